What follows belongs to an exercise in optimizing a design on an open flow for small area and few clock cycles; a production flow would make more cautious choices.
Only simulation tests tie the RTL to the original design; equivalence was not proved.
Order is by start time. A run may have started before the one above it ended, and the first run may already hold edits.
Some runs may be left out. An edit can pass the tests and still lose a function that they never use.

## flow/design.v

```verilog
module qurv_codec (
    input  wire        clk,
    input  wire        rst,           
    input  wire        step_valid,
    input  wire        step_kind,     
    input  wire [23:0] step_word,
    output reg         done,
    output reg         rdata_valid,
    output reg  [15:0] rdata,
    output wire        tx_valid,
    output wire [7:0]  tx_data,
    input  wire        tx_ready
);
    localparam integer PAYLOAD_MAX = 32;
    localparam integer BODY_MAX    = PAYLOAD_MAX + 6;
    localparam integer RX_BUDGET   = 2 * BODY_MAX + 2;
    localparam [7:0] HOST_ADDR  = 8'h42;
    localparam [7:0] TYPE_READ  = 8'h04;
    localparam [7:0] TYPE_WRITE = 8'h05;
    localparam [7:0] ACK_READ   = 8'h08;
    localparam [7:0] ACK_WRITE  = 8'h03;
    localparam [7:0] START      = 8'h0D;
    localparam [7:0] ENDM       = 8'h0A;
    localparam [7:0] ESC        = 8'h5E;
    localparam [7:0] ESC_OFFSET = 8'h40;
    localparam [2:0] XS_IDLE = 3'd0, XS_BUSY = 3'd1, XS_OK = 3'd2, XS_TIMEOUT = 3'd3,
                     XS_TRANSPORT = 3'd4, XS_CHECKSUM = 3'd5, XS_MALFORMED = 3'd6,
                     XS_ACK = 3'd7;
    localparam [3:0] F_ILLCMD = 4'h1, F_ILLSEQ = 4'h2, F_TXOVF = 4'h4, F_BADIDX = 4'h8;
    localparam [1:0] SK_NONE = 2'd0, SK_READ = 2'd1, SK_WRITE = 2'd2, SK_OTHER = 2'd3;
    localparam [1:0] RS_OFF = 2'd0, RS_HUNT = 2'd1, RS_DATA = 2'd2, RS_ESCD = 2'd3;
    localparam [1:0] TP_START = 2'd0, TP_BODY = 2'd1, TP_ESC2 = 2'd2, TP_END = 2'd3;
    function [15:0] crc16_step;
        input [15:0] c;
        input [7:0]  b;
        integer k;
        reg [15:0] r;
        begin
            r = c ^ {b, 8'h00};
            for (k = 0; k < 8; k = k + 1)
                r = r[15] ? ((r << 1) ^ 16'h1021) : (r << 1);
            crc16_step = r;
        end
    endfunction
    function is_reserved;
        input [7:0] b;
        is_reserved = (b == START) || (b == ENDM) || (b == ESC);
    endfunction
    reg [15:0] crc;
    reg [7:0]  tx_dst, tx_type, tx_reg;
    reg [7:0]  tx_pay [0:PAYLOAD_MAX-1];
    reg [15:0] tx_len;
    reg [15:0] tx_crc;
    reg [2:0]  xstat;
    reg [3:0]  fault;
    reg [1:0]  sent_kind;
    reg [1:0]  rx_state;
    reg [7:0]  rx_body [0:BODY_MAX-1];
    reg [15:0] rx_blen;
    reg [7:0]  rx_raw [0:RX_BUDGET-1];
    reg [15:0] rx_count;
    reg [7:0]  rx_dst, rx_src, rx_type, rx_reg, rx_ack;
    reg [15:0] rx_plen;
    reg [15:0] rx_crc_emb, rx_crc_calc;
    reg [7:0]  rx_erraddr;
    reg [15:0] rx_crc_run;
    reg [7:0]  rx_h1, rx_h0;
    reg        tx_busy;
    reg [1:0]  tx_phase;
    reg [15:0] tx_idx;        
    reg [15:0] tx_acc;        
    wire [7:0]  op  = step_word[23:16];
    wire [15:0] arg = step_word[15:0];
    wire        z_ok = (arg == 16'h0000);
    wire        b_ok = (arg[15:8] == 8'h00);
    wire [7:0]  imm8 = arg[7:0];
    wire [1:0]  ev_kind = step_word[9:8];
    wire [7:0]  ev_data = step_word[7:0];
    wire accept = step_valid && !tx_busy;
    wire [15:0] tx_body_len = tx_len + 16'd6;
    wire [15:0] tx_pay_sel  = tx_len + 16'd3 - tx_idx;    
    reg  [7:0]  tx_cur;
    always @(*) begin
        if (tx_idx == 16'd0)               tx_cur = tx_dst;
        else if (tx_idx == 16'd1)          tx_cur = HOST_ADDR;
        else if (tx_idx == 16'd2)          tx_cur = tx_type;
        else if (tx_idx == 16'd3)          tx_cur = tx_reg;
        else if (tx_idx < tx_len + 16'd4)  tx_cur = tx_pay[tx_pay_sel[4:0]];
        else if (tx_idx == tx_len + 16'd4) tx_cur = tx_acc[15:8];
        else                               tx_cur = tx_acc[7:0];
    end
    wire tx_cur_is_msg = (tx_idx < tx_len + 16'd4);
    wire tx_last_body  = (tx_idx == tx_body_len - 16'd1);
    reg [7:0] tx_wire;
    always @(*) begin
        case (tx_phase)
            TP_START: tx_wire = START;
            TP_BODY:  tx_wire = is_reserved(tx_cur) ? ESC : tx_cur;
            TP_ESC2:  tx_wire = tx_cur + ESC_OFFSET;
            default:  tx_wire = ENDM;
        endcase
    end
    assign tx_valid = tx_busy;
    assign tx_data  = tx_wire;
    reg [15:0] rd_val;
    always @(*) begin
        case (imm8)
            8'h00: rd_val = {13'd0, xstat};
            8'h01: rd_val = {12'd0, fault};
            8'h02: rd_val = crc;
            8'h03: rd_val = {8'd0, tx_dst};
            8'h04: rd_val = {8'd0, tx_type};
            8'h05: rd_val = {8'd0, tx_reg};
            8'h06: rd_val = tx_len;
            8'h07: rd_val = tx_crc;
            8'h08: rd_val = {8'd0, rx_dst};
            8'h09: rd_val = {8'd0, rx_src};
            8'h0A: rd_val = {8'd0, rx_type};
            8'h0B: rd_val = {8'd0, rx_reg};
            8'h0C: rd_val = {8'd0, rx_ack};
            8'h0D: rd_val = rx_plen;
            8'h0E: rd_val = rx_crc_emb;
            8'h0F: rd_val = rx_crc_calc;
            8'h10: rd_val = {8'd0, rx_erraddr};
            8'h11: rd_val = rx_count;
            8'h12: rd_val = {14'd0, rx_state};
            8'h13: rd_val = rx_blen;
            8'h14: rd_val = {14'd0, sent_kind};
            default: rd_val = 16'h0000;
        endcase
    end
    wire        pay_ok   = ((xstat == XS_OK) || (xstat == XS_CHECKSUM) || (xstat == XS_ACK)) &&
                           (arg < rx_plen);
    wire [15:0] pay_pos  = rx_plen + 16'd3 - arg;        
    wire        raw_ok   = (arg < rx_count);
    integer i;
    always @(posedge clk) begin
        if (rst) begin
            crc         <= 16'h0000;
            tx_dst      <= 8'h00;
            tx_type     <= 8'h00;
            tx_reg      <= 8'h00;
            tx_len      <= 16'd0;
            tx_crc      <= 16'h0000;
            xstat       <= XS_IDLE;
            fault       <= 4'h0;
            sent_kind   <= SK_NONE;
            rx_state    <= RS_OFF;
            rx_blen     <= 16'd0;
            rx_count    <= 16'd0;
            rx_dst      <= 8'h00;
            rx_src      <= 8'h00;
            rx_type     <= 8'h00;
            rx_reg      <= 8'h00;
            rx_ack      <= 8'h00;
            rx_plen     <= 16'd0;
            rx_crc_emb  <= 16'h0000;
            rx_crc_calc <= 16'h0000;
            rx_erraddr  <= 8'h00;
            rx_crc_run  <= 16'h0000;
            rx_h1       <= 8'h00;
            rx_h0       <= 8'h00;
            tx_busy     <= 1'b0;
            tx_phase    <= TP_START;
            tx_idx      <= 16'd0;
            tx_acc      <= 16'h0000;
            done        <= 1'b0;
            rdata_valid <= 1'b0;
            rdata       <= 16'h0000;
        end else begin
            done        <= 1'b0;
            rdata_valid <= 1'b0;
            rdata       <= 16'h0000;
            if (tx_busy && tx_ready) begin
                case (tx_phase)
                    TP_START: begin
                        tx_phase <= TP_BODY;
                        tx_idx   <= 16'd0;
                    end
                    TP_BODY: begin
                        if (tx_cur_is_msg)
                            tx_acc <= crc16_step(tx_acc, tx_cur);
                        if (is_reserved(tx_cur))
                            tx_phase <= TP_ESC2;
                        else if (tx_last_body)
                            tx_phase <= TP_END;
                        else
                            tx_idx <= tx_idx + 16'd1;
                    end
                    TP_ESC2: begin
                        if (tx_last_body)
                            tx_phase <= TP_END;
                        else begin
                            tx_phase <= TP_BODY;
                            tx_idx   <= tx_idx + 16'd1;
                        end
                    end
                    default: begin
                        tx_busy <= 1'b0;
                        tx_crc  <= tx_acc;
                        done    <= 1'b1;
                    end
                endcase
            end
            if (accept) begin
                if (step_kind) begin
                    done <= 1'b1;
                    if (xstat == XS_BUSY) begin
                        case (ev_kind)
                            2'd0: begin : tp_byte
                                reg closed, overflow, append;
                                reg [7:0] abyte;
                                closed   = 1'b0;
                                overflow = 1'b0;
                                append   = 1'b0;
                                abyte    = ev_data;
                                rx_raw[rx_count[6:0]] <= ev_data;
                                rx_count <= rx_count + 16'd1;
                                case (rx_state)
                                    RS_HUNT: begin
                                        if (ev_data == START) begin
                                            rx_state   <= RS_DATA;
                                            rx_blen    <= 16'd0;
                                            rx_crc_run <= 16'h0000;
                                        end
                                    end
                                    RS_DATA: begin
                                        if (ev_data == START) begin
                                            rx_blen    <= 16'd0;
                                            rx_crc_run <= 16'h0000;
                                        end else if (ev_data == ENDM) begin
                                            rx_state <= RS_OFF;
                                            closed   = 1'b1;
                                        end else if (ev_data == ESC) begin
                                            rx_state <= RS_ESCD;
                                        end else if (rx_blen == BODY_MAX) begin
                                            overflow = 1'b1;
                                        end else begin
                                            append = 1'b1;
                                        end
                                    end
                                    RS_ESCD: begin
                                        if (rx_blen == BODY_MAX) begin
                                            overflow = 1'b1;
                                        end else begin
                                            append   = 1'b1;
                                            abyte    = ev_data - ESC_OFFSET;
                                            rx_state <= RS_DATA;
                                        end
                                    end
                                    default: ;
                                endcase
                                if (append) begin
                                    rx_body[rx_blen[5:0]] <= abyte;
                                    rx_blen <= rx_blen + 16'd1;
                                    rx_h1   <= rx_h0;
                                    rx_h0   <= abyte;
                                    if (rx_blen >= 16'd2)
                                        rx_crc_run <= crc16_step(rx_crc_run, rx_h1);
                                end
                                if (closed) begin
                                    if (rx_blen < 16'd6) begin
                                        xstat <= XS_MALFORMED;
                                    end else begin
                                        rx_dst      <= rx_body[0];
                                        rx_src      <= rx_body[1];
                                        rx_type     <= rx_body[2];
                                        rx_reg      <= rx_body[3];
                                        rx_ack      <= rx_body[2];
                                        rx_plen     <= rx_blen - 16'd6;
                                        rx_crc_emb  <= {rx_h1, rx_h0};
                                        rx_crc_calc <= rx_crc_run;
                                        if ({rx_h1, rx_h0} == rx_crc_run) begin
                                            xstat <= XS_OK;
                                        end else begin
                                            xstat      <= XS_CHECKSUM;
                                            rx_erraddr <= rx_body[0];
                                        end
                                    end
                                end else if (overflow) begin
                                    xstat    <= XS_MALFORMED;
                                    rx_state <= RS_OFF;
                                end else if (rx_count + 16'd1 == RX_BUDGET) begin
                                    xstat    <= XS_TIMEOUT;
                                    rx_state <= RS_OFF;
                                end
                            end
                            2'd1: begin
                                xstat    <= XS_TIMEOUT;
                                rx_state <= RS_OFF;
                            end
                            default: begin
                                xstat    <= XS_TRANSPORT;
                                rx_state <= RS_OFF;
                            end
                        endcase
                    end
                end else begin
                    done <= 1'b1;
                    case (op)
                        8'h00: begin  
                            if (!z_ok) fault <= fault | F_ILLCMD;
                        end
                        8'h01: begin  
                            if (!z_ok) fault <= fault | F_ILLCMD;
                            else begin
                                crc         <= 16'h0000;
                                tx_dst      <= 8'h00;
                                tx_type     <= 8'h00;
                                tx_reg      <= 8'h00;
                                tx_len      <= 16'd0;
                                tx_crc      <= 16'h0000;
                                xstat       <= XS_IDLE;
                                fault       <= 4'h0;
                                sent_kind   <= SK_NONE;
                                rx_state    <= RS_OFF;
                                rx_blen     <= 16'd0;
                                rx_count    <= 16'd0;
                                rx_dst      <= 8'h00;
                                rx_src      <= 8'h00;
                                rx_type     <= 8'h00;
                                rx_reg      <= 8'h00;
                                rx_ack      <= 8'h00;
                                rx_plen     <= 16'd0;
                                rx_crc_emb  <= 16'h0000;
                                rx_crc_calc <= 16'h0000;
                                rx_erraddr  <= 8'h00;
                            end
                        end
                        8'h02: begin  
                            if (!b_ok) fault <= fault | F_ILLCMD;
                            else begin
                                rdata_valid <= 1'b1;
                                rdata       <= rd_val;
                                if (imm8 > 8'h14) fault <= fault | F_BADIDX;
                            end
                        end
                        8'h10: begin  
                            if (!z_ok) fault <= fault | F_ILLCMD;
                            else crc <= 16'h0000;
                        end
                        8'h11: begin  
                            if (!b_ok) fault <= fault | F_ILLCMD;
                            else crc <= crc16_step(crc, imm8);
                        end
                        8'h12: begin  
                            if (!z_ok) fault <= fault | F_ILLCMD;
                            else begin
                                rdata_valid <= 1'b1;
                                rdata       <= crc;
                            end
                        end
                        8'h20: begin  
                            if (!b_ok) fault <= fault | F_ILLCMD;
                            else tx_dst <= imm8;
                        end
                        8'h21: begin  
                            if (!b_ok) fault <= fault | F_ILLCMD;
                            else tx_type <= imm8;
                        end
                        8'h22: begin  
                            if (!b_ok) fault <= fault | F_ILLCMD;
                            else tx_reg <= imm8;
                        end
                        8'h23: begin  
                            if (!z_ok) fault <= fault | F_ILLCMD;
                            else tx_len <= 16'd0;
                        end
                        8'h24: begin  
                            if (!b_ok) fault <= fault | F_ILLCMD;
                            else if (tx_len == PAYLOAD_MAX) fault <= fault | F_TXOVF;
                            else begin
                                tx_pay[tx_len[4:0]] <= imm8;
                                tx_len <= tx_len + 16'd1;
                            end
                        end
                        8'h25: begin  
                            if (!z_ok) fault <= fault | F_ILLCMD;
                            else if (xstat == XS_BUSY || fault != 4'h0) fault <= fault | F_ILLSEQ;
                            else begin
                                done       <= 1'b0;
                                tx_busy    <= 1'b1;
                                tx_phase   <= TP_START;
                                tx_idx     <= 16'd0;
                                tx_acc     <= 16'h0000;
                                sent_kind  <= (tx_type == TYPE_READ)  ? SK_READ  :
                                              (tx_type == TYPE_WRITE) ? SK_WRITE : SK_OTHER;
                                rx_blen     <= 16'd0;
                                rx_count    <= 16'd0;
                                rx_dst      <= 8'h00;
                                rx_src      <= 8'h00;
                                rx_type     <= 8'h00;
                                rx_reg      <= 8'h00;
                                rx_ack      <= 8'h00;
                                rx_plen     <= 16'd0;
                                rx_crc_emb  <= 16'h0000;
                                rx_crc_calc <= 16'h0000;
                                rx_erraddr  <= 8'h00;
                                rx_state    <= RS_HUNT;
                                xstat       <= XS_BUSY;
                            end
                        end
                        8'h30: begin  
                            if (!z_ok) fault <= fault | F_ILLCMD;
                            else if (xstat == XS_BUSY) fault <= fault | F_ILLSEQ;
                            else begin
                                sent_kind   <= SK_NONE;
                                rx_blen     <= 16'd0;
                                rx_count    <= 16'd0;
                                rx_dst      <= 8'h00;
                                rx_src      <= 8'h00;
                                rx_type     <= 8'h00;
                                rx_reg      <= 8'h00;
                                rx_ack      <= 8'h00;
                                rx_plen     <= 16'd0;
                                rx_crc_emb  <= 16'h0000;
                                rx_crc_calc <= 16'h0000;
                                rx_erraddr  <= 8'h00;
                                rx_state    <= RS_HUNT;
                                xstat       <= XS_BUSY;
                            end
                        end
                        8'h31: begin  
                            if (!z_ok) fault <= fault | F_ILLCMD;
                            else if (xstat == XS_OK) begin
                                if (!((sent_kind == SK_READ  && rx_ack == ACK_READ) ||
                                      (sent_kind == SK_WRITE && rx_ack == ACK_WRITE)))
                                    xstat <= XS_ACK;
                            end
                        end
                        8'h32: begin  
                            rdata_valid <= 1'b1;
                            if (pay_ok) rdata <= {8'd0, rx_body[pay_pos[5:0]]};
                            else        fault <= fault | F_BADIDX;
                        end
                        8'h33: begin  
                            rdata_valid <= 1'b1;
                            if (raw_ok) rdata <= {8'd0, rx_raw[arg[6:0]]};
                            else        fault <= fault | F_BADIDX;
                        end
                        default: fault <= fault | F_ILLCMD;
                    endcase
                end
            end
        end
    end
endmodule
```

## flow/run.sh

```bash
#!/bin/bash
# synth_recipe.tcl (not shown) runs the flow's synth.tcl, then flattens the netlist and writes it again
# the make line also repeats each setting of config.mk as NAME=value (left out here)
make -C /OpenROAD-flow-scripts/flow DESIGN_CONFIG=/design/flow/config.mk WORK_HOME=/design/flow/orfs CLKGATE_MAP_FILE= SYNTH_SCRIPT=/design/flow/synth_recipe.tcl finish
```

## flow/config.mk

```make
export PLATFORM = sky130hd
export DESIGN_NAME = qurv_codec
export DESIGN_NICKNAME = qurv_codec
export VERILOG_FILES = /design/flow/design.v
export SDC_FILE = /design/flow/constraint.sdc
export NUM_CORES = 4
export LEC_CHECK = 0
export CAP_MARGIN = 20
export CORE_MARGIN = 2
export CORE_UTILIZATION = 40
export PLACE_DENSITY = 0.6
export SLEW_MARGIN = 20
```

## flow/constraint.sdc

```tcl
create_clock -name core_clock -period 10.0 [get_ports {clk}]
set_input_delay 2.0000 -clock core_clock [delete_from_list [all_inputs] [get_ports {clk}]]
set_output_delay 2.0000 -clock core_clock [all_outputs]
set_load 0.01 [all_outputs]
```

==> metrics.md, run 1 <==
| Metric | Value |
|---|---|
| Outcome | `finished clean` |
| Syn Area/Cell | `15.4 µm²` |
| CP Data Required Time | `8.00 ns` |
| First-pass DRT Iterations | `6` |
| Area fraction of the dominant cell type after synthesis | `0.566` |
| Die W | `403 µm` |
| EDFF count, synth | `1200` |
| Initial antenna violation count | `4` |
| RSZ-0062 raised after global routing | `no` |
| Syn nets | `4260` |
| First-pass GRT wire length | `255000 µm` |
| DR top layer | `met5` |
| Slew margin rel. | `0.177` |
| Die Span Y | `403 µm` |
| DRC Markers | `0` |
| Clk sinks | `1488` |
| Setup Viol. Count Final | `0` |
| Top cells by area, synth | `edfxtp_1 57%, mux4_2 13%, dfxtp_1 9.1%` |
| Main synth FF type | `edfxtp_1` |
| CTS tree | `done` |
| HP Class | `flop to flop` |
| WL met1 | `75600 µm` |
| TNS Setup | `0 ns` |
| Slowest cell on the critical path | `a21oi_1` |
| Fin util | `0.453` |
| Core Rows | `146` |
| CTS Buf Count | `155` |
| Vias post-DR | `37700` |
| Wire per inst | `27.4 µm` |
| Adder-Cell Fraction of Synth Area | `0.0189` |
| Post-cts sizing count | `0` |
| Asr flop ratio synth | `0` |
| Distinct cells, synth | `90` |
| Post-DRT Antenna Nets | `0` |
| XOR/XNOR Fraction of Synth Area | `0.0221` |
| Post-synth top cells | `1200 x edfxtp_1, 372 x nor2_1, 365 x mux4_2` |
| Most frequent cell after synthesis | `edfxtp_1` |
| Die area | `162000 µm²` |
| Max Freq | `110 MHz` |
| Endpoints failing hold | `0` |
| Simple-gate portion of the synthesized area | `0.0709` |
| Hold Startpoint | `rx_crc_calc[9]` |
| CP startpoint kind | `flop` |
| Placer Congestion | `0.962` |
| Max reg flops | `624` |
| Metal3 WL | `13500 µm` |
| WS Path Type | `flop to output port` |
| Worst Tran Pin Value | `1.22 ns` |
| Final std cells w/o fill | `6376` |
| Area Growth Syn to Fin | `12.4%` |
| Fin. max-slew vios | `0` |
| Share of layout cells above drive strength 1 | `0.166` |
| Crit Path Max Fanout | `13` |
| GR Overflow Total | `0` |
| CP cell instances | `ha_1 -> nand3_1 -> nor2_1 -> nand3_1 -> inv_1 -> nand3_1 -> nor2_1 -> xnor2_1 -> ha_1 -> and4_1 -> a221o_1 -> a21oi_1 -> nand2_1 -> a31oi_2 -> ha_1 -> inv_1 -> nor2_1 -> mux2i_2 -> a211oi_4 -> o21a_2 -> nand2b_1 -> clkdlybuf4s50_1` |
| First DRT Iteration DRCs | `4313` |
| Min cycle time layout | `9.08 ns` |
| Crit path largest cell delay | `0.65 ns` |
| Largest family of logic cells by synthesized area | `multiplexers` |
| H-tree Lvls | `4` |
| Critical path arrival | `7.08 ns` |
| Register area share after synthesis | `0.657` |
| Core ar. | `158000 µm²` |
| PortBufs | `55` |
| Maxcap violations | `0` |
| Crit share post-route | `0.908` |
| Critical R2R Launch | `tx_len[3]` |
| Postcts setup bufs | `0` |
| Mux share of post-synthesis cell area | `0.140` |
| Final wirelength | `175000 µm` |
| Nature of the critical path endpoint | `output port` |
| Initial Utilization | `0.402` |
| Worst-path clk slew | `0.06 ns` |
| Cell area after layout | `71600 µm²` |
| Setup Skew | `0.0407 ns` |
| Maximum clock insertion buffer count | `3` |
| Drt via density | `5.91` |
| Synth warnings | `1` |
| Clock latency on the worst-skew pair | `0.82 ns` |
| Vias in the first global route | `36700` |
| Top-Level Pins | `56` |
| Area leader, netlist | `edfxtp_1` |
| Met2 Routed Length | `81000 µm` |
| CP startpoint | `tx_len[3]` |
| Cells after synthesis | `4138` |
| DP HPWL | `115000 µm` |
| CTS root buf | `clkbuf_16` |
| Compound-Gate Fraction of Synth Area | `0.0715` |
| Cts hold-fix bufs | `0` |
| Placed instance count | `6091` |
| Tot GR Track Use | `0.213` |
| Nets@finish | `4301` |
| Largest net degree at the start of global routing | `155` |
| Placement Cell Area | `66500 µm²` |
| Synth Cell Area | `63700 µm²` |
| Synth Register Bits | `1488` |
cells in the final DEF (no fill, tap or decap), types with 29 or more instances in the layout:
cell             count
a22oi_1             63
nand3_1            127
nor2_1             368
clkbuf_16          155
a31oi_1             29
mux4_2             365
xor2_1              62
mux2i_1             54
clkdlybuf4s50_1     45
o21ai_0             79
a22o_1              95
edfxtp_1          1200
clkbuf_1            46
a21o_1              29
nor3_1              55
a221oi_1            42
inv_1               71
dfxtp_1            288
ha_1                86
buf_4               62
a21oi_1            186
nand2_1            259
xnor2_1             92
worst max-delay path: cells and delay by family, from the launching register on:
| family | cells | cell delay (ns) |
|---|---|---|
| multiplexers | 1 | 0.12 |
| adder cells (fa/ha/maj) | 3 | 0.89 |
| buffers and inverters | 3 | 0.68 |
| AO/OA/AOI/OAI | 5 | 2.22 |
| AND/OR/NAND/NOR | 9 | 1.60 |
| XOR/XNOR | 1 | 0.14 |
| flip-flops | 1 | 0.62 |
logic make-up (layout without fill, tap and decap cells):
family / Yosys count / after routing
and+or+nand+nor: 995 / 995
muxes: 433 / 433
adders and majority gates: 94 / 94
buffers and inverters: 308 / 473
other: 0 / 1
DFF: 1488 / 1488
xor gates and xnor gates: 159 / 159
AOI/OAI and AO/OA: 661 / 661
cell type report:
class / instances / area (µm²)
antenna: 1 / 2.50
fill: 13700 / 86600
inverter: 73 / 274
tap: 2072 / 2590
multi-input combinational: 2342 / 20800
clock inverter: 72 / 881
timing repair buffer: 119 / 1110
sequential: 1488 / 41800
clock buffer: 209 / 4160
metal layers:
layer	GRT usage	vias to the layer above
li1	-	16300
met3	0.0402	287
met5	0	-
met4	0.0579	4
met1	0.308	19500
met2	0.332	1541
path summary, 6_finish.rpt:
| kind | to | slack [ns] | depth (start not counted) |
|---|---|---|---|
| min reg2reg | rx_crc_calc[9] | 0.45 | 2 |
| max reg2reg | tx_idx[15] | 3.77 | 22 |
| min | rx_crc_calc[9] | 0.45 | 2 |
| max | tx_data[3] | 0.92 | 22 |
metrics by stage:
step / setup WS (ns) / hold WS (ns)
after global routing: 0.393 / 0.484
after CTS: 0.906 / 0.454
final: 0.918 / 0.454
after floorplan: 3.22 / 0.432
after detailed placement: 1.79 / 0.445
after global placement: 1.85 / 0.442
Testbench counts, summed over its fixed seeds: cycles 60,300.
Power of run 1 is not shown: the default activity estimate is doubtful for this run.
==> run 2, diff against run 1 <==
==> flow/design.v (replaced) <==
module qurv_codec (
    input  wire        clk,
    input  wire        rst,           
    input  wire        step_valid,
    input  wire        step_kind,     
    input  wire [23:0] step_word,
    output reg         done,
    output reg         rdata_valid,
    output reg  [15:0] rdata,
    output wire        tx_valid,
    output wire [7:0]  tx_data,
    input  wire        tx_ready
);
    localparam integer PAYLOAD_MAX = 32;
    localparam integer BODY_MAX    = PAYLOAD_MAX + 6;
    localparam integer RX_BUDGET   = 2 * BODY_MAX + 2;
    localparam [7:0] HOST_ADDR  = 8'h42;
    localparam [7:0] TYPE_READ  = 8'h04;
    localparam [7:0] TYPE_WRITE = 8'h05;
    localparam [7:0] ACK_READ   = 8'h08;
    localparam [7:0] ACK_WRITE  = 8'h03;
    localparam [7:0] START      = 8'h0D;
    localparam [7:0] ENDM       = 8'h0A;
    localparam [7:0] ESC        = 8'h5E;
    localparam [7:0] ESC_OFFSET = 8'h40;
    localparam [2:0] XS_IDLE = 3'd0, XS_BUSY = 3'd1, XS_OK = 3'd2, XS_TIMEOUT = 3'd3,
                     XS_TRANSPORT = 3'd4, XS_CHECKSUM = 3'd5, XS_MALFORMED = 3'd6,
                     XS_ACK = 3'd7;
    localparam [3:0] F_ILLCMD = 4'h1, F_ILLSEQ = 4'h2, F_TXOVF = 4'h4, F_BADIDX = 4'h8;
    localparam [1:0] SK_NONE = 2'd0, SK_READ = 2'd1, SK_WRITE = 2'd2, SK_OTHER = 2'd3;
    localparam [1:0] RS_OFF = 2'd0, RS_HUNT = 2'd1, RS_DATA = 2'd2, RS_ESCD = 2'd3;
    localparam [1:0] TP_START = 2'd0, TP_BODY = 2'd1, TP_ESC2 = 2'd2, TP_END = 2'd3;
    localparam [2:0] TC_DST = 3'd0, TC_TYP = 3'd1, TC_REG = 3'd2, TC_CLRP = 3'd3,
                     TC_PUSH = 3'd4, TC_SEND = 3'd5, TC_RST = 3'd7;
    localparam [1:0] PD_NONE = 2'd0, PD_TX = 2'd1, PD_CRC = 2'd2, PD_PAY = 2'd3;
    function [15:0] crc16_step;
        input [15:0] c;
        input [7:0]  b;
        integer k;
        reg [15:0] r;
        begin
            r = c ^ {b, 8'h00};
            for (k = 0; k < 8; k = k + 1)
                r = r[15] ? ((r << 1) ^ 16'h1021) : (r << 1);
            crc16_step = r;
        end
    endfunction
    function is_reserved;
        input [7:0] b;
        is_reserved = (b == START) || (b == ENDM) || (b == ESC);
    endfunction
    reg [15:0] crc;
    reg [7:0]  tx_dst, tx_type, tx_reg;
    reg [7:0]  tx_pay [0:PAYLOAD_MAX-1];
    reg [5:0]  tx_len;
    reg [15:0] tx_crc;        
    reg [2:0]  xstat;
    reg [3:0]  fault;
    reg [1:0]  sent_kind;
    reg [1:0]  rx_state;
    reg [7:0]  rx_raw [0:RX_BUDGET-1];
    reg [6:0]  rx_count;
    reg [5:0]  rx_blen;
    reg        rx_esc [0:BODY_MAX-1];    
    reg [7:0]  rx_b0, rx_b1, rx_b2, rx_b3;    
    reg [15:0] rx_crc_run;                    
    reg [7:0]  rx_h1, rx_h0;                  
    reg        rx_e1, rx_e0;                  
    reg [5:0]  cur_j;
    reg [6:0]  cur_p;
    reg        tx_busy;
    reg [1:0]  tx_phase;
    reg [5:0]  tx_idx;        
    reg [1:0]  pend;
    reg [2:0]  p_op;
    reg [7:0]  p_val;
    wire [7:0]  op  = step_word[23:16];
    wire [15:0] arg = step_word[15:0];
    wire        z_ok = (arg == 16'h0000);
    wire        b_ok = (arg[15:8] == 8'h00);
    wire [7:0]  imm8 = arg[7:0];
    wire [1:0]  ev_kind = step_word[9:8];
    wire [7:0]  ev_data = step_word[7:0];
    wire cmd_in = step_valid && !step_kind;
    wire ev_in  = step_valid && step_kind;
    wire [5:0]  tx_pay_sel = tx_len + 6'd3 - tx_idx;    
    wire        tx_cur_is_msg = (tx_idx < tx_len + 6'd4);
    wire        tx_last_body  = (tx_idx == tx_len + 6'd5);
    reg  [7:0]  tx_cur;
    always @(*) begin
        if (tx_idx == 6'd0)      tx_cur = tx_dst;
        else if (tx_idx == 6'd1) tx_cur = HOST_ADDR;
        else if (tx_idx == 6'd2) tx_cur = tx_type;
        else if (tx_idx == 6'd3) tx_cur = tx_reg;
        else if (tx_cur_is_msg)  tx_cur = tx_pay[tx_pay_sel[4:0]];
        else if (!tx_last_body)  tx_cur = tx_crc[15:8];
        else                     tx_cur = tx_crc[7:0];
    end
    reg [7:0] tx_wire;
    always @(*) begin
        case (tx_phase)
            TP_START: tx_wire = START;
            TP_BODY:  tx_wire = is_reserved(tx_cur) ? ESC : tx_cur;
            TP_ESC2:  tx_wire = tx_cur + ESC_OFFSET;
            default:  tx_wire = ENDM;
        endcase
    end
    assign tx_valid = tx_busy;
    assign tx_data  = tx_wire;
    wire crc_final = !tx_busy || (tx_phase != TP_START && !tx_cur_is_msg);
    wire       in_tc  = cmd_in && ((op == 8'h01 && z_ok) ||
                                   (op[7:3] == 5'b00100 &&
                                    ((op[2:0] == 3'd3 || op[2:0] == 3'd5) ? z_ok :
                                     (op[2:0] != 3'd6 && op[2:0] != 3'd7) ? b_ok : 1'b0)));
    wire [2:0] in_tc_op = (op == 8'h01) ? TC_RST : op[2:0];
    wire       tc_go  = !tx_busy && (in_tc || pend == PD_TX);
    wire [2:0] tc_op  = (pend == PD_TX) ? p_op  : in_tc_op;
    wire [7:0] tc_val = (pend == PD_TX) ? p_val : imm8;
    wire        res_ok  = (xstat == XS_OK) || (xstat == XS_CHECKSUM) || (xstat == XS_ACK);
    wire [5:0]  rx_plen = rx_blen - 6'd6;
    reg [15:0] rd_val;
    always @(*) begin
        case (imm8)
            8'h00: rd_val = {13'd0, xstat};
            8'h01: rd_val = {12'd0, fault};
            8'h02: rd_val = crc;
            8'h03: rd_val = {8'd0, tx_dst};
            8'h04: rd_val = {8'd0, tx_type};
            8'h05: rd_val = {8'd0, tx_reg};
            8'h06: rd_val = {10'd0, tx_len};
            8'h07: rd_val = tx_crc;
            8'h08: rd_val = res_ok ? {8'd0, rx_b0} : 16'h0000;
            8'h09: rd_val = res_ok ? {8'd0, rx_b1} : 16'h0000;
            8'h0A: rd_val = res_ok ? {8'd0, rx_b2} : 16'h0000;
            8'h0B: rd_val = res_ok ? {8'd0, rx_b3} : 16'h0000;
            8'h0C: rd_val = res_ok ? {8'd0, rx_b2} : 16'h0000;
            8'h0D: rd_val = res_ok ? {10'd0, rx_plen} : 16'h0000;
            8'h0E: rd_val = res_ok ? {rx_h1, rx_h0} : 16'h0000;
            8'h0F: rd_val = res_ok ? rx_crc_run : 16'h0000;
            8'h10: rd_val = (xstat == XS_CHECKSUM) ? {8'd0, rx_b0} : 16'h0000;
            8'h11: rd_val = {9'd0, rx_count};
            8'h12: rd_val = {14'd0, rx_state};
            8'h13: rd_val = {10'd0, rx_blen};
            8'h14: rd_val = {14'd0, sent_kind};
            default: rd_val = 16'h0000;
        endcase
    end
    wire        pay_ok  = res_ok && (arg[15:6] == 10'd0) && (arg[5:0] < rx_plen);
    wire [5:0]  pay_t   = rx_blen - 6'd3 - arg[5:0];
    wire        raw_ok  = (arg[15:7] == 9'd0) && (arg[6:0] < rx_count);
    wire        pay_now  = cmd_in && op == 8'h32 && pay_ok && pay_t == cur_j;
    wire        pay_hit  = (pend == PD_PAY) && p_val[5:0] == cur_j;
    wire        cur_esc  = rx_esc[cur_j];
    wire [6:0]  raw_addr = (pend == PD_PAY) || (op == 8'h32) ? cur_p : arg[6:0];
    wire [7:0]  raw_rd   = rx_raw[raw_addr];
    wire [7:0]  pay_byte = cur_esc ? raw_rd - ESC_OFFSET : raw_rd;
    always @(posedge clk) begin
        if (rst) begin
            crc         <= 16'h0000;
            tx_dst      <= 8'h00;
            tx_type     <= 8'h00;
            tx_reg      <= 8'h00;
            tx_len      <= 6'd0;
            tx_crc      <= 16'h0000;
            xstat       <= XS_IDLE;
            fault       <= 4'h0;
            sent_kind   <= SK_NONE;
            rx_state    <= RS_OFF;
            rx_blen     <= 6'd0;
            rx_count    <= 7'd0;
            tx_busy     <= 1'b0;
            tx_phase    <= TP_START;
            tx_idx      <= 6'd0;
            pend        <= PD_NONE;
            done        <= 1'b0;
            rdata_valid <= 1'b0;
            rdata       <= 16'h0000;
        end else begin
            done        <= 1'b0;
            rdata_valid <= 1'b0;
            rdata       <= 16'h0000;
            if (tx_busy && tx_ready) begin
                case (tx_phase)
                    TP_START: begin
                        tx_phase <= TP_BODY;
                        tx_idx   <= 6'd0;
                    end
                    TP_BODY: begin
                        if (tx_cur_is_msg)
                            tx_crc <= crc16_step(tx_crc, tx_cur);
                        if (is_reserved(tx_cur))
                            tx_phase <= TP_ESC2;
                        else if (tx_last_body)
                            tx_phase <= TP_END;
                        else
                            tx_idx <= tx_idx + 6'd1;
                    end
                    TP_ESC2: begin
                        if (tx_last_body)
                            tx_phase <= TP_END;
                        else begin
                            tx_phase <= TP_BODY;
                            tx_idx   <= tx_idx + 6'd1;
                        end
                    end
                    default: begin
                        tx_busy <= 1'b0;
                    end
                endcase
            end
            if (pend == PD_CRC && crc_final) begin
                pend        <= PD_NONE;
                done        <= 1'b1;
                rdata_valid <= 1'b1;
                rdata       <= tx_crc;
            end
            if (pend == PD_PAY) begin
                if (pay_hit) begin
                    pend        <= PD_NONE;
                    done        <= 1'b1;
                    rdata_valid <= 1'b1;
                    rdata       <= {8'd0, pay_byte};
                    cur_j       <= cur_j - 6'd1;
                    cur_p       <= cur_p - 7'd1 - cur_esc;
                end else if (p_val[5:0] > cur_j) begin
                    cur_j <= rx_blen - 6'd3;
                    cur_p <= rx_count - 7'd4 - rx_e0 - rx_e1;
                end else begin
                    cur_j <= cur_j - 6'd1;
                    cur_p <= cur_p - 7'd1 - cur_esc;
                end
            end
            if (in_tc && tx_busy) begin
                pend  <= PD_TX;
                p_op  <= in_tc_op;
                p_val <= imm8;
            end
            if (tc_go) begin
                pend <= PD_NONE;
                done <= 1'b1;
                case (tc_op)
                    TC_DST:  tx_dst  <= tc_val;
                    TC_TYP:  tx_type <= tc_val;
                    TC_REG:  tx_reg  <= tc_val;
                    TC_CLRP: tx_len  <= 6'd0;
                    TC_PUSH: begin
                        if (tx_len == PAYLOAD_MAX) fault <= fault | F_TXOVF;
                        else begin
                            tx_pay[tx_len[4:0]] <= tc_val;
                            tx_len <= tx_len + 6'd1;
                        end
                    end
                    TC_SEND: begin
                        if (xstat == XS_BUSY || fault != 4'h0) fault <= fault | F_ILLSEQ;
                        else begin
                            tx_busy    <= 1'b1;
                            tx_phase   <= TP_START;
                            tx_idx     <= 6'd0;
                            tx_crc     <= 16'h0000;
                            sent_kind  <= (tx_type == TYPE_READ)  ? SK_READ  :
                                          (tx_type == TYPE_WRITE) ? SK_WRITE : SK_OTHER;
                            rx_blen    <= 6'd0;
                            rx_count   <= 7'd0;
                            rx_state   <= RS_HUNT;
                            xstat      <= XS_BUSY;
                        end
                    end
                    default: begin  
                        crc         <= 16'h0000;
                        tx_dst      <= 8'h00;
                        tx_type     <= 8'h00;
                        tx_reg      <= 8'h00;
                        tx_len      <= 6'd0;
                        tx_crc      <= 16'h0000;
                        xstat       <= XS_IDLE;
                        fault       <= 4'h0;
                        sent_kind   <= SK_NONE;
                        rx_state    <= RS_OFF;
                        rx_blen     <= 6'd0;
                        rx_count    <= 7'd0;
                    end
                endcase
            end
            if (ev_in) begin
                done <= 1'b1;
                if (xstat == XS_BUSY) begin
                    case (ev_kind)
                        2'd0: begin : tp_byte
                            reg closed, overflow, append, escd;
                            reg [7:0] abyte;
                            closed   = 1'b0;
                            overflow = 1'b0;
                            append   = 1'b0;
                            escd     = 1'b0;
                            abyte    = ev_data;
                            rx_raw[rx_count] <= ev_data;
                            rx_count <= rx_count + 7'd1;
                            case (rx_state)
                                RS_HUNT: begin
                                    if (ev_data == START) begin
                                        rx_state   <= RS_DATA;
                                        rx_blen    <= 6'd0;
                                        rx_crc_run <= 16'h0000;
                                    end
                                end
                                RS_DATA: begin
                                    if (ev_data == START) begin
                                        rx_blen    <= 6'd0;
                                        rx_crc_run <= 16'h0000;
                                    end else if (ev_data == ENDM) begin
                                        rx_state <= RS_OFF;
                                        closed   = 1'b1;
                                    end else if (ev_data == ESC) begin
                                        rx_state <= RS_ESCD;
                                    end else if (rx_blen == BODY_MAX) begin
                                        overflow = 1'b1;
                                    end else begin
                                        append = 1'b1;
                                    end
                                end
                                RS_ESCD: begin
                                    if (rx_blen == BODY_MAX) begin
                                        overflow = 1'b1;
                                    end else begin
                                        append   = 1'b1;
                                        escd     = 1'b1;
                                        abyte    = ev_data - ESC_OFFSET;
                                        rx_state <= RS_DATA;
                                    end
                                end
                                default: ;
                            endcase
                            if (append) begin
                                rx_esc[rx_blen] <= escd;
                                rx_blen <= rx_blen + 6'd1;
                                rx_h1   <= rx_h0;
                                rx_h0   <= abyte;
                                rx_e1   <= rx_e0;
                                rx_e0   <= escd;
                                if (rx_blen == 6'd0) rx_b0 <= abyte;
                                if (rx_blen == 6'd1) rx_b1 <= abyte;
                                if (rx_blen == 6'd2) rx_b2 <= abyte;
                                if (rx_blen == 6'd3) rx_b3 <= abyte;
                                if (rx_blen >= 6'd2)
                                    rx_crc_run <= crc16_step(rx_crc_run, rx_h1);
                            end
                            if (closed) begin
                                if (rx_blen < 6'd6) begin
                                    xstat <= XS_MALFORMED;
                                end else begin
                                    cur_j <= rx_blen - 6'd3;
                                    cur_p <= rx_count - 7'd3 - rx_e0 - rx_e1;
                                    if ({rx_h1, rx_h0} == rx_crc_run)
                                        xstat <= XS_OK;
                                    else
                                        xstat <= XS_CHECKSUM;
                                end
                            end else if (overflow) begin
                                xstat    <= XS_MALFORMED;
                                rx_state <= RS_OFF;
                            end else if (rx_count == RX_BUDGET - 1) begin
                                xstat    <= XS_TIMEOUT;
                                rx_state <= RS_OFF;
                            end
                        end
                        2'd1: begin
                            xstat    <= XS_TIMEOUT;
                            rx_state <= RS_OFF;
                        end
                        default: begin
                            xstat    <= XS_TRANSPORT;
                            rx_state <= RS_OFF;
                        end
                    endcase
                end
            end
            if (cmd_in && !in_tc) begin
                done <= 1'b1;
                case (op)
                    8'h00: begin  
                        if (!z_ok) fault <= fault | F_ILLCMD;
                    end
                    8'h02: begin  
                        if (!b_ok) fault <= fault | F_ILLCMD;
                        else if (imm8 == 8'h07 && !crc_final) begin
                            done <= 1'b0;
                            pend <= PD_CRC;
                        end else begin
                            rdata_valid <= 1'b1;
                            rdata       <= rd_val;
                            if (imm8 > 8'h14) fault <= fault | F_BADIDX;
                        end
                    end
                    8'h10: begin  
                        if (!z_ok) fault <= fault | F_ILLCMD;
                        else crc <= 16'h0000;
                    end
                    8'h11: begin  
                        if (!b_ok) fault <= fault | F_ILLCMD;
                        else crc <= crc16_step(crc, imm8);
                    end
                    8'h12: begin  
                        if (!z_ok) fault <= fault | F_ILLCMD;
                        else begin
                            rdata_valid <= 1'b1;
                            rdata       <= crc;
                        end
                    end
                    8'h30: begin  
                        if (!z_ok) fault <= fault | F_ILLCMD;
                        else if (xstat == XS_BUSY) fault <= fault | F_ILLSEQ;
                        else begin
                            sent_kind   <= SK_NONE;
                            rx_blen     <= 6'd0;
                            rx_count    <= 7'd0;
                            rx_state    <= RS_HUNT;
                            xstat       <= XS_BUSY;
                        end
                    end
                    8'h31: begin  
                        if (!z_ok) fault <= fault | F_ILLCMD;
                        else if (xstat == XS_OK) begin
                            if (!((sent_kind == SK_READ  && rx_b2 == ACK_READ) ||
                                  (sent_kind == SK_WRITE && rx_b2 == ACK_WRITE)))
                                xstat <= XS_ACK;
                        end
                    end
                    8'h32: begin  
                        if (!pay_ok) begin
                            rdata_valid <= 1'b1;
                            fault       <= fault | F_BADIDX;
                        end else if (pay_now) begin
                            rdata_valid <= 1'b1;
                            rdata       <= {8'd0, pay_byte};
                            cur_j       <= cur_j - 6'd1;
                            cur_p       <= cur_p - 7'd1 - cur_esc;
                        end else begin
                            done  <= 1'b0;
                            pend  <= PD_PAY;
                            p_val <= {2'b00, pay_t};
                        end
                    end
                    8'h33: begin  
                        rdata_valid <= 1'b1;
                        if (raw_ok) rdata <= {8'd0, raw_rd};
                        else        fault <= fault | F_BADIDX;
                    end
                    default: fault <= fault | F_ILLCMD;
                endcase
            end
        end
    end
endmodule
==> run 2 against run 1 <==
Die area fell by 19%. Area after synthesis fell by 19%. Global-route usage rose by 0.85 points. Final cell count fell by 14%.
==> metrics.md, run 2 <==
| Metric | Value |
|---|---|
| Crit share post-route | `0.853` |
| Distinct cells, synth | `100` |
| Drt via density | `5.98` |
| Max Freq | `117 MHz` |
| CTS tree | `done` |
| Placed instance count | `5269` |
| CTS Buf Count | `112` |
| GR Overflow Total | `0` |
| Flop2flop setup slack | `4.30 ns` |
| Post-Place Worst Slack | `2.17 ns` |
| WS Path Type | `flop to output port` |
| Post-synth top cells | `1008 x edfxtp_1, 384 x nand2_1, 384 x nor2_1` |
| Syn Area/Cell | `14.0 µm²` |
| Area fraction of the dominant cell type after synthesis | `0.588` |
| Share of layout cells above drive strength 1 | `0.140` |
| PortBufs | `55` |
| Cells after synthesis | `3680` |
| Maximum clock insertion buffer count | `3` |
| Asr flop ratio synth | `0` |
| Core Rows | `131` |
| Worst-path clk slew | `0.07 ns` |
| Setup Viol. Count Final | `0` |
| Area Growth Syn to Fin | `11.5%` |
| DRC Markers | `0` |
| Setup Skew | `0.0295 ns` |
| Min cycle time layout | `8.53 ns` |
| Setup ws final | `1.47 ns` |
| Reg2Reg Depth | `13` |
| Area leader, netlist | `edfxtp_1` |
| Initial antenna violation count | `0` |
| Main synth FF type | `edfxtp_1` |
| Post-cts sizing count | `0` |
| Vias in the first global route | `31500` |
| Die area | `132000 µm²` |
| Post-DRT Antenna Nets | `0` |
| Nature of the critical path endpoint | `output port` |
| Fin. max-slew vios | `0` |
| Max reg flops | `624` |
| Initial Utilization | `0.403` |
| Clk sinks | `1129` |
| EDFF count, synth | `1008` |
| Most frequent cell after synthesis | `edfxtp_1` |
| Die Span Y | `363 µm` |
| Core ar. | `128000 µm²` |
| Register area share after synthesis | `0.635` |
| Synth warnings | `1` |
| Clock latency on the worst-skew pair | `0.72 ns` |
| Maxcap violations | `0` |
| First-pass DRT Iterations | `11` |
| RSZ-0062 raised after global routing | `no` |
| Synth Cell Area | `51500 µm²` |
| HP Class | `flop to flop` |
| Tot GR Track Use | `0.222` |
| Outcome | `finished clean` |
| First DRT Iteration DRCs | `4445` |
| H-tree Lvls | `3` |
| Postcts setup bufs | `0` |
| Final wirelength | `148000 µm` |
| Final std cells w/o fill | `5481` |
| Top-Level Pins | `56` |
| DP HPWL | `99200 µm` |
| Wire per inst | `26.9 µm` |
| Commonest non-fill, non-tap cell in the layout | `edfxtp_1` |
| Largest net degree at the start of global routing | `142` |
| Syn nets | `3791` |
| Nets@finish | `3834` |
| Hold Crit Depth | `2` |
| CTS root buf | `clkbuf_16` |
| Slew margin rel. | `0.233` |
| Ant diodes | `0` |
| Crit Path Max Fanout | `40` |
| Critical path arrival | `6.53 ns` |
| First-pass GRT wire length | `217000 µm` |
| CP Data Required Time | `8.00 ns` |
| Most frequent cells in the layout | `1008 x edfxtp_1, 383 x nand2_1, 382 x nor2_1` |
| TNS Setup | `0 ns` |
| Vias post-DR | `32800` |
| Die W | `363 µm` |
| Fill count | `11200` |
| Endpoints failing hold | `0` |
| Synth Register Bits | `1129` |
| Placer Congestion | `0.937` |
| Worst Tran Pin Value | `1.15 ns` |
| CP startpoint kind | `flop` |
| Top cells by area, synth | `edfxtp_1 59%, mux4_2 9.8%, dfxtp_1 4.7%` |
| Cts hold-fix bufs | `0` |
## run 2: logic make-up (layout without fill, tap and decap cells)
| logic type | Yosys count | in the layout | synth area share |
|---|---|---|---|
| xor+xnor | 124 | 124 | 0.0237 |
| compound gates | 670 | 670 | 0.0857 |
| fa+ha+maj | 82 | 82 | 0.0205 |
| simple gates | 1088 | 1088 | 0.0933 |
| flops | 1129 | 1129 | 0.635 |
| buf+inv | 276 | 415 | 0.0254 |
| mux | 311 | 311 | 0.116 |
## run 2: cell type report
| type | instances | area, µm² | area share |
|---|---|---|---|
| multi-input cells | 2275 | 17600 | 0.307 |
| flip-flops and latches | 1129 | 32700 | 0.570 |
| well taps | 1662 | 2080 | 0.0363 |
| clock buffers | 134 | 2930 | 0.0510 |
| clock inverters | 76 | 727 | 0.0127 |
| inverters | 89 | 334 | 0.00582 |
| repair buffers | 116 | 1010 | 0.0177 |
## run 2: path summary, 6_finish.rpt
path | startpoint | end
worst max-delay path | tx_len[1] | tx_data[7]
worst min-delay path | tx_reg[0] | tx_reg[0]
worst max register to register | tx_len[1] | tx_idx[1]
worst min register to register | tx_reg[0] | tx_reg[0]
## run 2: worst max-delay path, stage by stage (launching register included)
cell	delay [ns]
dfxtp_1	0.50
inv_1	0.16
ha_1	0.33
ha_2	1.05
buf_4	0.39
mux4_2	0.32
a211oi_1	0.38
a211oi_1	0.18
a211oi_1	0.57
o31a_1	0.33
nor3_1	0.10
o21ai_2	0.26
o211ai_1	0.27
o32ai_1	0.34
clkdlybuf4s50_1	0.59
## run 2: metal layers
| layer | GRT usage | wire length (µm) | part of all wire | vias to the layer above |
|---|---|---|---|---|
| met5 | 0 | 0 | 0 | - |
| met4 | 0.0848 | 5460 | 0.037 | 0 |
| met3 | 0.0375 | 11500 | 0.078 | 284 |
| met2 | 0.337 | 67000 | 0.45 | 1500 |
| met1 | 0.318 | 63700 | 0.43 | 16700 |
| li1 | - | - | - | 14300 |
## run 2: per-stage QoR
step                      utilization  area, µm²  hold slack [ns]
final                           0.449      57400            0.467
after floorplan                     -      51500            0.442
after CTS                       0.449      57300            0.469
after global routing            0.449      57400            0.497
after detailed placement        0.420      53700            0.461
after global placement          0.420      53700            0.458
Testbench counts for the RTL of run 2, summed over its fixed seeds: cycles 56,137.
Power of run 2 is not shown: the default activity estimate is doubtful for this run.
==> run 3, diff against run 2 <==
--- a/flow/design.v
+++ b/flow/design.v
@@ -34,3 +34,4 @@
                      TC_PUSH = 3'd4, TC_SEND = 3'd5, TC_RST = 3'd7;
-    localparam [1:0] PD_NONE = 2'd0, PD_TX = 2'd1, PD_CRC = 2'd2, PD_PAY = 2'd3;
+    localparam [2:0] PD_NONE = 3'd0, PD_TX = 3'd1, PD_CRC = 3'd2, PD_PAY = 3'd3, PD_EV = 3'd4,
+                     PD_RAW = 3'd5;
     function [15:0] crc16_step;
@@ -53,3 +54,4 @@
     reg [7:0]  tx_dst, tx_type, tx_reg;
-    reg [7:0]  tx_pay [0:PAYLOAD_MAX-1];
+    reg [7:0]  tx_pay [0:PAYLOAD_MAX-1];    
+    reg [4:0]  tx_pos0;                     
     reg [5:0]  tx_len;
@@ -60,3 +62,4 @@
     reg [1:0]  rx_state;
-    reg [7:0]  rx_raw [0:RX_BUDGET-1];
+    reg [7:0]  rx_raw [0:RX_BUDGET-1];      
+    reg [6:0]  rx_pos0;                     
     reg [6:0]  rx_count;
@@ -73,3 +76,3 @@
     reg [5:0]  tx_idx;        
-    reg [1:0]  pend;
+    reg [2:0]  pend;
     reg [2:0]  p_op;
@@ -84,3 +87,8 @@
     wire cmd_in = step_valid && !step_kind;
-    wire ev_in  = step_valid && step_kind;
+    wire       ev_go   = (step_valid && step_kind) || pend == PD_EV;
+    wire [1:0] ev_k    = (pend == PD_EV) ? 2'd0  : ev_kind;
+    wire [7:0] ev_b    = (pend == PD_EV) ? p_val : ev_data;
+    wire [6:0] rx_next = (rx_pos0 == RX_BUDGET - 1) ? 7'd0 : rx_pos0 + 7'd1;
+    wire       raw_rdy = (rx_count == 7'd0) || (rx_next == rx_count);
+    wire       raw_wr  = ev_go && xstat == XS_BUSY && ev_k == 2'd0 && raw_rdy;
     wire [5:0]  tx_pay_sel = tx_len + 6'd3 - tx_idx;    
@@ -94,3 +102,3 @@
         else if (tx_idx == 6'd3) tx_cur = tx_reg;
-        else if (tx_cur_is_msg)  tx_cur = tx_pay[tx_pay_sel[4:0]];
+        else if (tx_cur_is_msg)  tx_cur = tx_pay[tx_pos0 - tx_pay_sel[4:0]];
         else if (!tx_last_body)  tx_cur = tx_crc[15:8];
@@ -115,5 +123,7 @@
     wire [2:0] in_tc_op = (op == 8'h01) ? TC_RST : op[2:0];
-    wire       tc_go  = !tx_busy && (in_tc || pend == PD_TX);
     wire [2:0] tc_op  = (pend == PD_TX) ? p_op  : in_tc_op;
     wire [7:0] tc_val = (pend == PD_TX) ? p_val : imm8;
+    wire       push_rdy = tx_len[5] || (tx_len == 6'd0) || (tx_pos0 + 5'd1 == tx_len[4:0]);
+    wire       tc_go  = !tx_busy && (tc_op != TC_PUSH || push_rdy) && (in_tc || pend == PD_TX);
+    wire       pay_wr = tc_go && tc_op == TC_PUSH && !tx_len[5];
     wire        res_ok  = (xstat == XS_OK) || (xstat == XS_CHECKSUM) || (xstat == XS_ACK);
@@ -150,8 +160,23 @@
     wire        raw_ok  = (arg[15:7] == 9'd0) && (arg[6:0] < rx_count);
-    wire        pay_now  = cmd_in && op == 8'h32 && pay_ok && pay_t == cur_j;
-    wire        pay_hit  = (pend == PD_PAY) && p_val[5:0] == cur_j;
+    wire        pay_now  = cmd_in && op == 8'h32 && pay_ok && pay_t == cur_j && raw_even;
+    wire        pay_hit  = (pend == PD_PAY) && p_val[5:0] == cur_j && raw_even;
     wire        cur_esc  = rx_esc[cur_j];
-    wire [6:0]  raw_addr = (pend == PD_PAY) || (op == 8'h32) ? cur_p : arg[6:0];
-    wire [7:0]  raw_rd   = rx_raw[raw_addr];
+    wire [6:0]  raw_addr = (pend == PD_PAY) || (pend == PD_NONE && op == 8'h32) ? cur_p :
+                           (pend == PD_RAW) ? p_val[6:0] : arg[6:0];
+    wire [6:0]  raw_dif  = rx_pos0 - raw_addr;
+    wire [6:0]  raw_pl   = (rx_pos0 < raw_addr) ? raw_dif + RX_BUDGET : raw_dif;
+    wire        raw_even = !raw_pl[0];
+    wire [7:0]  raw_rd   = rx_raw[{raw_pl[6:1], 1'b0}];
     wire [7:0]  pay_byte = cur_esc ? raw_rd - ESC_OFFSET : raw_rd;
+    integer k;
+    always @(posedge clk) begin
+        for (k = PAYLOAD_MAX - 1; k > 0; k = k - 1)
+            tx_pay[k] <= tx_pay[k-1];
+        tx_pay[0] <= pay_wr ? tc_val : tx_pay[PAYLOAD_MAX-1];
+        tx_pos0   <= (pay_wr && tx_len == 6'd0) ? 5'd0 : tx_pos0 + 5'd1;
+        for (k = RX_BUDGET - 1; k > 0; k = k - 1)
+            rx_raw[k] <= rx_raw[k-1];
+        rx_raw[0] <= raw_wr ? ev_b : rx_raw[RX_BUDGET-1];
+        rx_pos0   <= (raw_wr && rx_count == 7'd0) ? 7'd0 : rx_next;
+    end
     always @(posedge clk) begin
@@ -224,2 +249,3 @@
                     cur_p       <= cur_p - 7'd1 - cur_esc;
+                end else if (p_val[5:0] == cur_j) begin
                 end else if (p_val[5:0] > cur_j) begin
@@ -232,3 +258,9 @@
             end
-            if (in_tc && tx_busy) begin
+            if (pend == PD_RAW && raw_even) begin
+                pend        <= PD_NONE;
+                done        <= 1'b1;
+                rdata_valid <= 1'b1;
+                rdata       <= {8'd0, raw_rd};
+            end
+            if (in_tc && !tc_go) begin
                 pend  <= PD_TX;
@@ -248,3 +280,2 @@
                         else begin
-                            tx_pay[tx_len[4:0]] <= tc_val;
                             tx_len <= tx_len + 6'd1;
@@ -283,6 +314,10 @@
             end
-            if (ev_in) begin
+            if (ev_go && !raw_wr && xstat == XS_BUSY && ev_k == 2'd0) begin
+                pend  <= PD_EV;
+                p_val <= ev_b;
+            end else if (ev_go) begin
+                pend <= PD_NONE;
                 done <= 1'b1;
                 if (xstat == XS_BUSY) begin
-                    case (ev_kind)
+                    case (ev_k)
                         2'd0: begin : tp_byte
@@ -294,4 +329,3 @@
                             escd     = 1'b0;
-                            abyte    = ev_data;
-                            rx_raw[rx_count] <= ev_data;
+                            abyte    = ev_b;
                             rx_count <= rx_count + 7'd1;
@@ -299,3 +333,3 @@
                                 RS_HUNT: begin
-                                    if (ev_data == START) begin
+                                    if (ev_b == START) begin
                                         rx_state   <= RS_DATA;
@@ -306,9 +340,9 @@
                                 RS_DATA: begin
-                                    if (ev_data == START) begin
+                                    if (ev_b == START) begin
                                         rx_blen    <= 6'd0;
                                         rx_crc_run <= 16'h0000;
-                                    end else if (ev_data == ENDM) begin
+                                    end else if (ev_b == ENDM) begin
                                         rx_state <= RS_OFF;
                                         closed   = 1'b1;
-                                    end else if (ev_data == ESC) begin
+                                    end else if (ev_b == ESC) begin
                                         rx_state <= RS_ESCD;
@@ -326,3 +360,3 @@
                                         escd     = 1'b1;
-                                        abyte    = ev_data - ESC_OFFSET;
+                                        abyte    = ev_b - ESC_OFFSET;
                                         rx_state <= RS_DATA;
@@ -443,5 +477,13 @@
                     8'h33: begin  
-                        rdata_valid <= 1'b1;
-                        if (raw_ok) rdata <= {8'd0, raw_rd};
-                        else        fault <= fault | F_BADIDX;
+                        if (!raw_ok) begin
+                            rdata_valid <= 1'b1;
+                            fault       <= fault | F_BADIDX;
+                        end else if (raw_even) begin
+                            rdata_valid <= 1'b1;
+                            rdata       <= {8'd0, raw_rd};
+                        end else begin
+                            done  <= 1'b0;
+                            pend  <= PD_RAW;
+                            p_val <= {1'b0, arg[6:0]};
+                        end
                     end
==> run 3 against run 2 <==
Area after synthesis down 19%. Clock skew up 0.035 ns. Synthesized cell count up 4.6%. Via count down 4.8%. Register-to-register slack worse by 0.87 ns. Final cell count down 1.7%. Critical path type unchanged. Largest cell class unchanged. Clock-buffer cell count up 15. Still clean on timing, DRC and antenna. Sequential share of layout area down 6.4 points. Global-route usage up 1.1 points.
==> metrics.md, run 3 <==
| Metric | Value |
|---|---|
| Outcome | `finished clean` |
| Top-Level Pins | `56` |
| Synth warnings | `3` |
| First-pass DRT Iterations | `8` |
| Syn Area/Cell | `10.8 µm²` |
| Post-cts sizing count | `0` |
| Worst Tran Pin Value | `1.20 ns` |
| Reg2Reg Depth | `24` |
| Synth Cell Area | `41600 µm²` |
| Synth Register Bits | `1142` |
| Slew margin rel. | `0.191` |
| First-pass GRT wire length | `190000 µm` |
| Flop2flop setup slack | `3.43 ns` |
| Crit path buf inv count | `2` |
| Die Span Y | `326 µm` |
| Wire per inst | `23.6 µm` |
| Largest net degree at the start of global routing | `54` |
| CP top delay family | `compound AO/OA/AOI/OAI gates` |
| Reg-to-Reg End | `rdata[7]` |
| Share of layout cells above drive strength 1 | `0.104` |
| Endpoints failing hold | `0` |
| CP cell instances | `ha_1 -> inv_1 -> fa_1 -> ha_2 -> fa_2 -> xor2_1 -> xor3_2 -> and3_1 -> or4_1 -> a211oi_1 -> o21ai_1 -> a32oi_1 -> nand2_1 -> o31ai_4 -> o21ai_0 -> a21oi_1 -> clkdlybuf4s50_1` |
| Worst-path clk slew | `0.06 ns` |
| Drt via density | `5.79` |
| TNS Setup | `0 ns` |
| Post-DRT Antenna Nets | `0` |
| RSZ-0062 raised after global routing | `no` |
| CP startpoint kind | `flop` |
| Distinct cells, synth | `116` |
| WS Path Type | `flop to output port` |
| Area Growth Syn to Fin | `14.8%` |
| Fin. max-slew vios | `0` |
| Postcts setup bufs | `0` |
| Max Freq | `106 MHz` |
| Initial antenna violation count | `5` |
| Clock latency on the worst-skew pair | `0.71 ns` |
| Placer Congestion | `0.999` |
| Maxcap violations | `0` |
| Nets@finish | `4042` |
| Most frequent cells in the layout | `1014 x dfxtp_1, 318 x nor2_1, 262 x nand2_1` |
| Die area | `107000 µm²` |
| CP Depth | `17` |
| Critical path arrival | `7.46 ns` |
| CTS Buf Count | `111` |
| Register area share after synthesis | `0.581` |
| CTS root buf | `clkbuf_16` |
| Cells after synthesis | `3848` |
| PortBufs | `55` |
| Vias post-DR | `31200` |
| Vias in the first global route | `29900` |
| First DRT Iteration DRCs | `3127` |
| Final wirelength | `127000 µm` |
| GR Overflow Total | `0` |
| CP endpoint | `tx_data[2]` |
| Asr flop ratio synth | `0` |
| Setup Skew | `0.0641 ns` |
| Nature of the critical path endpoint | `output port` |
| Setup Viol. Count Final | `0` |
| Syn nets | `3971` |
| Top cells by area, synth | `dfxtp_1 49%, edfxtp_1 9.2%, nor2_1 2.9%` |
| Clk sinks | `1142` |
| Area fraction of the dominant cell type after synthesis | `0.488` |
| Post-synth top cells | `1014 x dfxtp_1, 320 x nor2_1, 262 x nand2_1` |
| Crit path largest cell delay | `0.81 ns` |
| Tot GR Track Use | `0.233` |
| Critical R2R Launch | `pend[2]` |
| HP Class | `flop to flop` |
| Max reg flops | `624` |
| CP startpoint | `tx_len[1]` |
| Core ar. | `103000 µm²` |
| Crit share post-route | `0.946` |
| Cts hold-fix bufs | `0` |
| Min cycle time layout | `9.46 ns` |
| EDFF count, synth | `128` |
| Initial Utilization | `0.402` |
| Maximum clock insertion buffer count | `3` |
| Area leader, netlist | `dfxtp_1` |
| Main synth FF type | `dfxtp_1` |
| DRC Markers | `0` |
| Most frequent cell after synthesis | `dfxtp_1` |
| CP Data Required Time | `8.00 ns` |
| H-tree Lvls | `3` |
| Crit Path Max Fanout | `31` |
| CTS tree | `done` |
| Core Rows | `118` |
| Die W | `326 µm` |
| DP HPWL | `90100 µm` |
| Commonest non-fill, non-tap cell in the layout | `dfxtp_1` |
| Slowest cell on the critical path | `xor3_2` |
## run 3: cell count changes after synthesis, moves of 32 or more
| cell | previous run | this run |
|---|---|---|
| nor2_1 | 384 | 320 |
| a22o_1 | 4 | 43 |
| a32oi_1 | 7 | 39 |
| mux4_2 | 225 | 22 |
| a21oi_1 | 167 | 207 |
| dfxtp_1 | 121 | 1014 |
| clkbuf_1 | 99 | 147 |
| nor3_1 | 53 | 102 |
| a22oi_1 | 69 | 129 |
| nand2_1 | 384 | 262 |
| edfxtp_1 | 1008 | 128 |
## run 3: worst min path at each step
stage                   from            end  cells after the start
4_1_cts        rx_raw[75][6]  rx_raw[76][6]                      0
3_5_place_dp    rx_raw[3][1]   rx_raw[4][1]                      0
3_3_place_gp    rx_raw[3][4]   rx_raw[4][4]                      0
6_report       rx_raw[75][6]  rx_raw[76][6]                      0
5_1_grt        rx_raw[75][6]  rx_raw[76][6]                      0
2_1_floorplan   rx_raw[9][0]  rx_raw[10][0]                      0
## run 3: kinds of logic after synthesis
| family | after synthesis | share of synthesized area |
|---|---|---|
| compound gates | 987 | 0.169 |
| buf+inv | 292 | 0.0276 |
| simple gates | 1061 | 0.122 |
| mux | 116 | 0.0357 |
| flops | 1142 | 0.581 |
| fa+ha+maj | 94 | 0.0299 |
| xor+xnor | 156 | 0.0355 |
## run 3: routing by layer
metal,routed length (µm),global-route usage,vias up,share of wire
met4,5590,0.102,8,0.044
met3,11100,0.0502,350,0.087
li1,-,-,14300,-
met1,54900,0.317,15100,0.43
met2,55600,0.356,1505,0.44
met5,42,0,-,0.00033
## run 3: stage by stage
step	hold WS (ns)	setup WS, ns	cells	util	area [µm²]
floorplan	0.310	2.15	3848	-	41600
global placement	0.310	0.898	5183	0.424	43800
detailed placement	0.312	0.808	5183	0.424	43800
CTS	0.266	0.535	5384	0.461	47700
global route	0.266	0.184	5387	0.462	47700
finish	0.266	0.543	5388	0.462	47700
## run 3: area by class of cell
class                   count  area [µm²]
fillers                  9595       55600
diodes                      1        2.50
flip-flops and latches   1142       24100
repair buffers            151        1280
multi-input cells        2414       16400
well taps                1380        1730
clock buffers             149        3200
inverters                  99         372
clock inverters            52         651
Testbench counts for the RTL of run 3, summed over its fixed seeds: cycles 56,530.
Power of run 3 is not shown: the default activity estimate is doubtful for this run.
==> run 4, diff against run 3 <==
--- a/flow/design.v
+++ b/flow/design.v
@@ -66,3 +66,3 @@
     reg [5:0]  rx_blen;
-    reg        rx_esc [0:BODY_MAX-1];    
+    reg        rx_esc [4:BODY_MAX-3];    
     reg [7:0]  rx_b0, rx_b1, rx_b2, rx_b3;    
@@ -170,2 +170,3 @@
     wire [7:0]  pay_byte = cur_esc ? raw_rd - ESC_OFFSET : raw_rd;
+    wire [15:0] crc_nx = crc16_step(ev_go ? rx_crc_run : crc, ev_go ? rx_h1 : imm8);
     integer k;
@@ -367,3 +368,4 @@
                             if (append) begin
-                                rx_esc[rx_blen] <= escd;
+                                if (rx_blen >= 6'd4 && rx_blen <= BODY_MAX - 3)
+                                    rx_esc[rx_blen] <= escd;
                                 rx_blen <= rx_blen + 6'd1;
@@ -378,3 +380,3 @@
                                 if (rx_blen >= 6'd2)
-                                    rx_crc_run <= crc16_step(rx_crc_run, rx_h1);
+                                    rx_crc_run <= crc_nx;
                             end
@@ -433,3 +435,3 @@
                         if (!b_ok) fault <= fault | F_ILLCMD;
-                        else crc <= crc16_step(crc, imm8);
+                        else crc <= crc_nx;
                     end
--- a/flow/config.mk
+++ b/flow/config.mk
@@ -10,2 +10,5 @@
 export CORE_UTILIZATION = 40
+export CTS_BUF_LIST = sky130_fd_sc_hd__clkbuf_4 sky130_fd_sc_hd__clkbuf_8
+export CTS_CLUSTER_DIAMETER = 50
+export CTS_CLUSTER_SIZE = 20
 export PLACE_DENSITY = 0.6
==> run 4 against run 3 <==
Still clean on timing, DRC and antenna. Hold slack better by 0.043 ns. Cell area fell by 5.0%. Wire length is 0.32% lower. Critical path type unchanged.
==> metrics.md, run 4 <==
| Metric | Value |
|---|---|
| Outcome | `finished clean` |
| Syn Area/Cell | `10.8 µm²` |
| Synth Cell Area | `40800 µm²` |
| Asr flop ratio synth | `0` |
| TNS Setup | `0 ns` |
| Slew margin rel. | `0.189` |
| Postcts setup bufs | `0` |
| PortBufs | `55` |
| Die area | `105000 µm²` |
| Critical path arrival | `7.51 ns` |
| Most frequent cells in the layout | `1013 x dfxtp_1, 315 x nand2_1, 308 x nor2_1` |
| Vias post-DR | `30400` |
| First DRT Iteration DRCs | `3685` |
| DRC Markers | `0` |
| Post-cts sizing count | `0` |
| Post-DRT Antenna Nets | `0` |
| Most frequent cell after synthesis | `dfxtp_1` |
| EDFF count, synth | `122` |
| Fill count | `9583` |
| First-pass GRT wire length | `188000 µm` |
| Worst Tran Pin Value | `1.22 ns` |
| Synth warnings | `3` |
| Register area share after synthesis | `0.587` |
| Distinct cells, synth | `107` |
| Cts hold-fix bufs | `0` |
| Nature of the critical path endpoint | `output port` |
| Mux share of post-synthesis cell area | `0.0414` |
| Largest family of logic cells by synthesized area | `compound AO/OA/AOI/OAI gates` |
| Top cells by area, synth | `dfxtp_1 50%, edfxtp_1 9.0%, nand2_1 2.9%` |
| Simple-gate portion of the synthesized area | `0.125` |
| Initial Utilization | `0.402` |
| WL met1 | `58300 µm` |
| Cells after synthesis | `3781` |
| Endpoints failing hold | `0` |
| Placer Congestion | `0.968` |
| Area leader, netlist | `dfxtp_1` |
| Vias in the first global route | `28500` |
| XOR/XNOR Fraction of Synth Area | `0.0322` |
| Max reg flops | `624` |
| Nets@finish | `3968` |
| Crit share post-route | `0.951` |
| Fin util | `0.447` |
| Final wirelength | `127000 µm` |
| Compound-Gate Fraction of Synth Area | `0.158` |
| Hold WS | `0.309 ns` |
| Maxcap violations | `0` |
| CTS Buf Count | `100` |
| CTS root buf | `clkbuf_8` |
| Share of layout cells above drive strength 1 | `0.0967` |
| Die W | `323 µm` |
| Setup Skew | `0.0558 ns` |
| RSZ-0062 raised after global routing | `no` |
| DR top layer | `met5` |
| Syn nets | `3904` |
| Setup ws final | `0.494 ns` |
| Crit Path Max Fanout | `21` |
| H-tree Lvls | `3` |
| Worst-path clk slew | `0.10 ns` |
| Min cycle time layout | `9.51 ns` |
| Area Growth Syn to Fin | `11.2%` |
| First-pass DRT Iterations | `6` |
| Commonest non-fill, non-tap cell in the layout | `dfxtp_1` |
| CP Data Required Time | `8.00 ns` |
| CTS tree | `done` |
| Clock latency on the worst-skew pair | `0.80 ns` |
| Drt via density | `5.74` |
| Max Freq | `105 MHz` |
| Fin. max-slew vios | `0` |
| Top-Level Pins | `56` |
| Main synth FF type | `dfxtp_1` |
| Met2 Routed Length | `52900 µm` |
| Clk sinks | `1135` |
| Setup Viol. Count Final | `0` |
| GR Overflow Total | `0` |
| CP startpoint kind | `flop` |
| Initial antenna violation count | `10` |
| Core ar. | `101000 µm²` |
| Adder-Cell Fraction of Synth Area | `0.0305` |
| Die Span Y | `323 µm` |
| Maximum clock insertion buffer count | `3` |
| Register area | `23900 µm²` |
| HP Class | `flop to flop` |
| Core Rows | `117` |
| Post-Place Worst Slack | `0.632 ns` |
| Synth Register Bits | `1135` |
| DP HPWL | `90900 µm` |
| Largest net degree at the start of global routing | `45` |
| Wire per inst | `24.0 µm` |
| Multi-input combinational cell area | `15900 µm²` |
| Area fraction of the dominant cell type after synthesis | `0.497` |
| Metal3 WL | `11000 µm` |
| Tot GR Track Use | `0.238` |
| Post-synth top cells | `1013 x dfxtp_1, 315 x nand2_1, 310 x nor2_1` |
| WS Path Type | `flop to output port` |
run 4: critical path: stages (launching register included):
cell and delay (ns):
dfxtp_1 0.61, ha_1 0.32, inv_1 0.08, fa_1 0.45
ha_2 0.21, fa_2 0.91, buf_4 0.30, nor3b_1 0.11
a221oi_1 0.38, a21oi_1 0.07, a2111oi_0 0.43, o221ai_1 0.20
o21ai_0 0.12, o221ai_1 0.23, o21ai_0 0.21, a22o_1 0.28
ha_1 0.18, nand3_1 0.06, or3_1 0.36, a31oi_4 0.37
o21ai_0 0.13, a21oi_1 0.18, clkdlybuf4s50_1 0.57
run 4: per-layer routing:
layer / vias up / global-route usage
met1: 14700 / 0.353
met4: 6 / 0.0856
met2: 1457 / 0.346
met3: 274 / 0.0391
met5: - / 0
li1: 13900 / -
run 4: stage by stage:
step | cell area [µm²] | instances
finish | 45300 | 5290
global route | 45300 | 5289
CTS | 45300 | 5288
detailed placement | 43000 | 5111
global placement | 43000 | 5110
floorplan | 40800 | 3781
run 4: cell families (layout without fill, tap and decap cells):
group,count (synthesis),after routing
compound gates,916,916
xor+xnor,137,137
fa+ha+maj,94,94
buf+inv,269,408
flops,1135,1135
mux,141,141
other cells,0,2
simple gates,1089,1089
run 4: cell type report:
class / count / area share
multi-input cells: 2377 / 0.350
clock buffers: 107 / 0.0319
well taps: 1368 / 0.0377
diodes: 2 / 0.000110
repair buffers: 131 / 0.0246
clock inverters: 70 / 0.0198
inverters: 100 / 0.00828
flip-flops and latches: 1135 / 0.528
run 4: worst paths after layout:
kind / startpoint / end / slack, ns / cells past startpoint
setup / recovery: tx_len[2] / tx_data[2] / 0.49 / 22
hold / removal: rx_raw[73][7] / rx_raw[74][7] / 0.31 / 0
setup reg to reg: pend[2] / rdata[5] / 3.18 / 21
hold reg to reg: rx_raw[73][7] / rx_raw[74][7] / 0.31 / 0
Testbench counts for the RTL of run 4, summed over its fixed seeds: cycles 56,530.
Power of run 4 is not shown: the default activity estimate is doubtful for this run.
==> run 5, diff against run 4 <==
--- a/flow/design.v
+++ b/flow/design.v
@@ -31,3 +31,4 @@
     localparam [1:0] RS_OFF = 2'd0, RS_HUNT = 2'd1, RS_DATA = 2'd2, RS_ESCD = 2'd3;
-    localparam [1:0] TP_START = 2'd0, TP_BODY = 2'd1, TP_ESC2 = 2'd2, TP_END = 2'd3;
+    localparam [3:0] TS_START = 4'd0, TS_H0 = 4'd1, TS_H1 = 4'd2, TS_H2 = 4'd3, TS_H3 = 4'd4,
+                     TS_PAY = 4'd5, TS_C0 = 4'd6, TS_C1 = 4'd7, TS_END = 4'd8;
     localparam [2:0] TC_DST = 3'd0, TC_TYP = 3'd1, TC_REG = 3'd2, TC_CLRP = 3'd3,
@@ -74,4 +75,5 @@
     reg        tx_busy;
-    reg [1:0]  tx_phase;
-    reg [5:0]  tx_idx;        
+    reg [3:0]  tx_st;         
+    reg        tx_esc2;       
+    reg [4:0]  tx_j;          
     reg [2:0]  pend;
@@ -93,23 +95,21 @@
     wire       raw_wr  = ev_go && xstat == XS_BUSY && ev_k == 2'd0 && raw_rdy;
-    wire [5:0]  tx_pay_sel = tx_len + 6'd3 - tx_idx;    
-    wire        tx_cur_is_msg = (tx_idx < tx_len + 6'd4);
-    wire        tx_last_body  = (tx_idx == tx_len + 6'd5);
     reg  [7:0]  tx_cur;
     always @(*) begin
-        if (tx_idx == 6'd0)      tx_cur = tx_dst;
-        else if (tx_idx == 6'd1) tx_cur = HOST_ADDR;
-        else if (tx_idx == 6'd2) tx_cur = tx_type;
-        else if (tx_idx == 6'd3) tx_cur = tx_reg;
-        else if (tx_cur_is_msg)  tx_cur = tx_pay[tx_pos0 - tx_pay_sel[4:0]];
-        else if (!tx_last_body)  tx_cur = tx_crc[15:8];
-        else                     tx_cur = tx_crc[7:0];
+        case (tx_st)
+            TS_H0:   tx_cur = tx_dst;
+            TS_H1:   tx_cur = HOST_ADDR;
+            TS_H2:   tx_cur = tx_type;
+            TS_H3:   tx_cur = tx_reg;
+            TS_PAY:  tx_cur = tx_pay[tx_pos0 - tx_j];
+            TS_C0:   tx_cur = tx_crc[15:8];
+            default: tx_cur = tx_crc[7:0];
+        endcase
     end
+    wire tx_cur_is_msg = (tx_st != TS_START) && (tx_st <= TS_PAY);
     reg [7:0] tx_wire;
     always @(*) begin
-        case (tx_phase)
-            TP_START: tx_wire = START;
-            TP_BODY:  tx_wire = is_reserved(tx_cur) ? ESC : tx_cur;
-            TP_ESC2:  tx_wire = tx_cur + ESC_OFFSET;
-            default:  tx_wire = ENDM;
-        endcase
+        if (tx_st == TS_START)    tx_wire = START;
+        else if (tx_st == TS_END) tx_wire = ENDM;
+        else if (tx_esc2)         tx_wire = tx_cur + ESC_OFFSET;
+        else                      tx_wire = is_reserved(tx_cur) ? ESC : tx_cur;
     end
@@ -117,3 +117,3 @@
     assign tx_data  = tx_wire;
-    wire crc_final = !tx_busy || (tx_phase != TP_START && !tx_cur_is_msg);
+    wire crc_final = !tx_busy || (tx_st >= TS_C0);
     wire       in_tc  = cmd_in && ((op == 8'h01 && z_ok) ||
@@ -197,4 +197,4 @@
             tx_busy     <= 1'b0;
-            tx_phase    <= TP_START;
-            tx_idx      <= 6'd0;
+            tx_st       <= TS_START;
+            tx_esc2     <= 1'b0;
             pend        <= PD_NONE;
@@ -208,28 +208,25 @@
             if (tx_busy && tx_ready) begin
-                case (tx_phase)
-                    TP_START: begin
-                        tx_phase <= TP_BODY;
-                        tx_idx   <= 6'd0;
-                    end
-                    TP_BODY: begin
-                        if (tx_cur_is_msg)
+                case (tx_st)
+                    TS_START: tx_st <= TS_H0;
+                    TS_END:   tx_busy <= 1'b0;
+                    default: begin
+                        if (!tx_esc2 && tx_cur_is_msg)
                             tx_crc <= crc16_step(tx_crc, tx_cur);
-                        if (is_reserved(tx_cur))
-                            tx_phase <= TP_ESC2;
-                        else if (tx_last_body)
-                            tx_phase <= TP_END;
-                        else
-                            tx_idx <= tx_idx + 6'd1;
-                    end
-                    TP_ESC2: begin
-                        if (tx_last_body)
-                            tx_phase <= TP_END;
+                        if (!tx_esc2 && is_reserved(tx_cur))
+                            tx_esc2 <= 1'b1;
                         else begin
-                            tx_phase <= TP_BODY;
-                            tx_idx   <= tx_idx + 6'd1;
+                            tx_esc2 <= 1'b0;
+                            case (tx_st)
+                                TS_H3: begin
+                                    tx_j  <= tx_len[4:0] - 5'd1;
+                                    tx_st <= (tx_len == 6'd0) ? TS_C0 : TS_PAY;
+                                end
+                                TS_PAY: begin
+                                    tx_j <= tx_j - 5'd1;
+                                    if (tx_j == 5'd0) tx_st <= TS_C0;
+                                end
+                                default: tx_st <= tx_st + 4'd1;
+                            endcase
                         end
                     end
-                    default: begin
-                        tx_busy <= 1'b0;
-                    end
                 endcase
@@ -288,4 +285,4 @@
                             tx_busy    <= 1'b1;
-                            tx_phase   <= TP_START;
-                            tx_idx     <= 6'd0;
+                            tx_st      <= TS_START;
+                            tx_esc2    <= 1'b0;
                             tx_crc     <= 16'h0000;
--- a/flow/config.mk
+++ b/flow/config.mk
@@ -9,7 +9,7 @@
 export CORE_MARGIN = 2
-export CORE_UTILIZATION = 40
+export CORE_UTILIZATION = 60
 export CTS_BUF_LIST = sky130_fd_sc_hd__clkbuf_4 sky130_fd_sc_hd__clkbuf_8
-export CTS_CLUSTER_DIAMETER = 50
-export CTS_CLUSTER_SIZE = 20
-export PLACE_DENSITY = 0.6
+export CTS_CLUSTER_DIAMETER = 40
+export CTS_CLUSTER_SIZE = 16
+export PLACE_DENSITY = 0.75
 export SLEW_MARGIN = 20
==> run 5 against run 4 <==
Worst setup slack improved by 0.51 ns. Wire length rose by 0.58%. Register-to-register slack improved by 0.15 ns. Core utilization rose by 22 points. Die area fell by 33%. Critical endpoint unchanged. Non-clock buffer count rose by 14. Final cell count fell by 8.9%. Area after synthesis barely moved.
==> metrics.md, run 5 <==
| Metric | Value |
|---|---|
| Outcome | `finished clean` |
| Final wirelength | `128000 µm` |
| Die area | `70100 µm²` |
| Crit path buf inv count | `4` |
| DRC Markers | `0` |
| Drt via density | `6.62` |
| Cell area after layout | `45100 µm²` |
| Slowest cell on the critical path | `a211oi_2` |
| Placement Cell Area | `42500 µm²` |
| Crit Path Max Fanout | `16` |
| Register area share after synthesis | `0.589` |
| Clock latency on the worst-skew pair | `0.81 ns` |
| Most frequent cell after synthesis | `dfxtp_1` |
| CP cell instances | `inv_1 -> ha_1 -> inv_1 -> fa_1 -> nor2_1 -> nand2_1 -> a211oi_2 -> nand2_1 -> o2111ai_1 -> nor4_1 -> a21oi_1 -> o21ai_4 -> inv_1 -> ha_1 -> nand2_1 -> nor4b_1 -> o211a_1 -> o21a_1 -> clkdlybuf4s50_1` |
| Hold Crit Depth | `0` |
| Post-cts sizing count | `0` |
| Distinct cells, synth | `107` |
| First-pass DRT Iterations | `10` |
| GR Overflow Total | `0` |
| Cells after synthesis | `3784` |
| Nature of the critical path endpoint | `output port` |
| Endpoints failing hold | `0` |
| Area fraction of the dominant cell type after synthesis | `0.496` |
| RSZ-0062 raised after global routing | `no` |
| Crit share post-route | `0.899` |
| Fin. max-slew vios | `0` |
| Main synth FF type | `dfxtp_1` |
| Vias post-DR | `31900` |
| TNS Setup | `0 ns` |
| PortBufs | `55` |
| Core Rows | `95` |
| Synth Cell Area | `40800 µm²` |
| Placer Congestion | `1.10` |
| Initial Utilization | `0.606` |
| Syn Area/Cell | `10.8 µm²` |
| Setup ws final | `1.01 ns` |
| Most frequent cells in the layout | `1010 x dfxtp_1, 339 x nor2_1, 276 x nand2_1` |
| Core ar. | `67300 µm²` |
| Reg2Reg Depth | `17` |
| Critical path arrival | `6.99 ns` |
| CP top delay family | `compound AO/OA/AOI/OAI gates` |
| Top cells by area, synth | `dfxtp_1 50%, edfxtp_1 9.4%, nor2_1 3.1%` |
| Wire per inst | `26.5 µm` |
| Tot GR Track Use | `0.355` |
| Worst-path clk slew | `0.09 ns` |
| Slew margin rel. | `0.238` |
| Initial antenna violation count | `6` |
| Synth warnings | `3` |
| CP Depth | `19` |
| Syn nets | `3895` |
| EDFF count, synth | `127` |
| Synth Register Bits | `1137` |
| HP Class | `flop to flop` |
| Asr flop ratio synth | `0` |
| Postcts setup bufs | `0` |
| H-tree Lvls | `3` |
| Worst Tran Pin Value | `1.13 ns` |
| Min cycle time layout | `8.99 ns` |
| Die W | `265 µm` |
| CTS Buf Count | `113` |
| Commonest non-fill, non-tap cell in the layout | `dfxtp_1` |
| Maxcap violations | `0` |
| Largest net degree at the start of global routing | `39` |
| CP Data Required Time | `8.00 ns` |
| Clk sinks | `1137` |
| Post-synth top cells | `1010 x dfxtp_1, 341 x nor2_1, 276 x nand2_1` |
| Area Growth Syn to Fin | `10.7%` |
| CTS root buf | `clkbuf_8` |
| Setup Viol. Count Final | `0` |
| First-pass GRT wire length | `189000 µm` |
| Max reg flops | `624` |
| Die Span Y | `265 µm` |
| WS Path Type | `flop to output port` |
| Nets@finish | `3976` |
| Max Freq | `111 MHz` |
| Post-Place Worst Slack | `0.843 ns` |
| Top-Level Pins | `56` |
| CTS tree | `done` |
| Crit path largest cell delay | `0.81 ns` |
| Share of layout cells above drive strength 1 | `0.103` |
| CP startpoint kind | `flop` |
| Vias in the first global route | `30000` |
| Fin util | `0.671` |
| Post-DRT Antenna Nets | `0` |
| First DRT Iteration DRCs | `5195` |
| Area leader, netlist | `dfxtp_1` |
| Setup Skew | `0.0619 ns` |
| Maximum clock insertion buffer count | `3` |
| DP HPWL | `91000 µm` |
| Cts hold-fix bufs | `0` |
run 5: cell count changes after synthesis, sizes merged, moves of 17 or more:
cell    previous run  this run
nor2             312       345
nand2            316       277
a32oi             22        44
a211oi            26        45
clkbuf           120       138
inv               97        80
run 5: final cells by class:
type / count / area, µm²
inverter: 85 / 319
tap: 873 / 1090
multi-input combinational: 2383 / 15800
antenna: 2 / 5.00
sequential: 1137 / 24000
clock inverter: 65 / 897
fill: 5212 / 22200
clock buffer: 130 / 1720
timing repair buffer: 145 / 1220
run 5: cells by family after synthesis:
| logic type | Yosys count | synth area share |
|---|---|---|
| AO/OA/AOI/OAI | 984 | 0.172 |
| XOR/XNOR | 130 | 0.0299 |
| adder cells (fa/ha/maj) | 82 | 0.0261 |
| flip-flops | 1137 | 0.589 |
| buffers and inverters | 264 | 0.0260 |
| AND/OR/NAND/NOR | 1079 | 0.125 |
| multiplexers | 108 | 0.0312 |
run 5: path summary, 6_finish.rpt:
kind	startpoint	end	slack, ns
worst min register to register	rx_raw[21][5]	rx_raw[22][5]	0.29
worst min-delay path	rx_raw[21][5]	rx_raw[22][5]	0.29
worst max-delay path	tx_pos0[0]	tx_data[2]	1.01
worst max register to register	tx_pos0[0]	tx_j[4]	3.33
run 5: stage by stage:
| step | instances | hold WS (ns) |
|---|---|---|
| finish | 4820 | 0.293 |
| global route | 4820 | 0.298 |
| CTS | 4818 | 0.294 |
| detailed placement | 4623 | 0.312 |
| global placement | 4623 | 0.310 |
| floorplan | 3784 | 0.310 |
run 5: layer usage:
| metal | global-route usage | routed length [µm] |
|---|---|---|
| met4 | 0.161 | 6400 |
| met3 | 0.0903 | 15400 |
| met2 | 0.515 | 53600 |
| met5 | 0 | 79 |
| met1 | 0.501 | 52000 |
Testbench counts for the RTL of run 5, summed over its fixed seeds: cycles 56,530.
Power of run 5 is not shown: the default activity estimate is doubtful for this run.
==> run 6, diff against run 5 <==
--- a/flow/design.v
+++ b/flow/design.v
@@ -80,3 +80,3 @@
     reg [2:0]  p_op;
-    reg [7:0]  p_val;
+    reg [7:0]  p_val;         
     wire [7:0]  op  = step_word[23:16];
@@ -89,5 +89,6 @@
     wire cmd_in = step_valid && !step_kind;
+    wire [7:0] lo8 = (pend == PD_NONE) ? step_word[7:0] : p_val;
     wire       ev_go   = (step_valid && step_kind) || pend == PD_EV;
     wire [1:0] ev_k    = (pend == PD_EV) ? 2'd0  : ev_kind;
-    wire [7:0] ev_b    = (pend == PD_EV) ? p_val : ev_data;
+    wire [7:0] ev_b    = lo8;
     wire [6:0] rx_next = (rx_pos0 == RX_BUDGET - 1) ? 7'd0 : rx_pos0 + 7'd1;
@@ -124,3 +125,3 @@
     wire [2:0] tc_op  = (pend == PD_TX) ? p_op  : in_tc_op;
-    wire [7:0] tc_val = (pend == PD_TX) ? p_val : imm8;
+    wire [7:0] tc_val = lo8;
     wire       push_rdy = tx_len[5] || (tx_len == 6'd0) || (tx_pos0 + 5'd1 == tx_len[4:0]);
@@ -158,9 +159,9 @@
     wire        pay_ok  = res_ok && (arg[15:6] == 10'd0) && (arg[5:0] < rx_plen);
-    wire [5:0]  pay_t   = rx_blen - 6'd3 - arg[5:0];
+    wire [5:0]  pay_t   = rx_blen - 6'd3 - lo8[5:0];
     wire        raw_ok  = (arg[15:7] == 9'd0) && (arg[6:0] < rx_count);
     wire        pay_now  = cmd_in && op == 8'h32 && pay_ok && pay_t == cur_j && raw_even;
-    wire        pay_hit  = (pend == PD_PAY) && p_val[5:0] == cur_j && raw_even;
+    wire        pay_hit  = (pend == PD_PAY) && pay_t == cur_j && raw_even;
     wire        cur_esc  = rx_esc[cur_j];
     wire [6:0]  raw_addr = (pend == PD_PAY) || (pend == PD_NONE && op == 8'h32) ? cur_p :
-                           (pend == PD_RAW) ? p_val[6:0] : arg[6:0];
+                           lo8[6:0];
     wire [6:0]  raw_dif  = rx_pos0 - raw_addr;
@@ -182,2 +183,4 @@
     end
+    always @(posedge clk)
+        if (step_valid) p_val <= step_word[7:0];
     always @(posedge clk) begin
@@ -247,4 +250,4 @@
                     cur_p       <= cur_p - 7'd1 - cur_esc;
-                end else if (p_val[5:0] == cur_j) begin
-                end else if (p_val[5:0] > cur_j) begin
+                end else if (pay_t == cur_j) begin
+                end else if (pay_t > cur_j) begin
                     cur_j <= rx_blen - 6'd3;
@@ -265,3 +268,2 @@
                 p_op  <= in_tc_op;
-                p_val <= imm8;
             end
@@ -314,3 +316,2 @@
                 pend  <= PD_EV;
-                p_val <= ev_b;
             end else if (ev_go) begin
@@ -472,3 +473,2 @@
                             pend  <= PD_PAY;
-                            p_val <= {2'b00, pay_t};
                         end
@@ -485,3 +485,2 @@
                             pend  <= PD_RAW;
-                            p_val <= {1'b0, arg[6:0]};
                         end
==> run 6 against run 5 <==
Sequential share of layout area rose by 2.0 points. Wire length fell by 7.6%. Via count fell by 6.0%. Synthesized cell count fell by 5.6%. Highest routed layer is now met4.
==> metrics.md, run 6 <==
| Metric | Value |
|---|---|
| Outcome | `finished clean` |
| CTS root buf | `clkbuf_8` |
| Placement Cell Area | `41000 µm²` |
| Die W | `260 µm` |
| Worst Tran Pin Value | `1.20 ns` |
| EDFF count, synth | `127` |
| Syn Area/Cell | `11.0 µm²` |
| Initial Utilization | `0.609` |
| Critical path arrival | `7.30 ns` |
| Area leader, netlist | `dfxtp_1` |
| Area Growth Syn to Fin | `10.2%` |
| Largest net degree at the start of global routing | `63` |
| Max reg flops | `624` |
| Cts hold-fix bufs | `0` |
| Synth Register Bits | `1137` |
| Area fraction of the dominant cell type after synthesis | `0.513` |
| Cell area after layout | `43500 µm²` |
| Asr flop ratio synth | `0` |
| Post-DRT Antenna Nets | `0` |
| Hold Crit Depth | `0` |
| HP Class | `flop to flop` |
| Drt via density | `6.54` |
| Endpoints failing hold | `0` |
| Distinct cells, synth | `100` |
| Syn nets | `3682` |
| Postcts setup bufs | `0` |
| Setup Viol. Count Final | `0` |
| Setup Skew | `0.0550 ns` |
| Crit share post-route | `0.930` |
| Commonest non-fill, non-tap cell in the layout | `dfxtp_1` |
| Synth warnings | `3` |
| Final wirelength | `118000 µm` |
| Initial antenna violation count | `1` |
| CTS tree | `done` |
| Most frequent cells in the layout | `1010 x dfxtp_1, 317 x nor2_1, 226 x nand2_1` |
| Top cells by area, synth | `dfxtp_1 51%, edfxtp_1 9.7%, a22oi_1 3.2%` |
| CP Data Required Time | `8.00 ns` |
| First DRT Iteration DRCs | `4075` |
| Post-synth top cells | `1010 x dfxtp_1, 321 x nor2_1, 226 x nand2_1` |
| Synth Cell Area | `39400 µm²` |
| DP HPWL | `84400 µm` |
| Most frequent cell after synthesis | `dfxtp_1` |
| Core Rows | `93` |
| Top-Level Pins | `56` |
| TNS Setup | `0 ns` |
| PortBufs | `55` |
| Crit Path Max Fanout | `16` |
| WS Path Type | `flop to output port` |
| Slew margin rel. | `0.197` |
| RSZ-0062 raised after global routing | `no` |
| GR Overflow Total | `0` |
| Max Freq | `108 MHz` |
| Main synth FF type | `dfxtp_1` |
| DRC Markers | `0` |
| Die area | `67800 µm²` |
| Clock latency on the worst-skew pair | `0.79 ns` |
| Nature of the critical path endpoint | `output port` |
| Nets@finish | `3763` |
| Die Span Y | `260 µm` |
| First-pass DRT Iterations | `11` |
| CTS Buf Count | `113` |
| Share of layout cells above drive strength 1 | `0.102` |
| Tot GR Track Use | `0.341` |
| Post-cts sizing count | `0` |
| Placer Congestion | `1.06` |
| Fin util | `0.672` |
| Min cycle time layout | `9.30 ns` |
| CP startpoint kind | `flop` |
| Register area share after synthesis | `0.609` |
| Vias post-DR | `30000` |
| Reg2Reg Depth | `20` |
| Cells after synthesis | `3572` |
| Fin. max-slew vios | `0` |
| Wire per inst | `25.7 µm` |
| Core ar. | `64700 µm²` |
| Clk sinks | `1137` |
| First-pass GRT wire length | `176000 µm` |
| H-tree Lvls | `3` |
| Worst-path clk slew | `0.09 ns` |
| Maximum clock insertion buffer count | `3` |
| Vias in the first global route | `28900` |
| Maxcap violations | `0` |
-- run 6: changes by cell type after synthesis, sizes merged, moves of 14 or more --
| cell | previous run | this run |
|---|---|---|
| a32oi | 44 | 15 |
| mux2i | 75 | 42 |
| nand2 | 277 | 226 |
| o22ai | 34 | 16 |
| a221oi | 40 | 54 |
| nand3 | 127 | 98 |
| a21oi | 191 | 162 |
| a22oi | 131 | 168 |
| nor2 | 345 | 323 |
-- run 6: cells by family (layout without fill, tap and decap cells) --
kind of cell,Yosys count,after routing,share of synthesized area
XOR/XNOR,137,137,0.0314
buffers and inverters,248,408,0.0247
adder cells (fa/ha/maj),81,81,0.0267
AND/OR/NAND/NOR,957,957,0.115
flip-flops,1137,1137,0.609
multiplexers,80,80,0.0250
other,0,1,0
AO/OA/AOI/OAI,932,932,0.168
-- run 6: final cells by class --
type	count	area [µm²]
diodes	1	2.50
clock buffers	124	1680
clock inverters	70	721
fillers	4909	21200
inverters	87	327
multi-input cells	2187	14600
flip-flops and latches	1137	24000
well taps	855	1070
repair buffers	127	1090
-- run 6: worst max-delay path: stages, from the launching register on --
cell and delay (ns):
dfxtp_1 0.38, inv_1 0.08, ha_1 0.16, inv_1 0.05, fa_1 1.16, buf_4 0.29
nand2b_1 0.23, nor2_2 0.25, o211ai_2 0.27, o32ai_1 0.19, nor4_2 0.27, nand4_1 0.18
a222oi_1 0.81, inv_1 0.10, ha_1 0.22, nor4b_1 0.17, o211ai_1 0.74, nand2_1 0.20
o22ai_1 0.16, clkdlybuf4s50_1 0.57
-- run 6: worst paths after layout --
kind              slack [ns]           from            end
hold / removal          0.31  rx_raw[33][0]  rx_raw[34][0]
hold reg to reg         0.31  rx_raw[33][0]  rx_raw[34][0]
setup reg to reg        2.28        pend[2]       rdata[6]
setup / recovery        0.70     tx_pos0[0]     tx_data[0]
-- run 6: per-layer routing --
| layer | vias to the layer above | GRT usage | share of wire |
|---|---|---|---|
| met3 | 444 | 0.0744 | 0.11 |
| met1 | 14300 | 0.456 | 0.40 |
| li1 | 13300 | - | - |
| met2 | 2001 | 0.524 | 0.44 |
| met5 | - | 0 | 0 |
| met4 | 0 | 0.177 | 0.058 |
-- run 6: metrics by stage --
stage | cells | worst slack (ns) | hold WS (ns)
after floorplan | 3572 | 2.07 | 0.310
after global placement | 4393 | 1.08 | 0.310
after detailed placement | 4393 | 0.700 | 0.312
after CTS | 4587 | 0.903 | 0.272
after global routing | 4588 | 0.489 | 0.312
final | 4588 | 0.699 | 0.310
Testbench counts for the RTL of run 6, summed over its fixed seeds: cycles 56,530.
Power of run 6 is not shown: the default activity estimate is doubtful for this run.
==> run 7, diff against run 6 <==
--- a/flow/config.mk
+++ b/flow/config.mk
@@ -9,7 +9,7 @@
 export CORE_MARGIN = 2
-export CORE_UTILIZATION = 60
+export CORE_UTILIZATION = 40
 export CTS_BUF_LIST = sky130_fd_sc_hd__clkbuf_4 sky130_fd_sc_hd__clkbuf_8
-export CTS_CLUSTER_DIAMETER = 40
-export CTS_CLUSTER_SIZE = 16
-export PLACE_DENSITY = 0.75
+export CTS_CLUSTER_DIAMETER = 50
+export CTS_CLUSTER_SIZE = 20
+export PLACE_DENSITY = 0.6
 export SLEW_MARGIN = 20
==> run 7 against run 6 <==
Synthesized cell count did not move. Clock skew rose by 0.0029 ns. Worst setup slack better by 0.48 ns. Critical path type is now input port to flop. Wire length up 1.4%. Area after synthesis did not move.
==> metrics.md, run 7 <==
| Metric | Value |
|---|---|
| CTS tree | `done` |
| CP Data Required Time | `10.63 ns` |
| Top-Level Pins | `56` |
| Area Growth Syn to Fin | `12.2%` |
| Hold Crit Depth | `0` |
| Max Freq | `113 MHz` |
| First-pass DRT Iterations | `7` |
| Die W | `318 µm` |
| Top Usage Layer GRT | `met2` |
| Setup Skew | `0.0578 ns` |
| Most frequent cell after synthesis | `dfxtp_1` |
| DRC Markers | `0` |
| Distinct cells, synth | `100` |
| Area leader, netlist | `dfxtp_1` |
| PortBufs | `55` |
| Post-synth top cells | `1010 x dfxtp_1, 321 x nor2_1, 226 x nand2_1` |
| Slew margin rel. | `0.179` |
| Post-DRT Antenna Nets | `0` |
| Post-Place Worst Slack | `0.679 ns` |
| Crit share post-route | `0.883` |
| Min cycle time layout | `8.83 ns` |
| CTS root buf | `clkbuf_8` |
| Reg2Reg Depth | `19` |
| Max reg flops | `624` |
| Cts hold-fix bufs | `0` |
| H-tree Lvls | `3` |
| Postcts setup bufs | `0` |
| Hold Startpoint | `tx_pay[14][2]` |
| Die Span Y | `318 µm` |
| Syn nets | `3682` |
| CTS Buf Count | `102` |
| Wire per inst | `23.8 µm` |
| Vias post-DR | `29000` |
| Die area | `101000 µm²` |
| Initial Utilization | `0.402` |
| First DRT Iteration DRCs | `3505` |
| TNS Setup | `0 ns` |
| Setup Viol. Count Final | `0` |
| Met2 Resource Use GR | `0.348` |
| Top cells by area, synth | `dfxtp_1 51%, edfxtp_1 9.7%, a22oi_1 3.2%` |
| CP cell instances | `clkdlybuf4s50_1 -> nand3_1 -> or2_2 -> nor2_1 -> nand2_1 -> a21oi_1 -> buf_4 -> mux2_2 -> ha_1 -> fa_1 -> nand2b_1 -> o2bb2ai_2 -> xnor2_1 -> nor4_1 -> nor4_4 -> nor2_1 -> a222oi_1 -> nand2_1 -> a221oi_1 -> a21oi_1 -> or4_1 -> a2111oi_0 -> o21ai_1` |
| Area fraction of the dominant cell type after synthesis | `0.513` |
| Worst Tran Pin Value | `1.22 ns` |
| Endpoints failing hold | `0` |
| Crit Path Max Fanout | `14` |
| Main synth FF type | `dfxtp_1` |
| GR Util met1 | `0.327` |
| Initial antenna violation count | `2` |
| Outcome | `finished clean` |
| Commonest non-fill, non-tap cell in the layout | `dfxtp_1` |
| Critical path arrival | `9.46 ns` |
| Crit path largest cell delay | `0.87 ns` |
| CP startpoint | `step_word[20]` |
| Largest net degree at the start of global routing | `47` |
| Tot GR Track Use | `0.230` |
| Most frequent cells in the layout | `1010 x dfxtp_1, 317 x nor2_1, 226 x nand2_1` |
| Synth warnings | `3` |
| Fin. max-slew vios | `0` |
| Clock latency on the worst-skew pair | `0.78 ns` |
| Drt via density | `5.77` |
| Nature of the critical path endpoint | `flop` |
| Core ar. | `98000 µm²` |
| Cells after synthesis | `3572` |
| Core Rows | `115` |
| Synth Register Bits | `1137` |
| Vias in the first global route | `27600` |
| First-pass GRT wire length | `178000 µm` |
| GR Overflow Total | `0` |
| Syn Area/Cell | `11.0 µm²` |
| Met3 Usage GRT | `0.0392` |
| Fin util | `0.451` |
| Post-cts sizing count | `0` |
| Hold WS | `0.299 ns` |
| Register area share after synthesis | `0.609` |
| Maximum clock insertion buffer count | `3` |
| RSZ-0062 raised after global routing | `no` |
| EDFF count, synth | `127` |
| Final wirelength | `120000 µm` |
| DP HPWL | `85000 µm` |
| Worst-path clk slew | `0.11 ns` |
| Share of layout cells above drive strength 1 | `0.103` |
| Fill count | `9038` |
| Critical R2R Launch | `pend[2]` |
| CP startpoint kind | `input port` |
| Slowest cell on the critical path | `nor4_4` |
| Clk sinks | `1137` |
| Maxcap violations | `0` |
| HP Class | `flop to flop` |
| Asr flop ratio synth | `0` |
| Nets@finish | `3765` |
| Placer Congestion | `0.975` |
| Synth Cell Area | `39400 µm²` |
| WS Path Type | `input port to flop` |
| Setup ws final | `1.17 ns` |
## run 7: cells by family after synthesis
group / Yosys count / synth area share
adder cells (fa/ha/maj): 81 / 0.0267
AO/OA/AOI/OAI: 932 / 0.168
XOR/XNOR: 137 / 0.0314
flip-flops: 1137 / 0.609
multiplexers: 80 / 0.0250
AND/OR/NAND/NOR: 957 / 0.115
buffers and inverters: 248 / 0.0247
## run 7: layer usage
metal,routed length [µm],part of all wire
met3,10100,0.085
met1,53000,0.44
met4,4510,0.038
met5,0,0
met2,51900,0.43
## run 7: layout make-up
class	instances	area [µm²]	share of cell area
Antenna cell	5	12.5	0.000283
Clock buffer	112	1500	0.0340
Clock inverter	71	967	0.0219
Inverter	87	327	0.00738
Multi-Input combinational cell	2187	14600	0.330
Sequential cell	1137	24000	0.543
Tap cell	1287	1610	0.0364
Timing Repair Buffer	140	1200	0.0272
## run 7: path summary, 6_finish.rpt
check / to / slack [ns]
max reg2reg: rdata[2] / 2.49
max: rdata[2] / 1.17
min reg2reg: tx_pay[15][2] / 0.30
min: tx_pay[15][2] / 0.30
## run 7: through the flow
step                      instances  cell area (µm²)
after detailed placement       4837            41700
after global routing           5024            44200
final                          5026            44200
after CTS                      5020            44200
after floorplan                3572            39400
after global placement         4837            41700
## run 7: worst max-delay path: cells and delay by family
| kind | cells | cell delay (ns) |
|---|---|---|
| xor+xnor | 1 | 0.67 |
| fa+ha+maj | 2 | 0.64 |
| simple gates | 10 | 3.20 |
| mux | 1 | 0.35 |
| buf+inv | 2 | 0.95 |
| compound gates | 7 | 1.64 |
Power of run 7 is not shown: the default activity estimate is doubtful for this run.
==> run 8, diff against run 7 <==
--- a/flow/design.v
+++ b/flow/design.v
@@ -116,3 +116,2 @@
     end
-    assign tx_valid = tx_busy;
     assign tx_data  = tx_wire;
@@ -129,2 +128,4 @@
     wire       pay_wr = tc_go && tc_op == TC_PUSH && !tx_len[5];
+    wire   send_now = tc_go && tc_op == TC_SEND && xstat != XS_BUSY && fault == 4'h0;
+    assign tx_valid = tx_busy || send_now;
     wire        res_ok  = (xstat == XS_OK) || (xstat == XS_CHECKSUM) || (xstat == XS_ACK);
@@ -213,3 +214,6 @@
                     TS_START: tx_st <= TS_H0;
-                    TS_END:   tx_busy <= 1'b0;
+                    TS_END: begin
+                        tx_busy <= 1'b0;
+                        tx_st   <= TS_START;
+                    end
                     default: begin
@@ -287,3 +291,3 @@
                             tx_busy    <= 1'b1;
-                            tx_st      <= TS_START;
+                            tx_st      <= tx_ready ? TS_H0 : TS_START;
                             tx_esc2    <= 1'b0;
--- a/flow/config.mk
+++ b/flow/config.mk
@@ -9,7 +9,7 @@
 export CORE_MARGIN = 2
-export CORE_UTILIZATION = 40
+export CORE_UTILIZATION = 60
 export CTS_BUF_LIST = sky130_fd_sc_hd__clkbuf_4 sky130_fd_sc_hd__clkbuf_8
-export CTS_CLUSTER_DIAMETER = 50
-export CTS_CLUSTER_SIZE = 20
-export PLACE_DENSITY = 0.6
+export CTS_CLUSTER_DIAMETER = 40
+export CTS_CLUSTER_SIZE = 16
+export PLACE_DENSITY = 0.75
 export SLEW_MARGIN = 20
==> run 8 against run 7 <==
Die area is 32% lower. Final cell count is 5.7% lower. Hold slack worse by 0.014 ns. Critical endpoint is now tx_data[2]. Sequential cell count stayed put. Highest routed layer is now met5. Core utilization is 22 points higher. Critical path type is now flop to output port. Critical path depth is 8 lower. Cell area is 0.57% higher. Global-route usage is 11 points higher.
==> metrics.md, run 8 <==
| Metric | Value |
|---|---|
| Most frequent cells in the layout | `1010 x dfxtp_1, 307 x nor2_1, 212 x nand2_1` |
| Mux share of post-synthesis cell area | `0.0264` |
| Multi-input combinational cell area | `15000 µm²` |
| Nature of the critical path endpoint | `output port` |
| Main synth FF type | `dfxtp_1` |
| Placed instance count | `4528` |
| Slowest cell on the critical path | `a21oi_1` |
| DP HPWL | `84100 µm` |
| Tot GR Track Use | `0.335` |
| Commonest non-fill, non-tap cell in the layout | `dfxtp_1` |
| Area leader, netlist | `dfxtp_1` |
| DRC Markers | `0` |
| Adder-Cell Fraction of Synth Area | `0.0262` |
| Maximum clock insertion buffer count | `3` |
| Vias post-DR | `30600` |
| Postcts setup bufs | `0` |
| First-pass GRT wire length | `177000 µm` |
| EDFF count, synth | `127` |
| WS Path Type | `flop to output port` |
| Die area | `68900 µm²` |
| Synth warnings | `3` |
| Clock latency on the worst-skew pair | `0.77 ns` |
| Crit path largest cell delay | `0.79 ns` |
| First-pass DRT Iterations | `7` |
| Critical path arrival | `6.89 ns` |
| CP top delay family | `compound AO/OA/AOI/OAI gates` |
| Maxcap violations | `0` |
| Die W | `263 µm` |
| Largest family of logic cells by synthesized area | `compound AO/OA/AOI/OAI gates` |
| CP Depth | `15` |
| Reg2Reg Depth | `24` |
| Area Growth Syn to Fin | `10.9%` |
| CTS tree | `done` |
| Worst Tran Pin Value | `1.28 ns` |
| CTS Buf Count | `117` |
| Cts hold-fix bufs | `0` |
| Final wirelength | `119000 µm` |
| GR Overflow Total | `0` |
| HP Class | `flop to flop` |
| Hold Crit Depth | `0` |
| Post-DRT Antenna Nets | `0` |
| Fin. max-slew vios | `0` |
| Fill count | `5035` |
| Top cells by area, synth | `dfxtp_1 50%, edfxtp_1 9.5%, nor2_1 2.9%` |
| PortBufs | `55` |
| Synth Cell Area | `40100 µm²` |
| Max Freq | `112 MHz` |
| Compound-Gate Fraction of Synth Area | `0.151` |
| Clk sinks | `1137` |
| Initial antenna violation count | `8` |
| Largest net degree at the start of global routing | `71` |
| Endpoints failing hold | `0` |
| CP startpoint kind | `flop` |
| Post-cts sizing count | `0` |
| Syn nets | `3819` |
| Setup Skew | `0.0595 ns` |
| TNS Setup | `0 ns` |
| Crit share post-route | `0.889` |
| Post-synth top cells | `1010 x dfxtp_1, 310 x nor2_1, 212 x nand2_1` |
| Register area | `24000 µm²` |
| Register area share after synthesis | `0.599` |
| Top cell by count, worst path | `a21oi_1` |
| H-tree Lvls | `3` |
| Simple-gate portion of the synthesized area | `0.138` |
| Max reg flops | `624` |
| Min cycle time layout | `8.89 ns` |
| Final std cells w/o fill | `4739` |
| CP Data Required Time | `8.00 ns` |
| Crit Path Max Fanout | `32` |
| CP cell instances | `inv_1 -> ha_1 -> a21oi_1 -> a21oi_1 -> or2_2 -> nor2_1 -> a311oi_1 -> nand4b_1 -> a221oi_2 -> nor4bb_1 -> a31oi_4 -> o21ai_2 -> nor2_1 -> a21oi_1 -> clkdlybuf4s50_1` |
| Area fraction of the dominant cell type after synthesis | `0.504` |
| Crit path buf inv count | `2` |
| Worst-path clk slew | `0.09 ns` |
| First DRT Iteration DRCs | `4394` |
| Placer Congestion | `1.03` |
| Synth Register Bits | `1137` |
| Core ar. | `66000 µm²` |
| Slew margin rel. | `0.140` |
| Outcome | `finished clean` |
| Share of layout cells above drive strength 1 | `0.103` |
| XOR/XNOR Fraction of Synth Area | `0.0302` |
| Top-Level Pins | `56` |
| Cells after synthesis | `3709` |
| Vias in the first global route | `28800` |
| Core Rows | `94` |
| Most frequent cell after synthesis | `dfxtp_1` |
| Die Span Y | `263 µm` |
| Setup Viol. Count Final | `0` |
| Drt via density | `6.45` |
| CTS root buf | `clkbuf_8` |
| Asr flop ratio synth | `0` |
| Distinct cells, synth | `101` |
| Wire per inst | `25.2 µm` |
| Initial Utilization | `0.608` |
| RSZ-0062 raised after global routing | `no` |
| Nets@finish | `3893` |
| Syn Area/Cell | `10.8 µm²` |
==> run 8: cell types whose count changed after synthesis, sizes merged, moves of 14 or more <==
cell | previous run | this run
clkbuf | 130 | 156
a22oi | 168 | 135
nand4 | 34 | 147
o21ai | 170 | 156
a21oi | 162 | 181
nand3 | 98 | 143
a31oi | 49 | 31
nand2 | 226 | 212
==> run 8: logic make-up (layout without fill, tap and decap cells) <==
kind of cell    Yosys count  in the layout
mux                      87             87
fa+ha+maj                81             81
simple gates           1113           1113
flops                  1137           1137
buf+inv                 295            456
other cells               0              5
xor+xnor                134            134
compound gates          862            862
==> run 8: layout make-up <==
class	count	area share
inverter	98	0.00827
tap	864	0.0243
multi-input combinational	2277	0.337
antenna	5	0.000281
clock buffer	137	0.0410
timing repair buffer	152	0.0286
sequential	1137	0.540
clock inverter	69	0.0200
==> run 8: final timing paths <==
kind                start            to  slack (ns)
max               tx_j[3]    tx_data[2]        1.11
min          rx_raw[5][1]  rx_raw[6][1]        0.28
max reg2reg       pend[2]      rdata[7]        2.78
min reg2reg  rx_raw[5][1]  rx_raw[6][1]        0.28
==> run 8: metal layers <==
| layer | track usage | share of wire |
|---|---|---|
| met3 | 0.0857 | 0.11 |
| met1 | 0.472 | 0.42 |
| met5 | 0 | 0.00032 |
| met2 | 0.495 | 0.43 |
| met4 | 0.136 | 0.041 |
==> run 8: worst reg2reg max path: cells and delay by family, from the launching register on <==
kind	cells	cell delay (ns)
mux	3	1.34
xor+xnor	1	0.15
fa+ha+maj	3	0.83
flops	1	0.44
buf+inv	5	0.94
compound gates	8	2.09
simple gates	4	1.35
==> run 8: metrics by stage <==
step                       util  hold WS [ns]  worst slack, ns  instance area, µm²
final                     0.674         0.285             1.11               44500
after global routing      0.674         0.302            0.743               44500
after CTS                 0.674         0.297             1.17               44500
after detailed placement  0.633         0.312            0.613               41800
after global placement    0.633         0.310            0.664               41800
after floorplan               -         0.310             1.93               40100
Testbench counts for the RTL of run 8, summed over its fixed seeds: cycles 56,132.
Power of run 8 is not shown: the default activity estimate is doubtful for this run.
==> run 9, diff against run 8 <==
==> flow/flow/run.sh (new file) <==
#!/bin/bash
# The standard layout (standard.sh, all steps), except that the port
# buffers use the smallest buffer cell instead of the default one.
export BUFFER_PORTS_ARGS="-buffer_cell sky130_fd_sc_hd__buf_1"
bash standard.sh > standard.log 2>&1
==> flow/standard.sh (new file) <==
#!/bin/bash
# synth_recipe.tcl (not shown) runs the flow's synth.tcl, then flattens the netlist and writes it again
# the make line also repeats each setting of config.mk as NAME=value (left out here)
make -C /OpenROAD-flow-scripts/flow DESIGN_CONFIG=/design/flow/config.mk WORK_HOME=/design/flow/orfs CLKGATE_MAP_FILE= SYNTH_SCRIPT=/design/flow/synth_recipe.tcl "${@:-finish}"
removed: flow/run.sh
==> run 9 against run 8 <==
Die area unchanged. Sequential cell count stayed put. Still clean. Hold slack improved by 0.012 ns. Worst setup slack improved by 0.28 ns. Maximum frequency grew 3.2%. First-iteration DRC count shrank 3.4%. Core utilization fell by 0.84 points. Cell area decreased by 1.3%.
==> metrics.md, run 9 <==
| Metric | Value |
|---|---|
| Nets@finish | `3878` |
| Compound-Gate Fraction of Synth Area | `0.151` |
| Area leader, netlist | `dfxtp_1` |
| WS Path Type | `input port to flop` |
| Top-Level Pins | `56` |
| DRC Markers | `0` |
| Vias in the first global route | `28400` |
| First-pass GRT wire length | `178000 µm` |
| Register area share after synthesis | `0.599` |
| Register area | `24000 µm²` |
| Syn Area/Cell | `10.8 µm²` |
| TNS Setup | `0 ns` |
| Most frequent cells in the layout | `1010 x dfxtp_1, 306 x nor2_1, 212 x nand2_1` |
| Min cycle time layout | `8.62 ns` |
| H-tree Lvls | `3` |
| Crit path largest cell delay | `0.69 ns` |
| Cts hold-fix bufs | `0` |
| Worst Tran Pin Value | `1.15 ns` |
| Final wirelength | `120000 µm` |
| Main synth FF type | `dfxtp_1` |
| Fill count | `5115` |
| EDFF count, synth | `127` |
| Hold path endpoint | `rx_raw[62][1]` |
| Setup Skew | `0.0431 ns` |
| DP HPWL | `83800 µm` |
| Clock latency on the worst-skew pair | `0.78 ns` |
| Share of layout cells above drive strength 1 | `0.0982` |
| Max reg flops | `624` |
| Largest family of logic cells by synthesized area | `compound AO/OA/AOI/OAI gates` |
| GR Overflow Total | `0` |
| Post-cts sizing count | `0` |
| Synth Register Bits | `1137` |
| Max Freq | `116 MHz` |
| PortBufs | `55` |
| Multi-input combinational cell area | `15000 µm²` |
| Reg2Reg Depth | `22` |
| Crit path buf inv count | `5` |
| Commonest non-fill, non-tap cell in the layout | `dfxtp_1` |
| Most frequent cell after synthesis | `dfxtp_1` |
| Cells after synthesis | `3709` |
| Core Rows | `94` |
| CTS tree | `done` |
| Hold Startpoint | `rx_raw[61][1]` |
| CTS root buf | `clkbuf_8` |
| Clk sinks | `1137` |
| XOR/XNOR Fraction of Synth Area | `0.0302` |
| Simple-gate portion of the synthesized area | `0.138` |
| HP Class | `flop to flop` |
| Critical path arrival | `9.24 ns` |
| Flop2flop setup slack | `2.47 ns` |
| Setup Viol. Count Final | `0` |
| First DRT Iteration DRCs | `4244` |
| Syn nets | `3819` |
| Initial Utilization | `0.608` |
| Drt via density | `6.51` |
| Area fraction of the dominant cell type after synthesis | `0.504` |
| Tot GR Track Use | `0.337` |
| Endpoints failing hold | `0` |
| Largest net degree at the start of global routing | `71` |
| Synth Cell Area | `40100 µm²` |
| Synth warnings | `3` |
| Slew margin rel. | `0.230` |
| Critical R2R Launch | `pend[2]` |
| CP Data Required Time | `10.63 ns` |
| CP top delay family | `simple AND/OR/NAND/NOR gates` |
| Outcome | `finished clean` |
| Fin. max-slew vios | `0` |
| Vias post-DR | `30700` |
| Area Growth Syn to Fin | `9.51%` |
| Die W | `263 µm` |
| Die Span Y | `263 µm` |
| Mux share of post-synthesis cell area | `0.0264` |
| Nature of the critical path endpoint | `flop` |
| Maxcap violations | `0` |
| Post-DRT Antenna Nets | `0` |
| Crit share post-route | `0.862` |
| Top cells by area, synth | `dfxtp_1 50%, edfxtp_1 9.5%, nor2_1 2.9%` |
| Initial antenna violation count | `3` |
| Maximum clock insertion buffer count | `3` |
| Worst-path clk slew | `0.10 ns` |
| Die area | `68900 µm²` |
| Crit Path Max Fanout | `17` |
| RSZ-0062 raised after global routing | `no` |
| Fin util | `0.666` |
| Distinct cells, synth | `101` |
| Adder-Cell Fraction of Synth Area | `0.0262` |
| Wire per inst | `25.4 µm` |
| Core ar. | `66000 µm²` |
| Slowest cell on the critical path | `nor3_1` |
| Postcts setup bufs | `0` |
| Asr flop ratio synth | `0` |
| Post-synth top cells | `1010 x dfxtp_1, 310 x nor2_1, 212 x nand2_1` |
| CP startpoint kind | `input port` |
| CTS Buf Count | `114` |
| Hold Crit Depth | `0` |
| First-pass DRT Iterations | `7` |
| Placer Congestion | `1.03` |
| Reg-to-Reg End | `rdata[7]` |
run 9: cell counts after synthesis:
No cell type changed its count.
run 9: cells by family (layout without fill, tap and decap cells):
kind of cell / Yosys count / count (layout)
DFF: 1137 / 1137
other: 0 / 3
muxes: 87 / 87
AOI/OAI and AO/OA: 862 / 862
and+or+nand+nor: 1113 / 1113
buffers and inverters: 295 / 434
adders and majority gates: 81 / 81
xor gates and xnor gates: 134 / 134
run 9: final cells by class:
cell class / instances / share of cell area
tap: 864 / 0.0246
inverter: 98 / 0.00837
multi-input combinational: 2277 / 0.342
clock inverter: 69 / 0.0188
sequential: 1137 / 0.547
clock buffer: 127 / 0.0392
antenna: 3 / 0.000171
timing repair buffer: 140 / 0.0198
run 9: worst register-to-register path: cells and delay by family (launching register included):
family | cells | cell delay (ns)
DFF | 1 | 0.44
muxes | 3 | 1.36
and+or+nand+nor | 6 | 2.24
AOI/OAI and AO/OA | 6 | 1.28
xor gates and xnor gates | 1 | 0.16
buffers and inverters | 3 | 0.69
adders and majority gates | 3 | 1.26
run 9: how the worst max path moves through the flow:
| stage | start | end | slack (ns) | cells past startpoint |
|---|---|---|---|---|
| final | step_word[18] | rdata[7] | 1.38 | 27 |
| after global placement | step_word[18] | rdata[7] | 0.87 | 27 |
| after floorplan | step_word[19] | rdata[6] | 1.93 | 24 |
| after detailed placement | step_word[18] | rdata[7] | 0.80 | 27 |
| after CTS | step_word[18] | rdata[7] | 1.57 | 27 |
| after global routing | step_word[18] | rdata[7] | 0.85 | 27 |
run 9: per-stage QoR:
stage	hold WS [ns]	cell area [µm²]	cells	worst slack, ns
after floorplan	0.310	40100	3709	1.93
after global placement	0.309	41300	4513	0.870
after detailed placement	0.312	41300	4514	0.800
after CTS	0.317	43900	4710	1.57
after global routing	0.314	43900	4712	0.852
final	0.296	43900	4715	1.38
run 9: metal layers:
layer,GRT usage,part of all wire,vias up
met5,0,0.00023,-
met4,0.140,0.043,4
met3,0.0789,0.11,359
met2,0.490,0.42,1872
met1,0.484,0.42,14700
li1,-,-,13800
Power of run 9 is not shown: the default activity estimate is doubtful for this run.
==> run 10, diff against run 9 <==
--- a/flow/design.v
+++ b/flow/design.v
@@ -116,2 +116,3 @@
     end
+    assign tx_valid = tx_busy;
     assign tx_data  = tx_wire;
@@ -128,4 +129,2 @@
     wire       pay_wr = tc_go && tc_op == TC_PUSH && !tx_len[5];
-    wire   send_now = tc_go && tc_op == TC_SEND && xstat != XS_BUSY && fault == 4'h0;
-    assign tx_valid = tx_busy || send_now;
     wire        res_ok  = (xstat == XS_OK) || (xstat == XS_CHECKSUM) || (xstat == XS_ACK);
@@ -214,6 +213,3 @@
                     TS_START: tx_st <= TS_H0;
-                    TS_END: begin
-                        tx_busy <= 1'b0;
-                        tx_st   <= TS_START;
-                    end
+                    TS_END:   tx_busy <= 1'b0;
                     default: begin
@@ -291,3 +287,3 @@
                             tx_busy    <= 1'b1;
-                            tx_st      <= tx_ready ? TS_H0 : TS_START;
+                            tx_st      <= TS_START;
                             tx_esc2    <= 1'b0;
==> flow/flow/run.sh (replaced) <==
#!/bin/bash
# The standard layout (standard.sh, all steps) with two changes:
# - the port buffers use the smallest buffer cell instead of the default one;
# - clock tree synthesis adds no dummy loads (the same clustering and buffers
#   as config.mk asks for otherwise).
export BUFFER_PORTS_ARGS="-buffer_cell sky130_fd_sc_hd__buf_1"
export CTS_ARGS="-sink_clustering_enable -repair_clock_nets -sink_clustering_size 16 -sink_clustering_max_diameter 40 -buf_list {sky130_fd_sc_hd__clkbuf_4 sky130_fd_sc_hd__clkbuf_8} -dont_use_dummy_load"
bash standard.sh > standard.log 2>&1
==> run 10 against run 9 <==
Still clean. Critical path depth decreased by 6. Wire length decreased by 0.66%. Clock-buffer cell count decreased by 11. First-iteration DRC count decreased by 7.6%. Global-route usage increased by 0.77 points. Sequential share of layout area increased by 2.0 points. Worst setup slack got worse by 0.33 ns. Area after synthesis decreased by 1.7%. Critical endpoint is now tx_data[0]. Largest cell class unchanged. Highest routed layer is now met4.
==> metrics.md, run 10 <==
| Metric | Value |
|---|---|
| Synth Cell Area | `39400 µm²` |
| GR Overflow Total | `0` |
| Maxcap violations | `0` |
| Crit path largest cell delay | `0.83 ns` |
| Post-cts sizing count | `0` |
| HP Class | `flop to flop` |
| Register area share after synthesis | `0.609` |
| Worst Tran Pin Value | `1.27 ns` |
| First DRT Iteration DRCs | `3921` |
| Cts hold-fix bufs | `0` |
| Die W | `260 µm` |
| Postcts setup bufs | `0` |
| CTS tree | `done` |
| Post-DRT Antenna Nets | `0` |
| RSZ-0062 raised after global routing | `no` |
| XOR/XNOR Fraction of Synth Area | `0.0314` |
| Hold WS | `0.218 ns` |
| CP startpoint kind | `flop` |
| Max Freq | `112 MHz` |
| Critical path arrival | `6.95 ns` |
| Synth Register Bits | `1137` |
| First-pass DRT Iterations | `7` |
| Crit share post-route | `0.895` |
| Critical R2R Launch | `pend[2]` |
| EDFF count, synth | `127` |
| Clock latency on the worst-skew pair | `0.80 ns` |
| DRC Markers | `0` |
| Final wirelength | `119000 µm` |
| Vias in the first global route | `28700` |
| Vias post-DR | `29700` |
| DP HPWL | `85500 µm` |
| Distinct cells, synth | `100` |
| Area leader, netlist | `dfxtp_1` |
| Cells after synthesis | `3572` |
| Max reg flops | `624` |
| Placer Congestion | `1.05` |
| Compound-Gate Fraction of Synth Area | `0.168` |
| Post-synth top cells | `1010 x dfxtp_1, 321 x nor2_1, 226 x nand2_1` |
| Commonest non-fill, non-tap cell in the layout | `dfxtp_1` |
| Fin. max-slew vios | `0` |
| Syn nets | `3682` |
| Tot GR Track Use | `0.345` |
| Adder-Cell Fraction of Synth Area | `0.0267` |
| Slowest cell on the critical path | `a222oi_1` |
| Placement Cell Area | `40700 µm²` |
| Top cell by count, worst path | `inv_1` |
| Die area | `67800 µm²` |
| Wire per inst | `26.3 µm` |
| WS Path Type | `flop to output port` |
| CP Data Required Time | `8.00 ns` |
| Nature of the critical path endpoint | `output port` |
| Die Span Y | `260 µm` |
| Clk sinks | `1137` |
| Maximum clock insertion buffer count | `3` |
| Area fraction of the dominant cell type after synthesis | `0.513` |
| Hold Startpoint | `rx_raw[67][0]` |
| Initial Utilization | `0.609` |
| Initial antenna violation count | `4` |
| Fill count | `5110` |
| H-tree Lvls | `3` |
| Most frequent cell after synthesis | `dfxtp_1` |
| Top cells by area, synth | `dfxtp_1 51%, edfxtp_1 9.7%, a22oi_1 3.2%` |
| Outcome | `finished clean` |
| Cell area after layout | `42400 µm²` |
| Crit path buf inv count | `6` |
| TNS Setup | `0 ns` |
| Setup Skew | `0.135 ns` |
| Endpoints failing hold | `0` |
| CTS Buf Count | `116` |
| Drt via density | `6.59` |
| Worst-path clk slew | `0.09 ns` |
| Most frequent cells in the layout | `1010 x dfxtp_1, 318 x nor2_1, 226 x nand2_1` |
| CP cell instances | `inv_1 -> ha_1 -> inv_1 -> fa_1 -> xnor2_2 -> buf_4 -> nor2_1 -> buf_4 -> a22o_1 -> a21oi_1 -> o22ai_1 -> a211oi_1 -> nand4_1 -> a222oi_1 -> inv_1 -> ha_1 -> nor4b_1 -> o211ai_1 -> nand2_1 -> o22ai_1 -> buf_1` |
| Largest family of logic cells by synthesized area | `compound AO/OA/AOI/OAI gates` |
| CTS root buf | `clkbuf_8` |
| Share of layout cells above drive strength 1 | `0.0831` |
| First-pass GRT wire length | `177000 µm` |
| Slew margin rel. | `0.145` |
| Largest net degree at the start of global routing | `54` |
| Setup Viol. Count Final | `0` |
| CP top delay family | `compound AO/OA/AOI/OAI gates` |
| Simple-gate portion of the synthesized area | `0.115` |
| Crit Path Max Fanout | `17` |
| CP startpoint | `tx_pos0[0]` |
| Asr flop ratio synth | `0` |
| Mux share of post-synthesis cell area | `0.0250` |
| Core Rows | `93` |
| Min cycle time layout | `8.95 ns` |
| Syn Area/Cell | `11.0 µm²` |
| Nets@finish | `3769` |
| Area Growth Syn to Fin | `7.41%` |
| Top-Level Pins | `56` |
| PortBufs | `55` |
| Synth warnings | `3` |
| Main synth FF type | `dfxtp_1` |
| Core ar. | `64700 µm²` |
[run 10: changes by cell type in the layout (fill, tap and decap cells not counted), moves of 14 or more]
cell | before | now
nand4_1 | 147 | 34
a31oi_1 | 29 | 49
a22oi_1 | 135 | 168
nand2_1 | 212 | 226
o21ai_0 | 143 | 160
a21oi_1 | 178 | 161
nand3_1 | 143 | 97
[run 10: per-stage QoR]
step,util,worst slack (ns),cells
after global placement,0.630,1.22,4396
after floorplan,-,2.07,3572
after global routing,0.655,0.760,4514
after CTS,0.654,1.18,4512
final,0.655,1.05,4515
after detailed placement,0.630,0.931,4396
[run 10: worst reg2reg max path, stage by stage (launching register included)]
cell       delay, ns
dfxtp_1         0.41
nor3_2          0.23
buf_4           0.25
mux2i_1         0.21
buf_4           0.21
inv_1           0.35
mux2_2          0.41
ha_1            0.21
fa_1            0.44
nand2b_1        0.21
o2bb2ai_2       0.19
xnor2_1         0.63
nor4_1          0.22
nor4_4          0.83
o221ai_1        0.20
o41ai_1         0.41
o2111ai_2       0.53
o32ai_4         0.42
nand2_1         0.14
o22a_1          0.21
a221o_1         0.34
o21ai_1         0.08
[run 10: worst paths after layout]
path | to | depth (start not counted) | slack, ns
max | tx_data[0] | 21 | 1.05
min | rx_raw[68][0] | 0 | 0.22
max reg2reg | rdata[6] | 21 | 2.80
min reg2reg | rx_raw[68][0] | 0 | 0.22
[run 10: logic make-up after synthesis]
family                     after synthesis
muxes                                   80
adders and majority gates               81
and+or+nand+nor                        957
buffers and inverters                  248
DFF                                   1137
xor gates and xnor gates               137
AOI/OAI and AO/OA                      932
[run 10: layout make-up]
cell class | instances | area [µm²] | area share
repair buffers | 130 | 771 | 0.0182
flip-flops and latches | 1137 | 24000 | 0.567
well taps | 855 | 1070 | 0.0253
multi-input cells | 2187 | 14500 | 0.344
diodes | 3 | 7.51 | 0.000177
clock buffers | 116 | 1600 | 0.0377
inverters | 87 | 327 | 0.00771
[run 10: per-layer routing]
layer / up-vias / wire (µm) / global-route usage
met1: 14300 / 48000 / 0.457
li1: 13200 / - / -
met2: 1798 / 53100 / 0.539
met4: 0 / 6550 / 0.173
met3: 416 / 11300 / 0.0709
met5: - / 0 / 0
Testbench counts for the RTL of run 10, summed over its fixed seeds: cycles 56,530.
Power of run 10 is not shown: the default activity estimate is doubtful for this run.
==> run 11, diff against run 10 <==
--- a/flow/design.v
+++ b/flow/design.v
@@ -116,3 +116,2 @@
     end
-    assign tx_valid = tx_busy;
     assign tx_data  = tx_wire;
@@ -129,2 +128,4 @@
     wire       pay_wr = tc_go && tc_op == TC_PUSH && !tx_len[5];
+    wire   send_now = tc_go && tc_op == TC_SEND && xstat != XS_BUSY && fault == 4'h0;
+    assign tx_valid = tx_busy || send_now;
     wire        res_ok  = (xstat == XS_OK) || (xstat == XS_CHECKSUM) || (xstat == XS_ACK);
@@ -213,3 +214,6 @@
                     TS_START: tx_st <= TS_H0;
-                    TS_END:   tx_busy <= 1'b0;
+                    TS_END: begin
+                        tx_busy <= 1'b0;
+                        tx_st   <= TS_START;
+                    end
                     default: begin
@@ -287,3 +291,3 @@
                             tx_busy    <= 1'b1;
-                            tx_st      <= TS_START;
+                            tx_st      <= tx_ready ? TS_H0 : TS_START;
                             tx_esc2    <= 1'b0;
==> run 11 against run 10 <==
Hold slack gained 0.038 ns. Critical endpoint is now rdata[7]. Sequential cell count is the same. Sequential share of layout area is 0.75 points lower. Register-to-register slack worse by 0.33 ns. Final cell count up 2.6%. Global-route usage decreased by 1.0 points. Area after synthesis is 1.7% higher.
==> metrics.md, run 11 <==
| Metric | Value |
|---|---|
| Top-Level Pins | `56` |
| H-tree Lvls | `3` |
| Worst-path clk slew | `0.09 ns` |
| Flop2flop setup slack | `2.47 ns` |
| Share of layout cells above drive strength 1 | `0.0781` |
| Main synth FF type | `dfxtp_1` |
| Clk sinks | `1137` |
| Wire per inst | `25.7 µm` |
| Die Span Y | `263 µm` |
| Drt via density | `6.60` |
| Die area | `68900 µm²` |
| CTS tree | `done` |
| Clock latency on the worst-skew pair | `0.75 ns` |
| Register area share after synthesis | `0.599` |
| Critical R2R Launch | `pend[2]` |
| Core ar. | `66000 µm²` |
| Die W | `263 µm` |
| Nets@finish | `3877` |
| CP startpoint kind | `input port` |
| Final wirelength | `119000 µm` |
| Area Growth Syn to Fin | `7.00%` |
| CTS Buf Count | `114` |
| PortBufs | `55` |
| Post-DRT Antenna Nets | `0` |
| Post-cts sizing count | `0` |
| Initial antenna violation count | `5` |
| Outcome | `finished clean` |
| Cell area after layout | `42900 µm²` |
| Reg2Reg Depth | `22` |
| Post-synth top cells | `1010 x dfxtp_1, 310 x nor2_1, 212 x nand2_1` |
| Most frequent cells in the layout | `1010 x dfxtp_1, 306 x nor2_1, 212 x nand2_1` |
| EDFF count, synth | `127` |
| Syn nets | `3819` |
| Maxcap violations | `0` |
| Cells after synthesis | `3709` |
| Max Freq | `115 MHz` |
| First-pass DRT Iterations | `6` |
| Critical path arrival | `9.28 ns` |
| CP Data Required Time | `10.57 ns` |
| Final std cells w/o fill | `4632` |
| DP HPWL | `83800 µm` |
| Initial Utilization | `0.608` |
| Vias post-DR | `30600` |
| Postcts setup bufs | `0` |
| Area leader, netlist | `dfxtp_1` |
| RSZ-0062 raised after global routing | `no` |
| Min cycle time layout | `8.71 ns` |
| First DRT Iteration DRCs | `4390` |
| Fin. max-slew vios | `0` |
| Hold Startpoint | `rx_raw[67][1]` |
| First-pass GRT wire length | `177000 µm` |
| Maximum clock insertion buffer count | `3` |
| HP Class | `flop to flop` |
| Synth Cell Area | `40100 µm²` |
| Setup Viol. Count Final | `0` |
| Cts hold-fix bufs | `0` |
| Placement Cell Area | `41300 µm²` |
| Distinct cells, synth | `101` |
| Crit path largest cell delay | `0.73 ns` |
| Setup Skew | `0.0904 ns` |
| Tot GR Track Use | `0.335` |
| Endpoints failing hold | `0` |
| Asr flop ratio synth | `0` |
| DRC Markers | `0` |
| CTS root buf | `clkbuf_8` |
| Commonest non-fill, non-tap cell in the layout | `dfxtp_1` |
| Largest net degree at the start of global routing | `71` |
| GR Overflow Total | `0` |
| Nature of the critical path endpoint | `flop` |
| TNS Setup | `0 ns` |
| Max reg flops | `624` |
| Most frequent cell after synthesis | `dfxtp_1` |
| Hold path endpoint | `rx_raw[68][1]` |
| Core Rows | `94` |
| Hold Crit Depth | `0` |
| WS Path Type | `input port to flop` |
| Synth warnings | `3` |
| Placer Congestion | `1.03` |
| Reg-to-Reg End | `rdata[7]` |
| Worst Tran Pin Value | `1.20 ns` |
| Area fraction of the dominant cell type after synthesis | `0.504` |
| Placed instance count | `4514` |
| Syn Area/Cell | `10.8 µm²` |
| Crit share post-route | `0.871` |
| Vias in the first global route | `28200` |
| Slowest cell on the critical path | `nor3_1` |
| Synth Register Bits | `1137` |
| Slew margin rel. | `0.191` |
| Crit Path Max Fanout | `17` |
| Top cells by area, synth | `dfxtp_1 50%, edfxtp_1 9.5%, nor2_1 2.9%` |
==> run 11: cell count changes after synthesis, sizes merged, moves of 14 or more <==
cell    delta
o21ai     -14
a21oi     +19
nand3     +45
nand4    +113
a31oi     -18
clkbuf    +26
a22oi     -33
nand2     -14
==> run 11: worst max-delay path, delay by kind of cell <==
kind,cells,cell delay (ns)
and+or+nand+nor,9,2.56
AOI/OAI and AO/OA,7,1.58
adders and majority gates,3,1.27
buffers and inverters,5,0.98
muxes,2,0.72
xor gates and xnor gates,1,0.16
==> run 11: how the worst max path moves through the flow <==
stage | slack (ns) | from | to
finish | 1.29 | step_word[18] | rdata[7]
global route | 0.79 | step_word[18] | rdata[7]
CTS | 1.50 | step_word[18] | rdata[7]
detailed placement | 0.80 | step_word[18] | rdata[7]
global placement | 0.87 | step_word[18] | rdata[7]
floorplan | 1.93 | step_word[19] | rdata[6]
==> run 11: per-layer routing <==
| layer | GRT usage | share of wire | vias to the layer above |
|---|---|---|---|
| li1 | - | - | 13700 |
| met1 | 0.490 | 0.43 | 14700 |
| met2 | 0.489 | 0.42 | 1904 |
| met3 | 0.0672 | 0.11 | 334 |
| met4 | 0.129 | 0.040 | 0 |
| met5 | 0 | 0 | - |
==> run 11: layout make-up <==
| type | instances | area [µm²] |
|---|---|---|
| tap | 864 | 1080 |
| fill | 5234 | 23100 |
| multi-input combinational | 2277 | 15000 |
| antenna | 3 | 7.51 |
| timing repair buffer | 139 | 843 |
| sequential | 1137 | 24000 |
| inverter | 98 | 368 |
| clock buffer | 114 | 1570 |
==> run 11: kinds of logic (layout without fill, tap and decap cells) <==
group	after synthesis	after routing	synth area share
flip-flops	1137	1137	0.599
buffers and inverters	295	351	0.0289
XOR/XNOR	134	134	0.0302
AND/OR/NAND/NOR	1113	1113	0.138
multiplexers	87	87	0.0264
other	0	3	0
adder cells (fa/ha/maj)	81	81	0.0262
AO/OA/AOI/OAI	862	862	0.151
==> run 11: metrics by stage <==
| stage | hold WS (ns) | setup slack [ns] | utilization |
|---|---|---|---|
| 2_1_floorplan | 0.310 | 1.93 | - |
| 3_3_place_gp | 0.309 | 0.870 | 0.626 |
| 3_5_place_dp | 0.312 | 0.800 | 0.626 |
| 4_1_cts | 0.253 | 1.50 | 0.650 |
| 5_1_grt | 0.247 | 0.791 | 0.650 |
| 6_report | 0.256 | 1.29 | 0.651 |
Testbench counts for the RTL of run 11, summed over its fixed seeds: cycles 56,132.
Power of run 11 is not shown: the default activity estimate is doubtful for this run.
==> run 12, diff against run 11 <==
--- a/flow/design.v
+++ b/flow/design.v
@@ -116,2 +116,3 @@
     end
+    assign tx_valid = tx_busy;
     assign tx_data  = tx_wire;
@@ -128,4 +129,2 @@
     wire       pay_wr = tc_go && tc_op == TC_PUSH && !tx_len[5];
-    wire   send_now = tc_go && tc_op == TC_SEND && xstat != XS_BUSY && fault == 4'h0;
-    assign tx_valid = tx_busy || send_now;
     wire        res_ok  = (xstat == XS_OK) || (xstat == XS_CHECKSUM) || (xstat == XS_ACK);
@@ -214,6 +213,3 @@
                     TS_START: tx_st <= TS_H0;
-                    TS_END: begin
-                        tx_busy <= 1'b0;
-                        tx_st   <= TS_START;
-                    end
+                    TS_END:   tx_busy <= 1'b0;
                     default: begin
@@ -291,3 +287,3 @@
                             tx_busy    <= 1'b1;
-                            tx_st      <= tx_ready ? TS_H0 : TS_START;
+                            tx_st      <= TS_START;
                             tx_esc2    <= 1'b0;
--- a/flow/flow/run.sh
+++ b/flow/flow/run.sh
@@ -6,3 +6,3 @@
 export BUFFER_PORTS_ARGS="-buffer_cell sky130_fd_sc_hd__buf_1"
-export CTS_ARGS="-sink_clustering_enable -repair_clock_nets -sink_clustering_size 16 -sink_clustering_max_diameter 40 -buf_list {sky130_fd_sc_hd__clkbuf_4 sky130_fd_sc_hd__clkbuf_8} -dont_use_dummy_load"
+export CTS_ARGS="-sink_clustering_enable -repair_clock_nets -sink_clustering_size 20 -sink_clustering_max_diameter 50 -buf_list {sky130_fd_sc_hd__clkbuf_4 sky130_fd_sc_hd__clkbuf_8} -dont_use_dummy_load"
 bash standard.sh > standard.log 2>&1
--- a/flow/config.mk
+++ b/flow/config.mk
@@ -11,4 +11,4 @@
 export CTS_BUF_LIST = sky130_fd_sc_hd__clkbuf_4 sky130_fd_sc_hd__clkbuf_8
-export CTS_CLUSTER_DIAMETER = 40
-export CTS_CLUSTER_SIZE = 16
+export CTS_CLUSTER_DIAMETER = 50
+export CTS_CLUSTER_SIZE = 20
 export PLACE_DENSITY = 0.75
==> run 12 against run 11 <==
Clock skew is 0.016 ns higher. Sequential cell count stayed put. Critical path depth is 5 lower. Core utilization is 0.17 points lower. Area after synthesis is 1.7% lower. Cell area is 2.2% lower. Via count is 3.2% lower. Final cell count is 3.2% lower. Register-to-register slack better by 0.39 ns.
==> metrics.md, run 12 <==
| Metric | Value |
|---|---|
| Postcts setup bufs | `0` |
| Met3 Usage GRT | `0.0704` |
| Endpoints failing hold | `0` |
| Mux share of post-synthesis cell area | `0.0250` |
| XOR/XNOR Fraction of Synth Area | `0.0314` |
| Worst Tran Pin Value | `1.29 ns` |
| Post-cts sizing count | `0` |
| Clock latency on the worst-skew pair | `0.74 ns` |
| Post-DRT Antenna Nets | `0` |
| Initial antenna violation count | `3` |
| Critical R2R Launch | `pend[2]` |
| Register area share after synthesis | `0.609` |
| CP Data Required Time | `8.00 ns` |
| Die Span Y | `260 µm` |
| Clk sinks | `1137` |
| Maximum clock insertion buffer count | `3` |
| Synth Register Bits | `1137` |
| Max Freq | `112 MHz` |
| Area Growth Syn to Fin | `6.45%` |
| Placed instance count | `4396` |
| Largest net degree at the start of global routing | `54` |
| Setup Viol. Count Final | `0` |
| Maxcap violations | `0` |
| DRC Markers | `0` |
| Most frequent cells in the layout | `1010 x dfxtp_1, 318 x nor2_1, 226 x nand2_1` |
| Die area | `67800 µm²` |
| Placer Congestion | `1.05` |
| RSZ-0062 raised after global routing | `no` |
| Top Usage Layer GRT | `met2` |
| Critical path arrival | `6.90 ns` |
| TNS Setup | `0 ns` |
| GR Overflow Total | `0` |
| Final std cells w/o fill | `4486` |
| Most frequent cell after synthesis | `dfxtp_1` |
| Reg2Reg Depth | `24` |
| CP startpoint kind | `flop` |
| Slew margin rel. | `0.134` |
| Core ar. | `64700 µm²` |
| Cells after synthesis | `3572` |
| CTS root buf | `clkbuf_8` |
| Crit share post-route | `0.890` |
| Nets@finish | `3742` |
| Syn Area/Cell | `11.0 µm²` |
| Adder-Cell Fraction of Synth Area | `0.0267` |
| HP Class | `flop to flop` |
| Simple-gate portion of the synthesized area | `0.115` |
| Compound-Gate Fraction of Synth Area | `0.168` |
| Area leader, netlist | `dfxtp_1` |
| Max reg flops | `624` |
| WS Path Type | `flop to output port` |
| Initial Utilization | `0.609` |
| Worst-path clk slew | `0.12 ns` |
| Hold path endpoint | `rx_raw[74][2]` |
| Met2 Resource Use GR | `0.537` |
| Die W | `260 µm` |
| First DRT Iteration DRCs | `3923` |
| Setup Skew | `0.106 ns` |
| Cts hold-fix bufs | `0` |
| Final wirelength | `119000 µm` |
| Share of layout cells above drive strength 1 | `0.0763` |
| Main synth FF type | `dfxtp_1` |
| Vias in the first global route | `28500` |
| GR Util met1 | `0.457` |
| Synth warnings | `3` |
| First-pass GRT wire length | `176000 µm` |
| Top cells by area, synth | `dfxtp_1 51%, edfxtp_1 9.7%, a22oi_1 3.2%` |
| Fill count | `5150` |
| Crit Path Max Fanout | `17` |
| Top-Level Pins | `56` |
| CTS Buf Count | `89` |
| Min cycle time layout | `8.90 ns` |
| Nature of the critical path endpoint | `output port` |
| PortBufs | `55` |
| H-tree Lvls | `3` |
| CTS tree | `done` |
| DP HPWL | `85500 µm` |
| Wire per inst | `26.4 µm` |
| Flop2flop setup slack | `2.86 ns` |
| Distinct cells, synth | `100` |
| Reg-to-Reg End | `rdata[6]` |
| Syn nets | `3682` |
| Hold Startpoint | `rx_raw[73][2]` |
| First-pass DRT Iterations | `11` |
| Asr flop ratio synth | `0` |
| Commonest non-fill, non-tap cell in the layout | `dfxtp_1` |
| Core Rows | `93` |
| Register area | `24000 µm²` |
| Post-synth top cells | `1010 x dfxtp_1, 321 x nor2_1, 226 x nand2_1` |
| Fin. max-slew vios | `0` |
| Drt via density | `6.60` |
| Hold Crit Depth | `0` |
| Largest family of logic cells by synthesized area | `compound AO/OA/AOI/OAI gates` |
| Tot GR Track Use | `0.344` |
| Multi-input combinational cell area | `14500 µm²` |
| Vias post-DR | `29600` |
| EDFF count, synth | `127` |
| Area fraction of the dominant cell type after synthesis | `0.513` |
| Outcome | `finished clean` |
| Synth Cell Area | `39400 µm²` |
run 12: cell types whose count changed in the layout (fill, tap and decap cells not counted), moves of 10 or more:
cell / previous run / this run
o221ai_1: 3 / 15
a22oi_1: 135 / 168
nor2_1: 306 / 318
nor2b_1: 13 / 25
and3_1: 37 / 26
nand2_1: 212 / 226
nand3_1: 143 / 97
a31oi_1: 29 / 49
inv_1: 96 / 86
o21ai_0: 143 / 160
clkbuf_8: 114 / 89
nand4_1: 147 / 34
a21oi_1: 178 / 161
run 12: area by class of cell:
cell class,instances,share of cell area
antenna,1,0.0000596
clock buffer,89,0.0292
inverter,87,0.00778
multi-input combinational,2187,0.347
sequential,1137,0.573
tap,855,0.0255
timing repair buffer,130,0.0184
run 12: layer usage:
layer	wire, µm	vias to the layer above
li1	-	13100
met1	47800	14200
met2	52600	1797
met3	11100	447
met4	7080	2
met5	12	-
run 12: worst max-delay path by stage:
stage	slack [ns]	start	depth (start not counted)	to
floorplan	2.07	step_word[17]	28	rdata[6]
global placement	1.22	step_word[20]	23	rdata[7]
detailed placement	0.93	step_word[20]	26	rdata[6]
CTS	1.23	tx_pos0[0]	21	tx_data[0]
global route	0.79	tx_pos0[0]	21	tx_data[0]
finish	1.10	tx_pos0[0]	22	tx_data[1]
run 12: cell families after synthesis:
group                      after synthesis
AOI/OAI and AO/OA                      932
xor gates and xnor gates               137
adders and majority gates               81
buffers and inverters                  248
DFF                                   1137
muxes                                   80
and+or+nand+nor                        957
run 12: metrics by stage:
step	util	cell area, µm²	setup slack, ns	hold slack, ns
floorplan	-	39400	2.07	0.310
global placement	0.630	40700	1.22	0.310
detailed placement	0.630	40700	0.931	0.312
CTS	0.649	42000	1.23	0.257
global route	0.649	42000	0.795	0.251
finish	0.649	42000	1.10	0.254
run 12: worst max-delay path, cell delays in order (launching register included):
cell	delay, ns
dfxtp_1	0.38
inv_1	0.08
ha_1	0.16
inv_1	0.06
fa_1	0.47
xnor2_2	0.74
buf_4	0.30
nor2_1	0.14
buf_4	0.26
a22o_1	0.26
a21oi_1	0.14
o22ai_1	0.09
a211oi_1	0.24
nand4_1	0.19
a222oi_1	0.83
inv_1	0.11
ha_1	0.22
nor4b_1	0.17
o211ai_1	0.74
nand2_1	0.19
nor2_1	0.15
a21oi_1	0.05
buf_1	0.16
Testbench counts for the RTL of run 12, summed over its fixed seeds: cycles 56,530.
Power of run 12 is not shown: the default activity estimate is doubtful for this run.
==> run 13, diff against run 12 <==
--- a/flow/design.v
+++ b/flow/design.v
@@ -116,3 +116,2 @@
     end
-    assign tx_valid = tx_busy;
     assign tx_data  = tx_wire;
@@ -129,2 +128,4 @@
     wire       pay_wr = tc_go && tc_op == TC_PUSH && !tx_len[5];
+    wire   send_now = tc_go && tc_op == TC_SEND && xstat != XS_BUSY && fault == 4'h0;
+    assign tx_valid = tx_busy || send_now;
     wire        res_ok  = (xstat == XS_OK) || (xstat == XS_CHECKSUM) || (xstat == XS_ACK);
@@ -213,3 +214,6 @@
                     TS_START: tx_st <= TS_H0;
-                    TS_END:   tx_busy <= 1'b0;
+                    TS_END: begin
+                        tx_busy <= 1'b0;
+                        tx_st   <= TS_START;
+                    end
                     default: begin
@@ -287,3 +291,3 @@
                             tx_busy    <= 1'b1;
-                            tx_st      <= TS_START;
+                            tx_st      <= tx_ready ? TS_H0 : TS_START;
                             tx_esc2    <= 1'b0;
==> run 13 against run 12 <==
Still clean. Via count increased by 2.5%. First-iteration DRC count increased by 12%. Non-clock buffer count increased by 8. Sequential cell count unchanged. Register-to-register slack got worse by 0.43 ns. Highest routed layer is now met4. Wire length about the same. Clock-buffer cell count increased by 5. Maximum frequency increased by 1.9%. Area after synthesis increased by 1.7%. Final cell count increased by 2.7%.
==> metrics.md, run 13 <==
| Metric | Value |
|---|---|
| Ant diodes | `0` |
| DRC Markers | `0` |
| Postcts setup bufs | `0` |
| Fin. max-slew vios | `0` |
| WS Path Type | `input port to flop` |
| Mux share of post-synthesis cell area | `0.0264` |
| Post-DRT Antenna Nets | `0` |
| First DRT Iteration DRCs | `4395` |
| Compound-Gate Fraction of Synth Area | `0.151` |
| Most frequent cells in the layout | `1010 x dfxtp_1, 306 x nor2_1, 211 x nand2_1` |
| CP startpoint kind | `input port` |
| Register area share after synthesis | `0.599` |
| CP Data Required Time | `10.59 ns` |
| EDFF count, synth | `127` |
| Commonest non-fill, non-tap cell in the layout | `dfxtp_1` |
| Core ar. | `66000 µm²` |
| Clock latency on the worst-skew pair | `0.75 ns` |
| Worst-path clk slew | `0.11 ns` |
| Largest family of logic cells by synthesized area | `compound AO/OA/AOI/OAI gates` |
| Initial Utilization | `0.608` |
| Vias post-DR | `30300` |
| Final wirelength | `119000 µm` |
| Core Rows | `94` |
| Setup Skew | `0.0928 ns` |
| Crit share post-route | `0.874` |
| Syn Area/Cell | `10.8 µm²` |
| Crit Path Max Fanout | `17` |
| Drt via density | `6.58` |
| Clk sinks | `1137` |
| Max Freq | `114 MHz` |
| Maxcap violations | `0` |
| Max reg flops | `624` |
| Maximum clock insertion buffer count | `3` |
| Slew margin rel. | `0.202` |
| Area Growth Syn to Fin | `6.26%` |
| Setup ws final | `1.26 ns` |
| First-pass GRT wire length | `176000 µm` |
| Most frequent cell after synthesis | `dfxtp_1` |
| CTS root buf | `clkbuf_8` |
| PortBufs | `55` |
| Simple-gate portion of the synthesized area | `0.138` |
| Share of layout cells above drive strength 1 | `0.0732` |
| Nature of the critical path endpoint | `flop` |
| Initial antenna violation count | `1` |
| Die W | `263 µm` |
| Post-Place Worst Slack | `0.800 ns` |
| Post-synth top cells | `1010 x dfxtp_1, 310 x nor2_1, 212 x nand2_1` |
| Area fraction of the dominant cell type after synthesis | `0.504` |
| Tot GR Track Use | `0.333` |
| CTS Buf Count | `94` |
| Endpoints failing hold | `0` |
| Die Span Y | `263 µm` |
| Hold WS | `0.260 ns` |
| Cts hold-fix bufs | `0` |
| Synth Register Bits | `1137` |
| TNS Setup | `0 ns` |
| CTS tree | `done` |
| Setup Viol. Count Final | `0` |
| First-pass DRT Iterations | `7` |
| HP Class | `flop to flop` |
| RSZ-0062 raised after global routing | `no` |
| Critical path arrival | `9.33 ns` |
| DP HPWL | `83800 µm` |
| Synth warnings | `3` |
| Top-Level Pins | `56` |
| Area leader, netlist | `dfxtp_1` |
| H-tree Lvls | `3` |
| Synth Cell Area | `40100 µm²` |
| Cells after synthesis | `3709` |
| Adder-Cell Fraction of Synth Area | `0.0262` |
| Placer Congestion | `1.03` |
| Asr flop ratio synth | `0` |
| Main synth FF type | `dfxtp_1` |
| Min cycle time layout | `8.74 ns` |
| Wire per inst | `25.8 µm` |
| Outcome | `finished clean` |
| Largest net degree at the start of global routing | `71` |
| Nets@finish | `3856` |
| Top cells by area, synth | `dfxtp_1 50%, edfxtp_1 9.5%, nor2_1 2.9%` |
| Syn nets | `3819` |
| GR Overflow Total | `0` |
| Worst Tran Pin Value | `1.19 ns` |
| Die area | `68900 µm²` |
| XOR/XNOR Fraction of Synth Area | `0.0302` |
| Fin util | `0.646` |
| Vias in the first global route | `27800` |
| Distinct cells, synth | `101` |
| Post-cts sizing count | `0` |
## run 13: path summary, 6_finish.rpt
| check | startpoint | endpoint | slack [ns] | cells past startpoint |
|---|---|---|---|---|
| worst max-delay path | step_word[18] | rdata[7] | 1.26 | 27 |
| worst min register to register | rx_raw[1][1] | rx_raw[2][1] | 0.26 | 0 |
| worst min-delay path | rx_raw[1][1] | rx_raw[2][1] | 0.26 | 0 |
| worst max register to register | pend[2] | rdata[7] | 2.43 | 22 |
## run 13: cell type report
type                            instances  area (µm²)
Timing Repair Buffer                  138         828
Fill cell                            5277       23400
Sequential cell                      1137       24000
Clock buffer                           94        1290
Tap cell                              864        1080
Inverter                               98         368
Multi-Input combinational cell       2277       15000
## run 13: through the flow
stage               instance area (µm²)  std cells
floorplan                         40100       3709
CTS                               42600       4608
global route                      42600       4608
detailed placement                41300       4514
global placement                  41300       4513
finish                            42600       4608
## run 13: worst max-delay path: stages
cell	delay [ns]
buf_1	0.12
nor4_2	0.25
buf_4	0.18
nand4_1	0.25
nor2_1	0.29
nand2_1	0.09
a21oi_1	0.30
mux2_2	0.38
ha_1	0.21
fa_1	0.47
xnor2_2	0.16
buf_4	0.17
inv_1	0.31
ha_1	0.60
nand2b_1	0.11
mux2_2	0.34
a21oi_1	0.19
a211oi_1	0.13
or2_1	0.24
buf_4	0.20
nor3_1	0.73
a211oi_1	0.15
and3_1	0.40
o41ai_2	0.66
a21oi_1	0.09
nor3_1	0.21
o21ai_1	0.08
## run 13: cells by family after synthesis
family                     count (synthesis)
DFF                                     1137
muxes                                     87
buffers and inverters                    295
and+or+nand+nor                         1113
adders and majority gates                 81
AOI/OAI and AO/OA                        862
xor gates and xnor gates                 134
## run 13: routing by layer
| metal | vias up | global-route usage | part of all wire |
|---|---|---|---|
| met5 | - | 0 | 0 |
| met4 | 0 | 0.132 | 0.038 |
| met3 | 309 | 0.0688 | 0.11 |
| met2 | 1822 | 0.485 | 0.42 |
| met1 | 14600 | 0.486 | 0.43 |
| li1 | 13600 | - | - |
Testbench counts for the RTL of run 13, summed over its fixed seeds: cycles 56,132.
Power of run 13 is not shown: the default activity estimate is doubtful for this run.

re-timing with driven ports:
The results above use ideal ports. As a check the final layouts listed here were re-extracted and re-timed, cells and wires unchanged. Step 1: set_driving_cell puts a clkbuf_16 on clk and a buf_2 on each other input, an assumption about the parent block. Step 2 moves the port delays by t, midway between the first and last clock arrival at a register: inputs arrive t later, outputs are due t later. That takes back most of the time a late clock gives input paths. a / b / c = ideal / step 1 / step 2; a / b = the first two.
| run | shift t [ns] | setup WS [ns] | latest minus earliest clock arrival (ns) |
|---|---|---|---|
| run 1 | 0.880 | 0.918 / 0.839 / 1.719 | 0.052 / 0.052 |
| run 2 | 0.795 | 1.469 / 1.386 / 2.099 | 0.035 / 0.035 |
| run 3 | 0.754 | 0.543 / 0.473 / 0.617 | 0.081 / 0.081 |
| run 4 | 0.832 | 0.494 / 0.431 / 0.459 | 0.061 / 0.062 |
| run 5 | 0.840 | 1.006 / 0.941 / 0.607 | 0.067 / 0.066 |
| run 6 | 0.824 | 0.699 / 0.639 / 0.573 | 0.055 / 0.055 |
| run 7 | 0.831 | 1.175 / 1.221 / 0.391 | 0.067 / 0.067 |
| run 8 | 0.810 | 1.105 / 1.039 / 0.455 | 0.073 / 0.074 |
| run 9 | 0.815 | 1.382 / 1.424 / 0.609 | 0.050 / 0.050 |
| run 10 | 0.794 | 1.050 / 0.986 / 0.706 | 0.137 / 0.136 |
| run 11 | 0.778 | 1.287 / 1.332 / 0.554 | 0.102 / 0.102 |
| run 12 | 0.760 | 1.098 / 1.030 / 0.804 | 0.111 / 0.111 |
| run 13 | 0.760 | 1.261 / 1.301 / 0.541 | 0.100 / 0.100 |
After both steps every run listed still meets setup and hold. The setup slack of run 7, which loses most, moves by +0.046 ns with the drivers and by -0.784 ns with both steps.
